Context: an optimization exercise on an open-source flow, tuned for small area, a short achievable clock period and few clock cycles. The choices shown serve that exercise and are no tape-out recipe.
RTL that was checked went through simulation tests only; none was proved equivalent to the original.
The runs stand in the order in which they began. Some may have run side by side, so a run need not build on the results above it, and the first need not be the original design.
Not every run is shown, and edits may drop behaviour that the tests do not exercise.
Only the layout flow was run in runs 5 to 8, 11 and 17 to 19; the RTL was not checked for function there.

`flow/run.sh`:
```
#!/bin/bash
# synth_recipe.tcl (not shown) runs the flow's synth.tcl, then flattens the netlist and writes it again
# the make line also repeats each setting of config.mk as NAME=value (left out here)
make -C /OpenROAD-flow-scripts/flow DESIGN_CONFIG=/design/flow/config.mk WORK_HOME=/design/flow/orfs CLKGATE_MAP_FILE= SYNTH_SCRIPT=/design/flow/synth_recipe.tcl finish
```
`flow/config.mk`:
```
export PLATFORM = sky130hd
export DESIGN_NAME = udp_tx_engine
export DESIGN_NICKNAME = udp_tx_engine
export VERILOG_FILES = /design/flow/design.v
export SDC_FILE = /design/flow/constraint.sdc
export NUM_CORES = 4
export LEC_CHECK = 0
export CAP_MARGIN = 20
export CORE_MARGIN = 2
export CORE_UTILIZATION = 40
export PLACE_DENSITY = 0.6
export SLEW_MARGIN = 20
```
`flow/design.v`:
```
module cksum_unit (
    input  wire        clk,
    input  wire        clear,       
    input  wire        byte_en,     
    input  wire [7:0]  byte_in,
    output wire [15:0] result       
);
    reg [31:0] acc;
    reg        odd;                 
    always @(posedge clk) begin
        if (clear) begin
            acc <= 32'd0;
            odd <= 1'b0;
        end else if (byte_en) begin
            if (odd)
                acc <= acc + {24'd0, byte_in};
            else
                acc <= acc + {16'd0, byte_in, 8'd0};
            odd <= ~odd;
        end
    end
    wire [16:0] fold1 = {1'b0, acc[15:0]} + {1'b0, acc[31:16]};
    wire [16:0] fold2 = {1'b0, fold1[15:0]} + {16'd0, fold1[16]};
    assign result = ~fold2[15:0];
endmodule
module udp_tx_engine (
    input  wire        clk,
    input  wire        rst,
    input  wire        cmd_valid,
    output wire        cmd_ready,
    input  wire        cmd_op,
    input  wire [15:0] cmd_sport,
    input  wire [15:0] cmd_dport,
    input  wire [31:0] cmd_dst_ip,
    input  wire [15:0] cmd_len,
    input  wire        in_valid,
    output wire        in_ready,
    input  wire [7:0]  in_data,
    output wire        out_valid,
    input  wire        out_ready,
    output wire [7:0]  out_data,
    output wire        out_last,
    output wire        res_valid,
    output wire [1:0]  res_code,
    output wire [15:0] res_cksum
);
    localparam [47:0] LOCAL_MAC   = 48'h52_54_00_12_34_56;
    localparam [47:0] PEER_MAC    = 48'h52_55_0a_00_02_02;
    localparam [31:0] LOCAL_IP    = 32'h0a_00_02_0f;
    localparam [7:0]  IP_TX_TTL   = 8'd100;
    localparam [15:0] ETHTYPE_IP  = 16'h0800;
    localparam [7:0]  IPPROTO_UDP = 8'd17;
    localparam [15:0] BUF_SIZE    = 16'd4096;
    localparam [15:0] HDRS        = 16'd42;
    localparam [15:0] MAX_PLEN    = BUF_SIZE - HDRS;
    localparam OP_UDP_TX = 1'b0;
    localparam OP_CKSUM  = 1'b1;
    localparam [1:0] RES_OK        = 2'd0;
    localparam [1:0] RES_TOO_LARGE = 2'd2;
    localparam [3:0] S_IDLE    = 4'd0,
                     S_BUILD   = 4'd1,
                     S_HSUM    = 4'd2,
                     S_HFILL   = 4'd3,
                     S_HSEND   = 4'd4,
                     S_PSEND   = 4'd5,
                     S_CK_DATA = 4'd6,
                     S_CK_DONE = 4'd7,
                     S_RES     = 4'd8;
    reg [3:0]  state;
    reg [15:0] sport, dport, plen;
    reg [31:0] dst_ip;
    reg [1:0]  code;
    reg [15:0] cnt;             
    reg [8*42-1:0] hdr;         
    wire cmd_fire = cmd_valid && cmd_ready;
    wire in_fire  = in_valid && in_ready;
    wire out_fire = out_valid && out_ready;
    wire [5:0] sum_idx  = 6'd14 + cnt[5:0];
    wire [7:0] sum_byte = hdr[8*(41 - sum_idx) +: 8];
    wire [7:0] tx_byte  = hdr[8*(41 - cnt[5:0]) +: 8];
    wire        ck_clear = (state == S_IDLE) || (state == S_BUILD);
    wire        ck_en    = (state == S_HSUM) || ((state == S_CK_DATA) && in_fire);
    wire [7:0]  ck_byte  = (state == S_HSUM) ? sum_byte : in_data;
    wire [15:0] ck_result;
    cksum_unit u_cksum (
        .clk     (clk),
        .clear   (ck_clear),
        .byte_en (ck_en),
        .byte_in (ck_byte),
        .result  (ck_result)
    );
    always @(posedge clk) begin
        if (rst) begin
            state <= S_IDLE;
            cnt   <= 16'd0;
            code  <= RES_OK;
        end else begin
            case (state)
                S_IDLE: if (cmd_fire) begin
                    sport  <= cmd_sport;
                    dport  <= cmd_dport;
                    dst_ip <= cmd_dst_ip;
                    plen   <= cmd_len;
                    cnt    <= 16'd0;
                    code   <= RES_OK;
                    if (cmd_op == OP_CKSUM) begin
                        state <= (cmd_len == 16'd0) ? S_CK_DONE : S_CK_DATA;
                    end else if (cmd_len > MAX_PLEN) begin
                        code  <= RES_TOO_LARGE;
                        state <= S_RES;
                    end else begin
                        state <= S_BUILD;
                    end
                end
                S_BUILD: begin
                    hdr <= { PEER_MAC,
                             LOCAL_MAC,
                             ETHTYPE_IP,
                             8'h45, 8'h00,               
                             16'd28 + plen,              
                             16'h0000, 16'h0000,         
                             IP_TX_TTL, IPPROTO_UDP,
                             16'h0000,                   
                             LOCAL_IP,
                             dst_ip,
                             sport,
                             dport,
                             16'd8 + plen,               
                             16'h0000 };                 
                    cnt   <= 16'd0;
                    state <= S_HSUM;
                end
                S_HSUM: begin
                    if (cnt == 16'd19) begin
                        cnt   <= 16'd0;
                        state <= S_HFILL;
                    end else begin
                        cnt <= cnt + 16'd1;
                    end
                end
                S_HFILL: begin
                    hdr[8*(41 - 25) +: 16] <= ck_result;
                    cnt   <= 16'd0;
                    state <= S_HSEND;
                end
                S_HSEND: if (out_fire) begin
                    if (cnt == 16'd41) begin
                        cnt   <= 16'd0;
                        state <= (plen == 16'd0) ? S_RES : S_PSEND;
                    end else begin
                        cnt <= cnt + 16'd1;
                    end
                end
                S_PSEND: if (out_fire) begin
                    if (cnt == plen - 16'd1) begin
                        state <= S_RES;
                    end else begin
                        cnt <= cnt + 16'd1;
                    end
                end
                S_CK_DATA: if (in_fire) begin
                    if (cnt == plen - 16'd1) begin
                        state <= S_CK_DONE;
                    end else begin
                        cnt <= cnt + 16'd1;
                    end
                end
                S_CK_DONE: state <= S_IDLE;
                S_RES: state <= S_IDLE;
                default: state <= S_IDLE;
            endcase
        end
    end
    assign cmd_ready = (state == S_IDLE);
    assign in_ready  = (state == S_CK_DATA) || ((state == S_PSEND) && out_ready);
    assign out_valid = (state == S_HSEND) || ((state == S_PSEND) && in_valid);
    assign out_data  = (state == S_HSEND) ? tx_byte : in_data;
    assign out_last  = ((state == S_HSEND) && (cnt == 16'd41) && (plen == 16'd0)) ||
                       ((state == S_PSEND) && (cnt == plen - 16'd1));
    assign res_valid = (state == S_CK_DONE) || (state == S_RES);
    assign res_code  = code;
    assign res_cksum = ck_result;
endmodule
```
`flow/constraint.sdc`:
```
create_clock -name core_clock -period 6.0 [get_ports {clk}]
set_input_delay 1.2000 -clock core_clock [delete_from_list [all_inputs] [get_ports {clk}]]
set_output_delay 1.2000 -clock core_clock [all_outputs]
set_load 0.01 [all_outputs]
```
==> results of run 1 <==
[layout make-up]
cell class	instances	area, um2
Sequential cell	244	6793
Inverter	39	146.4
Timing Repair Buffer	173	1640
Clock buffer	33	698.2
Tap cell	468	585.6
Fill cell	3424	18950
Multi-Input combinational cell	1064	7457
Clock inverter	17	167.7
[metrics by stage]
step           instance area, um2  cells  util [%]  setup WS, ns  hold slack [ns]
3_3_place_gp                16570   1983     45.49        0.3569           0.4048
3_5_place_dp                16570   1983     45.49        0.3212           0.4045
4_1_cts                     17450   2035     47.89       0.05272           0.4153
2_1_floorplan               14700   1436         -        0.3809           0.4003
5_1_grt                     17490   2038     48.00     0.0009823           0.4233
6_report                    17490   2038     48.00        0.2028           0.4156
[per-layer routing]
layer	vias up	wire [um]
li1	5687	-
met1	5752	18430
met2	364	19450
met3	85	2397
met4	0	1449
met5	-	0
[repair_timing]
| action | CTS | global route |
|---|---|---|
| endpoints found under the setup margin | 11 | 11 |
| resized for setup | 12 | 11 |
| setup buffers | 2 | 3 |
| gates cloned | 0 | 0 |
| pin swaps | 4 | 3 |
[worst min path at each step]
stage                        endpoint  slack, ns  cells after the start
finish              hdr[90]$_DFFE_PP_       0.42                      0
global route        hdr[43]$_DFFE_PP_       0.42                      0
CTS                 hdr[90]$_DFFE_PP_       0.42                      0
detailed placement  hdr[35]$_DFFE_PP_       0.40                      0
global placement    hdr[72]$_DFFE_PP_       0.40                      0
floorplan           hdr[32]$_DFFE_PP_       0.40                      0
[worst max-delay path, delay by kind of cell, from the launching register on]
kind | cells | cell delay, ns
AOI/OAI and AO/OA | 8 | 1.72
xor gates and xnor gates | 1 | 0.23
adders and majority gates | 3 | 0.78
DFF | 1 | 0.35
and+or+nand+nor | 3 | 0.68
buffers and inverters | 1 | 0.30
[cell usage in the layout (no fill, tap or decap), types with 11 or more instances in the layout]
cell             Yosys  routed
mux2i_1             32      32
nand4_1             15      15
o211ai_1            11      11
nand2_1            104     104
clkdlybuf4s50_1      0     112
or3_1               19      19
o21ai_0             70      70
inv_1               38      38
o31ai_1             14      14
nand2b_1            15      15
a211oi_1            15      15
o22ai_1             15      15
edfxtp_1           190     190
and3_1              14      13
mux4_2              19      19
a21o_1              23      23
buf_4                1      46
nand3_1             44      44
a31oi_1             14      14
ha_1                45      44
a21oi_1            114     114
xor2_1              36      36
clkbuf_16            0      27
a22oi_1             12      12
dfxtp_1             54      51
nor4_1              17      17
nor2b_1             15      14
xnor2_1             65      64
nor2_1             117     115
nor3_1              32      30
[registers in the layout, summed over array words and instances, names as in the netlist]
register and count:
u_cksum.odd 1, state 4, dport 16, plen 16, code 1, u_cksum.acc 32, cnt 16, hdr 110
dst_ip 32, sport 16
[cells by family after synthesis]
kind of cell / Yosys count
compound gates: 399
xor+xnor: 104
fa+ha+maj: 48
buf+inv: 128
flops: 244
mux: 61
other cells: 1
simple gates: 451
==> results.sh, run 1 <==
export IMPL_rr_endpoint="u_cksum.acc[31]$_SDFFE_PP0N_"
export IMPL_ctsHoldBuffers=0
export IMPL_synthesis_nets=1578
export IMPL_ant_nets=0
export IMPL_syn2layout_area_growth_pct=18.96
export IMPL_rrSetupSlack_ns=0.82
export IMPL_yosys_cell_count_top_type="edfxtp_1"
export IMPL_grt_pass1_wl_um=64700
export IMPL_synth_fa_ha_area_share_pct=4.239
export IMPL_synth_warnings=2
export IMPL_synthTopCellsByArea="edfxtp_1 (39%), dfxtp_1 (7.4%), a21oi_1 (3.9%), xnor2_1 (3.9%), ha_1 (3.8%)"
export IMPL_met2_usage_pct=35.58
export IMPL_cp_end_kind="output port"
export IMPL_grt_met1_usage_pct=29.11
export IMPL_period_needed_ns=5.797
export IMPL_synthSimpleGateAreaFrac_pct=15.82
export IMPL_synthXorXnorAreaFrac_pct=6.486
export IMPL_synth_enable_flop_cells=190
export IMPL_slowest_delay_ns=0.37
export IMPL_cp_max_fo=6
export IMPL_hold_viol=0
export IMPL_crit_slowest_cell="fa_2"
export IMPL_avgViaCountPerCell=5.833
export IMPL_yosysTopAreaCellShare_pct=38.81
export IMPL_drv_slew=0
export IMPL_cts_path_max_buffers=3
export IMPL_cp_start_kind="flip-flop"
export IMPL_routedWlPerCell_um=20.47
export IMPL_crit_chain="ha_2 > fa_2 > a211oi_2 > o31ai_1 > o41a_1 > a211o_1 > a21o_1 > a21o_1 > a21o_1 > a21o_1 > ha_1 > and3_1 > and4b_1 > or3b_2 > xor2_1 > dlygate4sd2_1"
export IMPL_coreArea_um2=36430
export IMPL_grt_busiest_layer="met2"
export IMPL_synth_avg_cell_area_um2=10.24
export IMPL_crit_top_cell="a21o_1"
export IMPL_num_antenna_cells=0
export IMPL_r2r_start="cnt[2]$_SDFFE_PP0P_"
export IMPL_required_ns=4.80
export IMPL_max_cap_violations=0
export IMPL_synth_cell_types=89
export IMPL_fin_nets=1691
export IMPL_dr_pass1_iters=5
export IMPL_synth_compound_area_share_pct=17.95
export IMPL_vias=11888
export IMPL_rsz0062_at_grt="no"
export IMPL_clock_root_buffer="clkbuf_16"
export IMPL_clock_skew_ns=0.01905
export IMPL_finalSetupTns_ns=0
export IMPL_drc=0
export IMPL_drt_wl_total_um=41730
export IMPL_clkLatencyLatePin_ns=0.56
export IMPL_grt_pass1_vias=11565
export IMPL_post_route_period_util_pct=96.62
export IMPL_overflow=0
export IMPL_cp_endpoint="res_cksum[11]"
export IMPL_dp_hpwl_um=30670
export IMPL_gp_congestion=0.9551
export IMPL_drtIter0Drc=998
export IMPL_maxSlewHeadroom_pct=45.23
export IMPL_cp_arrival_ns=4.60
export IMPL_crit_type="reg -> out"
export IMPL_synth_cells=1436
export IMPL_grt_max_degree=95
export IMPL_drive_gt1_share_pct=10.25
export IMPL_async_reset_ff_share_pct=0
export IMPL_die_y_um=195.7
export IMPL_fmax_mhz=172.5
export IMPL_crit_path_start="u_cksum.acc[16]$_SDFFE_PP0N_"
export IMPL_ys_dominant_reg_cell="edfxtp_1"
export IMPL_antenna_found_initial=0
export IMPL_h_tree_depth=1
export IMPL_synth_top_cell_by_area="edfxtp_1"
export IMPL_setup_viol=0
export IMPL_start_util_pct=40.35
export IMPL_seq_area_frac_synth_pct=46.17
export IMPL_die_area_um2=38300
export IMPL_synth_top_cells_by_count="edfxtp_1 (190), nor2_1 (117), a21oi_1 (114)"
export IMPL_portBuffers=123
export IMPL_tightest_slew_ns=0.8205
export IMPL_reg2reg_depth=23
export IMPL_synth_comb_area_leader="compound AO/OA/AOI/OAI gates"
export IMPL_rows=70
export IMPL_numCtsBuffers=27
export IMPL_io_pins=125
export IMPL_status="complete, no violations"
export IMPL_chipWidth_um=195.7
export IMPL_hp_start="dst_ip[26]$_DFFE_PP_"
export IMPL_hp_class="reg -> reg"
export IMPL_synth_mux_area_share_pct=5.856
export IMPL_cts_tree="built"
export IMPL_synth_seq_cells=244
export IMPL_syn_area_um2=14700
export IMPL_grt_usage_pct=21.52
export IMPL_use_met3_pct=3.163
export IMPL_clk_pin_slew_ns=0.06
export IMPL_cts_sink_count=244
Testbench counts, summed over its fixed seeds: cycles 223,792.
Power of run 1 is not shown: the default activity estimate is doubtful for this run.
==> inputs of run 2 (changes only) <==
==> flow/design.v (replaced) <==
module cksum_unit #(
    parameter [15:0] INIT = 16'h0000
) (
    input  wire        clk,
    input  wire        clear,       
    input  wire        step,        
    input  wire [7:0]  byte_in,
    output wire        carry,       
    output wire        carry_q,     
    output wire [15:0] sum          
);
    reg [7:0] hi, lo;
    reg       c;
    reg       odd;                  
    wire [7:0] lane = odd ? lo : hi;
    wire [8:0] add  = {1'b0, lane} + {1'b0, byte_in} + {8'd0, c};
    always @(posedge clk) begin
        if (clear) begin
            hi  <= INIT[15:8];
            lo  <= INIT[7:0];
            c   <= 1'b0;
            odd <= 1'b0;
        end else if (step) begin
            if (odd) lo <= add[7:0];
            else     hi <= add[7:0];
            c   <= add[8];
            odd <= ~odd;
        end
    end
    assign carry   = step ? add[8] : c;
    assign carry_q = c;
    assign sum     = {hi, lo};
endmodule
module udp_tx_engine (
    input  wire        clk,
    input  wire        rst,
    input  wire        cmd_valid,
    output wire        cmd_ready,
    input  wire        cmd_op,
    input  wire [15:0] cmd_sport,
    input  wire [15:0] cmd_dport,
    input  wire [31:0] cmd_dst_ip,
    input  wire [15:0] cmd_len,
    input  wire        in_valid,
    output wire        in_ready,
    input  wire [7:0]  in_data,
    output wire        out_valid,
    input  wire        out_ready,
    output wire [7:0]  out_data,
    output wire        out_last,
    output wire        res_valid,
    output wire [1:0]  res_code,
    output wire [15:0] res_cksum
);
    localparam [11:0] MAX_PLEN = 12'd4054;    
    reg        cr;                  
    reg        c_ck, c_udp, c_nz;   
    reg        hv;
    reg [31:0] dst;
    reg [15:0] sp, dp;
    reg [11:0] pl;
    reg [5:0]  hidx;                
    reg        up;                  
    reg [11:0] pc;                  
    reg        ck_busy;             
    reg [15:0] kc;                  
    reg        kcnz;                
    reg        kv;                  
    reg        ck_young_p;          
    reg        ck_young_f;          
    reg        ir;                  
    reg        irm;                 
    reg [7:0]  sd;                  
    reg        sl;
    reg        sv;                  
    reg        ov;
    reg [7:0]  od;
    reg        ol;
    reg        rv;
    reg        rck;                 
    reg        rbig;                
    reg        uo;                  
    reg        uo_big;
    wire fire_ck  = cr & c_ck;
    wire fire_udp = cr & c_udp;
    wire fire_big = cr & ~c_ck & ~c_udp;
    wire in_fire  = in_valid & ir;
    wire pay_fire = in_fire & ~irm;
    wire ck_fire  = in_fire & irm;
    wire od_free  = ~ov | out_ready;
    wire hload    = od_free & hv & ~up & ~sv;
    wire hlast    = (hidx == 6'd41);
    wire xfer     = hload & hlast;            
    wire pc_one   = (pc == 12'd1);
    wire kc_one   = (kc == 16'd1);
    wire [15:0] hsum;
    wire        hc_carry, hc_carry_q;
    reg  [7:0]  hc_byte;
    always @* begin
        case (hidx[3:0])
            4'd0:    hc_byte = {4'd0, pl[11:8]};
            4'd1:    hc_byte = pl[7:0];
            4'd2:    hc_byte = dst[31:24];
            4'd3:    hc_byte = dst[23:16];
            4'd4:    hc_byte = dst[15:8];
            4'd5:    hc_byte = dst[7:0];
            default: hc_byte = 8'd0;
        endcase
    end
    cksum_unit #(.INIT(16'hB53C)) u_hsum (
        .clk     (clk),
        .clear   (fire_udp),
        .step    (hload & (hidx < 6'd9)),
        .byte_in (hc_byte),
        .carry   (hc_carry),
        .carry_q (hc_carry_q),
        .sum     (hsum)
    );
    wire [11:0] tot_len = pl + 12'd28;
    wire [11:0] udp_len = pl + 12'd8;
    reg [7:0] hbyte;
    always @* begin
        case (hidx)
            6'd0:  hbyte = 8'h52;  6'd1:  hbyte = 8'h55;  6'd2:  hbyte = 8'h0a;
            6'd3:  hbyte = 8'h00;  6'd4:  hbyte = 8'h02;  6'd5:  hbyte = 8'h02;
            6'd6:  hbyte = 8'h52;  6'd7:  hbyte = 8'h54;  6'd8:  hbyte = 8'h00;
            6'd9:  hbyte = 8'h12;  6'd10: hbyte = 8'h34;  6'd11: hbyte = 8'h56;
            6'd12: hbyte = 8'h08;  6'd13: hbyte = 8'h00;
            6'd14: hbyte = 8'h45;  6'd15: hbyte = 8'h00;
            6'd16: hbyte = {4'd0, tot_len[11:8]};
            6'd17: hbyte = tot_len[7:0];
            6'd22: hbyte = 8'd100; 6'd23: hbyte = 8'd17;
            6'd24: hbyte = ~hsum[15:8];
            6'd25: hbyte = ~hsum[7:0];
            6'd26: hbyte = 8'h0a;  6'd27: hbyte = 8'h00;
            6'd28: hbyte = 8'h02;  6'd29: hbyte = 8'h0f;
            6'd30: hbyte = dst[31:24]; 6'd31: hbyte = dst[23:16];
            6'd32: hbyte = dst[15:8];  6'd33: hbyte = dst[7:0];
            6'd34: hbyte = sp[15:8];   6'd35: hbyte = sp[7:0];
            6'd36: hbyte = dp[15:8];   6'd37: hbyte = dp[7:0];
            6'd38: hbyte = {4'd0, udp_len[11:8]};
            6'd39: hbyte = udp_len[7:0];
            default: hbyte = 8'h00;
        endcase
    end
    wire        ck_carry, ck_carry_q;
    wire [15:0] ck_sum;
    wire        ck_step = kv | (ck_busy & ~kcnz & ck_carry_q);
    cksum_unit u_cksum (
        .clk     (clk),
        .clear   (fire_ck),
        .step    (ck_step),
        .byte_in (kv ? sd : 8'd0),
        .carry   (ck_carry),
        .carry_q (ck_carry_q),
        .sum     (ck_sum)
    );
    reg        hv_n, up_n, ck_busy_n, kcnz_n, kv_n, sv_n, uo_n;
    reg        ckyp_n, ckyf_n;
    reg        ck_res_n, udp_res_n;
    reg        ir_pay_n, ir_ck_n;
    always @* begin
        hv_n = (hv & ~xfer) | fire_udp;
        if (xfer)          up_n = (pl != 12'd0);
        else if (pay_fire) up_n = ~pc_one;
        else               up_n = up;
        if (fire_ck)      kcnz_n = c_nz;
        else if (ck_fire) kcnz_n = ~kc_one;
        else              kcnz_n = kcnz;
        kv_n = ck_fire;
        ck_res_n  = ck_busy & ~(rv & rck) & ~kcnz & ~ck_carry;
        ck_busy_n = (ck_busy & ~(rv & rck)) | fire_ck;
        if (fire_ck) begin
            ckyp_n = up_n;
            ckyf_n = hv_n;
        end else if (xfer) begin
            ckyp_n = ck_young_f;
            ckyf_n = 1'b0;
        end else begin
            ckyp_n = ck_young_p;
            ckyf_n = ck_young_f;
        end
        sv_n = od_free ? 1'b0 : (sv | pay_fire);
        udp_res_n = uo & (~ck_busy | (rv & rck));
        uo_n      = (uo & ~udp_res_n) | fire_udp | fire_big;
        ir_pay_n = up_n & ~sv_n & ~kv_n & ~(ck_busy_n & kcnz_n & ~ckyp_n);
        ir_ck_n  = ck_busy_n & kcnz_n & ~sv_n &
                   ~(up_n & ckyp_n) & ~(hv_n & ckyf_n);
    end
    wire len_big = (cmd_len > {4'd0, MAX_PLEN});
    wire cr_n = cmd_valid & ~cr & ~uo_n &
                (cmd_op ? ~ck_busy_n : (len_big | ~hv_n));
    always @(posedge clk) begin
        if (rst) begin
            cr         <= 1'b0;
            hv         <= 1'b0;
            hidx       <= 6'd0;
            up         <= 1'b0;
            ck_busy    <= 1'b0;
            kcnz       <= 1'b0;
            kv         <= 1'b0;
            ck_young_p <= 1'b0;
            ck_young_f <= 1'b0;
            ir         <= 1'b0;
            irm        <= 1'b0;
            sv         <= 1'b0;
            ov         <= 1'b0;
            rv         <= 1'b0;
            rck        <= 1'b0;
            rbig       <= 1'b0;
            uo         <= 1'b0;
        end else begin
            cr         <= cr_n;
            hv         <= hv_n;
            up         <= up_n;
            ck_busy    <= ck_busy_n;
            kcnz       <= kcnz_n;
            kv         <= kv_n;
            ck_young_p <= ckyp_n;
            ck_young_f <= ckyf_n;
            ir         <= ir_pay_n | ir_ck_n;
            irm        <= ir_ck_n;
            sv         <= sv_n;
            uo         <= uo_n;
            if (od_free) ov <= sv | pay_fire | hload;
            if (hload)   hidx <= hlast ? 6'd0 : hidx + 6'd1;
            rv         <= ck_res_n | udp_res_n;
            rck        <= ck_res_n;
            rbig       <= udp_res_n & uo_big;
        end
    end
    always @(posedge clk) begin
        c_ck  <= cmd_op;
        c_udp <= ~cmd_op & ~len_big;
        c_nz  <= (cmd_len != 16'd0);
        if (fire_udp) begin
            dst <= cmd_dst_ip;
            sp  <= cmd_sport;
            dp  <= cmd_dport;
            pl  <= cmd_len[11:0];
        end
        if (fire_udp | fire_big) uo_big <= fire_big;
        if (xfer)          pc <= pl;
        else if (pay_fire) pc <= pc - 12'd1;
        if (fire_ck)      kc <= cmd_len;
        else if (ck_fire) kc <= kc - 16'd1;
        if (ir) begin
            sd <= in_data;
            sl <= pc_one;
        end
        if (od_free) begin
            if (sv) begin
                od <= sd;
                ol <= sl;
            end else if (ir & ~irm) begin
                od <= in_data;
                ol <= pc_one;
            end else begin
                od <= hbyte;
                ol <= hlast & (pl == 12'd0);
            end
        end
    end
    assign cmd_ready = cr;
    assign in_ready  = ir;
    assign out_valid = ov;
    assign out_data  = od;
    assign out_last  = ol;
    assign res_valid = rv;
    assign res_code  = {rbig, 1'b0};
    assign res_cksum = ~ck_sum;
endmodule
==> results.sh, run 2 <==
export IMPL_status="complete, no violations"
export IMPL_drive_gt1_share_pct=5.829
export IMPL_vias=7956
export IMPL_clock_skew_ns=0.01044
export IMPL_fin_nets=1210
export IMPL_place_ws_ns=1.939
export IMPL_ctsHoldBuffers=0
export IMPL_grt_max_degree=80
export IMPL_synth_avg_cell_area_um2=9.851
export IMPL_h_tree_depth=4
export IMPL_final_cell_area_um2=11800
export IMPL_period_needed_ns=4.200
export IMPL_cp_start_kind="flip-flop"
export IMPL_seq_area_frac_synth_pct=50.19
export IMPL_tightest_slew_ns=1.148
export IMPL_die_y_um=160.5
export IMPL_synth_warnings=3
export IMPL_route_met3_wl_um=1875
export IMPL_top_register="dst"
export IMPL_drt_met1_wl_um=13180
export IMPL_crit_family="compound AO/OA/AOI/OAI gates"
export IMPL_crit_slowest_cell="ha_1"
export IMPL_avgViaCountPerCell=5.595
export IMPL_cts_tree="built"
export IMPL_worst_slack_ns=1.800
export IMPL_chipWidth_um=160.5
export IMPL_path_buf_inv=2
export IMPL_num_antenna_cells=0
export IMPL_drt_wl_total_um=28530
export IMPL_synthesis_nets=1119
export IMPL_cp_arrival_ns=4.52
export IMPL_top_layer="met4"
export IMPL_fin_util_pct=48.81
export IMPL_async_reset_ff_share_pct=0
export IMPL_clkLatencyLatePin_ns=0.44
export IMPL_crit_chain="inv_1 > ha_1 > inv_1 > nor2_1 > a22oi_1 > o21ai_0 > ha_1 > a21o_1 > a21oi_1 > o21ai_0 > o41ai_1 > nor3b_1 > a2111oi_0"
export IMPL_post_route_period_util_pct=70.00
export IMPL_portBuffers=123
export IMPL_hp_class="reg -> reg"
export IMPL_maxSlewHeadroom_pct=21.45
export IMPL_cts_path_max_buffers=2
export IMPL_clock_root_buffer="clkbuf_16"
export IMPL_drc=0
export IMPL_routedWlPerCell_um=20.06
export IMPL_synth_top_cell_by_area="edfxtp_1"
export IMPL_dr_pass1_iters=7
export IMPL_fmax_mhz=238.1
export IMPL_start_util_pct=40.50
export IMPL_cts_sink_count=184
export IMPL_synthTopCellsByArea="edfxtp_1 (38%), dfxtp_1 (12%), nand2_1 (4.7%), ha_1 (3.5%), o21ai_0 (3.4%)"
export IMPL_die_area_um2=25750
export IMPL_rsz0062_at_grt="no"
export IMPL_synth_top_cells_by_count="edfxtp_1 (123), nand2_1 (123), nor2_1 (82)"
export IMPL_overflow=0
export IMPL_max_cap_violations=0
export IMPL_io_pins=125
export IMPL_cts_resized=0
export IMPL_drtIter0Drc=769
export IMPL_dr_wl_met2_um=12750
export IMPL_post_cts_buffers=0
export IMPL_dp_hpwl_um=21000
export IMPL_rows=57
export IMPL_grt_usage_pct=22.03
export IMPL_required_ns=6.32
export IMPL_place_area_um2=11260
export IMPL_slowest_delay_ns=0.67
export IMPL_ys_dominant_reg_cell="edfxtp_1"
export IMPL_gp_congestion=0.9408
export IMPL_numCtsBuffers=17
export IMPL_syn2layout_area_growth_pct=20.52
export IMPL_synth_seq_cells=184
export IMPL_setup_viol=0
export IMPL_cp_end_kind="flip-flop"
export IMPL_synth_enable_flop_cells=123
export IMPL_antenna_found_initial=0
export IMPL_synth_cells=994
export IMPL_grt_pass1_wl_um=43500
export IMPL_cp_max_fo=18
export IMPL_largest_register_ffs=32
export IMPL_grt_pass1_vias=7565
export IMPL_ant_nets=0
export IMPL_synth_cell_types=77
export IMPL_final_cell_mix="nand2_1 (123), edfxtp_1 (123), clkdlybuf4s50_1 (123)"
export IMPL_clk_pin_slew_ns=0.07
export IMPL_hold_viol=0
export IMPL_coreArea_um2=24180
export IMPL_drv_slew=0
export IMPL_syn_area_um2=9792
export IMPL_yosysTopAreaCellShare_pct=37.72
export IMPL_crit_type="reg -> reg"
export IMPL_finalSetupTns_ns=0
[run 2: changes by cell type in the layout (fill, tap and decap cells not counted), moves of 17 or more]
cell / delta
xnor2_1: -39
nand3_1: -28
nor2_1: -33
a21oi_1: -58
buf_4: -35
mux4_2: -19
nand2_1: +19
mux2i_1: -22
ha_1: -17
xor2_1: -20
edfxtp_1: -67
[run 2: worst paths after layout]
path / startpoint / end / slack [ns] / cells after the start
max: hidx[0]$_SDFFE_PP0P_ / u_hsum.lo[7]$_SDFFE_PP0P_ / 1.80 / 13
min: u_cksum.hi[5]$_SDFFE_PP0P_ / u_cksum.hi[5]$_SDFFE_PP0P_ / 0.45 / 2
max reg2reg: hidx[0]$_SDFFE_PP0P_ / u_hsum.lo[7]$_SDFFE_PP0P_ / 1.80 / 13
min reg2reg: u_cksum.hi[5]$_SDFFE_PP0P_ / u_cksum.hi[5]$_SDFFE_PP0P_ / 0.45 / 2
[run 2: per-stage QoR]
step,std cells,hold WS [ns]
6_report,1422,0.4527
5_1_grt,1422,0.4782
4_1_cts,1422,0.4577
3_5_place_dp,1390,0.4469
3_3_place_gp,1390,0.4443
2_1_floorplan,994,0.4363
[run 2: area by class of cell]
cell class              count  area (um2)
fillers                  2219       12380
flip-flops and latches    184        4915
multi-input cells         708        4473
repair buffers            134        1314
clock buffers              18       429.2
well taps                 324       405.4
inverters                  40       151.4
clock inverters            14       113.9
[run 2: tightest hold or removal path: cells and delay by family, from the launching register on]
kind	cells	cell delay [ns]
AND/OR/NAND/NOR	1	0.05
flip-flops	1	0.31
AO/OA/AOI/OAI	1	0.05
[run 2: logic make-up after synthesis]
group | after synthesis | share of synthesized area (%)
muxes | 18 | 1.942
other | 1 | 0.03830
buffers and inverters | 102 | 4.127
adders and majority gates | 31 | 4.268
AOI/OAI and AO/OA | 263 | 17.94
and+or+nand+nor | 354 | 17.83
xor gates and xnor gates | 41 | 3.667
DFF | 184 | 50.19
[run 2: routing by layer]
layer,up-vias,global-route usage [%]
met1,3794,31.48
met2,274,33.21
li1,3842,-
met5,-,0
met4,0,8.477
met3,46,4.184
Testbench counts for the RTL of run 2, summed over its fixed seeds: cycles 187,044.
Power of run 2 is not shown: the default activity estimate is doubtful for this run.
==> inputs of run 3 (changes only) <==
--- a/flow/config.mk
+++ b/flow/config.mk
@@ -10,3 +10,4 @@
 export CORE_UTILIZATION = 40
 export PLACE_DENSITY = 0.6
+export SETUP_SLACK_MARGIN = 2
 export SLEW_MARGIN = 20
==> results.sh, run 3 <==
export IMPL_status="complete, no violations"
export IMPL_worst_slack_ns=2.204
export IMPL_rrSetupSlack_ns=2.20
export IMPL_die_area_um2=25750
export IMPL_syn_area_um2=9792
export IMPL_min_to="u_cksum.hi[5]$_SDFFE_PP0P_"
export IMPL_post_cts_buffers=0
export IMPL_post_route_period_util_pct=63.26
export IMPL_drc=0
export IMPL_die_y_um=160.5
export IMPL_ant_nets=0
export IMPL_portBuffers=123
export IMPL_grt_max_degree=80
export IMPL_synth_warnings=3
export IMPL_synth_cell_types=77
export IMPL_grt_usage_pct=22.03
export IMPL_synth_avg_cell_area_um2=9.851
export IMPL_async_reset_ff_share_pct=0
export IMPL_start_util_pct=40.50
export IMPL_placed_cells=1390
export IMPL_avgViaCountPerCell=5.596
export IMPL_vias=7958
export IMPL_dp_hpwl_um=21000
export IMPL_fillCellCount=2213
export IMPL_rows=57
export IMPL_largest_register_ffs=32
export IMPL_top_register="dst"
export IMPL_rsz0062_at_grt="yes"
export IMPL_use_met3_pct=4.184
export IMPL_routedWlPerCell_um=20.11
export IMPL_coreArea_um2=24180
export IMPL_drtIter0Drc=787
export IMPL_io_pins=125
export IMPL_maxSlewHeadroom_pct=20.49
export IMPL_syn2layout_area_growth_pct=20.79
export IMPL_hp_start="u_cksum.hi[5]$_SDFFE_PP0P_"
export IMPL_finalSetupTns_ns=0
export IMPL_synthesis_nets=1119
export IMPL_hold_viol=0
export IMPL_cp_max_fo=26
export IMPL_clkLatencyLatePin_ns=0.44
export IMPL_hp_class="reg -> reg"
export IMPL_grt_busiest_layer="met2"
export IMPL_clock_skew_ns=0.01043
export IMPL_grt_pass1_vias=7565
export IMPL_overflow=0
export IMPL_drive_gt1_share_pct=6.284
export IMPL_yosysTopAreaCellShare_pct=37.72
export IMPL_setup_viol=0
export IMPL_cts_path_max_buffers=2
export IMPL_synth_enable_flop_cells=123
export IMPL_antenna_found_initial=0
export IMPL_h_tree_depth=4
export IMPL_ys_dominant_reg_cell="edfxtp_1"
export IMPL_synth_seq_cells=184
export IMPL_grt_met1_usage_pct=31.46
export IMPL_crit_type="reg -> reg"
export IMPL_clk_pin_slew_ns=0.07
export IMPL_ctsHoldBuffers=0
export IMPL_synth_top_cells_by_count="edfxtp_1 (123), nand2_1 (123), nor2_1 (82)"
export IMPL_synth_cells=994
export IMPL_clock_root_buffer="clkbuf_16"
export IMPL_rr_endpoint="u_hsum.hi[6]$_SDFFE_PP0P_"
export IMPL_cts_tree="built"
export IMPL_cts_sink_count=184
export IMPL_required_ns=6.37
export IMPL_chipWidth_um=160.5
export IMPL_tightest_slew_ns=1.163
export IMPL_drv_slew=0
export IMPL_cp_end_kind="flip-flop"
export IMPL_worstHoldPathCells=2
export IMPL_gp_congestion=0.9408
export IMPL_grt_pass1_wl_um=43490
export IMPL_layout_cells_non_filler=1422
export IMPL_drt_wl_total_um=28600
export IMPL_fmax_mhz=263.4
export IMPL_fin_nets=1210
export IMPL_met2_usage_pct=33.21
export IMPL_r2r_start="hidx[1]$_SDFFE_PP0P_"
export IMPL_cp_start_kind="flip-flop"
export IMPL_dr_pass1_iters=5
export IMPL_reg2reg_depth=13
export IMPL_fin_util_pct=48.92
export IMPL_cp_arrival_ns=4.17
export IMPL_num_antenna_cells=0
export IMPL_max_cap_violations=0
export IMPL_synth_top_cell_by_area="edfxtp_1"
export IMPL_final_cell_mix="nand2_1 (123), edfxtp_1 (123), clkdlybuf4s50_1 (123)"
export IMPL_numCtsBuffers=17
export IMPL_seq_area_frac_synth_pct=50.19
export IMPL_synthTopCellsByArea="edfxtp_1 (38%), dfxtp_1 (12%), nand2_1 (4.7%), ha_1 (3.5%), o21ai_0 (3.4%)"
export IMPL_place_ws_ns=1.939
export IMPL_period_needed_ns=3.796
## run 3: changes by cell type in the layout (fill, tap and decap cells not counted)
| cell | previous run | this run |
|---|---|---|
| dfxtp_1 | 61 | 60 |
| dfxtp_2 | 0 | 1 |
| ha_1 | 27 | 25 |
| ha_2 | 0 | 1 |
| ha_4 | 0 | 1 |
| nor2_1 | 82 | 81 |
| nor2_2 | 0 | 1 |
| o41ai_1 | 3 | 2 |
| o41ai_2 | 0 | 1 |
## run 3: cells by family (layout without fill, tap and decap cells)
kind of cell / Yosys count / after routing / share of synthesized area [%]
AOI/OAI and AO/OA: 263 / 263 / 17.94
xor gates and xnor gates: 41 / 41 / 3.667
adders and majority gates: 31 / 31 / 4.268
buffers and inverters: 102 / 206 / 4.127
DFF: 184 / 184 / 50.19
muxes: 18 / 18 / 1.942
other: 1 / 1 / 0.03830
and+or+nand+nor: 354 / 354 / 17.83
## run 3: cell type report
type / instances / area (um2) / area share, %
Clock buffer: 18 / 429.2 / 3.628
Clock inverter: 14 / 113.9 / 0.9627
Inverter: 40 / 151.4 / 1.280
Multi-Input combinational cell: 708 / 4498 / 38.03
Sequential cell: 184 / 4916 / 41.56
Tap cell: 324 / 405.4 / 3.427
Timing Repair Buffer: 134 / 1314 / 11.11
## run 3: critical path: stages (launching register included)
cell and delay [ns]:
dfxtp_2 0.40, inv_1 0.10, ha_1 0.18, buf_4 0.23
and2_1 0.26, a221o_1 0.43, fa_1 0.42, fa_1 0.41
a21o_1 0.18, a21o_1 0.21, a211o_1 0.32, a221oi_1 0.34
mux2i_1 0.13, nor2_1 0.11
## run 3: stage by stage
stage / instance area (um2) / hold WS [ns]
2_1_floorplan: 9792 / 0.4363
3_3_place_gp: 11260 / 0.4443
3_5_place_dp: 11260 / 0.4469
4_1_cts: 11810 / 0.4577
5_1_grt: 11830 / 0.4782
6_report: 11830 / 0.4527
## run 3: timing repair
action                     4_1_cts  5_1_grt
setup endpoints to repair        2        3
gates resized for setup          3        3
hold endpoints to repair         0        0
## run 3: how the worst max path moves through the flow
| stage | start | end | depth (start not counted) |
|---|---|---|---|
| after floorplan | hidx[1]$_SDFFE_PP0P_ | u_hsum.hi[6]$_SDFFE_PP0P_ | 16 |
| after global placement | hidx[0]$_SDFFE_PP0P_ | u_hsum.hi[6]$_SDFFE_PP0P_ | 13 |
| after detailed placement | hidx[0]$_SDFFE_PP0P_ | u_hsum.lo[7]$_SDFFE_PP0P_ | 13 |
| after CTS | hidx[1]$_SDFFE_PP0P_ | u_hsum.hi[6]$_SDFFE_PP0P_ | 13 |
| after global routing | hidx[1]$_SDFFE_PP0P_ | u_hsum.lo[6]$_SDFFE_PP0P_ | 13 |
| final | hidx[1]$_SDFFE_PP0P_ | u_hsum.hi[6]$_SDFFE_PP0P_ | 13 |
## run 3: metal layers
| metal | wire [um] | part of all wire [%] |
|---|---|---|
| met5 | 0 | 0 |
| met4 | 751 | 2.6 |
| met3 | 1946 | 6.8 |
| met2 | 12640 | 44 |
| met1 | 13270 | 46 |
Power of run 3 is not shown: the default activity estimate is doubtful for this run.
==> inputs of run 4 (changes only) <==
--- a/flow/config.mk
+++ b/flow/config.mk
@@ -10,4 +10,4 @@
 export CORE_UTILIZATION = 40
 export PLACE_DENSITY = 0.6
-export SETUP_SLACK_MARGIN = 2
+export SETUP_SLACK_MARGIN = 3
 export SLEW_MARGIN = 20
==> results.sh, run 4 <==
export IMPL_chipWidth_um=160.5
export IMPL_grt_max_degree=81
export IMPL_synthTopCellsByArea="edfxtp_1 (38%), dfxtp_1 (12%), nand2_1 (4.7%), ha_1 (3.5%), o21ai_0 (3.4%)"
export IMPL_fin_util_pct=50.60
export IMPL_overflow=0
export IMPL_top_register="dst"
export IMPL_cp_start_kind="flip-flop"
export IMPL_cp_end_kind="flip-flop"
export IMPL_synth_top_cells_by_count="edfxtp_1 (123), nand2_1 (123), nor2_1 (82)"
export IMPL_max_cap_violations=0
export IMPL_layout_cells_non_filler=1441
export IMPL_start_util_pct=40.50
export IMPL_synth_cell_types=77
export IMPL_drtIter0Drc=852
export IMPL_status="complete, no violations"
export IMPL_synth_seq_cells=184
export IMPL_fillCellCount=2203
export IMPL_crit_type="reg -> reg"
export IMPL_drv_slew=0
export IMPL_synth_avg_cell_area_um2=9.851
export IMPL_final_cell_mix="nand2_1 (123), edfxtp_1 (123), clkdlybuf4s50_1 (123)"
export IMPL_dp_hpwl_um=21040
export IMPL_die_y_um=160.5
export IMPL_grt_pass1_wl_um=44440
export IMPL_ctsHoldBuffers=0
export IMPL_routedWlPerCell_um=20.19
export IMPL_antenna_found_initial=0
export IMPL_synth_warnings=3
export IMPL_portBuffers=123
export IMPL_die_area_um2=25750
export IMPL_finalSetupTns_ns=0
export IMPL_coreArea_um2=24180
export IMPL_maxSlewHeadroom_pct=32.76
export IMPL_drc=0
export IMPL_grt_pass1_vias=7688
export IMPL_post_route_period_util_pct=54.20
export IMPL_hp_class="reg -> reg"
export IMPL_cts_path_max_buffers=2
export IMPL_drive_gt1_share_pct=10.38
export IMPL_tightest_slew_ns=1.009
export IMPL_numCtsBuffers=17
export IMPL_io_pins=125
export IMPL_async_reset_ff_share_pct=0
export IMPL_placed_cells=1390
export IMPL_yosysTopAreaCellShare_pct=37.72
export IMPL_h_tree_depth=4
export IMPL_avgViaCountPerCell=5.611
export IMPL_clock_root_buffer="clkbuf_16"
export IMPL_clkLatencyLatePin_ns=0.44
export IMPL_dr_pass1_iters=6
export IMPL_ys_dominant_reg_cell="edfxtp_1"
export IMPL_clk_pin_slew_ns=0.07
export IMPL_synth_enable_flop_cells=123
export IMPL_synthesis_nets=1119
export IMPL_syn_area_um2=9792
export IMPL_clock_skew_ns=0.01395
export IMPL_rsz0062_at_grt="yes"
export IMPL_fin_nets=1229
export IMPL_fmax_mhz=307.5
export IMPL_synth_cells=994
export IMPL_hold_viol=0
export IMPL_synth_top_cell_by_area="edfxtp_1"
export IMPL_cp_arrival_ns=3.61
export IMPL_seq_area_frac_synth_pct=50.19
export IMPL_cts_tree="built"
export IMPL_vias=8086
export IMPL_drt_wl_total_um=29090
export IMPL_period_needed_ns=3.252
export IMPL_num_antenna_cells=0
export IMPL_largest_register_ffs=32
export IMPL_syn2layout_area_growth_pct=24.93
export IMPL_grt_usage_pct=22.38
export IMPL_ant_nets=0
export IMPL_setup_viol=0
export IMPL_rows=57
export IMPL_cts_sink_count=184
export IMPL_required_ns=6.36
export IMPL_cp_max_fo=5
export IMPL_gp_congestion=0.9561
[run 4: logic make-up (layout without fill, tap and decap cells)]
kind of cell	Yosys count	after routing	synth area share [%]
other	1	1	0.03830
multiplexers	18	18	1.942
AO/OA/AOI/OAI	263	263	17.94
flip-flops	184	184	50.19
adder cells (fa/ha/maj)	31	31	4.268
buffers and inverters	102	225	4.127
XOR/XNOR	41	41	3.667
AND/OR/NAND/NOR	354	354	17.83
[run 4: final timing paths]
kind	start	end	slack (ns)	cells past startpoint
worst max-delay path	hidx[0]$_SDFFE_PP0P_	u_hsum.hi[6]$_SDFFE_PP0P_	2.75	13
worst min-delay path	u_cksum.hi[5]$_SDFFE_PP0P_	u_cksum.hi[5]$_SDFFE_PP0P_	0.45	2
worst max register to register	hidx[0]$_SDFFE_PP0P_	u_hsum.hi[6]$_SDFFE_PP0P_	2.75	13
worst min register to register	u_cksum.hi[5]$_SDFFE_PP0P_	u_cksum.hi[5]$_SDFFE_PP0P_	0.45	2
[run 4: cell type report]
class | count | area, um2 | share of cell area, %
clock buffer | 24 | 546.8 | 4.470
timing repair buffer | 153 | 1464 | 11.97
sequential | 184 | 4927 | 40.28
multi-input combinational | 708 | 4671 | 38.18
clock inverter | 8 | 65.06 | 0.5319
inverter | 40 | 153.9 | 1.258
tap | 324 | 405.4 | 3.314
[run 4: stage by stage]
step | area, um2 | worst slack (ns) | hold WS [ns]
floorplan | 9901 | 2.654 | 0.4363
global placement | 11310 | 2.385 | 0.4438
detailed placement | 11310 | 2.255 | 0.4463
CTS | 12110 | 2.788 | 0.4565
global route | 12230 | 2.584 | 0.4950
finish | 12230 | 2.748 | 0.4538
[run 4: layer usage]
| metal | global-route usage (%) | up-vias | routed length, um |
|---|---|---|---|
| met3 | 5.191 | 50 | 2130 |
| li1 | - | 3889 | - |
| met4 | 7.699 | 0 | 700 |
| met5 | 0 | - | 0 |
| met2 | 33.72 | 328 | 13160 |
| met1 | 31.76 | 3819 | 13090 |
[run 4: worst max-delay path: stages (launching register included)]
cell and delay [ns]:
dfxtp_4 0.37, buf_4 0.14, ha_4 0.18, a22oi_2 0.15
a21oi_1 0.09, a221o_1 0.34, fa_2 0.38, fa_2 0.36
a21o_1 0.18, a21o_1 0.19, a211o_1 0.29, a221oi_2 0.32
mux2i_1 0.11, nor2_1 0.09
[run 4: timing repair]
item,4_1_cts,5_1_grt
cloned,0,0
setup buffers,15,4
endpoints found under the setup margin,24,29
pin swaps,8,11
gates resized for setup,23,21
Power of run 4 is not shown: the default activity estimate is doubtful for this run.
==> inputs of run 5 (changes only) <==
--- a/flow/design.v
+++ b/flow/design.v
@@ -1,4 +1,4 @@
 module cksum_unit #(
-    parameter [15:0] INIT = 16'h0000
+    parameter [15:0] INIT = 16'h0000    
 ) (
     input  wire        clk,
@@ -7,28 +7,48 @@
     input  wire [7:0]  byte_in,
     output wire        carry,       
-    output wire        carry_q,     
-    output wire [15:0] sum          
+    output wire [7:0]  x_q,         
+    output wire [7:0]  y_q,         
+    output wire        c_q          
 );
-    reg [7:0] hi, lo;
+    reg [7:0] x, y;
     reg       c;
-    reg       odd;                  
-    wire [7:0] lane = odd ? lo : hi;
-    wire [8:0] add  = {1'b0, lane} + {1'b0, byte_in} + {8'd0, c};
+    function [8:0] add8c(input [7:0] a, input [7:0] b, input ci);
+        reg [8:0] g, p, gn, pn;
+        integer i, d;
+        begin
+            g = {a & b, ci};
+            p = {a ^ b, 1'b0};
+            for (d = 1; d < 9; d = d * 2) begin
+                for (i = 0; i < 9; i = i + 1) begin
+                    if (i >= d) begin
+                        gn[i] = g[i] | (p[i] & g[i-d]);
+                        pn[i] = p[i] & p[i-d];
+                    end else begin
+                        gn[i] = g[i];
+                        pn[i] = p[i];
+                    end
+                end
+                g = gn;
+                p = pn;
+            end
+            add8c = {g[8], (a ^ b) ^ g[7:0]};
+        end
+    endfunction
+    wire [8:0] add = add8c(x, byte_in, c);
     always @(posedge clk) begin
         if (clear) begin
-            hi  <= INIT[15:8];
-            lo  <= INIT[7:0];
-            c   <= 1'b0;
-            odd <= 1'b0;
+            x <= INIT[15:8];
+            y <= INIT[7:0];
+            c <= 1'b0;
         end else if (step) begin
-            if (odd) lo <= add[7:0];
-            else     hi <= add[7:0];
-            c   <= add[8];
-            odd <= ~odd;
+            x <= y;
+            y <= add[7:0];
+            c <= add[8];
         end
     end
-    assign carry   = step ? add[8] : c;
-    assign carry_q = c;
-    assign sum     = {hi, lo};
+    assign carry = step ? add[8] : c;
+    assign x_q   = x;
+    assign y_q   = y;
+    assign c_q   = c;
 endmodule
 module udp_tx_engine (
@@ -59,12 +79,12 @@
     reg [31:0] dst;
     reg [15:0] sp, dp;
-    reg [11:0] pl;
+    reg [11:0] pl;                  
     reg [5:0]  hidx;                
     reg        up;                  
-    reg [11:0] pc;                  
     reg        ck_busy;             
     reg [15:0] kc;                  
     reg        kcnz;                
     reg        kv;                  
+    reg        kodd;                
     reg        ck_young_p;          
     reg        ck_young_f;          
@@ -88,21 +108,64 @@
     wire pay_fire = in_fire & ~irm;
     wire ck_fire  = in_fire & irm;
+    function [15:0] dec16(input [15:0] a);       
+        reg [15:0] z, zn;                        
+        integer i, d;
+        begin
+            z = {~a[14:0], 1'b1};
+            for (d = 1; d < 16; d = d * 2) begin
+                for (i = 0; i < 16; i = i + 1)
+                    zn[i] = (i >= d) ? (z[i] & z[i-d]) : z[i];
+                z = zn;
+            end
+            dec16 = a ^ z;
+        end
+    endfunction
+    function [11:0] add12(input [11:0] a, input [11:0] b);
+        reg [11:0] g, p, gn, pn;
+        integer i, d;
+        begin
+            g = {a[10:0] & b[10:0], 1'b0};
+            p = {a[10:0] ^ b[10:0], 1'b0};
+            for (d = 1; d < 12; d = d * 2) begin
+                for (i = 0; i < 12; i = i + 1) begin
+                    if (i >= d) begin
+                        gn[i] = g[i] | (p[i] & g[i-d]);
+                        pn[i] = p[i] & p[i-d];
+                    end else begin
+                        gn[i] = g[i];
+                        pn[i] = p[i];
+                    end
+                end
+                g = gn;
+                p = pn;
+            end
+            add12 = a ^ b ^ g;
+        end
+    endfunction
+    function [5:0] inc6(input [5:0] a);
+        integer i;
+        begin
+            for (i = 0; i < 6; i = i + 1)
+                inc6[i] = a[i] ^ (&(a | ~((6'd1 << i) - 6'd1)));
+        end
+    endfunction
     wire od_free  = ~ov | out_ready;
-    wire hload    = od_free & hv & ~up & ~sv;
+    wire hload    = od_free & (hv | fire_udp) & ~up & ~sv;
     wire hlast    = (hidx == 6'd41);
     wire xfer     = hload & hlast;            
-    wire pc_one   = (pc == 12'd1);
+    wire pc_one   = (pl == 12'd1);
+    wire [15:0] pl_dec = dec16({4'd0, pl});
     wire kc_one   = (kc == 16'd1);
-    wire [15:0] hsum;
-    wire        hc_carry, hc_carry_q;
+    wire [7:0]  hs_x, hs_y;
+    wire        hc_carry, hc_c;
     reg  [7:0]  hc_byte;
     always @* begin
         case (hidx[3:0])
-            4'd0:    hc_byte = {4'd0, pl[11:8]};
-            4'd1:    hc_byte = pl[7:0];
-            4'd2:    hc_byte = dst[31:24];
-            4'd3:    hc_byte = dst[23:16];
-            4'd4:    hc_byte = dst[15:8];
-            4'd5:    hc_byte = dst[7:0];
+            4'd1:    hc_byte = {4'd0, pl[11:8]};
+            4'd2:    hc_byte = pl[7:0];
+            4'd3:    hc_byte = dst[31:24];
+            4'd4:    hc_byte = dst[23:16];
+            4'd5:    hc_byte = dst[15:8];
+            4'd6:    hc_byte = dst[7:0];
             default: hc_byte = 8'd0;
         endcase
@@ -111,12 +174,13 @@
         .clk     (clk),
         .clear   (fire_udp),
-        .step    (hload & (hidx < 6'd9)),
+        .step    (hload & (hidx != 6'd0) & (hidx < 6'd10)),
         .byte_in (hc_byte),
         .carry   (hc_carry),
-        .carry_q (hc_carry_q),
-        .sum     (hsum)
+        .x_q     (hs_x),
+        .y_q     (hs_y),
+        .c_q     (hc_c)
     );
-    wire [11:0] tot_len = pl + 12'd28;
-    wire [11:0] udp_len = pl + 12'd8;
+    wire [11:0] tot_len = add12(pl, 12'd28);
+    wire [11:0] udp_len = add12(pl, 12'd8);
     reg [7:0] hbyte;
     always @* begin
@@ -131,6 +195,6 @@
             6'd17: hbyte = tot_len[7:0];
             6'd22: hbyte = 8'd100; 6'd23: hbyte = 8'd17;
-            6'd24: hbyte = ~hsum[15:8];
-            6'd25: hbyte = ~hsum[7:0];
+            6'd24: hbyte = ~hs_y;
+            6'd25: hbyte = ~hs_x;
             6'd26: hbyte = 8'h0a;  6'd27: hbyte = 8'h00;
             6'd28: hbyte = 8'h02;  6'd29: hbyte = 8'h0f;
@@ -144,7 +208,7 @@
         endcase
     end
-    wire        ck_carry, ck_carry_q;
-    wire [15:0] ck_sum;
-    wire        ck_step = kv | (ck_busy & ~kcnz & ck_carry_q);
+    wire        ck_carry, ck_c;
+    wire [7:0]  ck_x, ck_y;
+    wire        ck_step = kv | (ck_busy & ~kcnz & (ck_c | kodd));
     cksum_unit u_cksum (
         .clk     (clk),
@@ -153,7 +217,9 @@
         .byte_in (kv ? sd : 8'd0),
         .carry   (ck_carry),
-        .carry_q (ck_carry_q),
-        .sum     (ck_sum)
+        .x_q     (ck_x),
+        .y_q     (ck_y),
+        .c_q     (ck_c)
     );
+    wire kodd_n = fire_ck ? 1'b0 : (kodd ^ ck_step);
     reg        hv_n, up_n, ck_busy_n, kcnz_n, kv_n, sv_n, uo_n;
     reg        ckyp_n, ckyf_n;
@@ -169,5 +235,5 @@
         else              kcnz_n = kcnz;
         kv_n = ck_fire;
-        ck_res_n  = ck_busy & ~(rv & rck) & ~kcnz & ~ck_carry;
+        ck_res_n  = ck_busy & ~(rv & rck) & ~kcnz & ~ck_carry & ~kodd_n;
         ck_busy_n = (ck_busy & ~(rv & rck)) | fire_ck;
         if (fire_ck) begin
@@ -190,5 +256,5 @@
     wire len_big = (cmd_len > {4'd0, MAX_PLEN});
     wire cr_n = cmd_valid & ~cr & ~uo_n &
-                (cmd_op ? ~ck_busy_n : (len_big | ~hv_n));
+                (cmd_op ? ~ck_busy_n : (len_big | (~hv_n & ~up_n)));
     always @(posedge clk) begin
         if (rst) begin
@@ -200,4 +266,5 @@
             kcnz       <= 1'b0;
             kv         <= 1'b0;
+            kodd       <= 1'b0;
             ck_young_p <= 1'b0;
             ck_young_f <= 1'b0;
@@ -217,4 +284,5 @@
             kcnz       <= kcnz_n;
             kv         <= kv_n;
+            kodd       <= kodd_n;
             ck_young_p <= ckyp_n;
             ck_young_f <= ckyf_n;
@@ -224,5 +292,5 @@
             uo         <= uo_n;
             if (od_free) ov <= sv | pay_fire | hload;
-            if (hload)   hidx <= hlast ? 6'd0 : hidx + 6'd1;
+            if (hload)   hidx <= hlast ? 6'd0 : inc6(hidx);
             rv         <= ck_res_n | udp_res_n;
             rck        <= ck_res_n;
@@ -238,11 +306,10 @@
             sp  <= cmd_sport;
             dp  <= cmd_dport;
-            pl  <= cmd_len[11:0];
         end
+        if (fire_udp)      pl <= cmd_len[11:0];
+        else if (pay_fire) pl <= pl_dec[11:0];
         if (fire_udp | fire_big) uo_big <= fire_big;
-        if (xfer)          pc <= pl;
-        else if (pay_fire) pc <= pc - 12'd1;
         if (fire_ck)      kc <= cmd_len;
-        else if (ck_fire) kc <= kc - 16'd1;
+        else if (ck_fire) kc <= dec16(kc);
         if (ir) begin
             sd <= in_data;
@@ -269,4 +336,4 @@
     assign res_valid = rv;
     assign res_code  = {rbig, 1'b0};
-    assign res_cksum = ~ck_sum;
+    assign res_cksum = ~{ck_x, ck_y};
 endmodule
--- a/flow/config.mk
+++ b/flow/config.mk
@@ -10,4 +10,4 @@
 export CORE_UTILIZATION = 40
 export PLACE_DENSITY = 0.6
-export SETUP_SLACK_MARGIN = 3
+export SETUP_SLACK_MARGIN = 3.5
 export SLEW_MARGIN = 20
==> results.sh, run 5 <==
export IMPL_grt_pass1_wl_um=43770
export IMPL_hp_class="reg -> reg"
export IMPL_portBuffers=123
export IMPL_syn2layout_area_growth_pct=28.77
export IMPL_cts_sink_count=171
export IMPL_syn_area_um2=9319
export IMPL_post_route_period_util_pct=47.01
export IMPL_path_buf_inv=3
export IMPL_drv_slew=0
export IMPL_max_cap_violations=0
export IMPL_finalSetupTns_ns=0
export IMPL_synth_comb_area_leader="simple AND/OR/NAND/NOR gates"
export IMPL_cp_arrival_ns=3.18
export IMPL_crit_slowest_cell="dfxtp_4"
export IMPL_cp_max_fo=14
export IMPL_synthTopCellsByArea="edfxtp_1 (36%), dfxtp_1 (13%), nand2_1 (5.0%), ha_1 (4.0%), a21oi_1 (2.7%)"
export IMPL_synth_enable_flop_cells=111
export IMPL_grt_pass1_vias=7642
export IMPL_drtIter0Drc=640
export IMPL_yosys_cell_count_top_type="nand2_1"
export IMPL_routedWlPerCell_um=20.19
export IMPL_yosysTopAreaCellShare_pct=35.77
export IMPL_crit_path_start="hidx[1]$_SDFFE_PP0N_"
export IMPL_hold_ws_ns=0.4615
export IMPL_cp_start_kind="flip-flop"
export IMPL_chipWidth_um=156.6
export IMPL_rows=55
export IMPL_overflow=0
export IMPL_synthesis_nets=1099
export IMPL_grt_usage_pct=23.55
export IMPL_cts_path_max_buffers=2
export IMPL_status="complete, no violations"
export IMPL_synthSimpleGateAreaFrac_pct=19.67
export IMPL_fmax_mhz=354.6
export IMPL_largest_register_ffs=32
export IMPL_ys_dominant_reg_cell="edfxtp_1"
export IMPL_final_cell_area_um2=12000
export IMPL_coreArea_um2=22780
export IMPL_synth_avg_cell_area_um2=9.578
export IMPL_gp_congestion=0.9445
export IMPL_hold_viol=0
export IMPL_crit_chain="buf_4 > ha_4 > and3b_2 > a221oi_2 > o21ai_1 > ha_2 > nand3_1 > o211ai_1 > buf_4 > buf_4 > nor2_4 > xor2_1 > o211ai_1"
export IMPL_hp_start="uo$_SDFF_PP0_"
export IMPL_synth_warnings=3
export IMPL_synth_cells=973
export IMPL_synth_seq_cells=171
export IMPL_h_tree_depth=4
export IMPL_slowest_delay_ns=0.37
export IMPL_synth_top_cells_by_count="nand2_1 (124), edfxtp_1 (111), nor2_1 (68)"
export IMPL_vias=8108
export IMPL_required_ns=6.36
export IMPL_num_antenna_cells=0
export IMPL_ctsHoldBuffers=0
export IMPL_drt_wl_total_um=28730
export IMPL_dr_pass1_iters=6
export IMPL_dp_hpwl_um=20740
export IMPL_die_area_um2=24530
export IMPL_io_pins=125
export IMPL_clk_pin_slew_ns=0.07
export IMPL_synth_mux_area_share_pct=0.6579
export IMPL_synth_top_cell_by_area="edfxtp_1"
export IMPL_final_cell_mix="nand2_1 (122), edfxtp_1 (111), clkdlybuf4s50_1 (90)"
export IMPL_synth_cell_types=81
export IMPL_synth_fa_ha_area_share_pct=4.458
export IMPL_drc=0
export IMPL_fin_util_pct=52.68
export IMPL_clock_skew_ns=0.01263
export IMPL_cp_end_kind="flip-flop"
export IMPL_clock_root_buffer="clkbuf_16"
export IMPL_mostFrequentLayoutCell="nand2_1"
export IMPL_rsz0062_at_grt="yes"
export IMPL_async_reset_ff_share_pct=0
export IMPL_seq_area_frac_synth_pct=48.66
export IMPL_maxSlewHeadroom_pct=38.42
export IMPL_avgViaCountPerCell=5.698
export IMPL_crit_family="compound AO/OA/AOI/OAI gates"
export IMPL_synth_compound_area_share_pct=18.22
export IMPL_ant_nets=0
export IMPL_place_area_um2=10730
export IMPL_drive_gt1_share_pct=14.05
export IMPL_fin_nets=1223
export IMPL_tightest_slew_ns=0.9237
export IMPL_setup_viol=0
export IMPL_die_y_um=156.6
export IMPL_r2r_start="hidx[1]$_SDFFE_PP0N_"
export IMPL_synthXorXnorAreaFrac_pct=3.665
export IMPL_cts_tree="built"
export IMPL_start_util_pct=40.91
export IMPL_clkLatencyLatePin_ns=0.43
export IMPL_top_register="dst"
export IMPL_period_needed_ns=2.820
export IMPL_crit_top_cell="buf_4"
export IMPL_numCtsBuffers=17
export IMPL_grt_max_degree=79
export IMPL_crit_type="reg -> reg"
export IMPL_antenna_found_initial=1
==> run 5: cell types whose count changed after synthesis, moves of 6 or more <==
cell,previous run,this run
clkbuf_1,45,33
o21ai_1,1,13
mux2_2,7,1
buf_2,10,18
edfxtp_1,123,111
nor4_1,15,9
nor2_1,82,68
o21ai_0,66,41
nand3_1,16,33
a31oi_1,7,14
and3_1,6,12
and2_1,14,22
==> run 5: cell families after synthesis <==
| logic type | count (synthesis) |
|---|---|
| AND/OR/NAND/NOR | 370 |
| AO/OA/AOI/OAI | 252 |
| flip-flops | 171 |
| buffers and inverters | 102 |
| XOR/XNOR | 39 |
| adder cells (fa/ha/maj) | 32 |
| multiplexers | 6 |
| other | 1 |
==> run 5: final timing paths <==
kind / end / slack [ns] / cells after the start
hold reg to reg: rbig$_SDFF_PP0_ / 0.46 / 2
setup reg to reg: u_hsum.y[4]$_SDFFE_PP1P_ / 3.18 / 13
setup / recovery: u_hsum.y[4]$_SDFFE_PP1P_ / 3.18 / 13
hold / removal: rbig$_SDFF_PP0_ / 0.46 / 2
==> run 5: cell type report <==
cell class / instances / area [um2]
Inverter: 42 / 166.4
Fill cell: 2113 / 10780
Multi-Input combinational cell: 702 / 4742
Clock buffer: 20 / 436.7
Timing Repair Buffer: 163 / 1548
Sequential cell: 171 / 4554
Tap cell: 313 / 391.6
Clock inverter: 12 / 161.4
==> run 5: metal layers <==
layer	track usage, %	up-vias	routed length, um
met4	11.10	0	1312
met2	37.72	344	13080
met5	0	-	0
li1	-	3834	-
met1	30.79	3859	12510
met3	4.514	71	1824
==> run 5: what timing repair did <==
action | 4_1_cts | 5_1_grt
setup endpoints to repair | 89 | 47
hold endpoints to repair | 0 | 0
cloned | 1 | 2
gates resized for setup | 91 | 35
setup buffers | 20 | 13
pin swaps | 24 | 13
==> run 5: per-stage QoR <==
stage | cells | setup WS, ns
after floorplan | 973 | 3.235
after global placement | 1355 | 2.526
after detailed placement | 1355 | 2.503
after CTS | 1408 | 3.184
after global routing | 1423 | 3.051
final | 1423 | 3.180
==> run 5: tightest hold or removal path, cell delays in order, from the launching register on <==
cell     delay, ns
dfxtp_1       0.33
nand2_1       0.06
nor3_1        0.03
Power of run 5 is not shown: the default activity estimate is doubtful for this run.
==> inputs of run 6 (changes only) <==
--- a/flow/config.mk
+++ b/flow/config.mk
@@ -6,4 +6,5 @@
 export NUM_CORES = 4
 export LEC_CHECK = 0
+export ABC_CLOCK_PERIOD_IN_PS = 2500
 export CAP_MARGIN = 20
 export CORE_MARGIN = 2
==> results.sh, run 6 <==
export IMPL_status="complete, no violations"
export IMPL_die_y_um=156.6
export IMPL_post_route_period_util_pct=47.01
export IMPL_place_area_um2=10730
export IMPL_slowest_delay_ns=0.37
export IMPL_mostFrequentLayoutCell="nand2_1"
export IMPL_crit_type="reg -> reg"
export IMPL_synth_cell_types=81
export IMPL_hold_viol=0
export IMPL_antenna_found_initial=1
export IMPL_synth_cells=973
export IMPL_yosysTopAreaCellShare_pct=35.77
export IMPL_synthSimpleGateAreaFrac_pct=19.67
export IMPL_synth_fa_ha_area_share_pct=4.458
export IMPL_cp_arrival_ns=3.18
export IMPL_drive_gt1_share_pct=14.05
export IMPL_io_pins=125
export IMPL_path_buf_inv=3
export IMPL_worst_slack_ns=3.180
export IMPL_seq_area_frac_synth_pct=48.66
export IMPL_crit_family="compound AO/OA/AOI/OAI gates"
export IMPL_synth_compound_area_share_pct=18.22
export IMPL_vias=8108
export IMPL_grt_pass1_vias=7642
export IMPL_r2r_start="hidx[1]$_SDFFE_PP0N_"
export IMPL_gp_congestion=0.9445
export IMPL_place_ws_ns=2.503
export IMPL_overflow=0
export IMPL_multiInputGateArea_um2=4742
export IMPL_rows=55
export IMPL_final_cell_mix="nand2_1 (122), edfxtp_1 (111), clkdlybuf4s50_1 (90)"
export IMPL_cp_start_kind="flip-flop"
export IMPL_grt_pass1_wl_um=43770
export IMPL_dr_pass1_iters=6
export IMPL_cts_path_max_buffers=2
export IMPL_rrSetupSlack_ns=3.18
export IMPL_crit_top_cell="buf_4"
export IMPL_tightest_slew_ns=0.9237
export IMPL_cp_end_kind="flip-flop"
export IMPL_synth_seq_cells=171
export IMPL_synth_enable_flop_cells=111
export IMPL_coreArea_um2=22780
export IMPL_required_ns=6.36
export IMPL_hold_ws_ns=0.4615
export IMPL_start_util_pct=40.91
export IMPL_synth_avg_cell_area_um2=9.578
export IMPL_crit_chain="buf_4 > ha_4 > and3b_2 > a221oi_2 > o21ai_1 > ha_2 > nand3_1 > o211ai_1 > buf_4 > buf_4 > nor2_4 > xor2_1 > o211ai_1"
export IMPL_top_register="dst"
export IMPL_grt_usage_pct=23.55
export IMPL_crit_slowest_cell="dfxtp_4"
export IMPL_ys_dominant_reg_cell="edfxtp_1"
export IMPL_die_area_um2=24530
export IMPL_synthesis_nets=1099
export IMPL_synthXorXnorAreaFrac_pct=3.665
export IMPL_hp_class="reg -> reg"
export IMPL_routedWlPerCell_um=20.19
export IMPL_async_reset_ff_share_pct=0
export IMPL_ant_nets=0
export IMPL_fin_nets=1223
export IMPL_yosys_cell_count_top_type="nand2_1"
export IMPL_largest_register_ffs=32
export IMPL_crit_cells=13
export IMPL_clkLatencyLatePin_ns=0.43
export IMPL_syn_area_um2=9319
export IMPL_synth_top_cell_by_area="edfxtp_1"
export IMPL_chipWidth_um=156.6
export IMPL_regArea_um2=4554
export IMPL_cts_tree="built"
export IMPL_synth_mux_area_share_pct=0.6579
export IMPL_clock_root_buffer="clkbuf_16"
export IMPL_dp_hpwl_um=20740
export IMPL_fillCellCount=2113
export IMPL_cp_max_fo=14
export IMPL_clk_pin_slew_ns=0.07
export IMPL_finalSetupTns_ns=0
export IMPL_ctsHoldBuffers=0
export IMPL_num_antenna_cells=0
export IMPL_min_to="rbig$_SDFF_PP0_"
export IMPL_drc=0
export IMPL_reg2reg_depth=13
export IMPL_final_cell_area_um2=12000
export IMPL_drtIter0Drc=640
export IMPL_drt_wl_total_um=28730
export IMPL_grt_max_degree=79
export IMPL_rsz0062_at_grt="yes"
export IMPL_synth_comb_area_leader="simple AND/OR/NAND/NOR gates"
export IMPL_maxSlewHeadroom_pct=38.42
export IMPL_setup_viol=0
export IMPL_hp_start="uo$_SDFF_PP0_"
export IMPL_portBuffers=123
export IMPL_h_tree_depth=4
export IMPL_worstHoldPathCells=2
export IMPL_max_cap_violations=0
export IMPL_avgViaCountPerCell=5.698
export IMPL_period_needed_ns=2.820
export IMPL_drv_slew=0
export IMPL_synthTopCellsByArea="edfxtp_1 (36%), dfxtp_1 (13%), nand2_1 (5.0%), ha_1 (4.0%), a21oi_1 (2.7%)"
export IMPL_fmax_mhz=354.6
export IMPL_synth_top_cells_by_count="nand2_1 (124), edfxtp_1 (111), nor2_1 (68)"
export IMPL_synth_warnings=3
export IMPL_numCtsBuffers=17
export IMPL_cts_sink_count=171
export IMPL_syn2layout_area_growth_pct=28.77
export IMPL_clock_skew_ns=0.01263
export IMPL_rr_endpoint="u_hsum.y[4]$_SDFFE_PP1P_"
## run 6: cell counts in the layout (fill, tap and decap cells not counted)
No cell type changed its count.
## run 6: layout make-up
cell class	count	area share, %
clock buffer	20	3.639
clock inverter	12	1.345
inverter	42	1.387
multi-input combinational	702	39.52
sequential	171	37.95
tap	313	3.263
timing repair buffer	163	12.90
## run 6: worst register-to-register path, cell delays in order, from the launching register on
cell	delay (ns)
dfxtp_4	0.37
buf_4	0.15
ha_4	0.22
and3b_2	0.30
a221oi_2	0.28
o21ai_1	0.12
ha_2	0.37
nand3_1	0.08
o211ai_1	0.26
buf_4	0.17
buf_4	0.11
nor2_4	0.03
xor2_1	0.15
o211ai_1	0.15
## run 6: per-layer routing
metal | global-route usage (%) | vias up | wire length, um
met5 | 0 | - | 0
met4 | 11.10 | 0 | 1312
met3 | 4.514 | 71 | 1824
met2 | 37.72 | 344 | 13080
met1 | 30.79 | 3859 | 12510
li1 | - | 3834 | -
## run 6: timing repair
item | in CTS | in global routing
setup endpoints to repair | 89 | 47
setup buffers | 20 | 13
resized for setup | 91 | 35
pin swaps | 24 | 13
cloned | 1 | 2
## run 6: cells by family after synthesis
kind of cell | after synthesis
buf+inv | 102
flops | 171
xor+xnor | 39
other cells | 1
simple gates | 370
compound gates | 252
mux | 6
fa+ha+maj | 32
## run 6: how the worst max path moves through the flow
| stage | startpoint | endpoint | slack (ns) |
|---|---|---|---|
| 6_report | hidx[1]$_SDFFE_PP0N_ | u_hsum.y[4]$_SDFFE_PP1P_ | 3.18 |
| 5_1_grt | hidx[1]$_SDFFE_PP0N_ | u_hsum.y[6]$_SDFFE_PP0P_ | 3.05 |
| 4_1_cts | hidx[1]$_SDFFE_PP0N_ | u_hsum.y[6]$_SDFFE_PP0P_ | 3.18 |
| 3_5_place_dp | out_ready | u_hsum.y[1]$_SDFFE_PP0P_ | 2.50 |
| 3_3_place_gp | out_ready | u_hsum.y[1]$_SDFFE_PP0P_ | 2.53 |
| 2_1_floorplan | hidx[1]$_SDFFE_PP0N_ | u_hsum.y[6]$_SDFFE_PP0P_ | 3.23 |
## run 6: metrics by stage
stage                     std cells  utilization, %
after floorplan                 973               -
after detailed placement       1355           47.10
after global placement         1355           47.10
after CTS                      1408           51.41
final                          1423           52.68
after global routing           1423           52.68
Power of run 6 is not shown: the default activity estimate is doubtful for this run.
==> inputs of run 7 (changes only) <==
--- a/flow/design.v
+++ b/flow/design.v
@@ -159,5 +159,5 @@
     wire [7:0]  hs_x, hs_y;
     wire        hc_carry, hc_c;
-    reg  [7:0]  hc_byte;
+    reg  [7:0]  hc_byte, hb;
     always @* begin
         case (hidx[3:0])
@@ -174,6 +174,6 @@
         .clk     (clk),
         .clear   (fire_udp),
-        .step    (hload & (hidx != 6'd0) & (hidx < 6'd10)),
-        .byte_in (hc_byte),
+        .step    (hload & (hidx >= 6'd2) & (hidx <= 6'd10)),
+        .byte_in (hb),
         .carry   (hc_carry),
         .x_q     (hs_x),
@@ -312,4 +312,5 @@
         if (fire_ck)      kc <= cmd_len;
         else if (ck_fire) kc <= dec16(kc);
+        if (hload) hb <= hc_byte;
         if (ir) begin
             sd <= in_data;
--- a/flow/config.mk
+++ b/flow/config.mk
@@ -6,9 +6,8 @@
 export NUM_CORES = 4
 export LEC_CHECK = 0
-export ABC_CLOCK_PERIOD_IN_PS = 2500
 export CAP_MARGIN = 20
 export CORE_MARGIN = 2
 export CORE_UTILIZATION = 40
 export PLACE_DENSITY = 0.6
-export SETUP_SLACK_MARGIN = 3.5
+export SETUP_SLACK_MARGIN = 4.0
 export SLEW_MARGIN = 20
==> results.sh, run 7 <==
export IMPL_crit_type="reg -> reg"
export IMPL_drt_wl_total_um=32070
export IMPL_finalSetupTns_ns=0
export IMPL_clock_root_buffer="clkbuf_16"
export IMPL_fin_nets=1333
export IMPL_synth_cell_types=80
export IMPL_rsz0062_at_grt="yes"
export IMPL_clk_pin_slew_ns=0.07
export IMPL_antenna_found_initial=0
export IMPL_mostFrequentLayoutCell="edfxtp_1"
export IMPL_io_pins=125
export IMPL_yosys_cell_count_top_type="edfxtp_1"
export IMPL_die_y_um=158.6
export IMPL_cts_path_max_buffers=2
export IMPL_syn_area_um2=9564
export IMPL_clkLatencyLatePin_ns=0.45
export IMPL_drv_slew=0
export IMPL_fmax_mhz=421.4
export IMPL_crit_slowest_cell="dfxtp_4"
export IMPL_syn2layout_area_growth_pct=43.55
export IMPL_crit_chain="inv_4 > ha_4 > buf_12 > and2_1 > a32oi_2 > nor2_2 > buf_4 > a2111oi_2 > and4b_1 > a221oi_2"
export IMPL_vias=8952
export IMPL_synth_avg_cell_area_um2=9.789
export IMPL_drtIter0Drc=1036
export IMPL_dp_hpwl_um=20460
export IMPL_synth_top_cell_by_area="edfxtp_1"
export IMPL_ys_dominant_reg_cell="edfxtp_1"
export IMPL_clock_skew_ns=0.01164
export IMPL_cp_end_kind="flip-flop"
export IMPL_slowest_delay_ns=0.41
export IMPL_layout_cells_non_filler=1539
export IMPL_numCtsBuffers=17
export IMPL_synthesis_nets=1103
export IMPL_grt_pass1_wl_um=47620
export IMPL_largest_register_ffs=32
export IMPL_avgViaCountPerCell=5.817
export IMPL_h_tree_depth=4
export IMPL_cts_tree="built"
export IMPL_hold_viol=0
export IMPL_yosysTopAreaCellShare_pct=37.36
export IMPL_chipWidth_um=158.6
export IMPL_final_cell_mix="edfxtp_1 (119), buf_4 (116), nand2_1 (100)"
export IMPL_coreArea_um2=23470
export IMPL_cp_start_kind="flip-flop"
export IMPL_cp_max_fo=5
export IMPL_post_route_period_util_pct=39.55
export IMPL_drc=0
export IMPL_async_reset_ff_share_pct=0
export IMPL_max_cap_violations=0
export IMPL_ant_nets=0
export IMPL_hp_class="reg -> reg"
export IMPL_die_area_um2=25160
export IMPL_seq_area_frac_synth_pct=49.92
export IMPL_portBuffers=123
export IMPL_fillCellCount=1972
export IMPL_num_antenna_cells=0
export IMPL_period_needed_ns=2.373
export IMPL_worst_slack_ns=3.627
export IMPL_setup_viol=0
export IMPL_rows=56
export IMPL_synthTopCellsByArea="edfxtp_1 (37%), dfxtp_1 (13%), nand2_1 (4.3%), ha_1 (3.9%), a21oi_1 (3.0%)"
export IMPL_ctsHoldBuffers=0
export IMPL_synth_warnings=3
export IMPL_routedWlPerCell_um=20.84
export IMPL_overflow=0
export IMPL_cp_arrival_ns=2.56
export IMPL_dr_pass1_iters=8
export IMPL_synth_seq_cells=179
export IMPL_place_ws_ns=2.299
export IMPL_drive_gt1_share_pct=32.87
export IMPL_gp_congestion=0.9219
export IMPL_required_ns=6.19
export IMPL_grt_usage_pct=24.95
export IMPL_maxSlewHeadroom_pct=41.94
export IMPL_top_register="dst"
export IMPL_grt_max_degree=55
export IMPL_synth_enable_flop_cells=119
export IMPL_placed_cells=1363
export IMPL_grt_pass1_vias=8494
export IMPL_cts_sink_count=179
export IMPL_status="complete, no violations"
export IMPL_synth_cells=977
export IMPL_start_util_pct=40.75
export IMPL_tightest_slew_ns=0.8691
export IMPL_synth_top_cells_by_count="edfxtp_1 (119), nand2_1 (109), nor2_1 (72)"
[run 7: per-stage QoR]
stage / util [%] / hold WS, ns / instance area (um2)
global route: 58.49 / 0.5098 / 13730
global placement: 47.36 / 0.4499 / 11120
finish: 58.49 / 0.4730 / 13730
CTS: 55.54 / 0.4755 / 13040
detailed placement: 47.36 / 0.4580 / 11120
floorplan: - / 0.4363 / 9776
[run 7: critical path, delay by kind of cell, from the launching register on]
kind	cells	cell delay, ns
adders and majority gates	1	0.19
AOI/OAI and AO/OA	3	0.61
DFF	1	0.41
buffers and inverters	3	0.35
and+or+nand+nor	3	0.57
[run 7: cell type report]
type	count	area, um2	share of cell area [%]
well taps	319	399.1	2.907
repair inverters	1	11.26	0.08202
multi-input cells	687	5172	37.67
flip-flops and latches	179	4833	35.20
clock inverters	13	138.9	1.012
clock buffers	19	452.9	3.299
repair buffers	270	2491	18.14
inverters	51	230.2	1.677
[run 7: logic make-up (layout without fill, tap and decap cells)]
logic type	Yosys count	count (layout)	synth area share [%]
AO/OA/AOI/OAI	244	245	17.46
XOR/XNOR	38	38	3.480
adder cells (fa/ha/maj)	32	32	4.343
buffers and inverters	112	354	4.749
flip-flops	179	179	49.92
multiplexers	13	13	1.374
other	1	1	0.03921
AND/OR/NAND/NOR	358	358	18.63
[run 7: final timing paths]
check / from / to / slack, ns / cells after the start
min reg2reg: u_cksum.y[6]$_SDFFE_PP0N_ / u_cksum.x[6]$_SDFFE_PP0N_ / 0.47 / 2
max: hidx[0]$_SDFFE_PP0P_ / od[6]$_DFFE_PN_ / 3.63 / 10
min: u_cksum.y[6]$_SDFFE_PP0N_ / u_cksum.x[6]$_SDFFE_PP0N_ / 0.47 / 2
max reg2reg: hidx[0]$_SDFFE_PP0P_ / od[6]$_DFFE_PN_ / 3.63 / 10
[run 7: metal layers]
metal,global-route usage [%],part of all wire [%],up-vias
met5,0,0,-
met4,10.08,3.9,0
met3,5.743,8.3,109
met2,39.23,46,508
met1,33.32,42,4246
li1,-,-,4089
[run 7: timing repair]
action                                  in CTS  in global routing
cloned                                       4                  2
endpoints found under the hold margin        0                  0
setup buffers                               99                 39
endpoints found under the setup margin     197                 77
pin swaps                                   51                 32
resized for setup                          341                 88
Power of run 7 is not shown: the default activity estimate is doubtful for this run.
==> inputs of run 8 (changes only) <==
--- a/flow/config.mk
+++ b/flow/config.mk
@@ -10,4 +10,4 @@
 export CORE_UTILIZATION = 40
 export PLACE_DENSITY = 0.6
-export SETUP_SLACK_MARGIN = 4.0
+export SETUP_SLACK_MARGIN = 4.5
 export SLEW_MARGIN = 20
==> results.sh, run 8 <==
export IMPL_synth_cells=977
export IMPL_rows=56
export IMPL_slowest_delay_ns=0.36
export IMPL_met2_usage_pct=43.02
export IMPL_drtIter0Drc=848
export IMPL_yosys_cell_count_top_type="edfxtp_1"
export IMPL_crit_family="compound AO/OA/AOI/OAI gates"
export IMPL_max_cap_violations=0
export IMPL_synth_enable_flop_cells=119
export IMPL_synthesis_nets=1103
export IMPL_fillCellCount=1913
export IMPL_fin_nets=1363
export IMPL_grt_pass1_wl_um=49980
export IMPL_period_needed_ns=2.322
export IMPL_worstHoldPathCells=2
export IMPL_synth_seq_cells=179
export IMPL_overflow=0
export IMPL_cts_sink_count=179
export IMPL_synth_top_cell_by_area="edfxtp_1"
export IMPL_synthTopCellsByArea="edfxtp_1 (37%), dfxtp_1 (13%), nand2_1 (4.3%), ha_1 (3.9%), a21oi_1 (3.0%)"
export IMPL_ant_nets=0
export IMPL_routedWlPerCell_um=21.26
export IMPL_num_antenna_cells=0
export IMPL_crit_cells=8
export IMPL_grt_met1_usage_pct=34.85
export IMPL_drt_wl_total_um=33360
export IMPL_synth_cell_types=80
export IMPL_tightest_slew_ns=0.5239
export IMPL_synthXorXnorAreaFrac_pct=3.480
export IMPL_seq_area_frac_synth_pct=49.92
export IMPL_synth_warnings=3
export IMPL_chipWidth_um=158.6
export IMPL_async_reset_ff_share_pct=0
export IMPL_avgViaCountPerCell=5.781
export IMPL_drc=0
export IMPL_clk_pin_slew_ns=0.07
export IMPL_dr_pass1_iters=5
export IMPL_status="complete, no violations"
export IMPL_synth_fa_ha_area_share_pct=4.343
export IMPL_use_met3_pct=5.280
export IMPL_post_route_period_util_pct=38.70
export IMPL_finalSetupTns_ns=0
export IMPL_grt_pass1_vias=8761
export IMPL_clkLatencyLatePin_ns=0.45
export IMPL_mostFrequentLayoutCell="buf_4"
export IMPL_cp_max_fo=11
export IMPL_portBuffers=123
export IMPL_largest_register_ffs=32
export IMPL_cts_path_max_buffers=2
export IMPL_crit_type="reg -> reg"
export IMPL_reg2reg_depth=8
export IMPL_synth_compound_area_share_pct=17.46
export IMPL_rsz0062_at_grt="yes"
export IMPL_die_y_um=158.6
export IMPL_cp_arrival_ns=2.52
export IMPL_drv_slew=0
export IMPL_clock_skew_ns=0.01252
export IMPL_grt_max_degree=45
export IMPL_synth_top_cells_by_count="edfxtp_1 (119), nand2_1 (109), nor2_1 (72)"
export IMPL_synth_comb_area_leader="simple AND/OR/NAND/NOR gates"
export IMPL_vias=9070
export IMPL_top_register="dst"
export IMPL_cts_tree="built"
export IMPL_cp_start_kind="flip-flop"
export IMPL_synthSimpleGateAreaFrac_pct=18.63
export IMPL_yosysTopAreaCellShare_pct=37.36
export IMPL_hp_class="reg -> reg"
export IMPL_io_pins=125
export IMPL_synth_mux_area_share_pct=1.374
export IMPL_gp_congestion=0.8881
export IMPL_start_util_pct=40.75
export IMPL_path_buf_inv=2
export IMPL_numCtsBuffers=17
export IMPL_antenna_found_initial=0
export IMPL_clock_root_buffer="clkbuf_16"
export IMPL_die_area_um2=25160
export IMPL_maxSlewHeadroom_pct=64.80
export IMPL_h_tree_depth=4
export IMPL_syn2layout_area_growth_pct=54.09
export IMPL_hold_viol=0
export IMPL_grt_usage_pct=26.52
export IMPL_final_cell_mix="buf_4 (125), edfxtp_1 (119), nand2_1 (84)"
export IMPL_crit_chain="buf_12 > and4bb_4 > buf_4 > nand2_1 > o22ai_1 > a22oi_2 > nand4b_1 > a221o_1"
export IMPL_syn_area_um2=9564
export IMPL_ys_dominant_reg_cell="edfxtp_1"
export IMPL_cp_end_kind="flip-flop"
export IMPL_synth_avg_cell_area_um2=9.789
export IMPL_crit_slowest_cell="a221o_1"
export IMPL_required_ns=6.20
export IMPL_grt_busiest_layer="met2"
export IMPL_fmax_mhz=430.6
export IMPL_drive_gt1_share_pct=41.84
export IMPL_setup_viol=0
export IMPL_dp_hpwl_um=20530
export IMPL_coreArea_um2=23470
## run 8: worst reg2reg max path, delay by kind of cell, from the launching register on
| family | cells | cell delay (ns) |
|---|---|---|
| flops | 1 | 0.35 |
| buf+inv | 2 | 0.30 |
| simple gates | 3 | 0.67 |
| compound gates | 3 | 0.74 |
## run 8: cells by family (layout without fill, tap and decap cells)
kind of cell    count (synthesis)  after routing
mux                            13             13
xor+xnor                       38             38
buf+inv                       112            382
flops                         179            179
other cells                     1              1
compound gates                244            245
simple gates                  358            360
fa+ha+maj                      32             32
## run 8: worst paths after layout
| kind | startpoint | endpoint | slack (ns) |
|---|---|---|---|
| worst max-delay path | hidx[2]$_SDFFE_PP0P_ | od[3]$_DFFE_PN_ | 3.68 |
| worst min-delay path | u_cksum.y[2]$_SDFFE_PP0N_ | u_cksum.x[2]$_SDFFE_PP0N_ | 0.46 |
| worst max register to register | hidx[2]$_SDFFE_PP0P_ | od[3]$_DFFE_PN_ | 3.68 |
| worst min register to register | u_cksum.y[2]$_SDFFE_PP0N_ | u_cksum.x[2]$_SDFFE_PP0N_ | 0.46 |
## run 8: what timing repair did
action / 4_1_cts / 5_1_grt
setup buffers: 131 / 36
hold buffers: 0 / 0
hold endpoints to repair: 0 / 0
cloned: 7 / 0
pin swaps: 90 / 71
setup endpoints to repair: 246 / 169
resized for setup: 393 / 102
## run 8: cell type report
| class | count | area [um2] | share of cell area (%) |
|---|---|---|---|
| inverters | 51 | 224.0 | 1.520 |
| flip-flops and latches | 179 | 4838 | 32.83 |
| clock inverters | 15 | 180.2 | 1.223 |
| well taps | 319 | 399.1 | 2.708 |
| clock buffers | 17 | 425.4 | 2.886 |
| repair buffers | 299 | 2795 | 18.97 |
| multi-input cells | 689 | 5876 | 39.87 |
## run 8: through the flow
stage          util [%]  cell area, um2  instances  hold slack [ns]  worst slack [ns]
2_1_floorplan         -           10300        977           0.4420             3.584
3_3_place_gp      49.18           11540       1363           0.4464             2.472
3_5_place_dp      49.18           11540       1363           0.4515             2.420
4_1_cts           59.90           14060       1533           0.4679             3.761
5_1_grt           62.79           14740       1569           0.4902             3.686
6_report          62.79           14740       1569           0.4620             3.678
## run 8: layer usage
layer / vias up / wire length (um)
met4: 0 / 1405
met2: 441 / 15440
met3: 117 / 2430
met5: - / 0
met1: 4352 / 14080
li1: 4160 / -
Power of run 8 is not shown: the default activity estimate is doubtful for this run.
==> inputs of run 9 (changes only) <==
--- a/flow/design.v
+++ b/flow/design.v
@@ -160,4 +160,5 @@
     wire        hc_carry, hc_c;
     reg  [7:0]  hc_byte, hb;
+    reg         hl_q;               
     always @* begin
         case (hidx[3:0])
@@ -174,5 +175,5 @@
         .clk     (clk),
         .clear   (fire_udp),
-        .step    (hload & (hidx >= 6'd2) & (hidx <= 6'd10)),
+        .step    (hl_q & (hidx >= 6'd2) & (hidx <= 6'd10)),
         .byte_in (hb),
         .carry   (hc_carry),
@@ -262,4 +263,5 @@
             hv         <= 1'b0;
             hidx       <= 6'd0;
+            hl_q       <= 1'b0;
             up         <= 1'b0;
             ck_busy    <= 1'b0;
@@ -293,4 +295,5 @@
             if (od_free) ov <= sv | pay_fire | hload;
             if (hload)   hidx <= hlast ? 6'd0 : inc6(hidx);
+            hl_q       <= hload;
             rv         <= ck_res_n | udp_res_n;
             rck        <= ck_res_n;
@@ -312,5 +315,5 @@
         if (fire_ck)      kc <= cmd_len;
         else if (ck_fire) kc <= dec16(kc);
-        if (hload) hb <= hc_byte;
+        hb <= hc_byte;
         if (ir) begin
             sd <= in_data;
--- a/flow/config.mk
+++ b/flow/config.mk
@@ -10,4 +10,4 @@
 export CORE_UTILIZATION = 40
 export PLACE_DENSITY = 0.6
-export SETUP_SLACK_MARGIN = 4.5
+export SETUP_SLACK_MARGIN = 4.0
 export SLEW_MARGIN = 20
==> results.sh, run 9 <==
export IMPL_synth_avg_cell_area_um2=9.565
export IMPL_die_area_um2=24750
export IMPL_ys_dominant_reg_cell="edfxtp_1"
export IMPL_grt_usage_pct=24.46
export IMPL_io_pins=125
export IMPL_start_util_pct=40.42
export IMPL_routedWlPerCell_um=20.68
export IMPL_tightest_slew_ns=0.6854
export IMPL_regArea_um2=4771
export IMPL_synth_top_cells_by_count="nand2_1 (124), edfxtp_1 (111), nor2_1 (87)"
export IMPL_fmax_mhz=433.2
export IMPL_gp_congestion=1.012
export IMPL_synthesis_nets=1109
export IMPL_grt_pass1_wl_um=45990
export IMPL_slowest_delay_ns=0.46
export IMPL_cp_max_fo=5
export IMPL_synth_cells=983
export IMPL_cp_arrival_ns=2.51
export IMPL_crit_type="reg -> reg"
export IMPL_crit_chain="inv_2 > ha_4 > nor2b_4 > o21ai_0 > o22ai_1 > a2111oi_4 > nand3_1 > a221o_1"
export IMPL_antenna_found_initial=0
export IMPL_drtIter0Drc=859
export IMPL_overflow=0
export IMPL_rsz0062_at_grt="yes"
export IMPL_multiInputGateArea_um2=5271
export IMPL_final_cell_mix="nand2_1 (118), edfxtp_1 (111), buf_4 (85)"
export IMPL_vias=8692
export IMPL_required_ns=6.20
export IMPL_setup_viol=0
export IMPL_ctsHoldBuffers=0
export IMPL_crit_slowest_cell="edfxtp_1"
export IMPL_status="complete, no violations"
export IMPL_chipWidth_um=157.3
export IMPL_synthTopCellsByArea="edfxtp_1 (35%), dfxtp_1 (15%), nand2_1 (5.0%), ha_1 (4.0%), nor2_1 (3.5%)"
export IMPL_numCtsBuffers=17
export IMPL_hp_class="reg -> reg"
export IMPL_clk_pin_slew_ns=0.08
export IMPL_grt_pass1_vias=8035
export IMPL_num_antenna_cells=0
export IMPL_clock_root_buffer="clkbuf_16"
export IMPL_drc=0
export IMPL_finalSetupTns_ns=0
export IMPL_rows=56
export IMPL_syn_area_um2=9403
export IMPL_cts_path_max_buffers=2
export IMPL_yosys_cell_count_top_type="nand2_1"
export IMPL_synth_top_cell_by_area="edfxtp_1"
export IMPL_period_needed_ns=2.308
export IMPL_hold_viol=0
export IMPL_yosysTopAreaCellShare_pct=35.45
export IMPL_worstHoldPathCells=2
export IMPL_dp_hpwl_um=19630
export IMPL_cp_start_kind="flip-flop"
export IMPL_synth_enable_flop_cells=111
export IMPL_seq_area_frac_synth_pct=50.14
export IMPL_drive_gt1_share_pct=30.68
export IMPL_die_y_um=157.3
export IMPL_top_register="dst"
export IMPL_ant_nets=0
export IMPL_grt_max_degree=58
export IMPL_syn2layout_area_growth_pct=42.53
export IMPL_async_reset_ff_share_pct=0
export IMPL_mostFrequentLayoutCell="nand2_1"
export IMPL_portBuffers=123
export IMPL_drt_wl_total_um=31270
export IMPL_synth_seq_cells=180
export IMPL_reg2reg_depth=8
export IMPL_clock_skew_ns=0.01792
export IMPL_synth_cell_types=75
export IMPL_h_tree_depth=4
export IMPL_fin_nets=1306
export IMPL_max_cap_violations=0
export IMPL_largest_register_ffs=32
export IMPL_drv_slew=0
export IMPL_fillCellCount=2008
export IMPL_maxSlewHeadroom_pct=54.31
export IMPL_cts_sink_count=180
export IMPL_post_route_period_util_pct=38.47
export IMPL_cp_end_kind="flip-flop"
export IMPL_synth_warnings=3
export IMPL_cts_tree="built"
export IMPL_clkLatencyLatePin_ns=0.44
export IMPL_coreArea_um2=23260
export IMPL_avgViaCountPerCell=5.749
export IMPL_dr_pass1_iters=6
==> run 9: cell types whose count changed after synthesis, sizes merged, moves of 7 or more <==
cell    previous run  this run
nand2            109       124
nor2              72        87
inv               51        40
nor3              20        30
dfxtp             60        69
mux2i             12         3
o211ai            17         8
o21ai             50        59
a31oi              7        15
and2              22        14
edfxtp           119       111
o22ai              5        13
clkbuf            45        38
==> run 9: per-layer routing <==
metal,wire length [um],track usage [%],vias to the layer above
met4,1145,10.95,0
met2,14700,39.28,461
met5,0,0,-
met3,2285,4.626,89
met1,13130,32.11,4144
li1,-,-,3998
==> run 9: final cells by class <==
class | instances | share of cell area [%]
clock buffer | 17 | 3.174
tap | 319 | 2.978
clock inverter | 15 | 1.046
sequential | 180 | 35.60
inverter | 40 | 1.372
multi-input combinational | 705 | 39.33
timing repair buffer | 236 | 16.50
==> run 9: cells by family (layout without fill, tap and decap cells) <==
| group | after synthesis | after routing | share of synthesized area (%) |
|---|---|---|---|
| AOI/OAI and AO/OA | 249 | 249 | 17.35 |
| xor gates and xnor gates | 38 | 38 | 3.540 |
| adders and majority gates | 32 | 32 | 4.418 |
| buffers and inverters | 98 | 308 | 4.404 |
| DFF | 180 | 180 | 50.14 |
| muxes | 7 | 7 | 0.7984 |
| other | 1 | 1 | 0.03988 |
| and+or+nand+nor | 378 | 378 | 19.31 |
==> run 9: worst paths after layout <==
| kind | startpoint | endpoint | slack (ns) |
|---|---|---|---|
| worst max-delay path | pl[2]$_DFFE_PP_ | od[0]$_DFFE_PN_ | 3.69 |
| worst min-delay path | u_cksum.y[0]$_SDFFE_PP0N_ | u_cksum.x[0]$_SDFFE_PP0N_ | 0.47 |
| worst max register to register | pl[2]$_DFFE_PP_ | od[0]$_DFFE_PN_ | 3.69 |
| worst min register to register | u_cksum.y[0]$_SDFFE_PP0N_ | u_cksum.x[0]$_SDFFE_PP0N_ | 0.47 |
==> run 9: repair_timing <==
item	4_1_cts	5_1_grt
pin swaps	67	52
setup endpoints to repair	201	75
setup buffers	74	26
gates cloned	3	1
resized for setup	316	115
==> run 9: worst max-delay path: cells and delay by family (launching register included) <==
| family | cells | cell delay, ns |
|---|---|---|
| flops | 1 | 0.46 |
| fa+ha+maj | 1 | 0.18 |
| compound gates | 4 | 1.03 |
| buf+inv | 1 | 0.09 |
| simple gates | 2 | 0.33 |
==> run 9: metrics by stage <==
step                      std cells  area (um2)  utilization [%]  setup WS (ns)  hold WS (ns)
after detailed placement       1376       10950            47.06          2.765        0.4665
after global routing           1512       13400            57.61          3.654        0.4929
after floorplan                 983        9529                -          3.568        0.4363
final                          1512       13400            57.61          3.692        0.4651
after CTS                      1485       12630            54.30          3.764        0.4653
after global placement         1376       10950            47.06          2.885        0.4436
Testbench counts for the RTL of run 9, summed over its fixed seeds: cycles 187,059.
Power of run 9 is not shown: the default activity estimate is doubtful for this run.
==> inputs of run 10 (changes only) <==
==> flow/flow/run.sh (new file) <==
#!/bin/bash
# Layout flow: the standard ORFS flow, with plain buffers (rather than
# the delay cell buffer_ports picks by default) as the port buffers.
set -euo pipefail
bash standard.sh BUFFER_PORTS_ARGS="-buffer_cell sky130_fd_sc_hd__buf_2" finish > orfs_make.log 2>&1
==> flow/standard.sh (new file) <==
#!/bin/bash
# synth_recipe.tcl (not shown) runs the flow's synth.tcl, then flattens the netlist and writes it again
# the make line also repeats each setting of config.mk as NAME=value (left out here)
make -C /OpenROAD-flow-scripts/flow DESIGN_CONFIG=/design/flow/config.mk WORK_HOME=/design/flow/orfs CLKGATE_MAP_FILE= SYNTH_SCRIPT=/design/flow/synth_recipe.tcl "${@:-finish}"
removed: flow/run.sh
==> results.sh, run 10 <==
export IMPL_place_ws_ns=3.167
export IMPL_mostFrequentLayoutCell="nand2_1"
export IMPL_drv_slew=0
export IMPL_synth_cell_types=75
export IMPL_h_tree_depth=4
export IMPL_clock_skew_ns=0.01574
export IMPL_tightest_slew_ns=0.6600
export IMPL_grt_pass1_vias=8127
export IMPL_drc=0
export IMPL_drt_wl_total_um=30450
export IMPL_cp_start_kind="flip-flop"
export IMPL_worstHoldPathCells=2
export IMPL_grt_pass1_wl_um=46090
export IMPL_fin_nets=1287
export IMPL_syn_area_um2=9403
export IMPL_start_util_pct=40.42
export IMPL_chipWidth_um=157.3
export IMPL_gp_congestion=1.023
export IMPL_layout_cells_non_filler=1493
export IMPL_setup_viol=0
export IMPL_worst_slack_ns=3.725
export IMPL_rr_endpoint="od[0]$_DFFE_PN_"
export IMPL_antenna_found_initial=0
export IMPL_yosysTopAreaCellShare_pct=35.45
export IMPL_top_register="dst"
export IMPL_grt_usage_pct=24.43
export IMPL_largest_register_ffs=32
export IMPL_fmax_mhz=439.5
export IMPL_rows=56
export IMPL_max_cap_violations=0
export IMPL_crit_slowest_cell="dfxtp_4"
export IMPL_crit_cells=9
export IMPL_dr_pass1_iters=12
export IMPL_r2r_start="hidx[0]$_SDFFE_PP0P_"
export IMPL_ys_dominant_reg_cell="edfxtp_1"
export IMPL_seq_area_frac_synth_pct=50.14
export IMPL_clk_pin_slew_ns=0.09
export IMPL_period_needed_ns=2.275
export IMPL_crit_top_cell="a221o_1"
export IMPL_hold_ws_ns=0.4746
export IMPL_finalSetupTns_ns=0
export IMPL_die_area_um2=24750
export IMPL_routedWlPerCell_um=20.39
export IMPL_post_route_period_util_pct=37.92
export IMPL_synth_cells=983
export IMPL_synthTopCellsByArea="edfxtp_1 (35%), dfxtp_1 (15%), nand2_1 (5.0%), ha_1 (4.0%), nor2_1 (3.5%)"
export IMPL_cts_sink_count=180
export IMPL_min_to="u_cksum.x[0]$_SDFFE_PP0N_"
export IMPL_maxSlewHeadroom_pct=56.00
export IMPL_die_y_um=157.3
export IMPL_vias=8539
export IMPL_synth_seq_cells=180
export IMPL_cts_tree="built"
export IMPL_synth_top_cells_by_count="nand2_1 (124), edfxtp_1 (111), nor2_1 (87)"
export IMPL_final_cell_mix="nand2_1 (119), edfxtp_1 (111), buf_2 (107)"
export IMPL_clkLatencyLatePin_ns=0.45
export IMPL_cp_arrival_ns=2.47
export IMPL_syn2layout_area_growth_pct=32.89
export IMPL_overflow=0
export IMPL_rrSetupSlack_ns=3.72
export IMPL_synth_top_cell_by_area="edfxtp_1"
export IMPL_cp_end_kind="flip-flop"
export IMPL_path_buf_inv=2
export IMPL_required_ns=6.19
export IMPL_avgViaCountPerCell=5.719
export IMPL_placed_cells=1373
export IMPL_status="complete, no violations"
export IMPL_reg2reg_depth=9
export IMPL_numCtsBuffers=17
export IMPL_grt_max_degree=92
export IMPL_slowest_delay_ns=0.39
export IMPL_portBuffers=123
export IMPL_synth_avg_cell_area_um2=9.565
export IMPL_async_reset_ff_share_pct=0
export IMPL_coreArea_um2=23260
export IMPL_rsz0062_at_grt="yes"
export IMPL_num_antenna_cells=0
export IMPL_synth_enable_flop_cells=111
export IMPL_crit_family="compound AO/OA/AOI/OAI gates"
export IMPL_crit_type="reg -> reg"
export IMPL_drive_gt1_share_pct=35.78
export IMPL_hold_viol=0
export IMPL_clock_root_buffer="clkbuf_16"
export IMPL_cp_max_fo=6
export IMPL_io_pins=125
export IMPL_cts_path_max_buffers=2
export IMPL_synth_warnings=3
export IMPL_ant_nets=0
export IMPL_drtIter0Drc=1024
export IMPL_dp_hpwl_um=20600
export IMPL_synthesis_nets=1109
export IMPL_hp_class="reg -> reg"
export IMPL_yosys_cell_count_top_type="nand2_1"
export IMPL_crit_chain="inv_4 > ha_4 > buf_12 > nand3b_1 > nor2_4 > a221o_1 > a2111oi_2 > nand3_1 > a221o_1"
export IMPL_hp_start="u_cksum.y[0]$_SDFFE_PP0N_"
-- run 10: area by class of cell --
cell class	instances	area (um2)
repair buffers	217	1528
clock buffers	17	425.4
clock inverters	15	157.7
multi-input cells	705	5052
fillers	2127	10770
well taps	319	399.1
inverters	40	153.9
flip-flops and latches	180	4780
-- run 10: worst max path at each step --
stage / from / to
after floorplan: out_ready / ir$_SDFF_PP0_
after global placement: hidx[3]$_SDFFE_PP0P_ / od[0]$_DFFE_PN_
after detailed placement: hidx[0]$_SDFFE_PP0P_ / ir$_SDFF_PP0_
after CTS: hidx[0]$_SDFFE_PP0P_ / od[0]$_DFFE_PN_
after global routing: hidx[0]$_SDFFE_PP0P_ / od[0]$_DFFE_PN_
final: hidx[0]$_SDFFE_PP0P_ / od[0]$_DFFE_PN_
-- run 10: timing repair --
item                                   in CTS  in global routing
gates cloned                                2                  0
gates resized for setup                   147                 84
hold buffers                                0                  0
setup buffers                              64                 22
setup endpoints to repair                 177                 82
pin swaps                                  45                 41
endpoints found under the hold margin       0                  0
-- run 10: cells by family (layout without fill, tap and decap cells) --
kind of cell	after synthesis	in the layout	share of synthesized area [%]
and+or+nand+nor	378	378	19.31
buffers and inverters	98	289	4.404
muxes	7	7	0.7984
other	1	1	0.03988
DFF	180	180	50.14
adders and majority gates	32	32	4.418
xor gates and xnor gates	38	38	3.540
AOI/OAI and AO/OA	249	249	17.35
-- run 10: metal layers --
layer	vias up	part of all wire [%]	track usage (%)	wire length [um]
met1	4105	44	32.65	13350
met5	-	0	0	0
li1	3968	-	-	-
met3	82	6.0	4.213	1831
met4	0	4.1	11.08	1260
met2	384	46	38.78	14000
-- run 10: through the flow --
step	utilization, %	cell area (um2)
after global routing	53.72	12500
after detailed placement	44.32	10310
final	53.72	12500
after floorplan	-	9529
after global placement	44.32	10310
after CTS	51.32	11940
-- run 10: worst reg2reg max path, delay by kind of cell, from the launching register on --
family | cells | cell delay, ns
adder cells (fa/ha/maj) | 1 | 0.16
AO/OA/AOI/OAI | 3 | 0.93
flip-flops | 1 | 0.39
buffers and inverters | 2 | 0.19
AND/OR/NAND/NOR | 3 | 0.34
Power of run 10 is not shown: the default activity estimate is doubtful for this run.
==> inputs of run 11 (changes only) <==
==> flow/design.v (replaced) <==
module cksum_unit (
    input  wire        clk,
    input  wire        clear,       
    input  wire [15:0] init,        
    input  wire        step,        
    input  wire [7:0]  byte_in,
    output wire        carry,       
    output wire [7:0]  x_q,         
    output wire [7:0]  y_q,         
    output wire        c_q          
);
    reg [7:0] x, y;
    reg       c;
    function [8:0] add8c(input [7:0] a, input [7:0] b, input ci);
        reg [8:0] g, p, gn, pn;
        integer i, d;
        begin
            g = {a & b, ci};
            p = {a ^ b, 1'b0};
            for (d = 1; d < 9; d = d * 2) begin
                for (i = 0; i < 9; i = i + 1) begin
                    if (i >= d) begin
                        gn[i] = g[i] | (p[i] & g[i-d]);
                        pn[i] = p[i] & p[i-d];
                    end else begin
                        gn[i] = g[i];
                        pn[i] = p[i];
                    end
                end
                g = gn;
                p = pn;
            end
            add8c = {g[8], (a ^ b) ^ g[7:0]};
        end
    endfunction
    wire [8:0] add = add8c(x, byte_in, c);
    always @(posedge clk) begin
        if (clear) begin
            x <= init[15:8];
            y <= init[7:0];
            c <= 1'b0;
        end else if (step) begin
            x <= y;
            y <= add[7:0];
            c <= add[8];
        end
    end
    assign carry = step ? add[8] : c;
    assign x_q   = x;
    assign y_q   = y;
    assign c_q   = c;
endmodule
module udp_tx_engine (
    input  wire        clk,
    input  wire        rst,
    input  wire        cmd_valid,
    output wire        cmd_ready,
    input  wire        cmd_op,
    input  wire [15:0] cmd_sport,
    input  wire [15:0] cmd_dport,
    input  wire [31:0] cmd_dst_ip,
    input  wire [15:0] cmd_len,
    input  wire        in_valid,
    output wire        in_ready,
    input  wire [7:0]  in_data,
    output wire        out_valid,
    input  wire        out_ready,
    output wire [7:0]  out_data,
    output wire        out_last,
    output wire        res_valid,
    output wire [1:0]  res_code,
    output wire [15:0] res_cksum
);
    localparam [15:0] MAX_PLEN = 16'd4054;    
    reg        cr;                  
    reg        c_ck, c_udp, c_nz;   
    reg        hv;                  
    reg [31:0] dst;
    reg [15:0] sp, dp;
    reg [5:0]  hidx;                
    reg        hl_q;                
    reg [7:0]  hb;                  
    reg [15:0] cnt;                 
    reg        cnz;                 
    reg        up;                  
    reg        ckb;                 
    reg        kv;                  
    reg        kodd;                
    reg        ir;                  
    reg        irm;                 
    reg [7:0]  sd;                  
    reg        sl;
    reg        sv;                  
    reg        ov;
    reg [7:0]  od;
    reg        ol;
    reg        rv, rck, rbig;
    function [15:0] dec16(input [15:0] a);       
        reg [15:0] z, zn;                        
        integer i, d;
        begin
            z = {~a[14:0], 1'b1};
            for (d = 1; d < 16; d = d * 2) begin
                for (i = 0; i < 16; i = i + 1)
                    zn[i] = (i >= d) ? (z[i] & z[i-d]) : z[i];
                z = zn;
            end
            dec16 = a ^ z;
        end
    endfunction
    function [11:0] add12(input [11:0] a, input [11:0] b);
        reg [11:0] g, p, gn, pn;
        integer i, d;
        begin
            g = {a[10:0] & b[10:0], 1'b0};
            p = {a[10:0] ^ b[10:0], 1'b0};
            for (d = 1; d < 12; d = d * 2) begin
                for (i = 0; i < 12; i = i + 1) begin
                    if (i >= d) begin
                        gn[i] = g[i] | (p[i] & g[i-d]);
                        pn[i] = p[i] & p[i-d];
                    end else begin
                        gn[i] = g[i];
                        pn[i] = p[i];
                    end
                end
                g = gn;
                p = pn;
            end
            add12 = a ^ b ^ g;
        end
    endfunction
    function [5:0] inc6(input [5:0] a);
        integer i;
        begin
            for (i = 0; i < 6; i = i + 1)
                inc6[i] = a[i] ^ (&(a | ~((6'd1 << i) - 6'd1)));
        end
    endfunction
    wire fire_ck  = cr & c_ck;
    wire fire_udp = cr & c_udp;
    wire fire_big = cr & ~c_ck & ~c_udp;
    wire in_fire  = in_valid & ir;
    wire pay_fire = in_fire & ~irm;
    wire ck_fire  = in_fire & irm;
    wire od_free  = ~ov | out_ready;
    wire hload    = od_free & (hv | fire_udp) & ~up & ~sv;
    wire hlast    = (hidx == 6'd41);
    wire xfer     = hload & hlast;            
    wire        cnt_one = (cnt == 16'd1);
    wire [15:0] cnt_dec = dec16(cnt);
    reg  [7:0] hc_byte;
    always @* begin
        case (hidx[3:0])
            4'd1:    hc_byte = {4'd0, cnt[11:8]};
            4'd2:    hc_byte = cnt[7:0];
            4'd3:    hc_byte = dst[31:24];
            4'd4:    hc_byte = dst[23:16];
            4'd5:    hc_byte = dst[15:8];
            4'd6:    hc_byte = dst[7:0];
            default: hc_byte = 8'd0;
        endcase
    end
    wire       cu_carry;
    wire [7:0] cu_x, cu_y;
    wire       hs_step = hl_q & (hidx >= 6'd2) & (hidx <= 6'd10);
    wire       cu_step = kv | hs_step | (ckb & ~cnz & (cu_carry_q | kodd));
    wire       cu_carry_q;
    cksum_unit u_cksum (
        .clk     (clk),
        .clear   (fire_udp | fire_ck),
        .init    (c_ck ? 16'h0000 : 16'hB53C),
        .step    (cu_step),
        .byte_in ((kv ? sd : 8'd0) | hb),
        .carry   (cu_carry),
        .x_q     (cu_x),
        .y_q     (cu_y),
        .c_q     (cu_carry_q)
    );
    wire kodd_n = fire_ck ? 1'b0 : (kodd ^ cu_step);
    wire [11:0] tot_len = add12(cnt[11:0], 12'd28);
    wire [11:0] udp_len = add12(cnt[11:0], 12'd8);
    reg [7:0] hbyte;
    always @* begin
        case (hidx)
            6'd0:  hbyte = 8'h52;  6'd1:  hbyte = 8'h55;  6'd2:  hbyte = 8'h0a;
            6'd3:  hbyte = 8'h00;  6'd4:  hbyte = 8'h02;  6'd5:  hbyte = 8'h02;
            6'd6:  hbyte = 8'h52;  6'd7:  hbyte = 8'h54;  6'd8:  hbyte = 8'h00;
            6'd9:  hbyte = 8'h12;  6'd10: hbyte = 8'h34;  6'd11: hbyte = 8'h56;
            6'd12: hbyte = 8'h08;  6'd13: hbyte = 8'h00;
            6'd14: hbyte = 8'h45;  6'd15: hbyte = 8'h00;
            6'd16: hbyte = {4'd0, tot_len[11:8]};
            6'd17: hbyte = tot_len[7:0];
            6'd22: hbyte = 8'd100; 6'd23: hbyte = 8'd17;
            6'd24: hbyte = ~cu_y;
            6'd25: hbyte = ~cu_x;
            6'd26: hbyte = 8'h0a;  6'd27: hbyte = 8'h00;
            6'd28: hbyte = 8'h02;  6'd29: hbyte = 8'h0f;
            6'd30: hbyte = dst[31:24]; 6'd31: hbyte = dst[23:16];
            6'd32: hbyte = dst[15:8];  6'd33: hbyte = dst[7:0];
            6'd34: hbyte = sp[15:8];   6'd35: hbyte = sp[7:0];
            6'd36: hbyte = dp[15:8];   6'd37: hbyte = dp[7:0];
            6'd38: hbyte = {4'd0, udp_len[11:8]};
            6'd39: hbyte = udp_len[7:0];
            default: hbyte = 8'h00;
        endcase
    end
    wire fire    = fire_udp | fire_ck;
    wire hv_n    = (hv & ~xfer) | fire_udp;
    wire up_n    = xfer ? cnz : (up & ~(pay_fire & cnt_one));
    wire cnz_n   = fire ? c_nz : (in_fire ? ~cnt_one : cnz);
    wire ck_done = rv & rck;                  
    wire ck_res_n = ckb & ~ck_done & ~cnz & ~cu_carry & ~kodd_n;
    wire ckb_n   = (ckb & ~ck_done) | fire_ck;
    wire sv_n    = od_free ? 1'b0 : (sv | pay_fire);
    wire ir_pay_n = up_n & ~sv_n;
    wire ir_ck_n  = ckb_n & cnz_n & ~sv_n;
    wire len_big = (cmd_len > MAX_PLEN);
    wire cr_n = cmd_valid & ~cr & ~hv_n & ~up_n & (~ckb_n | ck_res_n);
    always @(posedge clk) begin
        if (rst) begin
            cr   <= 1'b0;
            hv   <= 1'b0;
            hidx <= 6'd0;
            hl_q <= 1'b0;
            up   <= 1'b0;
            ckb  <= 1'b0;
            kv   <= 1'b0;
            kodd <= 1'b0;
            ir   <= 1'b0;
            irm  <= 1'b0;
            sv   <= 1'b0;
            ov   <= 1'b0;
            rv   <= 1'b0;
            rck  <= 1'b0;
            rbig <= 1'b0;
        end else begin
            cr   <= cr_n;
            hv   <= hv_n;
            if (hload) hidx <= hlast ? 6'd0 : inc6(hidx);
            hl_q <= hload;
            up   <= up_n;
            ckb  <= ckb_n;
            kv   <= ck_fire;
            kodd <= kodd_n;
            ir   <= ir_pay_n | ir_ck_n;
            irm  <= ir_ck_n;
            sv   <= sv_n;
            if (od_free) ov <= sv | pay_fire | hload;
            rv   <= ck_res_n | fire_udp | fire_big;
            rck  <= ck_res_n;
            rbig <= fire_big;
        end
    end
    always @(posedge clk) begin
        c_ck  <= cmd_op;
        c_udp <= ~cmd_op & ~len_big;
        c_nz  <= (cmd_len != 16'd0);
        if (fire_udp) begin
            dst <= cmd_dst_ip;
            sp  <= cmd_sport;
            dp  <= cmd_dport;
        end
        hb <= hc_byte;
        if (fire)         cnt <= cmd_len;
        else if (in_fire) cnt <= cnt_dec;
        cnz <= cnz_n;
        if (ir) begin
            sd <= in_data;
            sl <= cnt_one;
        end
        if (od_free) begin
            if (sv) begin
                od <= sd;
                ol <= sl;
            end else if (ir & ~irm) begin
                od <= in_data;
                ol <= cnt_one;
            end else begin
                od <= hbyte;
                ol <= hlast & ~cnz;
            end
        end
    end
    assign cmd_ready = cr;
    assign in_ready  = ir;
    assign out_valid = ov;
    assign out_data  = od;
    assign out_last  = ol;
    assign res_valid = rv;
    assign res_code  = {rbig, 1'b0};
    assign res_cksum = ~{cu_x, cu_y};
endmodule
==> results.sh, run 11 <==
export IMPL_clk_pin_slew_ns=0.06
export IMPL_fin_nets=1058
export IMPL_async_reset_ff_share_pct=0
export IMPL_status="complete, no violations"
export IMPL_ant_nets=0
export IMPL_mostFrequentLayoutCell="edfxtp_1"
export IMPL_required_ns=6.35
export IMPL_rsz0062_at_grt="yes"
export IMPL_h_tree_depth=4
export IMPL_antenna_found_initial=0
export IMPL_grt_max_degree=66
export IMPL_synth_top_cells_by_count="edfxtp_1 (114), nor2_1 (67), nand2_1 (59)"
export IMPL_gp_congestion=0.9637
export IMPL_syn2layout_area_growth_pct=41.31
export IMPL_crit_type="reg -> reg"
export IMPL_synth_cells=736
export IMPL_io_pins=125
export IMPL_fmax_mhz=420.2
export IMPL_cts_tree="built"
export IMPL_synth_avg_cell_area_um2=10.35
export IMPL_seq_area_frac_synth_pct=53.63
export IMPL_start_util_pct=40.71
export IMPL_drv_slew=0
export IMPL_cp_max_fo=5
export IMPL_tightest_slew_ns=0.5876
export IMPL_setup_viol=0
export IMPL_grt_pass1_vias=6425
export IMPL_largest_register_ffs=32
export IMPL_dp_hpwl_um=17140
export IMPL_dr_pass1_iters=5
export IMPL_drt_wl_total_um=26040
export IMPL_synth_cell_types=68
export IMPL_synth_seq_cells=147
export IMPL_portBuffers=123
export IMPL_top_register="dst"
export IMPL_maxSlewHeadroom_pct=60.83
export IMPL_drc=0
export IMPL_routedWlPerCell_um=21.90
export IMPL_syn_area_um2=7615
export IMPL_die_area_um2=20160
export IMPL_hp_class="reg -> reg"
export IMPL_cp_arrival_ns=2.73
export IMPL_yosys_cell_count_top_type="edfxtp_1"
export IMPL_drtIter0Drc=631
export IMPL_synthesis_nets=852
export IMPL_cp_end_kind="flip-flop"
export IMPL_numCtsBuffers=17
export IMPL_grt_usage_pct=25.33
export IMPL_max_cap_violations=0
export IMPL_synth_warnings=2
export IMPL_fin_util_pct=57.53
export IMPL_rows=50
export IMPL_cp_start_kind="flip-flop"
export IMPL_ys_dominant_reg_cell="edfxtp_1"
export IMPL_hold_viol=0
export IMPL_drive_gt1_share_pct=42.30
export IMPL_grt_pass1_wl_um=37990
export IMPL_avgViaCountPerCell=5.791
export IMPL_final_cell_mix="edfxtp_1 (114), buf_2 (113), buf_4 (91)"
export IMPL_cts_sink_count=147
export IMPL_yosysTopAreaCellShare_pct=44.96
export IMPL_period_needed_ns=2.380
export IMPL_num_antenna_cells=0
export IMPL_coreArea_um2=18710
export IMPL_clkLatencyLatePin_ns=0.42
export IMPL_vias=6885
export IMPL_cts_path_max_buffers=2
export IMPL_ctsHoldBuffers=0
export IMPL_chipWidth_um=142.0
export IMPL_finalSetupTns_ns=0
export IMPL_overflow=0
export IMPL_die_y_um=142.0
export IMPL_post_route_period_util_pct=39.67
export IMPL_synthTopCellsByArea="edfxtp_1 (45%), dfxtp_1 (8.7%), ha_1 (3.5%), nor2_1 (3.3%), nand2_1 (2.9%)"
export IMPL_synth_enable_flop_cells=114
export IMPL_synth_top_cell_by_area="edfxtp_1"
export IMPL_clock_root_buffer="clkbuf_16"
export IMPL_clock_skew_ns=0.01131
==> run 11: worst max-delay path, cell delays in order, from the launching register on <==
cell       delay [ns]
dfxtp_4          0.35
buf_12           0.13
or4_4            0.54
o2111ai_4        0.10
and3b_2          0.26
mux2i_1          0.25
or4b_4           0.53
a21oi_2          0.14
==> run 11: cell type report <==
| class | count | area [um2] |
|---|---|---|
| timing repair buffer | 238 | 1693 |
| sequential | 147 | 4121 |
| fill | 1548 | 7945 |
| clock inverter | 15 | 178.9 |
| tap | 234 | 292.8 |
| inverter | 35 | 140.1 |
| multi-input combinational | 503 | 3909 |
| clock buffer | 17 | 425.4 |
==> run 11: cell families (layout without fill, tap and decap cells) <==
kind of cell | count (synthesis) | after routing | synth area share (%)
AO/OA/AOI/OAI | 195 | 195 | 17.43
XOR/XNOR | 27 | 27 | 3.106
adder cells (fa/ha/maj) | 22 | 22 | 3.713
buffers and inverters | 86 | 305 | 4.502
flip-flops | 147 | 147 | 53.63
multiplexers | 9 | 9 | 1.232
other | 1 | 1 | 0.04925
AND/OR/NAND/NOR | 249 | 249 | 16.33
==> run 11: worst paths after layout <==
kind / from / to / slack [ns] / depth (start not counted)
setup / recovery: hidx[2]$_SDFFE_PP0P_ / rv$_SDFF_PP0_ / 3.62 / 7
hold / removal: c_nz$_DFF_P_ / cnz$_DFF_P_ / 0.51 / 2
setup reg to reg: hidx[2]$_SDFFE_PP0P_ / rv$_SDFF_PP0_ / 3.62 / 7
hold reg to reg: c_nz$_DFF_P_ / cnz$_DFF_P_ / 0.51 / 2
==> run 11: per-layer routing <==
| metal | vias up | routed length (um) | GRT usage, % |
|---|---|---|---|
| met2 | 393 | 11920 | 39.37 |
| met4 | 0 | 736 | 7.842 |
| met5 | - | 0 | 0 |
| li1 | 3176 | - | - |
| met1 | 3259 | 11390 | 35.90 |
| met3 | 57 | 2004 | 5.081 |
==> run 11: through the flow <==
stage	cell area, um2	setup WS [ns]	hold slack [ns]	std cells
3_3_place_gp	8474	2.898	0.4757	1048
5_1_grt	10760	3.556	0.5234	1189
2_1_floorplan	7787	3.541	0.4244	736
6_report	10760	3.620	0.5055	1189
3_5_place_dp	8474	2.857	0.4601	1048
4_1_cts	10050	3.634	0.5000	1151
==> run 11: what timing repair did <==
| item | 4_1_cts | 5_1_grt |
|---|---|---|
| endpoints found under the setup margin | 100 | 95 |
| setup buffers | 70 | 36 |
| cloned | 1 | 2 |
| gates resized for setup | 104 | 88 |
| pin swaps | 32 | 50 |
Power of run 11 is not shown: the default activity estimate is doubtful for this run.
==> inputs of run 12 (changes only) <==
--- a/flow/design.v
+++ b/flow/design.v
@@ -6,9 +6,9 @@
     input  wire [7:0]  byte_in,
     output wire        carry,       
-    output wire [7:0]  x_q,         
-    output wire [7:0]  y_q,         
+    output wire [7:0]  nx_q,        
+    output wire [7:0]  ny_q,        
     output wire        c_q          
 );
-    reg [7:0] x, y;
+    reg [7:0] nx, ny;
     reg       c;
     function [8:0] add8c(input [7:0] a, input [7:0] b, input ci);
@@ -34,19 +34,19 @@
         end
     endfunction
-    wire [8:0] add = add8c(x, byte_in, c);
+    wire [8:0] add = add8c(~nx, byte_in, c);
     always @(posedge clk) begin
         if (clear) begin
-            x <= init[15:8];
-            y <= init[7:0];
+            nx <= ~init[15:8];
+            ny <= ~init[7:0];
             c <= 1'b0;
         end else if (step) begin
-            x <= y;
-            y <= add[7:0];
+            nx <= ny;
+            ny <= ~add[7:0];
             c <= add[8];
         end
     end
     assign carry = step ? add[8] : c;
-    assign x_q   = x;
-    assign y_q   = y;
+    assign nx_q  = nx;
+    assign ny_q  = ny;
     assign c_q   = c;
 endmodule
@@ -79,5 +79,5 @@
     reg [15:0] sp, dp;
     reg [5:0]  hidx;                
-    reg        hl_q;                
+    reg        hs_q;                
     reg [7:0]  hb;                  
     reg [15:0] cnt;                 
@@ -163,7 +163,6 @@
     end
     wire       cu_carry;
-    wire [7:0] cu_x, cu_y;
-    wire       hs_step = hl_q & (hidx >= 6'd2) & (hidx <= 6'd10);
-    wire       cu_step = kv | hs_step | (ckb & ~cnz & (cu_carry_q | kodd));
+    wire [7:0] cu_nx, cu_ny;
+    wire       cu_step = kv | hs_q | (ckb & ~cnz & (cu_carry_q | kodd));
     wire       cu_carry_q;
     cksum_unit u_cksum (
@@ -174,6 +173,6 @@
         .byte_in ((kv ? sd : 8'd0) | hb),
         .carry   (cu_carry),
-        .x_q     (cu_x),
-        .y_q     (cu_y),
+        .nx_q    (cu_nx),
+        .ny_q    (cu_ny),
         .c_q     (cu_carry_q)
     );
@@ -193,6 +192,6 @@
             6'd17: hbyte = tot_len[7:0];
             6'd22: hbyte = 8'd100; 6'd23: hbyte = 8'd17;
-            6'd24: hbyte = ~cu_y;
-            6'd25: hbyte = ~cu_x;
+            6'd24: hbyte = cu_ny;
+            6'd25: hbyte = cu_nx;
             6'd26: hbyte = 8'h0a;  6'd27: hbyte = 8'h00;
             6'd28: hbyte = 8'h02;  6'd29: hbyte = 8'h0f;
@@ -223,5 +222,5 @@
             hv   <= 1'b0;
             hidx <= 6'd0;
-            hl_q <= 1'b0;
+            hs_q <= 1'b0;
             up   <= 1'b0;
             ckb  <= 1'b0;
@@ -239,5 +238,5 @@
             hv   <= hv_n;
             if (hload) hidx <= hlast ? 6'd0 : inc6(hidx);
-            hl_q <= hload;
+            hs_q <= hload & (hidx >= 6'd1) & (hidx <= 6'd9);
             up   <= up_n;
             ckb  <= ckb_n;
@@ -290,4 +289,4 @@
     assign res_valid = rv;
     assign res_code  = {rbig, 1'b0};
-    assign res_cksum = ~{cu_x, cu_y};
+    assign res_cksum = {cu_nx, cu_ny};
 endmodule
==> flow/flow/run.sh (replaced) <==
#!/bin/bash
# Layout flow: the standard ORFS flow, with small plain buffers (rather than
# the delay cell buffer_ports picks by default) as the port buffers.
set -euo pipefail
bash standard.sh BUFFER_PORTS_ARGS="-buffer_cell sky130_fd_sc_hd__buf_1" finish > orfs_make.log 2>&1
--- a/flow/config.mk
+++ b/flow/config.mk
@@ -9,4 +9,5 @@
 export CORE_MARGIN = 2
 export CORE_UTILIZATION = 40
+export CTS_BUF_LIST = sky130_fd_sc_hd__clkbuf_4 sky130_fd_sc_hd__clkbuf_8
 export PLACE_DENSITY = 0.6
 export SETUP_SLACK_MARGIN = 4.0
==> results.sh, run 12 <==
export IMPL_status="complete, no violations"
export IMPL_drive_gt1_share_pct=28.00
export IMPL_multiInputGateArea_um2=3880
export IMPL_rrSetupSlack_ns=3.67
export IMPL_cp_max_fo=8
export IMPL_gp_congestion=1.021
export IMPL_crit_type="reg -> reg"
export IMPL_finalSetupTns_ns=0
export IMPL_vias=6904
export IMPL_synth_fa_ha_area_share_pct=3.822
export IMPL_grt_usage_pct=25.03
export IMPL_drtIter0Drc=1142
export IMPL_synth_compound_area_share_pct=17.22
export IMPL_clk_pin_slew_ns=0.09
export IMPL_synthTopCellsByArea="edfxtp_1 (44%), dfxtp_1 (8.6%), nand2_1 (3.8%), a22oi_1 (3.6%), ha_1 (3.6%)"
export IMPL_die_y_um=143.0
export IMPL_grt_max_degree=36
export IMPL_synth_warnings=2
export IMPL_synth_cell_types=76
export IMPL_synthesis_nets=855
export IMPL_numCtsBuffers=17
export IMPL_tightest_slew_ns=0.9357
export IMPL_mostFrequentLayoutCell="edfxtp_1"
export IMPL_fin_nets=1036
export IMPL_ys_dominant_reg_cell="edfxtp_1"
export IMPL_yosysTopAreaCellShare_pct=44.31
export IMPL_routedWlPerCell_um=21.43
export IMPL_syn2layout_area_growth_pct=31.68
export IMPL_coreArea_um2=18830
export IMPL_synth_mux_area_share_pct=0.5345
export IMPL_antenna_found_initial=1
export IMPL_ctsHoldBuffers=0
export IMPL_period_needed_ns=2.331
export IMPL_fillCellCount=1674
export IMPL_maxSlewHeadroom_pct=37.62
export IMPL_synth_top_cell_by_area="edfxtp_1"
export IMPL_largest_register_ffs=32
export IMPL_chipWidth_um=143.0
export IMPL_clock_skew_ns=0.01459
export IMPL_async_reset_ff_share_pct=0
export IMPL_hold_viol=0
export IMPL_ant_nets=0
export IMPL_cp_end_kind="flip-flop"
export IMPL_io_pins=125
export IMPL_regArea_um2=4115
export IMPL_grt_pass1_vias=6527
export IMPL_final_cell_mix="edfxtp_1 (114), buf_1 (93), buf_4 (72)"
export IMPL_rsz0062_at_grt="yes"
export IMPL_hold_ws_ns=0.4935
export IMPL_yosys_cell_count_top_type="edfxtp_1"
export IMPL_dp_hpwl_um=17350
export IMPL_synth_seq_cells=147
export IMPL_h_tree_depth=4
export IMPL_start_util_pct=41.02
export IMPL_drc=0
export IMPL_clock_root_buffer="clkbuf_8"
export IMPL_synth_comb_area_leader="simple AND/OR/NAND/NOR gates"
export IMPL_hp_class="reg -> reg"
export IMPL_hp_start="irm$_SDFF_PP0_"
export IMPL_overflow=0
export IMPL_drt_wl_total_um=25570
export IMPL_dr_pass1_iters=6
export IMPL_cts_tree="built"
export IMPL_setup_viol=0
export IMPL_fin_util_pct=54.02
export IMPL_top_register="dst"
export IMPL_die_area_um2=20440
export IMPL_grt_pass1_wl_um=38050
export IMPL_drv_slew=0
export IMPL_seq_area_frac_synth_pct=52.87
export IMPL_cp_arrival_ns=2.50
export IMPL_worstHoldPathCells=1
export IMPL_required_ns=6.17
export IMPL_synth_enable_flop_cells=114
export IMPL_max_cap_violations=0
export IMPL_rr_endpoint="od[5]$_DFFE_PN_"
export IMPL_avgViaCountPerCell=5.787
export IMPL_synthXorXnorAreaFrac_pct=3.061
export IMPL_cts_path_max_buffers=2
export IMPL_syn_area_um2=7725
export IMPL_cts_sink_count=147
export IMPL_synth_avg_cell_area_um2=10.47
export IMPL_post_route_period_util_pct=38.85
export IMPL_r2r_start="hidx[1]$_SDFFE_PP0P_"
export IMPL_reg2reg_depth=9
export IMPL_rows=50
export IMPL_synth_top_cells_by_count="edfxtp_1 (114), nand2_1 (78), nor2_1 (54)"
export IMPL_clkLatencyLatePin_ns=0.46
export IMPL_cp_start_kind="flip-flop"
export IMPL_min_to="kv$_SDFF_PP0_"
export IMPL_fmax_mhz=429.0
export IMPL_portBuffers=123
export IMPL_synthSimpleGateAreaFrac_pct=17.99
export IMPL_synth_cells=738
## run 12: cell count changes after synthesis, moves of 9 or more
cell | previous run | this run
a22oi_1 | 22 | 37
nor2_1 | 67 | 54
nand2_1 | 59 | 78
nand3_1 | 25 | 16
a21oi_1 | 42 | 33
## run 12: what timing repair did
action                                  in CTS  in global routing
gates cloned                                 4                  0
gates resized for setup                    121                 57
endpoints found under the setup margin      96                 81
pin swaps                                   42                 20
setup buffers                               61                 18
## run 12: cell families after synthesis
| family | Yosys count |
|---|---|
| compound gates | 192 |
| buf+inv | 79 |
| simple gates | 265 |
| flops | 147 |
| other cells | 1 |
| xor+xnor | 27 |
| fa+ha+maj | 23 |
| mux | 4 |
## run 12: layer usage
metal | global-route usage, % | vias up | routed length, um
met3 | 7.109 | 73 | 2373
met2 | 38.15 | 426 | 11590
met5 | 0 | - | 23
met4 | 9.901 | 2 | 823
met1 | 33.73 | 3278 | 10760
li1 | - | 3125 | -
## run 12: through the flow
stage	area (um2)	worst slack, ns	instances
6_report	10170	3.669	1193
3_3_place_gp	8427	3.358	1077
3_5_place_dp	8427	3.230	1077
5_1_grt	10170	3.645	1192
2_1_floorplan	7873	3.790	738
4_1_cts	9881	3.675	1174
## run 12: cell type report
type,count,area share (%)
timing repair inverter,1,0.08610
clock inverter,11,0.9963
clock buffer,21,2.780
sequential,147,40.45
antenna,1,0.02460
inverter,31,1.353
timing repair buffer,209,12.96
multi-input combinational,512,38.14
tap,260,3.198
## run 12: worst max path at each step
stage	startpoint	to	slack, ns	cells after the start
6_report	hidx[1]$_SDFFE_PP0P_	od[5]$_DFFE_PN_	3.67	9
4_1_cts	hidx[1]$_SDFFE_PP0P_	od[3]$_DFFE_PN_	3.68	8
3_5_place_dp	hidx[4]$_SDFFE_PP0P_	od[2]$_DFFE_PN_	3.23	6
3_3_place_gp	hidx[5]$_SDFFE_PP0P_	od[2]$_DFFE_PN_	3.36	6
2_1_floorplan	in_data[6]	od[6]$_DFFE_PN_	3.79	5
5_1_grt	hidx[1]$_SDFFE_PP0P_	od[3]$_DFFE_PN_	3.64	8
## run 12: critical path, cell delays in order (launching register included)
cell,delay (ns)
dfxtp_4,0.40
inv_4,0.06
ha_4,0.19
buf_6,0.14
buf_6,0.12
and2_4,0.17
a222oi_1,0.48
nand3_1,0.18
nor3_2,0.20
o31ai_1,0.10
Testbench counts for the RTL of run 12, summed over its fixed seeds: cycles 200,144.
Power of run 12 is not shown: the default activity estimate is doubtful for this run.
==> inputs of run 13 (changes only) <==
==> flow/flow/run.sh (replaced) <==
#!/bin/bash
# Layout flow: the standard ORFS flow, with plain buffers (rather than
# the delay cell buffer_ports picks by default) as the port buffers.
set -euo pipefail
bash standard.sh BUFFER_PORTS_ARGS="-buffer_cell sky130_fd_sc_hd__buf_2" finish > orfs_make.log 2>&1
--- a/flow/config.mk
+++ b/flow/config.mk
@@ -9,5 +9,4 @@
 export CORE_MARGIN = 2
 export CORE_UTILIZATION = 40
-export CTS_BUF_LIST = sky130_fd_sc_hd__clkbuf_4 sky130_fd_sc_hd__clkbuf_8
 export PLACE_DENSITY = 0.6
 export SETUP_SLACK_MARGIN = 4.0
==> results.sh, run 13 <==
export IMPL_num_antenna_cells=0
export IMPL_cts_sink_count=147
export IMPL_cp_end_kind="flip-flop"
export IMPL_die_y_um=143.0
export IMPL_synth_cell_types=76
export IMPL_drive_gt1_share_pct=37.04
export IMPL_die_area_um2=20440
export IMPL_rows=50
export IMPL_period_needed_ns=2.315
export IMPL_avgViaCountPerCell=5.758
export IMPL_routedWlPerCell_um=21.75
export IMPL_synth_warnings=2
export IMPL_dp_hpwl_um=17400
export IMPL_rrSetupSlack_ns=3.69
export IMPL_synthXorXnorAreaFrac_pct=3.061
export IMPL_required_ns=6.13
export IMPL_grt_pass1_wl_um=37440
export IMPL_syn_area_um2=7725
export IMPL_synth_mux_area_share_pct=0.5345
export IMPL_hold_viol=0
export IMPL_grt_pass1_vias=6472
export IMPL_yosysTopAreaCellShare_pct=44.31
export IMPL_cp_arrival_ns=2.45
export IMPL_clkLatencyLatePin_ns=0.43
export IMPL_antenna_found_initial=0
export IMPL_syn2layout_area_growth_pct=34.00
export IMPL_maxSlewHeadroom_pct=44.45
export IMPL_portBuffers=123
export IMPL_status="complete, no violations"
export IMPL_dr_pass1_iters=6
export IMPL_grt_max_degree=51
export IMPL_tightest_slew_ns=0.8321
export IMPL_setup_viol=0
export IMPL_synth_top_cells_by_count="edfxtp_1 (114), nand2_1 (78), nor2_1 (54)"
export IMPL_drc=0
export IMPL_fillCellCount=1666
export IMPL_gp_congestion=0.9797
export IMPL_final_cell_mix="buf_2 (118), edfxtp_1 (114), nand2_1 (70)"
export IMPL_synth_comb_area_leader="simple AND/OR/NAND/NOR gates"
export IMPL_top_register="dst"
export IMPL_seq_area_frac_synth_pct=52.87
export IMPL_h_tree_depth=4
export IMPL_grt_usage_pct=24.63
export IMPL_synth_enable_flop_cells=114
export IMPL_synthSimpleGateAreaFrac_pct=17.99
export IMPL_synth_top_cell_by_area="edfxtp_1"
export IMPL_drv_slew=0
export IMPL_mostFrequentLayoutCell="buf_2"
export IMPL_vias=6783
export IMPL_max_cap_violations=0
export IMPL_numCtsBuffers=17
export IMPL_post_route_period_util_pct=38.58
export IMPL_ctsHoldBuffers=0
export IMPL_cts_tree="built"
export IMPL_chipWidth_um=143.0
export IMPL_synth_fa_ha_area_share_pct=3.822
export IMPL_cp_start_kind="flip-flop"
export IMPL_async_reset_ff_share_pct=0
export IMPL_drt_wl_total_um=25620
export IMPL_fmax_mhz=432.0
export IMPL_ant_nets=0
export IMPL_drtIter0Drc=1006
export IMPL_crit_type="reg -> reg"
export IMPL_clk_pin_slew_ns=0.07
export IMPL_synth_compound_area_share_pct=17.22
export IMPL_finalSetupTns_ns=0
export IMPL_synth_cells=738
export IMPL_cp_max_fo=4
export IMPL_synthesis_nets=855
export IMPL_overflow=0
export IMPL_coreArea_um2=18830
export IMPL_hp_class="reg -> reg"
export IMPL_rsz0062_at_grt="yes"
export IMPL_fin_nets=1022
export IMPL_io_pins=125
export IMPL_yosys_cell_count_top_type="edfxtp_1"
export IMPL_clock_skew_ns=0.009439
export IMPL_cts_path_max_buffers=2
export IMPL_ys_dominant_reg_cell="edfxtp_1"
export IMPL_start_util_pct=41.02
export IMPL_clock_root_buffer="clkbuf_16"
export IMPL_largest_register_ffs=32
export IMPL_synthTopCellsByArea="edfxtp_1 (44%), dfxtp_1 (8.6%), nand2_1 (3.8%), a22oi_1 (3.6%), ha_1 (3.6%)"
export IMPL_synth_avg_cell_area_um2=10.47
export IMPL_synth_seq_cells=147
[run 13: worst paths after layout]
path	startpoint	end	cells past startpoint
max	hidx[1]$_SDFFE_PP0P_	od[3]$_DFFE_PN_	8
min	hv$_SDFF_PP0_	hv$_SDFF_PP0_	2
max reg2reg	hidx[1]$_SDFFE_PP0P_	od[3]$_DFFE_PN_	8
min reg2reg	hv$_SDFF_PP0_	hv$_SDFF_PP0_	2
[run 13: metrics by stage]
stage / instances / util (%) / setup WS, ns / hold slack [ns] / cell area (um2)
6_report: 1178 / 54.97 / 3.685 / 0.4884 / 10350
3_3_place_gp: 1077 / 45.57 / 3.306 / 0.4647 / 8581
5_1_grt: 1178 / 54.97 / 3.613 / 0.5082 / 10350
3_5_place_dp: 1077 / 45.59 / 3.184 / 0.4663 / 8586
2_1_floorplan: 738 / - / 3.790 / 0.4431 / 7873
4_1_cts: 1162 / 53.01 / 3.671 / 0.4909 / 9982
[run 13: final cells by class]
type | count | area [um2] | area share (%)
sequential | 147 | 4118 | 39.78
multi-input combinational | 512 | 3864 | 37.33
timing repair buffer | 195 | 1280 | 12.37
clock buffer | 18 | 429.2 | 4.146
tap | 260 | 325.3 | 3.143
clock inverter | 14 | 178.9 | 1.729
inverter | 31 | 147.6 | 1.426
timing repair inverter | 1 | 8.758 | 0.08461
[run 13: critical path: stages, from the launching register on]
cell and delay, ns:
dfxtp_4 0.39, inv_4 0.06, ha_4 0.19, buf_12 0.13, nor4b_4 0.12, a311o_1 0.33
or4_4 0.49, o21ai_4 0.19, a222oi_1 0.12
[run 13: cell families after synthesis]
family,count (synthesis)
and+or+nand+nor,265
AOI/OAI and AO/OA,192
DFF,147
buffers and inverters,79
xor gates and xnor gates,27
adders and majority gates,23
muxes,4
other,1
[run 13: routing by layer]
metal,vias to the layer above,share of wire [%],GRT usage [%]
met5,-,0,0
met4,0,3.6,10.79
met3,59,8.8,4.661
met2,382,45,37.75
met1,3237,42,34.06
li1,3105,-,-
[run 13: what timing repair did]
item	CTS	global route
gates cloned	1	2
pin swaps	18	28
setup buffers	52	14
resized for setup	90	47
endpoints found under the setup margin	97	60
Power of run 13 is not shown: the default activity estimate is doubtful for this run.
==> inputs of run 14 (changes only) <==
==> flow/flow/run.sh (replaced) <==
#!/bin/bash
# Layout flow: the standard ORFS flow, with small plain buffers (rather than
# the delay cell buffer_ports picks by default) as the port buffers.
set -euo pipefail
bash standard.sh BUFFER_PORTS_ARGS="-buffer_cell sky130_fd_sc_hd__buf_1" finish > orfs_make.log 2>&1
--- a/flow/config.mk
+++ b/flow/config.mk
@@ -9,5 +9,6 @@
 export CORE_MARGIN = 2
 export CORE_UTILIZATION = 40
+export CTS_BUF_LIST = sky130_fd_sc_hd__clkbuf_4 sky130_fd_sc_hd__clkbuf_8
 export PLACE_DENSITY = 0.6
-export SETUP_SLACK_MARGIN = 4.0
+export SETUP_SLACK_MARGIN = 3.75
 export SLEW_MARGIN = 20
==> results.sh, run 14 <==
export IMPL_drive_gt1_share_pct=21.10
export IMPL_seq_area_frac_synth_pct=52.87
export IMPL_ys_dominant_reg_cell="edfxtp_1"
export IMPL_synthesis_nets=855
export IMPL_vias=6621
export IMPL_drtIter0Drc=781
export IMPL_cp_arrival_ns=2.53
export IMPL_antenna_found_initial=0
export IMPL_worstHoldPathCells=1
export IMPL_cts_sink_count=147
export IMPL_num_antenna_cells=0
export IMPL_syn_area_um2=7725
export IMPL_ant_nets=0
export IMPL_clkLatencyLatePin_ns=0.46
export IMPL_hold_viol=0
export IMPL_chipWidth_um=143.0
export IMPL_cts_tree="built"
export IMPL_final_cell_area_um2=9706
export IMPL_synth_cells=738
export IMPL_cp_max_fo=14
export IMPL_maxSlewHeadroom_pct=24.36
export IMPL_synth_warnings=2
export IMPL_rr_endpoint="od[6]$_DFFE_PN_"
export IMPL_fin_nets=1014
export IMPL_clock_skew_ns=0.01050
export IMPL_rsz0062_at_grt="yes"
export IMPL_crit_path_start="hidx[1]$_SDFFE_PP0P_"
export IMPL_grt_max_degree=70
export IMPL_top_register="dst"
export IMPL_grt_usage_pct=23.84
export IMPL_die_area_um2=20440
export IMPL_final_cell_mix="edfxtp_1 (114), buf_1 (110), nand2_1 (73)"
export IMPL_portBuffers=123
export IMPL_rows=50
export IMPL_place_area_um2=8346
export IMPL_numCtsBuffers=17
export IMPL_synth_cell_types=76
export IMPL_period_needed_ns=2.353
export IMPL_dp_hpwl_um=17360
export IMPL_drc=0
export IMPL_status="complete, no violations"
export IMPL_gp_congestion=0.9657
export IMPL_start_util_pct=41.02
export IMPL_overflow=0
export IMPL_clock_root_buffer="clkbuf_8"
export IMPL_cp_end_kind="flip-flop"
export IMPL_hold_ws_ns=0.4873
export IMPL_finalSetupTns_ns=0
export IMPL_drt_wl_total_um=24860
export IMPL_largest_register_ffs=32
export IMPL_drv_slew=0
export IMPL_crit_type="reg -> reg"
export IMPL_placed_cells=1077
export IMPL_layout_cells_non_filler=1170
export IMPL_grt_pass1_vias=6120
export IMPL_synth_avg_cell_area_um2=10.47
export IMPL_cts_path_max_buffers=2
export IMPL_r2r_start="hidx[1]$_SDFFE_PP0P_"
export IMPL_h_tree_depth=4
export IMPL_post_route_period_util_pct=39.22
export IMPL_required_ns=6.17
export IMPL_syn2layout_area_growth_pct=25.64
export IMPL_cp_start_kind="flip-flop"
export IMPL_synth_top_cells_by_count="edfxtp_1 (114), nand2_1 (78), nor2_1 (54)"
export IMPL_rrSetupSlack_ns=3.65
export IMPL_mostFrequentLayoutCell="edfxtp_1"
export IMPL_yosysTopAreaCellShare_pct=44.31
export IMPL_routedWlPerCell_um=21.24
export IMPL_grt_pass1_wl_um=35960
export IMPL_hp_class="reg -> reg"
export IMPL_dr_pass1_iters=6
export IMPL_clk_pin_slew_ns=0.08
export IMPL_synth_top_cell_by_area="edfxtp_1"
export IMPL_hp_start="irm$_SDFF_PP0_"
export IMPL_min_to="kv$_SDFF_PP0_"
export IMPL_reg2reg_depth=7
export IMPL_yosys_cell_count_top_type="edfxtp_1"
export IMPL_die_y_um=143.0
export IMPL_synthTopCellsByArea="edfxtp_1 (44%), dfxtp_1 (8.6%), nand2_1 (3.8%), a22oi_1 (3.6%), ha_1 (3.6%)"
export IMPL_async_reset_ff_share_pct=0
export IMPL_fmax_mhz=425.0
export IMPL_avgViaCountPerCell=5.659
export IMPL_coreArea_um2=18830
export IMPL_tightest_slew_ns=1.126
export IMPL_synth_enable_flop_cells=114
export IMPL_io_pins=125
export IMPL_synth_seq_cells=147
export IMPL_setup_viol=0
export IMPL_max_cap_violations=0
-- run 14: worst max path at each step --
stage | to | slack, ns
6_report | od[6]$_DFFE_PN_ | 3.65
5_1_grt | od[3]$_DFFE_PN_ | 3.64
4_1_cts | od[5]$_DFFE_PN_ | 3.53
3_5_place_dp | od[6]$_DFFE_PN_ | 3.06
3_3_place_gp | od[6]$_DFFE_PN_ | 2.97
2_1_floorplan | hidx[5]$_SDFFE_PP0P_ | 3.75
-- run 14: per-layer routing --
metal / GRT usage (%) / wire (um) / share of wire (%)
met5: 0 / 0 / 0
met4: 9.745 / 789 / 3.2
met3: 5.198 / 1963 / 7.9
met2: 35.63 / 11220 / 45
met1: 33.57 / 10880 / 44
-- run 14: what timing repair did --
action / CTS / global route
endpoints found under the hold margin: 0 / 0
endpoints found under the setup margin: 65 / 60
gates cloned: 0 / 2
setup buffers: 29 / 30
pin swaps: 12 / 16
gates resized for setup: 48 / 82
hold buffers: 0 / 0
-- run 14: cell type report --
type | instances | area [um2]
Clock buffer | 22 | 277.8
Multi-Input combinational cell | 512 | 3745
Timing Repair Buffer | 187 | 1023
Fill cell | 1708 | 9125
Tap cell | 260 | 325.3
Sequential cell | 147 | 4111
Clock inverter | 10 | 63.81
Timing Repair inverter | 1 | 8.758
Inverter | 31 | 150.1
-- run 14: cell families after synthesis --
logic type | Yosys count | share of synthesized area, %
fa+ha+maj | 23 | 3.822
buf+inv | 79 | 4.454
other cells | 1 | 0.04854
simple gates | 265 | 17.99
xor+xnor | 27 | 3.061
mux | 4 | 0.5345
compound gates | 192 | 17.22
flops | 147 | 52.87
-- run 14: critical path, cell delays in order (launching register included) --
cell and delay, ns:
dfxtp_4 0.38, ha_4 0.23, and4bb_2 0.27, nor2b_4 0.18, a222oi_1 0.46, a21boi_0 0.22, and4b_1 0.27, a221oi_1 0.06
-- run 14: through the flow --
| step | setup slack, ns | util (%) |
|---|---|---|
| 4_1_cts | 3.533 | 48.35 |
| 3_3_place_gp | 2.968 | 44.29 |
| 3_5_place_dp | 3.058 | 44.32 |
| 5_1_grt | 3.635 | 51.54 |
| 6_report | 3.647 | 51.54 |
| 2_1_floorplan | 3.751 | - |
Power of run 14 is not shown: the default activity estimate is doubtful for this run.
==> inputs of run 15 (changes only) <==
--- a/flow/config.mk
+++ b/flow/config.mk
@@ -11,4 +11,4 @@
 export CTS_BUF_LIST = sky130_fd_sc_hd__clkbuf_4 sky130_fd_sc_hd__clkbuf_8
 export PLACE_DENSITY = 0.6
-export SETUP_SLACK_MARGIN = 3.75
+export SETUP_SLACK_MARGIN = 3.85
 export SLEW_MARGIN = 20
==> results.sh, run 15 <==
export IMPL_fmax_mhz=436.7
export IMPL_cp_max_fo=7
export IMPL_synth_cell_types=76
export IMPL_syn_area_um2=7725
export IMPL_grt_pass1_vias=6392
export IMPL_synth_enable_flop_cells=114
export IMPL_die_area_um2=20440
export IMPL_cp_arrival_ns=2.58
export IMPL_crit_slowest_cell="a21oi_1"
export IMPL_clock_root_buffer="clkbuf_8"
export IMPL_async_reset_ff_share_pct=0
export IMPL_synth_top_cell_by_area="edfxtp_1"
export IMPL_synth_top_cells_by_count="edfxtp_1 (114), nand2_1 (78), nor2_1 (54)"
export IMPL_cp_end_kind="flip-flop"
export IMPL_required_ns=6.29
export IMPL_drive_gt1_share_pct=26.62
export IMPL_num_antenna_cells=0
export IMPL_drc=0
export IMPL_synth_seq_cells=147
export IMPL_die_y_um=143.0
export IMPL_cts_sink_count=147
export IMPL_crit_type="reg -> reg"
export IMPL_hp_class="reg -> reg"
export IMPL_dp_hpwl_um=17320
export IMPL_rows=50
export IMPL_max_cap_violations=0
export IMPL_numCtsBuffers=17
export IMPL_clkLatencyLatePin_ns=0.46
export IMPL_chipWidth_um=143.0
export IMPL_grt_usage_pct=24.61
export IMPL_cts_tree="built"
export IMPL_yosysTopAreaCellShare_pct=44.31
export IMPL_status="complete, no violations"
export IMPL_clock_skew_ns=0.01617
export IMPL_slowest_delay_ns=0.42
export IMPL_final_cell_mix="edfxtp_1 (114), buf_1 (94), nand2_1 (72)"
export IMPL_period_needed_ns=2.290
export IMPL_rsz0062_at_grt="yes"
export IMPL_synthesis_nets=855
export IMPL_portBuffers=123
export IMPL_antenna_found_initial=0
export IMPL_maxSlewHeadroom_pct=42.14
export IMPL_hold_ws_ns=0.4798
export IMPL_cp_start_kind="flip-flop"
export IMPL_tightest_slew_ns=0.8679
export IMPL_h_tree_depth=4
export IMPL_finalSetupTns_ns=0
export IMPL_syn2layout_area_growth_pct=30.32
export IMPL_synth_cells=738
export IMPL_clk_pin_slew_ns=0.09
export IMPL_ant_nets=0
export IMPL_io_pins=125
export IMPL_top_register="dst"
export IMPL_coreArea_um2=18830
export IMPL_yosys_cell_count_top_type="edfxtp_1"
export IMPL_mostFrequentLayoutCell="edfxtp_1"
export IMPL_vias=6874
export IMPL_dr_pass1_iters=6
export IMPL_crit_chain="inv_4 > ha_4 > buf_6 > nand4bb_1 > a21oi_1 > nor2b_1 > o21ai_0 > and4b_1 > a221oi_2"
export IMPL_fin_nets=1028
export IMPL_post_route_period_util_pct=38.17
export IMPL_drtIter0Drc=881
export IMPL_cts_path_max_buffers=2
export IMPL_seq_area_frac_synth_pct=52.87
export IMPL_synth_avg_cell_area_um2=10.47
export IMPL_drt_wl_total_um=25340
export IMPL_setup_viol=0
export IMPL_grt_max_degree=70
export IMPL_overflow=0
export IMPL_rrSetupSlack_ns=3.71
export IMPL_gp_congestion=0.9603
export IMPL_routedWlPerCell_um=21.40
export IMPL_drv_slew=0
export IMPL_avgViaCountPerCell=5.806
export IMPL_ctsHoldBuffers=0
export IMPL_synthTopCellsByArea="edfxtp_1 (44%), dfxtp_1 (8.6%), nand2_1 (3.8%), a22oi_1 (3.6%), ha_1 (3.6%)"
export IMPL_largest_register_ffs=32
export IMPL_synth_warnings=2
export IMPL_grt_pass1_wl_um=37430
export IMPL_start_util_pct=41.02
export IMPL_ys_dominant_reg_cell="edfxtp_1"
export IMPL_hold_viol=0
-- run 15: cell counts after synthesis --
No cell type changed its count.
-- run 15: cell families after synthesis --
group / after synthesis / share of synthesized area, %
XOR/XNOR: 27 / 3.061
other: 1 / 0.04854
flip-flops: 147 / 52.87
AO/OA/AOI/OAI: 192 / 17.22
multiplexers: 4 / 0.5345
adder cells (fa/ha/maj): 23 / 3.822
AND/OR/NAND/NOR: 265 / 17.99
buffers and inverters: 79 / 4.454
-- run 15: critical path: cells and delay by family, from the launching register on --
| kind | cells | cell delay (ns) |
|---|---|---|
| and+or+nand+nor | 3 | 0.58 |
| DFF | 1 | 0.38 |
| buffers and inverters | 2 | 0.22 |
| adders and majority gates | 1 | 0.17 |
| AOI/OAI and AO/OA | 3 | 0.78 |
-- run 15: stage by stage --
step | cells | setup WS [ns] | util, % | area, um2
after floorplan | 738 | 3.790 | - | 7828
after global placement | 1077 | 3.223 | 44.54 | 8388
after CTS | 1161 | 3.700 | 50.78 | 9563
after detailed placement | 1077 | 3.224 | 44.54 | 8388
after global routing | 1184 | 3.656 | 53.46 | 10070
final | 1184 | 3.710 | 53.46 | 10070
-- run 15: area by class of cell --
type | instances | area [um2]
inverter | 31 | 133.9
fill | 1689 | 8763
multi-input combinational | 512 | 3869
clock inverter | 14 | 175.2
timing repair buffer | 202 | 1211
tap | 260 | 325.3
clock buffer | 18 | 241.5
sequential | 147 | 4111
-- run 15: per-layer routing --
metal  up-vias  share of wire (%)  track usage (%)
met3        72                9.6            7.042
met2       431                 44            36.01
met5         -                  0                0
li1       3106                  -                -
met1      3265                 42            33.63
met4         0                4.0            11.62
-- run 15: final timing paths --
check	from	endpoint	depth (start not counted)
setup / recovery	hidx[1]$_SDFFE_PP0P_	od[6]$_DFFE_PN_	9
hold / removal	c_ck$_DFF_P_	rbig$_SDFF_PP0_	1
setup reg to reg	hidx[1]$_SDFFE_PP0P_	od[6]$_DFFE_PN_	9
hold reg to reg	c_ck$_DFF_P_	rbig$_SDFF_PP0_	1
-- run 15: repair_timing --
action                     4_1_cts  5_1_grt
pin swaps                       25       23
gates cloned                     1        1
setup endpoints to repair       83       67
resized for setup               91       79
setup buffers                   51       22
Power of run 15 is not shown: the default activity estimate is doubtful for this run.
==> inputs of run 16 (changes only) <==
--- a/flow/config.mk
+++ b/flow/config.mk
@@ -8,7 +8,7 @@
 export CAP_MARGIN = 20
 export CORE_MARGIN = 2
-export CORE_UTILIZATION = 40
+export CORE_UTILIZATION = 55
 export CTS_BUF_LIST = sky130_fd_sc_hd__clkbuf_4 sky130_fd_sc_hd__clkbuf_8
-export PLACE_DENSITY = 0.6
-export SETUP_SLACK_MARGIN = 3.85
+export PLACE_DENSITY = 0.75
+export SETUP_SLACK_MARGIN = 3.75
 export SLEW_MARGIN = 20
==> results.sh, run 16 <==
export IMPL_async_reset_ff_share_pct=0
export IMPL_overflow=0
export IMPL_antenna_found_initial=0
export IMPL_synth_cell_types=76
export IMPL_reg2reg_depth=9
export IMPL_drt_wl_total_um=25470
export IMPL_min_to="rbig$_SDFF_PP0_"
export IMPL_rsz0062_at_grt="yes"
export IMPL_cp_start_kind="flip-flop"
export IMPL_vias=7004
export IMPL_gp_congestion=1.017
export IMPL_clk_pin_slew_ns=0.08
export IMPL_die_area_um2=15010
export IMPL_tightest_slew_ns=0.8832
export IMPL_cts_tree="built"
export IMPL_finalSetupTns_ns=0
export IMPL_rr_endpoint="cr$_SDFF_PP0_"
export IMPL_drive_gt1_share_pct=21.74
export IMPL_synth_enable_flop_cells=114
export IMPL_status="complete, no violations"
export IMPL_syn_area_um2=7725
export IMPL_rrSetupSlack_ns=3.70
export IMPL_clock_skew_ns=0.01442
export IMPL_drv_slew=0
export IMPL_chipWidth_um=122.5
export IMPL_grt_pass1_vias=6685
export IMPL_crit_chain="buf_4 > a21o_1 > ha_1 > a21oi_1 > nand2_1 > a31oi_4 > o211ai_1 > buf_4 > a2111oi_4"
export IMPL_hp_start="c_ck$_DFF_P_"
export IMPL_clkLatencyLatePin_ns=0.47
export IMPL_worstHoldPathCells=1
export IMPL_routedWlPerCell_um=23.15
export IMPL_die_y_um=122.5
export IMPL_place_ws_ns=2.882
export IMPL_grt_pass1_wl_um=36870
export IMPL_required_ns=6.35
export IMPL_r2r_start="kv$_SDFF_PP0_"
export IMPL_io_pins=125
export IMPL_cp_max_fo=8
export IMPL_largest_register_ffs=32
export IMPL_portBuffers=123
export IMPL_clock_root_buffer="clkbuf_8"
export IMPL_mostFrequentLayoutCell="edfxtp_1"
export IMPL_synth_cells=738
export IMPL_drtIter0Drc=982
export IMPL_worst_slack_ns=3.699
export IMPL_top_register="dst"
export IMPL_seq_area_frac_synth_pct=52.87
export IMPL_synth_top_cell_by_area="edfxtp_1"
export IMPL_crit_type="reg -> reg"
export IMPL_hold_viol=0
export IMPL_start_util_pct=56.09
export IMPL_post_route_period_util_pct=38.35
export IMPL_grt_usage_pct=33.42
export IMPL_synth_seq_cells=147
export IMPL_crit_slowest_cell="dfxtp_4"
export IMPL_drc=0
export IMPL_synthTopCellsByArea="edfxtp_1 (44%), dfxtp_1 (8.6%), nand2_1 (3.8%), a22oi_1 (3.6%), ha_1 (3.6%)"
export IMPL_ctsHoldBuffers=0
export IMPL_cts_sink_count=147
export IMPL_yosys_cell_count_top_type="edfxtp_1"
export IMPL_fin_nets=1024
export IMPL_coreArea_um2=13770
export IMPL_crit_top_cell="buf_4"
export IMPL_setup_viol=0
export IMPL_hp_class="reg -> reg"
export IMPL_synth_warnings=2
export IMPL_fin_util_pct=70.16
export IMPL_slowest_delay_ns=0.39
export IMPL_synth_top_cells_by_count="edfxtp_1 (114), nand2_1 (78), nor2_1 (54)"
export IMPL_cts_path_max_buffers=2
export IMPL_period_needed_ns=2.301
export IMPL_synth_avg_cell_area_um2=10.47
export IMPL_num_antenna_cells=0
export IMPL_ys_dominant_reg_cell="edfxtp_1"
export IMPL_rows=43
export IMPL_avgViaCountPerCell=6.367
export IMPL_yosysTopAreaCellShare_pct=44.31
export IMPL_synthesis_nets=855
export IMPL_final_cell_mix="edfxtp_1 (114), buf_1 (112), nand2_1 (74)"
export IMPL_ant_nets=0
export IMPL_numCtsBuffers=17
export IMPL_cp_arrival_ns=2.65
export IMPL_h_tree_depth=4
export IMPL_dr_pass1_iters=6
export IMPL_syn2layout_area_growth_pct=25.09
export IMPL_grt_max_degree=70
export IMPL_fmax_mhz=434.6
export IMPL_dp_hpwl_um=17100
export IMPL_maxSlewHeadroom_pct=41.04
export IMPL_cp_end_kind="flip-flop"
export IMPL_max_cap_violations=0
==> run 16: cell counts after synthesis <==
Identical to the previous run, type by type.
==> run 16: how the worst max path moves through the flow <==
| stage | from | endpoint | slack, ns | cells after the start |
|---|---|---|---|---|
| floorplan | out_ready | hidx[5]$_SDFFE_PP0P_ | 3.75 | 6 |
| global placement | hidx[5]$_SDFFE_PP0P_ | od[6]$_DFFE_PN_ | 2.96 | 6 |
| detailed placement | hidx[3]$_SDFFE_PP0P_ | od[6]$_DFFE_PN_ | 2.88 | 6 |
| CTS | kv$_SDFF_PP0_ | u_cksum.ny[7]$_SDFFCE_PN1P_ | 3.68 | 8 |
| global route | sd[0]$_DFFE_PP_ | u_cksum.ny[7]$_SDFFCE_PN1P_ | 3.63 | 8 |
| finish | kv$_SDFF_PP0_ | cr$_SDFF_PP0_ | 3.70 | 9 |
==> run 16: per-stage QoR <==
| step | hold slack [ns] | instances | instance area, um2 |
|---|---|---|---|
| floorplan | 0.4431 | 738 | 7755 |
| global placement | 0.4588 | 995 | 8225 |
| detailed placement | 0.4679 | 995 | 8230 |
| CTS | 0.4798 | 1077 | 9258 |
| global route | 0.5196 | 1100 | 9663 |
| finish | 0.4756 | 1100 | 9663 |
==> run 16: layout make-up <==
type                            instances  area [um2]
Sequential cell                       147        4113
Fill cell                            1031        4110
Multi-Input combinational cell        512        3676
Timing Repair Buffer                  197        1072
Clock buffer                           18       241.5
Tap cell                              180       225.2
Clock inverter                         14       176.4
Inverter                               31       150.1
Timing Repair inverter                  1       8.758
==> run 16: what timing repair did <==
item | 4_1_cts | 5_1_grt
cloned | 0 | 2
gates resized for setup | 65 | 55
setup buffers | 50 | 21
pin swaps | 16 | 21
endpoints found under the setup margin | 72 | 55
==> run 16: cells by family after synthesis <==
group | after synthesis | synth area share (%)
other | 1 | 0.04854
multiplexers | 4 | 0.5345
flip-flops | 147 | 52.87
buffers and inverters | 79 | 4.454
AO/OA/AOI/OAI | 192 | 17.22
AND/OR/NAND/NOR | 265 | 17.99
XOR/XNOR | 27 | 3.061
adder cells (fa/ha/maj) | 23 | 3.822
==> run 16: worst max-delay path: cells and delay by family (launching register included) <==
family,cells,cell delay (ns)
AO/OA/AOI/OAI,5,1.00
flip-flops,1,0.39
buffers and inverters,2,0.31
AND/OR/NAND/NOR,1,0.12
adder cells (fa/ha/maj),1,0.35
==> run 16: layer usage <==
layer / track usage [%] / part of all wire [%]
met5: 0 / 0
met3: 8.736 / 10
met1: 43.59 / 39
met4: 15.23 / 3.8
met2: 52.43 / 47
Power of run 16 is not shown: the default activity estimate is doubtful for this run.
==> inputs of run 17 (changes only) <==
--- a/flow/design.v
+++ b/flow/design.v
@@ -18,9 +18,9 @@
             g = {a & b, ci};
             p = {a ^ b, 1'b0};
-            for (d = 1; d < 9; d = d * 2) begin
+            for (d = 1; d < 9; d = d * 2) begin     
                 for (i = 0; i < 9; i = i + 1) begin
-                    if (i >= d) begin
-                        gn[i] = g[i] | (p[i] & g[i-d]);
-                        pn[i] = p[i] & p[i-d];
+                    if ((i / d) % 2 == 1) begin
+                        gn[i] = g[i] | (p[i] & g[(i / d) * d - 1]);
+                        pn[i] = p[i] & p[(i / d) * d - 1];
                     end else begin
                         gn[i] = g[i];
@@ -101,7 +101,7 @@
         begin
             z = {~a[14:0], 1'b1};
-            for (d = 1; d < 16; d = d * 2) begin
+            for (d = 1; d < 16; d = d * 2) begin    
                 for (i = 0; i < 16; i = i + 1)
-                    zn[i] = (i >= d) ? (z[i] & z[i-d]) : z[i];
+                    zn[i] = ((i / d) % 2 == 1) ? (z[i] & z[(i / d) * d - 1]) : z[i];
                 z = zn;
             end
@@ -115,9 +115,9 @@
             g = {a[10:0] & b[10:0], 1'b0};
             p = {a[10:0] ^ b[10:0], 1'b0};
-            for (d = 1; d < 12; d = d * 2) begin
+            for (d = 1; d < 12; d = d * 2) begin    
                 for (i = 0; i < 12; i = i + 1) begin
-                    if (i >= d) begin
-                        gn[i] = g[i] | (p[i] & g[i-d]);
-                        pn[i] = p[i] & p[i-d];
+                    if ((i / d) % 2 == 1) begin
+                        gn[i] = g[i] | (p[i] & g[(i / d) * d - 1]);
+                        pn[i] = p[i] & p[(i / d) * d - 1];
                     end else begin
                         gn[i] = g[i];
@@ -178,6 +178,5 @@
     );
     wire kodd_n = fire_ck ? 1'b0 : (kodd ^ cu_step);
-    wire [11:0] tot_len = add12(cnt[11:0], 12'd28);
-    wire [11:0] udp_len = add12(cnt[11:0], 12'd8);
+    wire [11:0] hdr_len = add12(cnt[11:0], hidx[5] ? 12'd8 : 12'd28);
     reg [7:0] hbyte;
     always @* begin
@@ -189,6 +188,6 @@
             6'd12: hbyte = 8'h08;  6'd13: hbyte = 8'h00;
             6'd14: hbyte = 8'h45;  6'd15: hbyte = 8'h00;
-            6'd16: hbyte = {4'd0, tot_len[11:8]};
-            6'd17: hbyte = tot_len[7:0];
+            6'd16: hbyte = {4'd0, hdr_len[11:8]};
+            6'd17: hbyte = hdr_len[7:0];
             6'd22: hbyte = 8'd100; 6'd23: hbyte = 8'd17;
             6'd24: hbyte = cu_ny;
@@ -200,6 +199,6 @@
             6'd34: hbyte = sp[15:8];   6'd35: hbyte = sp[7:0];
             6'd36: hbyte = dp[15:8];   6'd37: hbyte = dp[7:0];
-            6'd38: hbyte = {4'd0, udp_len[11:8]};
-            6'd39: hbyte = udp_len[7:0];
+            6'd38: hbyte = {4'd0, hdr_len[11:8]};
+            6'd39: hbyte = hdr_len[7:0];
             default: hbyte = 8'h00;
         endcase
--- a/flow/config.mk
+++ b/flow/config.mk
@@ -8,7 +8,7 @@
 export CAP_MARGIN = 20
 export CORE_MARGIN = 2
-export CORE_UTILIZATION = 55
+export CORE_UTILIZATION = 40
 export CTS_BUF_LIST = sky130_fd_sc_hd__clkbuf_4 sky130_fd_sc_hd__clkbuf_8
-export PLACE_DENSITY = 0.75
-export SETUP_SLACK_MARGIN = 3.75
+export PLACE_DENSITY = 0.6
+export SETUP_SLACK_MARGIN = 3.6
 export SLEW_MARGIN = 20
==> results.sh, run 17 <==
export IMPL_status="complete, no violations"
export IMPL_dp_hpwl_um=18300
export IMPL_drc=0
export IMPL_cp_max_fo=3
export IMPL_die_y_um=141.8
export IMPL_hp_class="reg -> reg"
export IMPL_drtIter0Drc=720
export IMPL_yosys_cell_count_top_type="edfxtp_1"
export IMPL_fin_util_pct=49.48
export IMPL_rsz0062_at_grt="yes"
export IMPL_cts_sink_count=147
export IMPL_drt_wl_total_um=25750
export IMPL_max_cap_violations=0
export IMPL_drive_gt1_share_pct=16.10
export IMPL_largest_register_ffs=32
export IMPL_io_pins=125
export IMPL_seq_area_frac_synth_pct=53.75
export IMPL_yosysTopAreaCellShare_pct=45.05
export IMPL_reg2reg_depth=12
export IMPL_grt_max_degree=65
export IMPL_synthesis_nets=819
export IMPL_rr_endpoint="cr$_SDFF_PP0_"
export IMPL_clkLatencyLatePin_ns=0.46
export IMPL_synthTopCellsByArea="edfxtp_1 (45%), dfxtp_1 (8.7%), ha_1 (3.5%), nand2_1 (3.0%), a22oi_1 (3.0%)"
export IMPL_period_needed_ns=2.889
export IMPL_synth_avg_cell_area_um2=10.86
export IMPL_cts_path_max_buffers=2
export IMPL_clock_skew_ns=0.01487
export IMPL_worst_slack_ns=3.111
export IMPL_grt_pass1_vias=5940
export IMPL_async_reset_ff_share_pct=0
export IMPL_cp_end_kind="flip-flop"
export IMPL_finalSetupTns_ns=0
export IMPL_gp_congestion=0.9504
export IMPL_post_route_period_util_pct=48.15
export IMPL_min_to="rbig$_SDFF_PP0_"
export IMPL_routedWlPerCell_um=23.73
export IMPL_place_ws_ns=2.868
export IMPL_required_ns=6.39
export IMPL_cp_arrival_ns=3.27
export IMPL_rrSetupSlack_ns=3.11
export IMPL_grt_usage_pct=25.48
export IMPL_worstHoldPathCells=1
export IMPL_grt_pass1_wl_um=37260
export IMPL_rows=50
export IMPL_synth_cells=700
export IMPL_ctsHoldBuffers=0
export IMPL_r2r_start="sd[1]$_DFFE_PP_"
export IMPL_start_util_pct=40.76
export IMPL_portBuffers=123
export IMPL_mostFrequentLayoutCell="buf_1"
export IMPL_antenna_found_initial=0
export IMPL_h_tree_depth=4
export IMPL_synth_seq_cells=147
export IMPL_dr_pass1_iters=6
export IMPL_maxSlewHeadroom_pct=50.99
export IMPL_fin_nets=957
export IMPL_cts_tree="built"
export IMPL_syn2layout_area_growth_pct=21.41
export IMPL_synth_cell_types=73
export IMPL_setup_viol=0
export IMPL_synth_top_cells_by_count="edfxtp_1 (114), nand2_1 (61), nor2_1 (50)"
export IMPL_num_antenna_cells=0
export IMPL_fillCellCount=1694
export IMPL_ys_dominant_reg_cell="edfxtp_1"
export IMPL_avgViaCountPerCell=5.904
export IMPL_clock_root_buffer="clkbuf_8"
export IMPL_synth_top_cell_by_area="edfxtp_1"
export IMPL_vias=6406
export IMPL_top_register="dst"
export IMPL_die_area_um2=20110
export IMPL_crit_type="reg -> reg"
export IMPL_final_cell_mix="buf_1 (123), edfxtp_1 (114), nand2_1 (61)"
export IMPL_chipWidth_um=141.8
export IMPL_fmax_mhz=346.2
export IMPL_cp_start_kind="flip-flop"
export IMPL_ant_nets=0
export IMPL_synth_enable_flop_cells=114
export IMPL_coreArea_um2=18640
export IMPL_clk_pin_slew_ns=0.09
export IMPL_drv_slew=0
export IMPL_numCtsBuffers=17
export IMPL_overflow=0
export IMPL_syn_area_um2=7599
export IMPL_hold_viol=0
export IMPL_hp_start="c_udp$_DFF_P_"
export IMPL_synth_warnings=2
export IMPL_tightest_slew_ns=0.7333
run 17: cell count changes in the layout (fill, tap and decap cells not counted), moves of 8 or more:
cell      before  now
buf_1        112  123
nor3b_1        2   10
o22ai_1        8    0
clkbuf_2      10    0
a22o_1         0   15
buf_4         69   34
o21ai_0       33   23
and2_1         3   13
nand2_1       74   61
run 17: per-layer routing:
metal | track usage [%] | share of wire, %
met5 | 0 | 0
met4 | 7.421 | 1.9
met3 | 5.737 | 8.6
met2 | 38.17 | 45
met1 | 37.10 | 45
run 17: critical path, stage by stage (launching register included):
cell and delay [ns]:
edfxtp_1 0.44, a21o_1 0.21, ha_1 0.27, nor2b_1 0.13
o21a_1 0.19, o21a_1 0.19, o211ai_1 0.21, nand2_1 0.09
a21o_1 0.20, fa_2 0.39, a21oi_2 0.20, nand3_2 0.12
a211oi_2 0.18
run 17: stage by stage:
stage | instance area, um2 | hold slack, ns | std cells
after floorplan | 7631 | 0.4162 | 700
after global placement | 8180 | 0.4480 | 1015
after detailed placement | 8180 | 0.4508 | 1015
after CTS | 8916 | 0.4642 | 1065
after global routing | 9225 | 0.4902 | 1085
final | 9225 | 0.4572 | 1085
run 17: logic make-up (layout without fill, tap and decap cells):
| family | Yosys count | in the layout | share of synthesized area (%) |
|---|---|---|---|
| and+or+nand+nor | 251 | 251 | 17.72 |
| AOI/OAI and AO/OA | 178 | 178 | 16.45 |
| DFF | 147 | 147 | 53.75 |
| buffers and inverters | 73 | 224 | 4.380 |
| adders and majority gates | 25 | 25 | 4.512 |
| xor gates and xnor gates | 22 | 22 | 2.734 |
| muxes | 3 | 3 | 0.4117 |
| other | 1 | 1 | 0.04935 |
run 17: worst max-delay path by stage:
stage / startpoint / end / cells after the start
finish: sd[1]$_DFFE_PP_ / cr$_SDFF_PP0_ / 12
global route: sd[1]$_DFFE_PP_ / cr$_SDFF_PP0_ / 12
CTS: sd[1]$_DFFE_PP_ / cr$_SDFF_PP0_ / 12
detailed placement: hidx[0]$_SDFFE_PP0P_ / od[3]$_DFFE_PN_ / 8
global placement: hidx[0]$_SDFFE_PP0P_ / od[2]$_DFFE_PN_ / 8
floorplan: kv$_SDFF_PP0_ / cr$_SDFF_PP0_ / 13
run 17: area by class of cell:
class | count | area, um2 | area share [%]
repair buffers | 169 | 969.7 | 10.51
well taps | 234 | 292.8 | 3.174
multi-input cells | 480 | 3398 | 36.84
inverters | 23 | 95.09 | 1.031
clock inverters | 14 | 123.9 | 1.343
flip-flops and latches | 147 | 4104 | 44.49
clock buffers | 18 | 241.5 | 2.618
run 17: repair_timing:
item,CTS,global route
cloned,2,2
endpoints found under the setup margin,17,43
setup buffers,16,18
resized for setup,50,30
pin swaps,8,16
Power of run 17 is not shown: the default activity estimate is doubtful for this run.
==> inputs of run 18 (changes only) <==
--- a/flow/design.v
+++ b/flow/design.v
@@ -18,9 +18,9 @@
             g = {a & b, ci};
             p = {a ^ b, 1'b0};
-            for (d = 1; d < 9; d = d * 2) begin     
+            for (d = 1; d < 9; d = d * 2) begin
                 for (i = 0; i < 9; i = i + 1) begin
-                    if ((i / d) % 2 == 1) begin
-                        gn[i] = g[i] | (p[i] & g[(i / d) * d - 1]);
-                        pn[i] = p[i] & p[(i / d) * d - 1];
+                    if (i >= d) begin
+                        gn[i] = g[i] | (p[i] & g[i-d]);
+                        pn[i] = p[i] & p[i-d];
                     end else begin
                         gn[i] = g[i];
@@ -101,7 +101,7 @@
         begin
             z = {~a[14:0], 1'b1};
-            for (d = 1; d < 16; d = d * 2) begin    
+            for (d = 1; d < 16; d = d * 2) begin
                 for (i = 0; i < 16; i = i + 1)
-                    zn[i] = ((i / d) % 2 == 1) ? (z[i] & z[(i / d) * d - 1]) : z[i];
+                    zn[i] = (i >= d) ? (z[i] & z[i-d]) : z[i];
                 z = zn;
             end
@@ -115,9 +115,9 @@
             g = {a[10:0] & b[10:0], 1'b0};
             p = {a[10:0] ^ b[10:0], 1'b0};
-            for (d = 1; d < 12; d = d * 2) begin    
+            for (d = 1; d < 12; d = d * 2) begin
                 for (i = 0; i < 12; i = i + 1) begin
-                    if ((i / d) % 2 == 1) begin
-                        gn[i] = g[i] | (p[i] & g[(i / d) * d - 1]);
-                        pn[i] = p[i] & p[(i / d) * d - 1];
+                    if (i >= d) begin
+                        gn[i] = g[i] | (p[i] & g[i-d]);
+                        pn[i] = p[i] & p[i-d];
                     end else begin
                         gn[i] = g[i];
--- a/flow/config.mk
+++ b/flow/config.mk
@@ -8,7 +8,7 @@
 export CAP_MARGIN = 20
 export CORE_MARGIN = 2
-export CORE_UTILIZATION = 40
+export CORE_UTILIZATION = 55
 export CTS_BUF_LIST = sky130_fd_sc_hd__clkbuf_4 sky130_fd_sc_hd__clkbuf_8
-export PLACE_DENSITY = 0.6
+export PLACE_DENSITY = 0.75
 export SETUP_SLACK_MARGIN = 3.6
 export SLEW_MARGIN = 20
==> results.sh, run 18 <==
export IMPL_dp_hpwl_um=15520
export IMPL_yosysTopAreaCellShare_pct=45.10
export IMPL_seq_area_frac_synth_pct=53.81
export IMPL_required_ns=6.21
export IMPL_drc=0
export IMPL_synth_avg_cell_area_um2=10.81
export IMPL_numCtsBuffers=17
export IMPL_grt_max_degree=70
export IMPL_crit_type="reg -> reg"
export IMPL_chipWidth_um=121.5
export IMPL_status="complete, no violations"
export IMPL_synth_seq_cells=147
export IMPL_h_tree_depth=4
export IMPL_hold_viol=0
export IMPL_overflow=0
export IMPL_synth_top_cells_by_count="edfxtp_1 (114), nand2_1 (70), nor2_1 (40)"
export IMPL_clkLatencyLatePin_ns=0.47
export IMPL_antenna_found_initial=0
export IMPL_fmax_mhz=387.1
export IMPL_tightest_slew_ns=0.9787
export IMPL_drt_wl_total_um=22460
export IMPL_start_util_pct=56.86
export IMPL_worstHoldPathCells=1
export IMPL_grt_pass1_wl_um=33310
export IMPL_top_register="dst"
export IMPL_portBuffers=123
export IMPL_maxSlewHeadroom_pct=34.75
export IMPL_vias=6549
export IMPL_yosys_cell_count_top_type="edfxtp_1"
export IMPL_drv_slew=0
export IMPL_synth_cell_types=73
export IMPL_synth_top_cell_by_area="edfxtp_1"
export IMPL_ant_nets=0
export IMPL_cp_arrival_ns=2.79
export IMPL_gp_congestion=0.9388
export IMPL_cp_start_kind="flip-flop"
export IMPL_rows=42
export IMPL_crit_slowest_cell="edfxtp_1"
export IMPL_coreArea_um2=13350
export IMPL_reg2reg_depth=8
export IMPL_clock_root_buffer="clkbuf_8"
export IMPL_fin_nets=944
export IMPL_max_cap_violations=0
export IMPL_synth_enable_flop_cells=114
export IMPL_cts_tree="built"
export IMPL_syn_area_um2=7590
export IMPL_avgViaCountPerCell=6.433
export IMPL_crit_chain="a21o_1 > fa_2 > a21o_1 > a21oi_2 > o21bai_2 > a2111oi_4 > nor3_1 > or3b_4"
export IMPL_drtIter0Drc=1048
export IMPL_grt_pass1_vias=5962
export IMPL_drive_gt1_share_pct=14.13
export IMPL_num_antenna_cells=0
export IMPL_slowest_delay_ns=0.46
export IMPL_routedWlPerCell_um=22.06
export IMPL_period_needed_ns=2.583
export IMPL_grt_usage_pct=30.45
export IMPL_crit_top_cell="a21o_1"
export IMPL_synthesis_nets=817
export IMPL_cp_end_kind="flip-flop"
export IMPL_die_y_um=121.5
export IMPL_cts_sink_count=147
export IMPL_setup_viol=0
export IMPL_die_area_um2=14760
export IMPL_mostFrequentLayoutCell="buf_1"
export IMPL_clock_skew_ns=0.01908
export IMPL_cts_path_max_buffers=2
export IMPL_final_cell_mix="buf_1 (123), edfxtp_1 (114), nand2_1 (69)"
export IMPL_post_route_period_util_pct=43.05
export IMPL_rsz0062_at_grt="yes"
export IMPL_synth_warnings=2
export IMPL_io_pins=125
export IMPL_ys_dominant_reg_cell="edfxtp_1"
export IMPL_largest_register_ffs=32
export IMPL_dr_pass1_iters=6
export IMPL_synthTopCellsByArea="edfxtp_1 (45%), dfxtp_1 (8.7%), nand2_1 (3.5%), ha_1 (3.3%), a22oi_1 (3.3%)"
export IMPL_finalSetupTns_ns=0
export IMPL_cp_max_fo=2
export IMPL_hp_class="reg -> reg"
export IMPL_clk_pin_slew_ns=0.09
export IMPL_synth_cells=702
export IMPL_syn2layout_area_growth_pct=18.46
export IMPL_async_reset_ff_share_pct=0
==> run 18: cell types whose count changed after synthesis, moves of 8 or more <==
| cell | change |
|---|---|
| a22o_1 | -15 |
| nand2_1 | +9 |
| nor2_1 | -10 |
| o21ai_0 | +9 |
| and3_1 | -11 |
| a21oi_1 | -8 |
==> run 18: worst max-delay path: cells and delay by family, from the launching register on <==
family                   cells  cell delay, ns
AO/OA/AOI/OAI                5            1.06
AND/OR/NAND/NOR              2            0.46
flip-flops                   1            0.46
adder cells (fa/ha/maj)      1            0.36
==> run 18: final cells by class <==
type,instances,area (um2)
Multi-Input combinational cell,480,3378
Inverter,26,105.1
Clock buffer,17,234.0
Tap cell,176,220.2
Fill cell,1036,4357
Timing Repair Buffer,157,760.7
Clock inverter,15,191.4
Sequential cell,147,4101
==> run 18: path summary, 6_finish.rpt <==
check	slack (ns)	startpoint	end
max	3.42	sd[0]$_DFFE_PP_	u_cksum.ny[7]$_SDFFCE_PN1P_
min	0.48	irm$_SDFF_PP0_	kv$_SDFF_PP0_
max reg2reg	3.42	sd[0]$_DFFE_PP_	u_cksum.ny[7]$_SDFFCE_PN1P_
min reg2reg	0.48	irm$_SDFF_PP0_	kv$_SDFF_PP0_
==> run 18: logic make-up (layout without fill, tap and decap cells) <==
group	count (synthesis)	count (layout)	synth area share (%)
DFF	147	147	53.81
adders and majority gates	21	21	3.561
and+or+nand+nor	236	236	16.93
buffers and inverters	75	215	4.270
muxes	7	7	0.9726
xor gates and xnor gates	28	28	3.231
AOI/OAI and AO/OA	187	187	17.18
other	1	1	0.04941
==> run 18: metal layers <==
layer / track usage, % / share of wire, %
met3: 6.673 / 9.8
met1: 42.88 / 41
met5: 0 / 0
met2: 46.21 / 46
met4: 11.78 / 3.2
==> run 18: repair_timing <==
item | CTS | global route
setup endpoints to repair | 18 | 19
hold endpoints to repair | 0 | 0
setup buffers | 14 | 14
pin swaps | 3 | 13
hold buffers | 0 | 0
resized for setup | 20 | 31
==> run 18: per-stage QoR <==
stage / worst slack, ns / utilization [%] / area, um2 / hold slack (ns) / cells
after global routing: 3.332 / 67.36 / 8991 / 0.4918 / 1018
after floorplan: 3.426 / - / 7622 / 0.4255 / 702
after CTS: 3.454 / 65.53 / 8747 / 0.4823 / 1004
after detailed placement: 2.899 / 60.82 / 8118 / 0.4759 / 958
final: 3.417 / 67.36 / 8991 / 0.4849 / 1018
after global placement: 3.020 / 60.82 / 8118 / 0.4668 / 958
Power of run 18 is not shown: the default activity estimate is doubtful for this run.
==> inputs of run 19 (changes only) <==
--- a/flow/config.mk
+++ b/flow/config.mk
@@ -11,4 +11,4 @@
 export CTS_BUF_LIST = sky130_fd_sc_hd__clkbuf_4 sky130_fd_sc_hd__clkbuf_8
 export PLACE_DENSITY = 0.75
-export SETUP_SLACK_MARGIN = 3.6
+export SETUP_SLACK_MARGIN = 3.4
 export SLEW_MARGIN = 20
==> results.sh, run 19 <==
export IMPL_post_route_period_util_pct=45.38
export IMPL_synth_warnings=2
export IMPL_cts_sink_count=147
export IMPL_cp_start_kind="flip-flop"
export IMPL_drt_wl_total_um=22180
export IMPL_avgViaCountPerCell=6.347
export IMPL_fmax_mhz=367.2
export IMPL_numCtsBuffers=17
export IMPL_grt_pass1_vias=6043
export IMPL_clock_root_buffer="clkbuf_8"
export IMPL_grt_max_degree=70
export IMPL_synth_cells=702
export IMPL_maxSlewHeadroom_pct=35.03
export IMPL_chipWidth_um=121.5
export IMPL_io_pins=125
export IMPL_h_tree_depth=4
export IMPL_hp_class="reg -> reg"
export IMPL_overflow=0
export IMPL_placed_cells=959
export IMPL_coreArea_um2=13350
export IMPL_clkLatencyLatePin_ns=0.47
export IMPL_tightest_slew_ns=0.9746
export IMPL_routedWlPerCell_um=22.09
export IMPL_use_met3_pct=7.754
export IMPL_cts_path_max_buffers=2
export IMPL_cp_end_kind="flip-flop"
export IMPL_num_antenna_cells=0
export IMPL_place_ws_ns=2.888
export IMPL_antenna_found_initial=0
export IMPL_crit_family="compound AO/OA/AOI/OAI gates"
export IMPL_seq_area_frac_synth_pct=53.81
export IMPL_cp_arrival_ns=2.94
export IMPL_layout_cells_non_filler=1004
export IMPL_cts_tree="built"
export IMPL_yosys_cell_count_top_type="edfxtp_1"
export IMPL_crit_slowest_cell="edfxtp_1"
export IMPL_start_util_pct=56.86
export IMPL_crit_type="reg -> reg"
export IMPL_hold_viol=0
export IMPL_setup_viol=0
export IMPL_slowest_delay_ns=0.43
export IMPL_drive_gt1_share_pct=10.99
export IMPL_rsz0062_at_grt="yes"
export IMPL_ys_dominant_reg_cell="edfxtp_1"
export IMPL_synthesis_nets=817
export IMPL_synth_top_cell_by_area="edfxtp_1"
export IMPL_status="complete, no violations"
export IMPL_rows=42
export IMPL_vias=6372
export IMPL_drv_slew=0
export IMPL_ctsHoldBuffers=0
export IMPL_gp_congestion=0.9372
export IMPL_synth_avg_cell_area_um2=10.81
export IMPL_fin_nets=930
export IMPL_portBuffers=123
export IMPL_yosysTopAreaCellShare_pct=45.10
export IMPL_grt_busiest_layer="met2"
export IMPL_finalSetupTns_ns=0
export IMPL_met2_usage_pct=45.58
export IMPL_dp_hpwl_um=15650
export IMPL_worst_slack_ns=3.277
export IMPL_synth_cell_types=73
export IMPL_largest_register_ffs=32
export IMPL_synthTopCellsByArea="edfxtp_1 (45%), dfxtp_1 (8.7%), nand2_1 (3.5%), ha_1 (3.3%), a22oi_1 (3.3%)"
export IMPL_period_needed_ns=2.723
export IMPL_grt_met1_usage_pct=42.40
export IMPL_synth_seq_cells=147
export IMPL_grt_usage_pct=30.53
export IMPL_drtIter0Drc=803
export IMPL_mostFrequentLayoutCell="buf_1"
export IMPL_async_reset_ff_share_pct=0
export IMPL_synth_enable_flop_cells=114
export IMPL_final_cell_mix="buf_1 (123), edfxtp_1 (114), nand2_1 (68)"
export IMPL_max_cap_violations=0
export IMPL_dr_pass1_iters=7
export IMPL_synth_top_cells_by_count="edfxtp_1 (114), nand2_1 (70), nor2_1 (40)"
export IMPL_syn_area_um2=7590
export IMPL_required_ns=6.22
export IMPL_crit_top_cell="a21o_1"
export IMPL_path_buf_inv=0
export IMPL_crit_chain="a21o_1 > fa_2 > a21o_1 > a21oi_2 > o21bai_2 > a2111oi_4 > nor3_2 > or3b_4"
export IMPL_cp_max_fo=2
export IMPL_die_area_um2=14760
export IMPL_syn2layout_area_growth_pct=15.41
export IMPL_clock_skew_ns=0.02284
export IMPL_top_register="dst"
export IMPL_ant_nets=0
export IMPL_grt_pass1_wl_um=33420
export IMPL_die_y_um=121.5
export IMPL_drc=0
export IMPL_clk_pin_slew_ns=0.09
[run 19: cell counts after synthesis]
Identical to the previous run, type by type.
[run 19: through the flow]
| stage | instance area (um2) | hold slack, ns | util (%) |
|---|---|---|---|
| 6_report | 8760 | 0.4805 | 65.63 |
| 5_1_grt | 8760 | 0.5005 | 65.63 |
| 4_1_cts | 8611 | 0.4796 | 64.51 |
| 3_5_place_dp | 8120 | 0.4783 | 60.84 |
| 3_3_place_gp | 8120 | 0.4769 | 60.84 |
| 2_1_floorplan | 7615 | 0.4255 | - |
[run 19: worst paths after layout]
check | start | endpoint | slack, ns | depth (start not counted)
hold / removal | irm$_SDFF_PP0_ | kv$_SDFF_PP0_ | 0.48 | 1
hold reg to reg | irm$_SDFF_PP0_ | kv$_SDFF_PP0_ | 0.48 | 1
setup / recovery | sd[0]$_DFFE_PP_ | u_cksum.ny[7]$_SDFFCE_PN1P_ | 3.28 | 8
setup reg to reg | sd[0]$_DFFE_PP_ | u_cksum.ny[7]$_SDFFCE_PN1P_ | 3.28 | 8
[run 19: per-layer routing]
metal / part of all wire [%] / wire [um]
met3: 10 / 2227
met4: 3.6 / 803
met2: 45 / 10020
met1: 41 / 9131
met5: 0 / 0
[run 19: cell families after synthesis]
| group | synth area share (%) |
|---|---|
| and+or+nand+nor | 16.93 |
| AOI/OAI and AO/OA | 17.18 |
| DFF | 53.81 |
| buffers and inverters | 4.270 |
| xor gates and xnor gates | 3.231 |
| adders and majority gates | 3.561 |
| muxes | 0.9726 |
| other | 0.04941 |
[run 19: final cells by class]
cell class	count	area [um2]
multi-input cells	480	3307
flip-flops and latches	147	4093
fillers	1089	4588
clock inverters	15	192.7
inverters	26	101.3
well taps	176	220.2
repair buffers	143	611.8
clock buffers	17	234.0
[run 19: repair_timing]
action	CTS	global route
pin swaps	3	11
setup buffers	1	12
setup endpoints to repair	10	11
cloned	0	0
resized for setup	13	13
endpoints found under the hold margin	0	0
Power of run 19 is not shown: the default activity estimate is doubtful for this run.
==> inputs of run 20 (changes only) <==
--- a/flow/design.v
+++ b/flow/design.v
@@ -178,5 +178,6 @@
     );
     wire kodd_n = fire_ck ? 1'b0 : (kodd ^ cu_step);
-    wire [11:0] hdr_len = add12(cnt[11:0], hidx[5] ? 12'd8 : 12'd28);
+    wire [11:0] tot_len = add12(cnt[11:0], 12'd28);
+    wire [11:0] udp_len = add12(cnt[11:0], 12'd8);
     reg [7:0] hbyte;
     always @* begin
@@ -188,6 +189,6 @@
             6'd12: hbyte = 8'h08;  6'd13: hbyte = 8'h00;
             6'd14: hbyte = 8'h45;  6'd15: hbyte = 8'h00;
-            6'd16: hbyte = {4'd0, hdr_len[11:8]};
-            6'd17: hbyte = hdr_len[7:0];
+            6'd16: hbyte = {4'd0, tot_len[11:8]};
+            6'd17: hbyte = tot_len[7:0];
             6'd22: hbyte = 8'd100; 6'd23: hbyte = 8'd17;
             6'd24: hbyte = cu_ny;
@@ -199,6 +200,6 @@
             6'd34: hbyte = sp[15:8];   6'd35: hbyte = sp[7:0];
             6'd36: hbyte = dp[15:8];   6'd37: hbyte = dp[7:0];
-            6'd38: hbyte = {4'd0, hdr_len[11:8]};
-            6'd39: hbyte = hdr_len[7:0];
+            6'd38: hbyte = {4'd0, udp_len[11:8]};
+            6'd39: hbyte = udp_len[7:0];
             default: hbyte = 8'h00;
         endcase
--- a/flow/config.mk
+++ b/flow/config.mk
@@ -8,7 +8,7 @@
 export CAP_MARGIN = 20
 export CORE_MARGIN = 2
-export CORE_UTILIZATION = 55
+export CORE_UTILIZATION = 40
 export CTS_BUF_LIST = sky130_fd_sc_hd__clkbuf_4 sky130_fd_sc_hd__clkbuf_8
-export PLACE_DENSITY = 0.75
-export SETUP_SLACK_MARGIN = 3.4
+export PLACE_DENSITY = 0.6
+export SETUP_SLACK_MARGIN = 3.6
 export SLEW_MARGIN = 20
==> results.sh, run 20 <==
export IMPL_cp_arrival_ns=1.15
export IMPL_ant_nets=0
export IMPL_met2_usage_pct=35.46
export IMPL_dr_pass1_iters=6
export IMPL_final_cell_mix="buf_1 (123), edfxtp_1 (114), nand2_1 (74)"
export IMPL_clkLatencyLatePin_ns=0.47
export IMPL_synthesis_nets=855
export IMPL_path_buf_inv=1
export IMPL_ys_dominant_reg_cell="edfxtp_1"
export IMPL_grt_max_degree=70
export IMPL_clock_root_buffer="clkbuf_8"
export IMPL_coreArea_um2=18830
export IMPL_antenna_found_initial=1
export IMPL_mostFrequentLayoutCell="buf_1"
export IMPL_async_reset_ff_share_pct=0
export IMPL_required_ns=4.80
export IMPL_maxSlewHeadroom_pct=27.56
export IMPL_grt_busiest_layer="met2"
export IMPL_grt_met1_usage_pct=32.68
export IMPL_min_to="rbig$_SDFF_PP0_"
export IMPL_grt_pass1_wl_um=36040
export IMPL_avgViaCountPerCell=5.799
export IMPL_setup_viol=0
export IMPL_use_met3_pct=7.109
export IMPL_vias=6576
export IMPL_slowest_delay_ns=0.51
export IMPL_tightest_slew_ns=1.078
export IMPL_yosys_cell_count_top_type="edfxtp_1"
export IMPL_gp_congestion=1.016
export IMPL_clk_pin_slew_ns=0.09
export IMPL_yosysTopAreaCellShare_pct=44.31
export IMPL_syn2layout_area_growth_pct=18.29
export IMPL_cts_path_max_buffers=2
export IMPL_cp_end_kind="output port"
export IMPL_worstHoldPathCells=1
export IMPL_grt_pass1_vias=6228
export IMPL_crit_type="reg -> out"
export IMPL_syn_area_um2=7725
export IMPL_r2r_start="hidx[3]$_SDFFE_PP0P_"
export IMPL_reg2reg_depth=7
export IMPL_hp_start="c_ck$_DFF_P_"
export IMPL_io_pins=125
export IMPL_die_y_um=143.0
export IMPL_synth_avg_cell_area_um2=10.47
export IMPL_grt_usage_pct=23.81
export IMPL_routedWlPerCell_um=21.46
export IMPL_hp_class="reg -> reg"
export IMPL_start_util_pct=41.02
export IMPL_portBuffers=123
export IMPL_clock_skew_ns=0.01917
export IMPL_top_register="dst"
export IMPL_drc=0
export IMPL_rrSetupSlack_ns=3.66
export IMPL_multiInputGateArea_um2=3511
export IMPL_synth_seq_cells=147
export IMPL_h_tree_depth=4
export IMPL_synth_top_cells_by_count="edfxtp_1 (114), nand2_1 (78), nor2_1 (54)"
export IMPL_dp_hpwl_um=17220
export IMPL_synth_cell_types=76
export IMPL_numCtsBuffers=17
export IMPL_drive_gt1_share_pct=13.75
export IMPL_cts_sink_count=147
export IMPL_drv_slew=0
export IMPL_cts_tree="built"
export IMPL_rr_endpoint="od[6]$_DFFE_PN_"
export IMPL_fmax_mhz=424.7
export IMPL_max_cap_violations=0
export IMPL_chipWidth_um=143.0
export IMPL_cp_max_fo=3
export IMPL_synth_warnings=2
export IMPL_overflow=0
export IMPL_synth_cells=738
export IMPL_status="complete, no violations"
export IMPL_seq_area_frac_synth_pct=52.87
export IMPL_cp_start_kind="flip-flop"
export IMPL_drtIter0Drc=1051
export IMPL_hold_viol=0
export IMPL_post_route_period_util_pct=39.24
export IMPL_crit_chain="buf_1"
export IMPL_rows=50
export IMPL_largest_register_ffs=32
export IMPL_period_needed_ns=2.354
export IMPL_regArea_um2=4106
export IMPL_crit_slowest_cell="edfxtp_1"
export IMPL_rsz0062_at_grt="yes"
export IMPL_fillCellCount=1782
export IMPL_fin_nets=977
export IMPL_synth_top_cell_by_area="edfxtp_1"
export IMPL_crit_family="flip-flops"
export IMPL_drt_wl_total_um=24340
export IMPL_synth_enable_flop_cells=114
export IMPL_die_area_um2=20440
export IMPL_synthTopCellsByArea="edfxtp_1 (44%), dfxtp_1 (8.6%), nand2_1 (3.8%), a22oi_1 (3.6%), ha_1 (3.6%)"
export IMPL_finalSetupTns_ns=0
==> run 20: cell types whose count changed in the layout (fill, tap and decap cells not counted), sizes merged, moves of 7 or more <==
cell and delta:
nand3b +8, nand2 +8, buf +8, a211oi -8, a21oi +7, nor2 +14
==> run 20: repair_timing <==
action | 4_1_cts | 5_1_grt
hold buffers | 0 | 0
cloned | 0 | 0
pin swaps | 5 | 11
setup buffers | 5 | 19
resized for setup | 44 | 27
setup endpoints to repair | 45 | 20
==> run 20: worst reg2reg max path, cell delays in order, from the launching register on <==
cell and delay, ns:
dfxtp_1 0.32, buf_6 0.18, and2b_1 0.35, nand3_1 0.36, o22ai_1 0.29, o21ai_0 0.19
and4b_1 0.29, a221oi_1 0.20
==> run 20: final cells by class <==
| cell class | count | share of cell area [%] |
|---|---|---|
| well taps | 260 | 3.560 |
| clock inverters | 12 | 1.178 |
| clock buffers | 20 | 2.807 |
| flip-flops and latches | 147 | 44.94 |
| diodes | 1 | 0.02739 |
| repair buffers | 151 | 7.791 |
| multi-input cells | 512 | 38.42 |
| inverters | 31 | 1.273 |
==> run 20: per-layer routing <==
metal	part of all wire, %	vias up
met5	0	-
met4	2.9	0
met3	10	48
met2	44	383
met1	43	3136
li1	-	3009
==> run 20: worst max path at each step <==
stage                                      startpoint              endpoint  slack, ns  cells after the start
after global placement           hidx[5]$_SDFFE_PP0P_       od[6]$_DFFE_PN_       3.08                      6
final                     u_cksum.ny[6]$_SDFFCE_PN1P_          res_cksum[6]       3.65                      1
after CTS                        hidx[0]$_SDFFE_PP0P_       od[3]$_DFFE_PN_       3.60                      8
after detailed placement         hidx[5]$_SDFFE_PP0P_       od[6]$_DFFE_PN_       2.95                      6
after global routing             hidx[0]$_SDFFE_PP0P_       od[3]$_DFFE_PN_       3.55                      8
after floorplan                             out_ready  hidx[0]$_SDFFE_PP0P_       3.60                      7
==> run 20: kinds of logic after synthesis <==
logic type,share of synthesized area (%)
compound gates,17.22
xor+xnor,3.061
fa+ha+maj,3.822
buf+inv,4.454
flops,52.87
mux,0.5345
other cells,0.04854
simple gates,17.99
==> run 20: per-stage QoR <==
step | hold slack [ns] | setup slack, ns | utilization, % | cells | area, um2
2_1_floorplan | 0.4431 | 3.604 | - | 738 | 7729
3_3_place_gp | 0.4717 | 3.083 | 44.17 | 1077 | 8318
4_1_cts | 0.4849 | 3.605 | 47.14 | 1114 | 8876
3_5_place_dp | 0.4710 | 2.954 | 44.17 | 1077 | 8318
5_1_grt | 0.5080 | 3.549 | 48.51 | 1133 | 9135
6_report | 0.4796 | 3.646 | 48.52 | 1134 | 9138
Testbench counts for the RTL of run 20, summed over its fixed seeds: cycles 200,144.
Power of run 20 is not shown: the default activity estimate is doubtful for this run.
==> inputs of run 21 (changes only) <==
--- a/flow/config.mk
+++ b/flow/config.mk
@@ -11,4 +11,4 @@
 export CTS_BUF_LIST = sky130_fd_sc_hd__clkbuf_4 sky130_fd_sc_hd__clkbuf_8
 export PLACE_DENSITY = 0.6
-export SETUP_SLACK_MARGIN = 3.6
+export SETUP_SLACK_MARGIN = 3.5
 export SLEW_MARGIN = 20
==> results.sh, run 21 <==
export IMPL_status="complete, no violations"
export IMPL_die_y_um=143.0
export IMPL_numCtsBuffers=17
export IMPL_drtIter0Drc=594
export IMPL_maxSlewHeadroom_pct=37.35
export IMPL_num_antenna_cells=0
export IMPL_synth_comb_area_leader="simple AND/OR/NAND/NOR gates"
export IMPL_cp_endpoint="od[3]$_DFFE_PN_"
export IMPL_synthSimpleGateAreaFrac_pct=17.99
export IMPL_syn_area_um2=7725
export IMPL_tightest_slew_ns=0.9325
export IMPL_yosysTopAreaCellShare_pct=44.31
export IMPL_finalSetupTns_ns=0
export IMPL_cp_start_kind="flip-flop"
export IMPL_largest_register_ffs=32
export IMPL_fmax_mhz=411.8
export IMPL_crit_slowest_cell="edfxtp_1"
export IMPL_cts_tree="built"
export IMPL_ant_nets=0
export IMPL_cp_max_fo=6
export IMPL_fillCellCount=1811
export IMPL_dr_pass1_iters=6
export IMPL_worst_slack_ns=3.572
export IMPL_rr_endpoint="od[3]$_DFFE_PN_"
export IMPL_crit_path_start="cnt[3]$_DFFE_PP_"
export IMPL_vias=6327
export IMPL_async_reset_ff_share_pct=0
export IMPL_clkLatencyLatePin_ns=0.47
export IMPL_synth_warnings=2
export IMPL_mostFrequentLayoutCell="buf_1"
export IMPL_avgViaCountPerCell=5.669
export IMPL_yosys_cell_count_top_type="edfxtp_1"
export IMPL_r2r_start="cnt[3]$_DFFE_PP_"
export IMPL_drc=0
export IMPL_gp_congestion=1.102
export IMPL_synth_compound_area_share_pct=17.22
export IMPL_synth_fa_ha_area_share_pct=3.822
export IMPL_synth_cell_types=76
export IMPL_cts_path_max_buffers=2
export IMPL_reg2reg_depth=8
export IMPL_setup_viol=0
export IMPL_grt_usage_pct=23.25
export IMPL_ctsHoldBuffers=0
export IMPL_overflow=0
export IMPL_synth_avg_cell_area_um2=10.47
export IMPL_post_route_period_util_pct=40.47
export IMPL_grt_max_degree=69
export IMPL_clock_root_buffer="clkbuf_8"
export IMPL_synth_cells=738
export IMPL_rrSetupSlack_ns=3.57
export IMPL_rsz0062_at_grt="yes"
export IMPL_start_util_pct=41.02
export IMPL_slowest_delay_ns=0.49
export IMPL_synth_enable_flop_cells=114
export IMPL_top_register="dst"
export IMPL_syn2layout_area_growth_pct=16.05
export IMPL_place_ws_ns=2.920
export IMPL_coreArea_um2=18830
export IMPL_routedWlPerCell_um=21.03
export IMPL_period_needed_ns=2.428
export IMPL_portBuffers=123
export IMPL_antenna_found_initial=1
export IMPL_grt_pass1_vias=6010
export IMPL_synth_seq_cells=147
export IMPL_synth_top_cell_by_area="edfxtp_1"
export IMPL_required_ns=6.18
export IMPL_drv_slew=0
export IMPL_drive_gt1_share_pct=10.75
export IMPL_clock_skew_ns=0.01179
export IMPL_chipWidth_um=143.0
export IMPL_crit_top_cell="nor2_1"
export IMPL_clk_pin_slew_ns=0.09
export IMPL_crit_type="reg -> reg"
export IMPL_grt_pass1_wl_um=35060
export IMPL_ys_dominant_reg_cell="edfxtp_1"
export IMPL_max_cap_violations=0
export IMPL_drt_wl_total_um=23480
export IMPL_synth_mux_area_share_pct=0.5345
export IMPL_h_tree_depth=4
export IMPL_hp_class="reg -> reg"
export IMPL_synthesis_nets=855
export IMPL_cts_sink_count=147
export IMPL_dp_hpwl_um=17170
export IMPL_cp_arrival_ns=2.61
export IMPL_synth_top_cells_by_count="edfxtp_1 (114), nand2_1 (78), nor2_1 (54)"
export IMPL_seq_area_frac_synth_pct=52.87
export IMPL_hold_viol=0
export IMPL_crit_chain="inv_1 > ha_1 > a21boi_2 > nor2_1 > nor2_1 > o31a_1 > nor3_1 > a222oi_1"
export IMPL_cp_end_kind="flip-flop"
export IMPL_final_cell_mix="buf_1 (123), edfxtp_1 (114), nand2_1 (75)"
export IMPL_fin_nets=961
export IMPL_synthXorXnorAreaFrac_pct=3.061
export IMPL_rows=50
export IMPL_die_area_um2=20440
export IMPL_io_pins=125
export IMPL_synthTopCellsByArea="edfxtp_1 (44%), dfxtp_1 (8.6%), nand2_1 (3.8%), a22oi_1 (3.6%), ha_1 (3.6%)"
==> run 21: repair_timing <==
item                       4_1_cts  5_1_grt
pin swaps                        0        6
gates resized for setup         29       26
setup buffers                    1        6
setup endpoints to repair       19       28
==> run 21: cells by family (layout without fill, tap and decap cells) <==
family	after synthesis	count (layout)
xor gates and xnor gates	27	27
buffers and inverters	79	197
DFF	147	147
other	1	1
and+or+nand+nor	265	265
adders and majority gates	23	23
AOI/OAI and AO/OA	192	192
muxes	4	4
==> run 21: worst min path at each step <==
stage                      from               to  slack (ns)  cells after the start
3_5_place_dp       c_ck$_DFF_P_  rbig$_SDFF_PP0_        0.48                      1
2_1_floorplan  dst[5]$_DFFE_PP_    hb[5]$_DFF_P_        0.44                      2
3_3_place_gp       c_ck$_DFF_P_  rbig$_SDFF_PP0_        0.47                      1
5_1_grt           c_udp$_DFF_P_  rbig$_SDFF_PP0_        0.53                      1
6_report          c_udp$_DFF_P_  rbig$_SDFF_PP0_        0.50                      1
4_1_cts            c_ck$_DFF_P_  rbig$_SDFF_PP0_        0.50                      1
==> run 21: layout make-up <==
| cell class | count | area, um2 | share of cell area, % |
|---|---|---|---|
| Sequential cell | 147 | 4099 | 45.72 |
| Multi-Input combinational cell | 512 | 3487 | 38.90 |
| Timing Repair Buffer | 135 | 563.0 | 6.281 |
| Tap cell | 260 | 325.3 | 3.629 |
| Clock buffer | 17 | 234.0 | 2.610 |
| Clock inverter | 14 | 140.1 | 1.563 |
| Inverter | 31 | 116.4 | 1.298 |
==> run 21: layer usage <==
| layer | up-vias | wire length (um) | GRT usage, % |
|---|---|---|---|
| met5 | - | 0 | 0 |
| met4 | 0 | 490 | 6.462 |
| met3 | 45 | 2078 | 7.378 |
| met2 | 302 | 10610 | 35.51 |
| met1 | 3003 | 10300 | 31.92 |
| li1 | 2977 | - | - |
==> run 21: per-stage QoR <==
step | cells | utilization, % | hold WS (ns) | instance area [um2]
after global routing | 1116 | 47.61 | 0.5259 | 8965
after floorplan | 738 | - | 0.4431 | 7727
after CTS | 1110 | 46.80 | 0.4956 | 8812
after detailed placement | 1078 | 44.21 | 0.4774 | 8324
after global placement | 1078 | 44.21 | 0.4699 | 8324
final | 1116 | 47.61 | 0.4975 | 8965
==> run 21: critical path: cells and delay by family (launching register included) <==
kind            cells  cell delay [ns]
compound gates      3             0.62
fa+ha+maj           1             0.22
buf+inv             1             0.16
flops               1             0.49
simple gates        3             0.66
Power of run 21 is not shown: the default activity estimate is doubtful for this run.
==> inputs of run 22 (changes only) <==
--- a/flow/config.mk
+++ b/flow/config.mk
@@ -8,7 +8,7 @@
 export CAP_MARGIN = 20
 export CORE_MARGIN = 2
-export CORE_UTILIZATION = 40
+export CORE_UTILIZATION = 55
 export CTS_BUF_LIST = sky130_fd_sc_hd__clkbuf_4 sky130_fd_sc_hd__clkbuf_8
-export PLACE_DENSITY = 0.6
-export SETUP_SLACK_MARGIN = 3.5
+export PLACE_DENSITY = 0.75
+export SETUP_SLACK_MARGIN = 3.6
 export SLEW_MARGIN = 20
==> results.sh, run 22 <==
export IMPL_status="complete, no violations"
export IMPL_grt_pass1_vias=6244
export IMPL_largest_register_ffs=32
export IMPL_synth_cells=738
export IMPL_grt_max_degree=59
export IMPL_cts_sink_count=147
export IMPL_cp_max_fo=2
export IMPL_tightest_slew_ns=0.8656
export IMPL_ctsHoldBuffers=0
export IMPL_ys_dominant_reg_cell="edfxtp_1"
export IMPL_yosysTopAreaCellShare_pct=44.31
export IMPL_setup_viol=0
export IMPL_drc=0
export IMPL_hp_class="reg -> reg"
export IMPL_required_ns=6.20
export IMPL_synth_top_cells_by_count="edfxtp_1 (114), nand2_1 (78), nor2_1 (54)"
export IMPL_synth_cell_types=76
export IMPL_top_register="dst"
export IMPL_io_pins=125
export IMPL_synth_avg_cell_area_um2=10.47
export IMPL_dp_hpwl_um=17240
export IMPL_max_cap_violations=0
export IMPL_maxSlewHeadroom_pct=42.22
export IMPL_clk_pin_slew_ns=0.08
export IMPL_mostFrequentLayoutCell="buf_1"
export IMPL_vias=6736
export IMPL_slowest_delay_ns=0.42
export IMPL_h_tree_depth=4
export IMPL_grt_pass1_wl_um=35400
export IMPL_start_util_pct=56.09
export IMPL_die_area_um2=15010
export IMPL_numCtsBuffers=17
export IMPL_hold_viol=0
export IMPL_syn_area_um2=7725
export IMPL_crit_slowest_cell="edfxtp_1"
export IMPL_fmax_mhz=408.8
export IMPL_synth_seq_cells=147
export IMPL_post_route_period_util_pct=40.77
export IMPL_rsz0062_at_grt="yes"
export IMPL_synth_warnings=2
export IMPL_synth_top_cell_by_area="edfxtp_1"
export IMPL_synthTopCellsByArea="edfxtp_1 (44%), dfxtp_1 (8.6%), nand2_1 (3.8%), a22oi_1 (3.6%), ha_1 (3.6%)"
export IMPL_gp_congestion=1.068
export IMPL_num_antenna_cells=0
export IMPL_coreArea_um2=13770
export IMPL_drtIter0Drc=1081
export IMPL_cts_tree="built"
export IMPL_routedWlPerCell_um=23.27
export IMPL_die_y_um=122.5
export IMPL_cp_arrival_ns=2.65
export IMPL_ant_nets=0
export IMPL_regArea_um2=4106
export IMPL_synth_enable_flop_cells=114
export IMPL_clock_root_buffer="clkbuf_8"
export IMPL_cts_path_max_buffers=2
export IMPL_drt_wl_total_um=24650
export IMPL_avgViaCountPerCell=6.361
export IMPL_synthesis_nets=855
export IMPL_fin_util_pct=66.81
export IMPL_multiInputGateArea_um2=3542
export IMPL_crit_family="compound AO/OA/AOI/OAI gates"
export IMPL_overflow=0
export IMPL_crit_type="reg -> reg"
export IMPL_cp_end_kind="flip-flop"
export IMPL_clkLatencyLatePin_ns=0.46
export IMPL_fin_nets=983
export IMPL_yosys_cell_count_top_type="edfxtp_1"
export IMPL_clock_skew_ns=0.01454
export IMPL_final_cell_mix="buf_1 (123), edfxtp_1 (114), nand2_1 (73)"
export IMPL_async_reset_ff_share_pct=0
export IMPL_seq_area_frac_synth_pct=52.87
export IMPL_grt_usage_pct=32.14
export IMPL_path_buf_inv=0
export IMPL_antenna_found_initial=1
export IMPL_hold_ws_ns=0.4773
export IMPL_dr_pass1_iters=6
export IMPL_crit_chain="a21o_1 > fa_2 > a21o_1 > a21oi_2 > o21bai_2 > a2111oi_4 > nor3_1 > nand3b_1"
export IMPL_drive_gt1_share_pct=13.88
export IMPL_rows=43
export IMPL_portBuffers=123
export IMPL_crit_top_cell="a21o_1"
export IMPL_fillCellCount=1086
export IMPL_finalSetupTns_ns=0
export IMPL_syn2layout_area_growth_pct=19.11
export IMPL_period_needed_ns=2.446
export IMPL_drv_slew=0
export IMPL_cp_start_kind="flip-flop"
export IMPL_chipWidth_um=122.5
[run 22: cell counts after synthesis]
Identical to the previous run, type by type.
[run 22: through the flow]
step	cells	cell area, um2	worst slack, ns
6_report	1059	9201	3.554
5_1_grt	1059	9201	3.497
4_1_cts	1034	8865	3.543
3_5_place_dp	998	8230	2.970
3_3_place_gp	998	8225	3.024
2_1_floorplan	738	7729	3.604
[run 22: worst paths after layout]
check                  startpoint                     endpoint  slack [ns]  cells after the start
setup / recovery  sd[0]$_DFFE_PP_  u_cksum.ny[7]$_SDFFCE_PN1P_        3.55                      8
hold / removal       c_ck$_DFF_P_              rbig$_SDFF_PP0_        0.48                      1
setup reg to reg  sd[0]$_DFFE_PP_  u_cksum.ny[7]$_SDFFCE_PN1P_        3.55                      8
hold reg to reg      c_ck$_DFF_P_              rbig$_SDFF_PP0_        0.48                      1
[run 22: final cells by class]
cell class | count | area share (%)
Tap cell | 180 | 2.448
Clock inverter | 15 | 2.053
Multi-Input combinational cell | 512 | 38.50
Clock buffer | 17 | 2.543
Inverter | 31 | 1.319
Sequential cell | 147 | 44.63
Timing Repair Buffer | 157 | 8.512
[run 22: timing repair]
item | CTS | global route
gates cloned | 0 | 1
setup buffers | 4 | 24
setup endpoints to repair | 42 | 17
pin swaps | 6 | 15
gates resized for setup | 49 | 28
[run 22: kinds of logic after synthesis]
| family | share of synthesized area (%) |
|---|---|
| buf+inv | 4.454 |
| flops | 52.87 |
| compound gates | 17.22 |
| fa+ha+maj | 3.822 |
| other cells | 0.04854 |
| mux | 0.5345 |
| simple gates | 17.99 |
| xor+xnor | 3.061 |
[run 22: routing by layer]
layer | vias to the layer above | part of all wire, % | global-route usage, %
met4 | 2 | 3.5 | 13.07
met1 | 3248 | 41 | 42.60
met2 | 396 | 45 | 48.75
met3 | 69 | 11 | 10.55
li1 | 3021 | - | -
met5 | - | 0.049 | 0
Power of run 22 is not shown: the default activity estimate is doubtful for this run.
==> inputs of run 23 (changes only) <==
--- a/flow/config.mk
+++ b/flow/config.mk
@@ -8,7 +8,8 @@
 export CAP_MARGIN = 20
 export CORE_MARGIN = 2
-export CORE_UTILIZATION = 55
+export CORE_UTILIZATION = 40
 export CTS_BUF_LIST = sky130_fd_sc_hd__clkbuf_4 sky130_fd_sc_hd__clkbuf_8
-export PLACE_DENSITY = 0.75
+export PLACE_DENSITY = 0.6
 export SETUP_SLACK_MARGIN = 3.6
 export SLEW_MARGIN = 20
+export TNS_END_PERCENT = 10
==> results.sh, run 23 <==
export IMPL_maxSlewHeadroom_pct=35.96
export IMPL_drive_gt1_share_pct=12.41
export IMPL_die_area_um2=20440
export IMPL_avgViaCountPerCell=5.720
export IMPL_finalSetupTns_ns=0
export IMPL_synth_cells=738
export IMPL_gp_congestion=1.102
export IMPL_path_buf_inv=2
export IMPL_regArea_um2=4099
export IMPL_crit_slowest_cell="or4_1"
export IMPL_seq_area_frac_synth_pct=52.87
export IMPL_cts_path_max_buffers=2
export IMPL_crit_cells=8
export IMPL_ant_nets=0
export IMPL_grt_pass1_wl_um=35290
export IMPL_syn_area_um2=7725
export IMPL_h_tree_depth=4
export IMPL_rr_endpoint="od[3]$_DFFE_PN_"
export IMPL_reg2reg_depth=8
export IMPL_top_register="dst"
export IMPL_required_ns=6.19
export IMPL_async_reset_ff_share_pct=0
export IMPL_cp_start_kind="flip-flop"
export IMPL_period_needed_ns=2.470
export IMPL_cp_arrival_ns=2.66
export IMPL_setup_viol=0
export IMPL_yosys_cell_count_top_type="edfxtp_1"
export IMPL_crit_family="compound AO/OA/AOI/OAI gates"
export IMPL_numCtsBuffers=17
export IMPL_drtIter0Drc=714
export IMPL_clkLatencyLatePin_ns=0.48
export IMPL_coreArea_um2=18830
export IMPL_overflow=0
export IMPL_cp_end_kind="flip-flop"
export IMPL_rsz0062_at_grt="yes"
export IMPL_yosysTopAreaCellShare_pct=44.31
export IMPL_grt_usage_pct=23.39
export IMPL_r2r_start="hidx[1]$_SDFFE_PP0P_"
export IMPL_use_met3_pct=7.512
export IMPL_crit_type="reg -> reg"
export IMPL_final_cell_mix="buf_1 (123), edfxtp_1 (114), nand2_1 (75)"
export IMPL_cts_sink_count=147
export IMPL_drv_slew=0
export IMPL_rows=50
export IMPL_crit_chain="clkinvlp_4 > ha_4 > nor4b_4 > buf_4 > a311o_1 > or4_1 > o21ai_2 > a222oi_1"
export IMPL_start_util_pct=41.02
export IMPL_synth_avg_cell_area_um2=10.47
export IMPL_synth_top_cell_by_area="edfxtp_1"
export IMPL_tightest_slew_ns=0.9533
export IMPL_synth_enable_flop_cells=114
export IMPL_max_cap_violations=0
export IMPL_cp_max_fo=6
export IMPL_mostFrequentLayoutCell="buf_1"
export IMPL_grt_max_degree=69
export IMPL_crit_path_start="hidx[1]$_SDFFE_PP0P_"
export IMPL_grt_met1_usage_pct=32.02
export IMPL_met2_usage_pct=35.73
export IMPL_multiInputGateArea_um2=3486
export IMPL_clk_pin_slew_ns=0.09
export IMPL_dp_hpwl_um=17170
export IMPL_rrSetupSlack_ns=3.53
export IMPL_chipWidth_um=143.0
export IMPL_synth_seq_cells=147
export IMPL_synth_top_cells_by_count="edfxtp_1 (114), nand2_1 (78), nor2_1 (54)"
export IMPL_ctsHoldBuffers=0
export IMPL_slowest_delay_ns=0.48
export IMPL_hold_viol=0
export IMPL_syn2layout_area_growth_pct=17.65
export IMPL_fillCellCount=1793
export IMPL_routedWlPerCell_um=21.01
export IMPL_portBuffers=123
export IMPL_post_route_period_util_pct=41.17
export IMPL_cp_endpoint="od[3]$_DFFE_PN_"
export IMPL_cts_tree="built"
export IMPL_drt_wl_total_um=23740
export IMPL_synth_cell_types=76
export IMPL_synthesis_nets=855
export IMPL_grt_busiest_layer="met2"
export IMPL_clock_root_buffer="clkbuf_8"
export IMPL_io_pins=125
export IMPL_status="complete, no violations"
export IMPL_num_antenna_cells=0
export IMPL_ys_dominant_reg_cell="edfxtp_1"
export IMPL_die_y_um=143.0
export IMPL_fmax_mhz=404.8
export IMPL_grt_pass1_vias=6053
export IMPL_fin_nets=975
export IMPL_synthTopCellsByArea="edfxtp_1 (44%), dfxtp_1 (8.6%), nand2_1 (3.8%), a22oi_1 (3.6%), ha_1 (3.6%)"
export IMPL_dr_pass1_iters=6
export IMPL_antenna_found_initial=1
export IMPL_vias=6464
export IMPL_hp_class="reg -> reg"
export IMPL_largest_register_ffs=32
export IMPL_drc=0
export IMPL_clock_skew_ns=0.01371
export IMPL_synth_warnings=2
## run 23: kinds of logic after synthesis
kind of cell             Yosys count  synth area share (%)
other                              1               0.04854
AND/OR/NAND/NOR                  265                 17.99
buffers and inverters             79                 4.454
adder cells (fa/ha/maj)           23                 3.822
flip-flops                       147                 52.87
XOR/XNOR                          27                 3.061
multiplexers                       4                0.5345
AO/OA/AOI/OAI                    192                 17.22
## run 23: metrics by stage
step	worst slack, ns	std cells	area (um2)	hold WS [ns]	util (%)
after floorplan	3.572	738	7727	0.4431	-
after global routing	3.428	1130	9089	0.5311	48.27
after CTS	3.538	1112	8853	0.4956	47.02
final	3.530	1130	9089	0.4975	48.27
after global placement	2.967	1078	8324	0.4699	44.21
after detailed placement	2.920	1078	8324	0.4774	44.21
## run 23: routing by layer
metal | routed length, um | vias to the layer above
li1 | - | 3002
met1 | 10290 | 3080
met2 | 10750 | 328
met3 | 2206 | 54
met4 | 490 | 0
met5 | 0 | -
## run 23: final cells by class
class                      count  area share, %
tap                          260          3.579
inverter                      31          1.322
multi-input combinational    512          38.35
sequential                   147          45.10
clock inverter                14          1.542
timing repair buffer         149          7.530
clock buffer                  17          2.574
## run 23: worst min-delay path by stage
stage / to / depth (start not counted) / slack, ns / startpoint
6_report: rbig$_SDFF_PP0_ / 1 / 0.50 / c_udp$_DFF_P_
2_1_floorplan: hb[5]$_DFF_P_ / 2 / 0.44 / dst[5]$_DFFE_PP_
3_3_place_gp: rbig$_SDFF_PP0_ / 1 / 0.47 / c_ck$_DFF_P_
5_1_grt: rbig$_SDFF_PP0_ / 1 / 0.53 / c_udp$_DFF_P_
4_1_cts: rbig$_SDFF_PP0_ / 1 / 0.50 / c_ck$_DFF_P_
3_5_place_dp: rbig$_SDFF_PP0_ / 1 / 0.48 / c_ck$_DFF_P_
## run 23: timing repair
action,in CTS,in global routing
pin swaps,2,6
gates resized for setup,37,21
setup endpoints to repair,37,31
setup buffers,3,18
Power of run 23 is not shown: the default activity estimate is doubtful for this run.

-- what the ideal ports hide --
The flow's constraints put no driver on any port. The routed layouts listed below were extracted and timed again, unchanged, in two steps. Step 1 (the two cells are an assumption about what drives the block):
set clk [get_ports {clk}]
set_driving_cell -lib_cell sky130_fd_sc_hd__clkbuf_16 $clk
set_driving_cell -lib_cell sky130_fd_sc_hd__buf_2 [delete_from_list [all_inputs] $clk]
Step 2, shift: input delay + t, output delay - t, t = (earliest + latest rising clock arrival at the registers) / 2. This alone moves slack from input paths to output paths. Three values: ideal ports, drivers, drivers and shift; two values: the first two.
run | t, ns | setup slack, ns | hold WS [ns] | worst setup path after step 2
run 1 | 0.608 | 0.203 / 0.150 / 0.758 | 0.416 / 0.416 / 0.416 | register to output
run 2 | 0.486 | 1.800 / 1.800 / 1.800 | 0.453 / 0.453 / 0.453 | register to register
run 3 | 0.485 | 2.204 / 2.204 / 2.204 | 0.453 / 0.453 / 0.453 | register to register
run 4 | 0.475 | 2.748 / 2.748 / 2.621 | 0.454 / 0.454 / 0.454 | input to register
run 5 | 0.478 | 3.180 / 3.180 / 3.086 | 0.462 / 0.462 / 0.462 | input to register
run 6 | 0.478 | 3.180 / 3.180 / 3.086 | 0.462 / 0.462 / 0.462 | input to register
run 7 | 0.491 | 3.627 / 3.627 / 3.168 | 0.473 / 0.473 / 0.473 | input to register
run 8 | 0.489 | 3.678 / 3.678 / 3.278 | 0.462 / 0.462 / 0.462 | input to register
run 9 | 0.482 | 3.692 / 3.692 / 3.410 | 0.465 / 0.465 / 0.465 | input to register
run 10 | 0.488 | 3.725 / 3.699 / 3.479 | 0.475 / 0.475 / 0.475 | input to register
run 11 | 0.461 | 3.620 / 3.585 / 3.526 | 0.505 / 0.505 / 0.505 | input to register
run 12 | 0.486 | 3.669 / 3.669 / 3.409 | 0.493 / 0.493 / 0.493 | input to register
run 13 | 0.462 | 3.685 / 3.685 / 3.474 | 0.488 / 0.488 / 0.488 | input to register
run 14 | 0.489 | 3.647 / 3.647 / 3.329 | 0.487 / 0.487 / 0.487 | input to register
run 15 | 0.491 | 3.710 / 3.694 / 3.431 | 0.480 / 0.480 / 0.480 | input to register
run 16 | 0.497 | 3.699 / 3.699 / 3.394 | 0.476 / 0.476 / 0.476 | input to register
run 17 | 0.494 | 3.111 / 3.111 / 3.111 | 0.457 / 0.457 / 0.457 | register to register
run 18 | 0.499 | 3.417 / 3.417 / 3.372 | 0.485 / 0.485 / 0.485 | input to register
run 19 | 0.502 | 3.277 / 3.277 / 3.078 | 0.480 / 0.480 / 0.480 | input to register
run 20 | 0.496 | 3.646 / 3.607 / 3.316 | 0.480 / 0.480 / 0.480 | input to register
run 21 | 0.505 | 3.572 / 3.544 / 3.212 | 0.498 / 0.498 / 0.498 | input to register
run 22 | 0.491 | 3.554 / 3.554 / 3.242 | 0.477 / 0.477 / 0.477 | input to register
run 23 | 0.513 | 3.530 / 3.530 / 3.234 | 0.498 / 0.498 / 0.498 | input to register
After both steps every run listed still meets setup and hold. For run 7, which loses most, drivers alone change the setup slack by 0.000 ns; drivers and shift together by -0.459 ns.
